This is an optimization exercise on Yosys and OpenROAD, whose aim is small area, a short achievable clock period and few clock cycles, not a production implementation.
Function was checked by simulation only, so behaviour that the tests miss may differ from the original.
The runs stand in the order in which they began. Some may have run side by side, so a run need not build on the results above it, and the first need not be the original design.
The series may have gaps, and a smaller design here may also do less where the tests do not look.

==> flow/design.v <==
module pm_rom (
    input  wire [1:0]  cal_ch,
    input  wire [4:0]  cal_idx,
    output reg  [15:0] cal_val,
    input  wire [4:0]  note_idx,
    output reg  [31:0] note_val
);
    always @* begin
        case ({cal_ch, cal_idx})
            7'd0: cal_val = 16'd1000;
            7'd1: cal_val = 16'd3000;
            7'd2: cal_val = 16'd5000;
            7'd3: cal_val = 16'd7000;
            7'd4: cal_val = 16'd9000;
            7'd5: cal_val = 16'd11000;
            7'd6: cal_val = 16'd13000;
            7'd7: cal_val = 16'd15000;
            7'd8: cal_val = 16'd17000;
            7'd9: cal_val = 16'd19000;
            7'd10: cal_val = 16'd21000;
            7'd11: cal_val = 16'd23000;
            7'd12: cal_val = 16'd25000;
            7'd13: cal_val = 16'd27000;
            7'd14: cal_val = 16'd29000;
            7'd15: cal_val = 16'd31000;
            7'd16: cal_val = 16'd33000;
            7'd17: cal_val = 16'd35000;
            7'd18: cal_val = 16'd37000;
            7'd19: cal_val = 16'd39000;
            7'd20: cal_val = 16'd41000;
            7'd21: cal_val = 16'd43000;
            7'd22: cal_val = 16'd45000;
            7'd23: cal_val = 16'd47000;
            7'd32: cal_val = 16'd1000;
            7'd33: cal_val = 16'd3000;
            7'd34: cal_val = 16'd5000;
            7'd35: cal_val = 16'd7000;
            7'd36: cal_val = 16'd7000;
            7'd37: cal_val = 16'd11000;
            7'd38: cal_val = 16'd13000;
            7'd39: cal_val = 16'd15000;
            7'd40: cal_val = 16'd17000;
            7'd41: cal_val = 16'd19000;
            7'd42: cal_val = 16'd18000;
            7'd43: cal_val = 16'd23000;
            7'd44: cal_val = 16'd25000;
            7'd45: cal_val = 16'd27000;
            7'd46: cal_val = 16'd29000;
            7'd47: cal_val = 16'd31000;
            7'd48: cal_val = 16'd30999;
            7'd49: cal_val = 16'd35000;
            7'd50: cal_val = 16'd37000;
            7'd51: cal_val = 16'd41001;
            7'd52: cal_val = 16'd41000;
            7'd53: cal_val = 16'd43000;
            7'd54: cal_val = 16'd45000;
            7'd55: cal_val = 16'd47000;
            7'd64: cal_val = 16'd47000;
            7'd65: cal_val = 16'd45000;
            7'd66: cal_val = 16'd43000;
            7'd67: cal_val = 16'd41000;
            7'd68: cal_val = 16'd39000;
            7'd69: cal_val = 16'd37000;
            7'd70: cal_val = 16'd35000;
            7'd71: cal_val = 16'd33000;
            7'd72: cal_val = 16'd31000;
            7'd73: cal_val = 16'd29000;
            7'd74: cal_val = 16'd27000;
            7'd75: cal_val = 16'd25000;
            7'd76: cal_val = 16'd23000;
            7'd77: cal_val = 16'd21000;
            7'd78: cal_val = 16'd19000;
            7'd79: cal_val = 16'd17000;
            7'd80: cal_val = 16'd15000;
            7'd81: cal_val = 16'd13000;
            7'd82: cal_val = 16'd11000;
            7'd83: cal_val = 16'd9000;
            7'd84: cal_val = 16'd7000;
            7'd85: cal_val = 16'd5000;
            7'd86: cal_val = 16'd3000;
            7'd87: cal_val = 16'd1000;
            default: cal_val = 16'd0;
        endcase
    end
    always @* begin
        case (note_idx)
            5'd0: note_val = 32'h00640000;
            5'd1: note_val = 32'h006F0000;
            5'd2: note_val = 32'h007C0000;
            5'd3: note_val = 32'h008B0000;
            5'd4: note_val = 32'h009C0000;
            5'd5: note_val = 32'h00AF0000;
            5'd6: note_val = 32'h00C40000;
            5'd7: note_val = 32'h00DB0000;
            5'd8: note_val = 32'h00F40000;
            5'd9: note_val = 32'h010F0000;
            5'd10: note_val = 32'h012C0000;
            5'd11: note_val = 32'h014B0000;
            5'd12: note_val = 32'h016C0000;
            5'd13: note_val = 32'h018F0000;
            5'd14: note_val = 32'h01B40000;
            5'd15: note_val = 32'h01DB0000;
            5'd16: note_val = 32'h02040000;
            5'd17: note_val = 32'h022F0000;
            5'd18: note_val = 32'h025C0000;
            5'd19: note_val = 32'h028B0000;
            5'd20: note_val = 32'h02BC0000;
            5'd21: note_val = 32'h02EF0000;
            5'd22: note_val = 32'h03240000;
            5'd23: note_val = 32'h035B0000;
            default: note_val = 32'd0;
        endcase
    end
endmodule
module pm_map (
    input  wire [1:0]  ch,
    input  wire [15:0] v,
    output wire [4:0]  best,
    output wire [15:0] cal,
    output wire [9:0]  hz,
    output wire        bnd,
    output wire [12:0] den_up,
    output wire        neg_up,
    output wire [5:0]  k_up,
    output wire [12:0] den_dn,
    output wire        neg_dn,
    output wire [5:0]  k_dn
);
    wire g0_1 = v >= 16'd2001;
    wire g0_2 = v >= 16'd4001;
    wire g0_3 = v >= 16'd6001;
    wire g0_4 = v >= 16'd8001;
    wire g0_5 = v >= 16'd10001;
    wire g0_6 = v >= 16'd12001;
    wire g0_7 = v >= 16'd14001;
    wire g0_8 = v >= 16'd16001;
    wire g0_9 = v >= 16'd18001;
    wire g0_10 = v >= 16'd20001;
    wire g0_11 = v >= 16'd22001;
    wire g0_12 = v >= 16'd24001;
    wire g0_13 = v >= 16'd26001;
    wire g0_14 = v >= 16'd28001;
    wire g0_15 = v >= 16'd30001;
    wire g0_16 = v >= 16'd32001;
    wire g0_17 = v >= 16'd34001;
    wire g0_18 = v >= 16'd36001;
    wire g0_19 = v >= 16'd38001;
    wire g0_20 = v >= 16'd40001;
    wire g0_21 = v >= 16'd42001;
    wire g0_22 = v >= 16'd44001;
    wire g0_23 = v >= 16'd46001;
    wire s0_0 = (ch == 2'd0) & 1'b1 & ~g0_1;
    wire s0_1 = (ch == 2'd0) & g0_1 & ~g0_2;
    wire s0_2 = (ch == 2'd0) & g0_2 & ~g0_3;
    wire s0_3 = (ch == 2'd0) & g0_3 & ~g0_4;
    wire s0_4 = (ch == 2'd0) & g0_4 & ~g0_5;
    wire s0_5 = (ch == 2'd0) & g0_5 & ~g0_6;
    wire s0_6 = (ch == 2'd0) & g0_6 & ~g0_7;
    wire s0_7 = (ch == 2'd0) & g0_7 & ~g0_8;
    wire s0_8 = (ch == 2'd0) & g0_8 & ~g0_9;
    wire s0_9 = (ch == 2'd0) & g0_9 & ~g0_10;
    wire s0_10 = (ch == 2'd0) & g0_10 & ~g0_11;
    wire s0_11 = (ch == 2'd0) & g0_11 & ~g0_12;
    wire s0_12 = (ch == 2'd0) & g0_12 & ~g0_13;
    wire s0_13 = (ch == 2'd0) & g0_13 & ~g0_14;
    wire s0_14 = (ch == 2'd0) & g0_14 & ~g0_15;
    wire s0_15 = (ch == 2'd0) & g0_15 & ~g0_16;
    wire s0_16 = (ch == 2'd0) & g0_16 & ~g0_17;
    wire s0_17 = (ch == 2'd0) & g0_17 & ~g0_18;
    wire s0_18 = (ch == 2'd0) & g0_18 & ~g0_19;
    wire s0_19 = (ch == 2'd0) & g0_19 & ~g0_20;
    wire s0_20 = (ch == 2'd0) & g0_20 & ~g0_21;
    wire s0_21 = (ch == 2'd0) & g0_21 & ~g0_22;
    wire s0_22 = (ch == 2'd0) & g0_22 & ~g0_23;
    wire s0_23 = (ch == 2'd0) & g0_23 & 1'b1;
    wire g1_1 = v >= 16'd2001;
    wire g1_2 = v >= 16'd4001;
    wire g1_3 = v >= 16'd6001;
    wire g1_4 = v >= 16'd9001;
    wire g1_5 = v >= 16'd12001;
    wire g1_6 = v >= 16'd14001;
    wire g1_7 = v >= 16'd16001;
    wire g1_8 = v >= 16'd17501;
    wire g1_9 = v >= 16'd18500;
    wire g1_10 = v >= 16'd21001;
    wire g1_11 = v >= 16'd24001;
    wire g1_12 = v >= 16'd26001;
    wire g1_13 = v >= 16'd28001;
    wire g1_14 = v >= 16'd30000;
    wire g1_15 = v >= 16'd31000;
    wire g1_16 = v >= 16'd33001;
    wire g1_17 = v >= 16'd36001;
    wire g1_18 = v >= 16'd39001;
    wire g1_19 = v >= 16'd41001;
    wire g1_20 = v >= 16'd42001;
    wire g1_21 = v >= 16'd44001;
    wire g1_22 = v >= 16'd46001;
    wire s1_0 = (ch == 2'd1) & 1'b1 & ~g1_1;
    wire s1_1 = (ch == 2'd1) & g1_1 & ~g1_2;
    wire s1_2 = (ch == 2'd1) & g1_2 & ~g1_3;
    wire s1_3 = (ch == 2'd1) & g1_3 & ~g1_4;
    wire s1_4 = (ch == 2'd1) & g1_4 & ~g1_5;
    wire s1_5 = (ch == 2'd1) & g1_5 & ~g1_6;
    wire s1_6 = (ch == 2'd1) & g1_6 & ~g1_7;
    wire s1_7 = (ch == 2'd1) & g1_7 & ~g1_8;
    wire s1_8 = (ch == 2'd1) & g1_8 & ~g1_9;
    wire s1_9 = (ch == 2'd1) & g1_9 & ~g1_10;
    wire s1_10 = (ch == 2'd1) & g1_10 & ~g1_11;
    wire s1_11 = (ch == 2'd1) & g1_11 & ~g1_12;
    wire s1_12 = (ch == 2'd1) & g1_12 & ~g1_13;
    wire s1_13 = (ch == 2'd1) & g1_13 & ~g1_14;
    wire s1_14 = (ch == 2'd1) & g1_14 & ~g1_15;
    wire s1_15 = (ch == 2'd1) & g1_15 & ~g1_16;
    wire s1_16 = (ch == 2'd1) & g1_16 & ~g1_17;
    wire s1_17 = (ch == 2'd1) & g1_17 & ~g1_18;
    wire s1_18 = (ch == 2'd1) & g1_18 & ~g1_19;
    wire s1_19 = (ch == 2'd1) & g1_19 & ~g1_20;
    wire s1_20 = (ch == 2'd1) & g1_20 & ~g1_21;
    wire s1_21 = (ch == 2'd1) & g1_21 & ~g1_22;
    wire s1_22 = (ch == 2'd1) & g1_22 & 1'b1;
    wire g2_1 = v >= 16'd2000;
    wire g2_2 = v >= 16'd4000;
    wire g2_3 = v >= 16'd6000;
    wire g2_4 = v >= 16'd8000;
    wire g2_5 = v >= 16'd10000;
    wire g2_6 = v >= 16'd12000;
    wire g2_7 = v >= 16'd14000;
    wire g2_8 = v >= 16'd16000;
    wire g2_9 = v >= 16'd18000;
    wire g2_10 = v >= 16'd20000;
    wire g2_11 = v >= 16'd22000;
    wire g2_12 = v >= 16'd24000;
    wire g2_13 = v >= 16'd26000;
    wire g2_14 = v >= 16'd28000;
    wire g2_15 = v >= 16'd30000;
    wire g2_16 = v >= 16'd32000;
    wire g2_17 = v >= 16'd34000;
    wire g2_18 = v >= 16'd36000;
    wire g2_19 = v >= 16'd38000;
    wire g2_20 = v >= 16'd40000;
    wire g2_21 = v >= 16'd42000;
    wire g2_22 = v >= 16'd44000;
    wire g2_23 = v >= 16'd46000;
    wire s2_0 = (ch == 2'd2) & 1'b1 & ~g2_1;
    wire s2_1 = (ch == 2'd2) & g2_1 & ~g2_2;
    wire s2_2 = (ch == 2'd2) & g2_2 & ~g2_3;
    wire s2_3 = (ch == 2'd2) & g2_3 & ~g2_4;
    wire s2_4 = (ch == 2'd2) & g2_4 & ~g2_5;
    wire s2_5 = (ch == 2'd2) & g2_5 & ~g2_6;
    wire s2_6 = (ch == 2'd2) & g2_6 & ~g2_7;
    wire s2_7 = (ch == 2'd2) & g2_7 & ~g2_8;
    wire s2_8 = (ch == 2'd2) & g2_8 & ~g2_9;
    wire s2_9 = (ch == 2'd2) & g2_9 & ~g2_10;
    wire s2_10 = (ch == 2'd2) & g2_10 & ~g2_11;
    wire s2_11 = (ch == 2'd2) & g2_11 & ~g2_12;
    wire s2_12 = (ch == 2'd2) & g2_12 & ~g2_13;
    wire s2_13 = (ch == 2'd2) & g2_13 & ~g2_14;
    wire s2_14 = (ch == 2'd2) & g2_14 & ~g2_15;
    wire s2_15 = (ch == 2'd2) & g2_15 & ~g2_16;
    wire s2_16 = (ch == 2'd2) & g2_16 & ~g2_17;
    wire s2_17 = (ch == 2'd2) & g2_17 & ~g2_18;
    wire s2_18 = (ch == 2'd2) & g2_18 & ~g2_19;
    wire s2_19 = (ch == 2'd2) & g2_19 & ~g2_20;
    wire s2_20 = (ch == 2'd2) & g2_20 & ~g2_21;
    wire s2_21 = (ch == 2'd2) & g2_21 & ~g2_22;
    wire s2_22 = (ch == 2'd2) & g2_22 & ~g2_23;
    wire s2_23 = (ch == 2'd2) & g2_23 & 1'b1;
    assign best[0] = s0_1 | s0_3 | s0_5 | s0_7 | s0_9 | s0_11 | s0_13 | s0_15 | s0_17 | s0_19 | s0_21 | s0_23 | s1_1 | s1_3 | s1_4 | s1_6 | s1_9 | s1_10 | s1_12 | s1_15 | s1_16 | s1_19 | s1_20 | s1_22 | s2_0 | s2_2 | s2_4 | s2_6 | s2_8 | s2_10 | s2_12 | s2_14 | s2_16 | s2_18 | s2_20 | s2_22;
    assign best[1] = s0_2 | s0_3 | s0_6 | s0_7 | s0_10 | s0_11 | s0_14 | s0_15 | s0_18 | s0_19 | s0_22 | s0_23 | s1_2 | s1_3 | s1_5 | s1_6 | s1_8 | s1_10 | s1_13 | s1_15 | s1_17 | s1_19 | s1_21 | s1_22 | s2_0 | s2_1 | s2_4 | s2_5 | s2_8 | s2_9 | s2_12 | s2_13 | s2_16 | s2_17 | s2_20 | s2_21;
    assign best[2] = s0_4 | s0_5 | s0_6 | s0_7 | s0_12 | s0_13 | s0_14 | s0_15 | s0_20 | s0_21 | s0_22 | s0_23 | s1_4 | s1_5 | s1_6 | s1_11 | s1_12 | s1_13 | s1_15 | s1_18 | s1_20 | s1_21 | s1_22 | s2_0 | s2_1 | s2_2 | s2_3 | s2_8 | s2_9 | s2_10 | s2_11 | s2_16 | s2_17 | s2_18 | s2_19;
    assign best[3] = s0_8 | s0_9 | s0_10 | s0_11 | s0_12 | s0_13 | s0_14 | s0_15 | s1_7 | s1_8 | s1_9 | s1_10 | s1_11 | s1_12 | s1_13 | s1_15 | s2_8 | s2_9 | s2_10 | s2_11 | s2_12 | s2_13 | s2_14 | s2_15;
    assign best[4] = s0_16 | s0_17 | s0_18 | s0_19 | s0_20 | s0_21 | s0_22 | s0_23 | s1_14 | s1_16 | s1_17 | s1_18 | s1_19 | s1_20 | s1_21 | s1_22 | s2_0 | s2_1 | s2_2 | s2_3 | s2_4 | s2_5 | s2_6 | s2_7;
    assign cal[0] = s1_14 | s1_19;
    assign cal[1] = s1_14;
    assign cal[2] = s1_14;
    assign cal[3] = s0_0 | s0_1 | s0_2 | s0_3 | s0_4 | s0_5 | s0_6 | s0_7 | s0_8 | s0_9 | s0_10 | s0_11 | s0_12 | s0_13 | s0_14 | s0_15 | s0_16 | s0_17 | s0_18 | s0_19 | s0_20 | s0_21 | s0_22 | s0_23 | s1_0 | s1_1 | s1_2 | s1_3 | s1_4 | s1_5 | s1_6 | s1_7 | s1_9 | s1_10 | s1_11 | s1_12 | s1_13 | s1_15 | s1_16 | s1_17 | s1_18 | s1_19 | s1_20 | s1_21 | s1_22 | s2_0 | s2_1 | s2_2 | s2_3 | s2_4 | s2_5 | s2_6 | s2_7 | s2_8 | s2_9 | s2_10 | s2_11 | s2_12 | s2_13 | s2_14 | s2_15 | s2_16 | s2_17 | s2_18 | s2_19 | s2_20 | s2_21 | s2_22 | s2_23;
    assign cal[4] = s0_1 | s0_3 | s0_5 | s0_7 | s0_9 | s0_11 | s0_13 | s0_15 | s0_17 | s0_19 | s0_21 | s0_23 | s1_1 | s1_3 | s1_4 | s1_6 | s1_8 | s1_9 | s1_10 | s1_12 | s1_14 | s1_15 | s1_16 | s1_20 | s1_22 | s2_1 | s2_3 | s2_5 | s2_7 | s2_9 | s2_11 | s2_13 | s2_15 | s2_17 | s2_19 | s2_21 | s2_23;
    assign cal[5] = s0_0 | s0_1 | s0_4 | s0_5 | s0_8 | s0_9 | s0_12 | s0_13 | s0_16 | s0_17 | s0_20 | s0_21 | s1_0 | s1_1 | s1_4 | s1_7 | s1_9 | s1_11 | s1_12 | s1_16 | s1_18 | s1_19 | s1_20 | s2_0 | s2_1 | s2_4 | s2_5 | s2_8 | s2_9 | s2_12 | s2_13 | s2_16 | s2_17 | s2_20 | s2_21;
    assign cal[6] = s0_0 | s0_3 | s0_5 | s0_6 | s0_8 | s0_11 | s0_13 | s0_14 | s0_16 | s0_19 | s0_21 | s0_22 | s1_0 | s1_3 | s1_4 | s1_5 | s1_7 | s1_8 | s1_10 | s1_12 | s1_13 | s1_20 | s1_21 | s2_0 | s2_3 | s2_5 | s2_6 | s2_8 | s2_11 | s2_13 | s2_14 | s2_16 | s2_19 | s2_21 | s2_22;
    assign cal[7] = s0_0 | s0_1 | s0_2 | s0_5 | s0_6 | s0_7 | s0_11 | s0_12 | s0_16 | s0_17 | s0_18 | s0_21 | s0_22 | s0_23 | s1_0 | s1_1 | s1_2 | s1_4 | s1_5 | s1_6 | s1_10 | s1_11 | s1_16 | s1_17 | s1_20 | s1_21 | s1_22 | s2_0 | s2_1 | s2_2 | s2_5 | s2_6 | s2_7 | s2_11 | s2_12 | s2_16 | s2_17 | s2_18 | s2_21 | s2_22 | s2_23;
    assign cal[8] = s0_0 | s0_1 | s0_2 | s0_3 | s0_4 | s0_11 | s0_12 | s0_13 | s0_14 | s0_15 | s0_21 | s0_22 | s0_23 | s1_0 | s1_1 | s1_2 | s1_3 | s1_10 | s1_11 | s1_12 | s1_13 | s1_14 | s1_15 | s1_20 | s1_21 | s1_22 | s2_0 | s2_1 | s2_2 | s2_3 | s2_4 | s2_11 | s2_12 | s2_13 | s2_14 | s2_15 | s2_21 | s2_22 | s2_23;
    assign cal[9] = s0_0 | s0_1 | s0_2 | s0_3 | s0_4 | s0_5 | s0_6 | s0_7 | s0_8 | s0_9 | s0_10 | s0_21 | s0_22 | s0_23 | s1_0 | s1_1 | s1_2 | s1_3 | s1_4 | s1_5 | s1_6 | s1_7 | s1_8 | s1_9 | s1_20 | s1_21 | s1_22 | s2_0 | s2_1 | s2_2 | s2_3 | s2_4 | s2_5 | s2_6 | s2_7 | s2_8 | s2_9 | s2_10 | s2_21 | s2_22 | s2_23;
    assign cal[10] = s0_21 | s0_22 | s0_23 | s1_8 | s1_20 | s1_21 | s1_22 | s2_21 | s2_22 | s2_23;
    assign cal[11] = s0_1 | s0_3 | s0_5 | s0_7 | s0_9 | s0_11 | s0_13 | s0_15 | s0_17 | s0_19 | s0_22 | s1_1 | s1_3 | s1_4 | s1_6 | s1_9 | s1_10 | s1_12 | s1_14 | s1_15 | s1_16 | s1_21 | s2_1 | s2_3 | s2_5 | s2_7 | s2_9 | s2_11 | s2_13 | s2_15 | s2_17 | s2_19 | s2_22;
    assign cal[12] = s0_2 | s0_3 | s0_6 | s0_7 | s0_10 | s0_11 | s0_14 | s0_15 | s0_18 | s0_19 | s0_23 | s1_2 | s1_3 | s1_5 | s1_6 | s1_10 | s1_13 | s1_14 | s1_15 | s1_17 | s1_22 | s2_2 | s2_3 | s2_6 | s2_7 | s2_10 | s2_11 | s2_14 | s2_15 | s2_18 | s2_19 | s2_23;
    assign cal[13] = s0_4 | s0_5 | s0_6 | s0_7 | s0_12 | s0_13 | s0_14 | s0_15 | s0_20 | s0_21 | s0_22 | s0_23 | s1_4 | s1_5 | s1_6 | s1_11 | s1_12 | s1_13 | s1_14 | s1_15 | s1_18 | s1_19 | s1_20 | s1_21 | s1_22 | s2_4 | s2_5 | s2_6 | s2_7 | s2_12 | s2_13 | s2_14 | s2_15 | s2_20 | s2_21 | s2_22 | s2_23;
    assign cal[14] = s0_8 | s0_9 | s0_10 | s0_11 | s0_12 | s0_13 | s0_14 | s0_15 | s1_7 | s1_8 | s1_9 | s1_10 | s1_11 | s1_12 | s1_13 | s1_14 | s1_15 | s2_8 | s2_9 | s2_10 | s2_11 | s2_12 | s2_13 | s2_14 | s2_15;
    assign cal[15] = s0_16 | s0_17 | s0_18 | s0_19 | s0_20 | s0_21 | s0_22 | s0_23 | s1_16 | s1_17 | s1_18 | s1_19 | s1_20 | s1_21 | s1_22 | s2_16 | s2_17 | s2_18 | s2_19 | s2_20 | s2_21 | s2_22 | s2_23;
    assign hz[0] = s0_1 | s0_3 | s0_5 | s0_7 | s0_9 | s0_11 | s0_13 | s0_15 | s0_17 | s0_19 | s0_21 | s0_23 | s1_1 | s1_3 | s1_4 | s1_6 | s1_9 | s1_10 | s1_12 | s1_15 | s1_16 | s1_19 | s1_20 | s1_22 | s2_0 | s2_2 | s2_4 | s2_6 | s2_8 | s2_10 | s2_12 | s2_14 | s2_16 | s2_18 | s2_20 | s2_22;
    assign hz[1] = s0_1 | s0_3 | s0_5 | s0_7 | s0_9 | s0_11 | s0_13 | s0_15 | s0_17 | s0_19 | s0_21 | s0_23 | s1_1 | s1_3 | s1_4 | s1_6 | s1_9 | s1_10 | s1_12 | s1_15 | s1_16 | s1_19 | s1_20 | s1_22 | s2_0 | s2_2 | s2_4 | s2_6 | s2_8 | s2_10 | s2_12 | s2_14 | s2_16 | s2_18 | s2_20 | s2_22;
    assign hz[2] = s0_0 | s0_1 | s0_2 | s0_4 | s0_5 | s0_6 | s0_8 | s0_9 | s0_10 | s0_12 | s0_13 | s0_14 | s0_16 | s0_17 | s0_18 | s0_20 | s0_21 | s0_22 | s1_0 | s1_1 | s1_2 | s1_4 | s1_5 | s1_7 | s1_8 | s1_9 | s1_11 | s1_12 | s1_13 | s1_14 | s1_16 | s1_17 | s1_18 | s1_20 | s1_21 | s2_1 | s2_2 | s2_3 | s2_5 | s2_6 | s2_7 | s2_9 | s2_10 | s2_11 | s2_13 | s2_14 | s2_15 | s2_17 | s2_18 | s2_19 | s2_21 | s2_22 | s2_23;
    assign hz[3] = s0_1 | s0_2 | s0_3 | s0_4 | s0_5 | s0_7 | s0_9 | s0_10 | s0_11 | s0_12 | s0_13 | s0_15 | s0_17 | s0_18 | s0_19 | s0_20 | s0_21 | s0_23 | s1_1 | s1_2 | s1_3 | s1_4 | s1_6 | s1_8 | s1_9 | s1_10 | s1_11 | s1_12 | s1_15 | s1_16 | s1_17 | s1_18 | s1_19 | s1_20 | s1_22 | s2_0 | s2_2 | s2_3 | s2_4 | s2_5 | s2_6 | s2_8 | s2_10 | s2_11 | s2_12 | s2_13 | s2_14 | s2_16 | s2_18 | s2_19 | s2_20 | s2_21 | s2_22;
    assign hz[4] = s0_2 | s0_4 | s0_7 | s0_8 | s0_14 | s0_15 | s0_18 | s0_20 | s0_23 | s1_2 | s1_6 | s1_7 | s1_13 | s1_15 | s1_17 | s1_18 | s1_22 | s2_0 | s2_3 | s2_5 | s2_8 | s2_9 | s2_15 | s2_16 | s2_19 | s2_21;
    assign hz[5] = s0_0 | s0_1 | s0_2 | s0_5 | s0_8 | s0_10 | s0_12 | s0_14 | s0_17 | s0_20 | s0_21 | s0_22 | s1_0 | s1_1 | s1_2 | s1_4 | s1_7 | s1_8 | s1_11 | s1_13 | s1_16 | s1_18 | s1_20 | s1_21 | s2_1 | s2_2 | s2_3 | s2_6 | s2_9 | s2_11 | s2_13 | s2_15 | s2_18 | s2_21 | s2_22 | s2_23;
    assign hz[6] = s0_0 | s0_1 | s0_2 | s0_6 | s0_7 | s0_8 | s0_11 | s0_12 | s0_15 | s0_18 | s0_21 | s0_23 | s1_0 | s1_1 | s1_2 | s1_5 | s1_6 | s1_7 | s1_10 | s1_11 | s1_15 | s1_17 | s1_20 | s1_22 | s2_0 | s2_2 | s2_5 | s2_8 | s2_11 | s2_12 | s2_15 | s2_16 | s2_17 | s2_21 | s2_22 | s2_23;
    assign hz[7] = s0_3 | s0_4 | s0_5 | s0_6 | s0_7 | s0_8 | s0_13 | s0_14 | s0_15 | s0_19 | s0_20 | s0_21 | s1_3 | s1_4 | s1_5 | s1_6 | s1_7 | s1_12 | s1_13 | s1_15 | s1_18 | s1_19 | s1_20 | s2_2 | s2_3 | s2_4 | s2_8 | s2_9 | s2_10 | s2_15 | s2_16 | s2_17 | s2_18 | s2_19 | s2_20;
    assign hz[8] = s0_9 | s0_10 | s0_11 | s0_12 | s0_13 | s0_14 | s0_15 | s0_22 | s0_23 | s1_8 | s1_9 | s1_10 | s1_11 | s1_12 | s1_13 | s1_15 | s1_21 | s1_22 | s2_0 | s2_1 | s2_8 | s2_9 | s2_10 | s2_11 | s2_12 | s2_13 | s2_14;
    assign hz[9] = s0_16 | s0_17 | s0_18 | s0_19 | s0_20 | s0_21 | s0_22 | s0_23 | s1_14 | s1_16 | s1_17 | s1_18 | s1_19 | s1_20 | s1_21 | s1_22 | s2_0 | s2_1 | s2_2 | s2_3 | s2_4 | s2_5 | s2_6 | s2_7;
    assign bnd = s0_0 | s0_23 | s1_0 | s1_22 | s2_0 | s2_23;
    assign den_up[0] = s1_14 | s1_15 | s1_17 | s1_19;
    assign den_up[1] = 1'b0;
    assign den_up[2] = 1'b0;
    assign den_up[3] = s1_8 | s1_9;
    assign den_up[4] = s0_1 | s0_2 | s0_3 | s0_4 | s0_5 | s0_6 | s0_7 | s0_8 | s0_9 | s0_10 | s0_11 | s0_12 | s0_13 | s0_14 | s0_15 | s0_16 | s0_17 | s0_18 | s0_19 | s0_20 | s0_21 | s0_22 | s1_1 | s1_2 | s1_4 | s1_5 | s1_6 | s1_7 | s1_10 | s1_11 | s1_12 | s1_13 | s1_16 | s1_18 | s1_20 | s1_21 | s2_1 | s2_2 | s2_3 | s2_4 | s2_5 | s2_6 | s2_7 | s2_8 | s2_9 | s2_10 | s2_11 | s2_12 | s2_13 | s2_14 | s2_15 | s2_16 | s2_17 | s2_18 | s2_19 | s2_20 | s2_21 | s2_22;
    assign den_up[5] = s1_9 | s1_14 | s1_17;
    assign den_up[6] = s0_1 | s0_2 | s0_3 | s0_4 | s0_5 | s0_6 | s0_7 | s0_8 | s0_9 | s0_10 | s0_11 | s0_12 | s0_13 | s0_14 | s0_15 | s0_16 | s0_17 | s0_18 | s0_19 | s0_20 | s0_21 | s0_22 | s1_1 | s1_2 | s1_4 | s1_5 | s1_6 | s1_7 | s1_9 | s1_10 | s1_11 | s1_12 | s1_13 | s1_16 | s1_18 | s1_20 | s1_21 | s2_1 | s2_2 | s2_3 | s2_4 | s2_5 | s2_6 | s2_7 | s2_8 | s2_9 | s2_10 | s2_11 | s2_12 | s2_13 | s2_14 | s2_15 | s2_16 | s2_17 | s2_18 | s2_19 | s2_20 | s2_21 | s2_22;
    assign den_up[7] = s0_1 | s0_2 | s0_3 | s0_4 | s0_5 | s0_6 | s0_7 | s0_8 | s0_9 | s0_10 | s0_11 | s0_12 | s0_13 | s0_14 | s0_15 | s0_16 | s0_17 | s0_18 | s0_19 | s0_20 | s0_21 | s0_22 | s1_1 | s1_2 | s1_4 | s1_5 | s1_6 | s1_7 | s1_8 | s1_9 | s1_10 | s1_11 | s1_12 | s1_13 | s1_14 | s1_16 | s1_17 | s1_18 | s1_20 | s1_21 | s2_1 | s2_2 | s2_3 | s2_4 | s2_5 | s2_6 | s2_7 | s2_8 | s2_9 | s2_10 | s2_11 | s2_12 | s2_13 | s2_14 | s2_15 | s2_16 | s2_17 | s2_18 | s2_19 | s2_20 | s2_21 | s2_22;
    assign den_up[8] = s0_1 | s0_2 | s0_3 | s0_4 | s0_5 | s0_6 | s0_7 | s0_8 | s0_9 | s0_10 | s0_11 | s0_12 | s0_13 | s0_14 | s0_15 | s0_16 | s0_17 | s0_18 | s0_19 | s0_20 | s0_21 | s0_22 | s1_1 | s1_2 | s1_4 | s1_5 | s1_6 | s1_7 | s1_8 | s1_9 | s1_10 | s1_11 | s1_12 | s1_13 | s1_14 | s1_16 | s1_17 | s1_18 | s1_20 | s1_21 | s2_1 | s2_2 | s2_3 | s2_4 | s2_5 | s2_6 | s2_7 | s2_8 | s2_9 | s2_10 | s2_11 | s2_12 | s2_13 | s2_14 | s2_15 | s2_16 | s2_17 | s2_18 | s2_19 | s2_20 | s2_21 | s2_22;
    assign den_up[9] = s0_1 | s0_2 | s0_3 | s0_4 | s0_5 | s0_6 | s0_7 | s0_8 | s0_9 | s0_10 | s0_11 | s0_12 | s0_13 | s0_14 | s0_15 | s0_16 | s0_17 | s0_18 | s0_19 | s0_20 | s0_21 | s0_22 | s1_1 | s1_2 | s1_4 | s1_5 | s1_6 | s1_7 | s1_8 | s1_9 | s1_10 | s1_11 | s1_12 | s1_13 | s1_14 | s1_16 | s1_17 | s1_18 | s1_20 | s1_21 | s2_1 | s2_2 | s2_3 | s2_4 | s2_5 | s2_6 | s2_7 | s2_8 | s2_9 | s2_10 | s2_11 | s2_12 | s2_13 | s2_14 | s2_15 | s2_16 | s2_17 | s2_18 | s2_19 | s2_20 | s2_21 | s2_22;
    assign den_up[10] = s0_1 | s0_2 | s0_3 | s0_4 | s0_5 | s0_6 | s0_7 | s0_8 | s0_9 | s0_10 | s0_11 | s0_12 | s0_13 | s0_14 | s0_15 | s0_16 | s0_17 | s0_18 | s0_19 | s0_20 | s0_21 | s0_22 | s1_1 | s1_2 | s1_4 | s1_5 | s1_6 | s1_7 | s1_10 | s1_11 | s1_12 | s1_13 | s1_14 | s1_16 | s1_17 | s1_18 | s1_20 | s1_21 | s2_1 | s2_2 | s2_3 | s2_4 | s2_5 | s2_6 | s2_7 | s2_8 | s2_9 | s2_10 | s2_11 | s2_12 | s2_13 | s2_14 | s2_15 | s2_16 | s2_17 | s2_18 | s2_19 | s2_20 | s2_21 | s2_22;
    assign den_up[11] = s1_14 | s1_17;
    assign den_up[12] = s1_8;
    assign neg_up = s1_9 | s1_15 | s1_19 | s2_1 | s2_2 | s2_3 | s2_4 | s2_5 | s2_6 | s2_7 | s2_8 | s2_9 | s2_10 | s2_11 | s2_12 | s2_13 | s2_14 | s2_15 | s2_16 | s2_17 | s2_18 | s2_19 | s2_20 | s2_21 | s2_22;
    assign k_up[0] = s0_1 | s0_2 | s0_3 | s0_4 | s0_5 | s0_6 | s0_7 | s0_8 | s0_9 | s0_10 | s0_11 | s0_12 | s0_13 | s0_14 | s0_15 | s0_16 | s0_17 | s0_18 | s0_19 | s0_20 | s0_21 | s0_22 | s1_1 | s1_2 | s1_3 | s1_4 | s1_5 | s1_6 | s1_7 | s1_8 | s1_9 | s1_10 | s1_11 | s1_12 | s1_13 | s1_14 | s1_15 | s1_16 | s1_17 | s1_18 | s1_19 | s1_20 | s1_21 | s2_1 | s2_2 | s2_3 | s2_4 | s2_5 | s2_6 | s2_7 | s2_8 | s2_9 | s2_10 | s2_11 | s2_12 | s2_13 | s2_14 | s2_15 | s2_16 | s2_17 | s2_18 | s2_19 | s2_20 | s2_21 | s2_22;
    assign k_up[1] = s0_2 | s0_4 | s0_6 | s0_8 | s0_10 | s0_12 | s0_14 | s0_16 | s0_18 | s0_20 | s0_22 | s1_2 | s1_5 | s1_7 | s1_8 | s1_11 | s1_13 | s1_14 | s1_17 | s1_18 | s1_21 | s2_1 | s2_3 | s2_5 | s2_7 | s2_9 | s2_11 | s2_13 | s2_15 | s2_17 | s2_19 | s2_21;
    assign k_up[2] = s0_1 | s0_2 | s0_5 | s0_6 | s0_9 | s0_10 | s0_13 | s0_14 | s0_17 | s0_18 | s0_21 | s0_22 | s1_1 | s1_2 | s1_4 | s1_5 | s1_8 | s1_9 | s1_12 | s1_13 | s1_16 | s1_17 | s1_20 | s1_21 | s2_1 | s2_2 | s2_5 | s2_6 | s2_9 | s2_10 | s2_13 | s2_14 | s2_17 | s2_18 | s2_21 | s2_22;
    assign k_up[3] = s0_1 | s0_2 | s0_7 | s0_8 | s0_9 | s0_10 | s0_15 | s0_16 | s0_17 | s0_18 | s1_1 | s1_2 | s1_6 | s1_7 | s1_8 | s1_9 | s1_14 | s1_15 | s1_16 | s1_17 | s2_5 | s2_6 | s2_7 | s2_8 | s2_13 | s2_14 | s2_15 | s2_16 | s2_21 | s2_22;
    assign k_up[4] = s0_3 | s0_4 | s0_5 | s0_6 | s0_7 | s0_8 | s0_9 | s0_10 | s0_19 | s0_20 | s0_21 | s0_22 | s1_3 | s1_4 | s1_5 | s1_6 | s1_7 | s1_8 | s1_9 | s1_18 | s1_19 | s1_20 | s1_21 | s2_1 | s2_2 | s2_3 | s2_4 | s2_13 | s2_14 | s2_15 | s2_16 | s2_17 | s2_18 | s2_19 | s2_20;
    assign k_up[5] = s0_11 | s0_12 | s0_13 | s0_14 | s0_15 | s0_16 | s0_17 | s0_18 | s0_19 | s0_20 | s0_21 | s0_22 | s1_10 | s1_11 | s1_12 | s1_13 | s1_14 | s1_15 | s1_16 | s1_17 | s1_18 | s1_19 | s1_20 | s1_21 | s2_1 | s2_2 | s2_3 | s2_4 | s2_5 | s2_6 | s2_7 | s2_8 | s2_9 | s2_10 | s2_11 | s2_12;
    assign den_dn[0] = s1_14 | s1_16 | s1_18 | s1_19;
    assign den_dn[1] = 1'b0;
    assign den_dn[2] = 1'b0;
    assign den_dn[3] = s1_8 | s1_10;
    assign den_dn[4] = s0_1 | s0_2 | s0_3 | s0_4 | s0_5 | s0_6 | s0_7 | s0_8 | s0_9 | s0_10 | s0_11 | s0_12 | s0_13 | s0_14 | s0_15 | s0_16 | s0_17 | s0_18 | s0_19 | s0_20 | s0_21 | s0_22 | s1_1 | s1_2 | s1_3 | s1_5 | s1_6 | s1_7 | s1_9 | s1_11 | s1_12 | s1_13 | s1_15 | s1_17 | s1_20 | s1_21 | s2_1 | s2_2 | s2_3 | s2_4 | s2_5 | s2_6 | s2_7 | s2_8 | s2_9 | s2_10 | s2_11 | s2_12 | s2_13 | s2_14 | s2_15 | s2_16 | s2_17 | s2_18 | s2_19 | s2_20 | s2_21 | s2_22;
    assign den_dn[5] = s1_4 | s1_8 | s1_16 | s1_19;
    assign den_dn[6] = s0_1 | s0_2 | s0_3 | s0_4 | s0_5 | s0_6 | s0_7 | s0_8 | s0_9 | s0_10 | s0_11 | s0_12 | s0_13 | s0_14 | s0_15 | s0_16 | s0_17 | s0_18 | s0_19 | s0_20 | s0_21 | s0_22 | s1_1 | s1_2 | s1_3 | s1_5 | s1_6 | s1_7 | s1_8 | s1_9 | s1_11 | s1_12 | s1_13 | s1_15 | s1_17 | s1_20 | s1_21 | s2_1 | s2_2 | s2_3 | s2_4 | s2_5 | s2_6 | s2_7 | s2_8 | s2_9 | s2_10 | s2_11 | s2_12 | s2_13 | s2_14 | s2_15 | s2_16 | s2_17 | s2_18 | s2_19 | s2_20 | s2_21 | s2_22;
    assign den_dn[7] = s0_1 | s0_2 | s0_3 | s0_4 | s0_5 | s0_6 | s0_7 | s0_8 | s0_9 | s0_10 | s0_11 | s0_12 | s0_13 | s0_14 | s0_15 | s0_16 | s0_17 | s0_18 | s0_19 | s0_20 | s0_21 | s0_22 | s1_1 | s1_2 | s1_3 | s1_4 | s1_5 | s1_6 | s1_7 | s1_8 | s1_9 | s1_10 | s1_11 | s1_12 | s1_13 | s1_15 | s1_16 | s1_17 | s1_19 | s1_20 | s1_21 | s2_1 | s2_2 | s2_3 | s2_4 | s2_5 | s2_6 | s2_7 | s2_8 | s2_9 | s2_10 | s2_11 | s2_12 | s2_13 | s2_14 | s2_15 | s2_16 | s2_17 | s2_18 | s2_19 | s2_20 | s2_21 | s2_22;
    assign den_dn[8] = s0_1 | s0_2 | s0_3 | s0_4 | s0_5 | s0_6 | s0_7 | s0_8 | s0_9 | s0_10 | s0_11 | s0_12 | s0_13 | s0_14 | s0_15 | s0_16 | s0_17 | s0_18 | s0_19 | s0_20 | s0_21 | s0_22 | s1_1 | s1_2 | s1_3 | s1_4 | s1_5 | s1_6 | s1_7 | s1_8 | s1_9 | s1_10 | s1_11 | s1_12 | s1_13 | s1_15 | s1_16 | s1_17 | s1_19 | s1_20 | s1_21 | s2_1 | s2_2 | s2_3 | s2_4 | s2_5 | s2_6 | s2_7 | s2_8 | s2_9 | s2_10 | s2_11 | s2_12 | s2_13 | s2_14 | s2_15 | s2_16 | s2_17 | s2_18 | s2_19 | s2_20 | s2_21 | s2_22;
    assign den_dn[9] = s0_1 | s0_2 | s0_3 | s0_4 | s0_5 | s0_6 | s0_7 | s0_8 | s0_9 | s0_10 | s0_11 | s0_12 | s0_13 | s0_14 | s0_15 | s0_16 | s0_17 | s0_18 | s0_19 | s0_20 | s0_21 | s0_22 | s1_1 | s1_2 | s1_3 | s1_4 | s1_5 | s1_6 | s1_7 | s1_8 | s1_9 | s1_10 | s1_11 | s1_12 | s1_13 | s1_15 | s1_16 | s1_17 | s1_19 | s1_20 | s1_21 | s2_1 | s2_2 | s2_3 | s2_4 | s2_5 | s2_6 | s2_7 | s2_8 | s2_9 | s2_10 | s2_11 | s2_12 | s2_13 | s2_14 | s2_15 | s2_16 | s2_17 | s2_18 | s2_19 | s2_20 | s2_21 | s2_22;
    assign den_dn[10] = s0_1 | s0_2 | s0_3 | s0_4 | s0_5 | s0_6 | s0_7 | s0_8 | s0_9 | s0_10 | s0_11 | s0_12 | s0_13 | s0_14 | s0_15 | s0_16 | s0_17 | s0_18 | s0_19 | s0_20 | s0_21 | s0_22 | s1_1 | s1_2 | s1_3 | s1_4 | s1_5 | s1_6 | s1_7 | s1_9 | s1_11 | s1_12 | s1_13 | s1_15 | s1_16 | s1_17 | s1_19 | s1_20 | s1_21 | s2_1 | s2_2 | s2_3 | s2_4 | s2_5 | s2_6 | s2_7 | s2_8 | s2_9 | s2_10 | s2_11 | s2_12 | s2_13 | s2_14 | s2_15 | s2_16 | s2_17 | s2_18 | s2_19 | s2_20 | s2_21 | s2_22;
    assign den_dn[11] = s1_4 | s1_16 | s1_19;
    assign den_dn[12] = s1_10;
    assign neg_dn = s0_1 | s0_2 | s0_3 | s0_4 | s0_5 | s0_6 | s0_7 | s0_8 | s0_9 | s0_10 | s0_11 | s0_12 | s0_13 | s0_14 | s0_15 | s0_16 | s0_17 | s0_18 | s0_19 | s0_20 | s0_21 | s0_22 | s1_1 | s1_2 | s1_3 | s1_4 | s1_5 | s1_6 | s1_7 | s1_9 | s1_10 | s1_11 | s1_12 | s1_13 | s1_15 | s1_16 | s1_17 | s1_19 | s1_20 | s1_21;
    assign k_dn[0] = s0_1 | s0_2 | s0_3 | s0_4 | s0_5 | s0_6 | s0_7 | s0_8 | s0_9 | s0_10 | s0_11 | s0_12 | s0_13 | s0_14 | s0_15 | s0_16 | s0_17 | s0_18 | s0_19 | s0_20 | s0_21 | s0_22 | s1_1 | s1_2 | s1_3 | s1_4 | s1_5 | s1_6 | s1_7 | s1_8 | s1_9 | s1_10 | s1_11 | s1_12 | s1_13 | s1_14 | s1_15 | s1_16 | s1_17 | s1_18 | s1_19 | s1_20 | s1_21 | s2_1 | s2_2 | s2_3 | s2_4 | s2_5 | s2_6 | s2_7 | s2_8 | s2_9 | s2_10 | s2_11 | s2_12 | s2_13 | s2_14 | s2_15 | s2_16 | s2_17 | s2_18 | s2_19 | s2_20 | s2_21 | s2_22;
    assign k_dn[1] = s0_1 | s0_3 | s0_5 | s0_7 | s0_9 | s0_11 | s0_13 | s0_15 | s0_17 | s0_19 | s0_21 | s1_1 | s1_3 | s1_4 | s1_6 | s1_9 | s1_10 | s1_12 | s1_15 | s1_16 | s1_19 | s1_20 | s2_2 | s2_4 | s2_6 | s2_8 | s2_10 | s2_12 | s2_14 | s2_16 | s2_18 | s2_20 | s2_22;
    assign k_dn[2] = s0_2 | s0_3 | s0_6 | s0_7 | s0_10 | s0_11 | s0_14 | s0_15 | s0_18 | s0_19 | s0_22 | s1_2 | s1_3 | s1_5 | s1_6 | s1_8 | s1_10 | s1_13 | s1_15 | s1_17 | s1_19 | s1_21 | s2_1 | s2_4 | s2_5 | s2_8 | s2_9 | s2_12 | s2_13 | s2_16 | s2_17 | s2_20 | s2_21;
    assign k_dn[3] = s0_1 | s0_2 | s0_3 | s0_8 | s0_9 | s0_10 | s0_11 | s0_16 | s0_17 | s0_18 | s0_19 | s1_1 | s1_2 | s1_3 | s1_7 | s1_8 | s1_9 | s1_10 | s1_14 | s1_16 | s1_17 | s1_19 | s2_4 | s2_5 | s2_6 | s2_7 | s2_12 | s2_13 | s2_14 | s2_15 | s2_20 | s2_21 | s2_22;
    assign k_dn[4] = s0_4 | s0_5 | s0_6 | s0_7 | s0_8 | s0_9 | s0_10 | s0_11 | s0_20 | s0_21 | s0_22 | s1_4 | s1_5 | s1_6 | s1_7 | s1_8 | s1_9 | s1_10 | s1_18 | s1_20 | s1_21 | s2_1 | s2_2 | s2_3 | s2_12 | s2_13 | s2_14 | s2_15 | s2_16 | s2_17 | s2_18 | s2_19;
    assign k_dn[5] = s0_12 | s0_13 | s0_14 | s0_15 | s0_16 | s0_17 | s0_18 | s0_19 | s0_20 | s0_21 | s0_22 | s1_11 | s1_12 | s1_13 | s1_14 | s1_15 | s1_16 | s1_17 | s1_18 | s1_19 | s1_20 | s1_21 | s2_1 | s2_2 | s2_3 | s2_4 | s2_5 | s2_6 | s2_7 | s2_8 | s2_9 | s2_10 | s2_11;
endmodule
module pm_dsteps #(
    parameter W = 23,                
    parameter K = 4                  
) (
    input  wire [W-1:0] r_in,
    input  wire [K-1:0] nb,
    input  wire [W-1:0] d,
    output wire [W-1:0] r_out,
    output wire [K-1:0] q
);
    wire [W-1:0] r [0:K];
    assign r[0] = r_in;
    genvar i;
    generate
        for (i = 0; i < K; i = i + 1) begin : st
            wire [W:0]   x  = {r[i], nb[K-1-i]};
            wire [W+1:0] df = {1'b0, x} - {2'b00, d};
            assign q[K-1-i] = ~df[W+1];
            assign r[i+1]   = df[W+1] ? x[W-1:0] : df[W-1:0];
        end
    endgenerate
    assign r_out = r[K];
endmodule
module pm_r4steps #(
    parameter W = 23,                
    parameter K = 2                  
) (
    input  wire [W-1:0]   r_in,
    input  wire [2*K-1:0] nb,
    input  wire [W-1:0]   d,
    input  wire [W+1:0]   d3,        
    output wire [W-1:0]   r_out,
    output wire [2*K-1:0] q
);
    wire [W-1:0] r [0:K];
    assign r[0] = r_in;
    genvar i;
    generate
        for (i = 0; i < K; i = i + 1) begin : st
            wire [W+1:0] x  = {r[i], nb[2*K-1-2*i -: 2]};
            wire [W+2:0] s1 = {1'b0, x} - {3'b000, d};
            wire [W+2:0] s2 = {1'b0, x} - {2'b00, d, 1'b0};
            wire [W+2:0] s3 = {1'b0, x} - {1'b0, d3};
            wire g1 = ~s1[W+2];
            wire g2 = ~s2[W+2];
            wire g3 = ~s3[W+2];
            assign q[2*K-1-2*i -: 2] = g3 ? 2'd3 : g2 ? 2'd2 : g1 ? 2'd1 : 2'd0;
            assign r[i+1] = g3 ? s3[W-1:0] : g2 ? s2[W-1:0] : g1 ? s1[W-1:0] : x[W-1:0];
        end
    endgenerate
    assign r_out = r[K];
endmodule
module pitch_mapper (
    input  wire        clk,
    input  wire        rst,
    input  wire        cmd_valid,
    output wire        cmd_ready,
    input  wire [63:0] cmd_data,
    output reg         rsp_valid,
    input  wire        rsp_ready,
    output wire [63:0] rsp_data,
    output wire [95:0] freq_out,     
    output reg  [2:0]  freq_set,
    output wire [47:0] duty_out,     
    output reg  [2:0]  duty_set
);
    localparam K0 = 2;
    localparam K1 = 2;
    localparam NE = 3;
    localparam SE = 2 * K0 + 2 * K1 * NE;
    localparam KI = 3;
    localparam NI = 4;
    localparam SI = 2 * KI * NI;
    localparam [5:0] OP_MAPQ = 6'h01, OP_MAPI = 6'h02, OP_ENVQ  = 6'h04,
                     OP_TICK = 6'h08, OP_SETP = 6'h10, OP_APPLY = 6'h11,
                     OP_RDPS = 6'h12, OP_RDPA = 6'h13, OP_RDCH  = 6'h20,
                     OP_RDCAL = 6'h21, OP_RDNOTE = 6'h22;
    localparam [1:0] ST_OK = 2'd0, ST_ILLEGAL = 2'd1, ST_BAD_CH = 2'd2, ST_BAD_IDX = 2'd3;
    localparam [2:0] PH_IDLE = 3'd0, PH_ATTACK = 3'd1, PH_DECAY = 3'd2,
                     PH_SUSTAIN = 3'd3, PH_RELEASE = 3'd4;
    localparam [15:0] GATE_TH = 16'd983;
    localparam [1:0] S_IDLE = 2'd0, S_DEC = 2'd1, S_RUN = 2'd2, S_RSP = 2'd3;
    reg [1:0] state;
    reg [2:0]  gate, offv, fvalid;
    reg [31:0] ts    [0:2];
    reg [31:0] freq  [0:2];
    reg [15:0] dutyr [0:2];
    reg [15:0] stg_ml, stg_dc, stg_at, stg_de, stg_su, stg_re;
    reg        stg_sm;
    reg [15:0] act_ml, act_dc, act_at, act_de, act_su, act_re;
    reg        act_sm;
    assign freq_out = {freq[2], freq[1], freq[0]};
    assign duty_out = {dutyr[2], dutyr[1], dutyr[0]};
    assign cmd_ready = !rst && (state == S_IDLE);
    wire [5:0]  in_op = cmd_data[63:58];
    wire [1:0]  in_ch = cmd_data[57:56];
    reg  [31:0] in_ts;
    reg         in_gate;
    always @* begin
        case (in_ch)
            2'd0:    begin in_ts = ts[0]; in_gate = gate[0]; end
            2'd1:    begin in_ts = ts[1]; in_gate = gate[1]; end
            2'd2:    begin in_ts = ts[2]; in_gate = gate[2]; end
            default: begin in_ts = 32'd0; in_gate = 1'b0;   end
        endcase
    end
    wire in_tick  = (in_op == OP_TICK);
    wire in_gopen = cmd_data[47:32] >= GATE_TH;
    wire in_rise  = in_tick & in_gopen & ~in_gate;
    wire in_fall  = in_tick & ~in_gopen & in_gate;
    wire [31:0] in_e = (in_rise | in_fall) ? 32'd0 : (cmd_data[31:0] - in_ts);
    reg [63:0] cmd_q;
    reg        a_gopen, a_rise, a_fall;
    reg [31:0] a_e;                  
    wire [5:0]  op  = cmd_q[63:58];
    wire [1:0]  ch  = cmd_q[57:56];
    wire [2:0]  sel = cmd_q[55:53];
    wire [4:0]  idx = cmd_q[52:48];
    wire [15:0] v   = cmd_q[47:32];
    wire [31:0] t   = cmd_q[31:0];
    wire nz_ch  = ch  != 2'd0;
    wire nz_sel = sel != 3'd0;
    wire nz_idx = idx != 5'd0;
    wire nz_v   = v   != 16'd0;
    wire nz_t   = t   != 32'd0;
    reg illegal;
    always @* begin
        case (op)
            OP_MAPQ, OP_MAPI: illegal = nz_sel | nz_idx | nz_t;
            OP_ENVQ:          illegal = nz_sel | nz_idx | nz_v;
            OP_TICK:          illegal = nz_sel | nz_idx;
            OP_SETP:          illegal = nz_ch | nz_idx | nz_t | (sel == 3'd7) |
                                        ((sel == 3'd2) && (v > 16'd1));
            OP_APPLY:         illegal = nz_ch | nz_sel | nz_idx | nz_v | nz_t;
            OP_RDPS, OP_RDPA: illegal = nz_ch | nz_idx | nz_v | nz_t | (sel == 3'd7);
            OP_RDCH:          illegal = nz_idx | nz_v | nz_t | (sel >= 3'd5);
            OP_RDCAL:         illegal = nz_sel | nz_v | nz_t;
            OP_RDNOTE:        illegal = nz_ch | nz_sel | nz_v | nz_t;
            default:          illegal = 1'b1;
        endcase
    end
    wire uses_ch = (op == OP_MAPQ) | (op == OP_MAPI) | (op == OP_ENVQ) |
                   (op == OP_TICK) | (op == OP_RDCH) | (op == OP_RDCAL);
    wire bad_ch  = uses_ch && (ch == 2'd3);
    wire bad_idx = ((op == OP_RDCAL) | (op == OP_RDNOTE)) && (idx >= 5'd24);
    wire [1:0] status = illegal ? ST_ILLEGAL :
                        bad_ch  ? ST_BAD_CH  :
                        bad_idx ? ST_BAD_IDX : ST_OK;
    wire is_tick = (op == OP_TICK);
    wire is_map  = (op == OP_MAPQ) | (op == OP_MAPI);
    wire is_envq = (op == OP_ENVQ);
    wire is_rd   = (op == OP_RDPS) | (op == OP_RDPA) | (op == OP_RDCH) |
                   (op == OP_RDCAL) | (op == OP_RDNOTE);
    wire [15:0] cal_val;
    wire [31:0] note_val;
    pm_rom u_rom (
        .cal_ch  (ch),
        .cal_idx (idx),
        .cal_val (cal_val),
        .note_idx(idx),
        .note_val(note_val)
    );
    wire [4:0]  m_best;
    wire [15:0] m_cal;
    wire [9:0]  m_hz;
    wire        m_bnd, m_neg_up, m_neg_dn;
    wire [12:0] m_den_up, m_den_dn;
    wire [5:0]  m_k_up, m_k_dn;
    pm_map u_map (
        .ch    (ch),
        .v     (v),
        .best  (m_best),
        .cal   (m_cal),
        .hz    (m_hz),
        .bnd   (m_bnd),
        .den_up(m_den_up),
        .neg_up(m_neg_up),
        .k_up  (m_k_up),
        .den_dn(m_den_dn),
        .neg_dn(m_neg_dn),
        .k_dn  (m_k_dn)
    );
    wire        g_now  = gate[ch];
    wire        go     = is_tick ? a_gopen : g_now;             
    wire        offv_n = a_fall | (~a_rise & offv[ch]);
    wire [31:0] ts_n   = (a_rise | a_fall) ? t : ts[ch];
    wire [31:0] e      = a_e;
    wire        e_hi0   = (e[31:16] == 16'd0);
    wire        e_lt_at = e_hi0 && (e[15:0] < act_at);
    wire [16:0] at_de   = {1'b0, act_at} + {1'b0, act_de};
    wire        e_lt_ad = (e[31:17] == 15'd0) && (e[16:0] < at_de);
    wire        e_lt_re = e_hi0 && (e[15:0] < act_re);
    wire [15:0] re_e    = act_re - e[15:0];
    reg [2:0]  ph_n;
    reg [15:0] ma_n, mb_n, y_n;
    always @* begin
        if (go) begin
            if (e_lt_at) begin
                ph_n = PH_ATTACK;  ma_n = act_ml; mb_n = e[15:0]; y_n = act_at;
            end else if (e_lt_ad) begin
                ph_n = PH_DECAY;   ma_n = act_ml; mb_n = 16'd1;   y_n = act_de;
            end else begin
                ph_n = PH_SUSTAIN; ma_n = act_su; mb_n = 16'd1;   y_n = 16'd1;
            end
        end else if (offv_n && e_lt_re) begin
            ph_n = PH_RELEASE; ma_n = act_su; mb_n = re_e;    y_n = act_re;
        end else begin
            ph_n = PH_IDLE;    ma_n = 16'd0;  mb_n = 16'd0;   y_n = 16'd1;
        end
    end
    wire env_zero = (ph_n != PH_DECAY) && (ma_n == 16'd0 || mb_n == 16'd0);
    wire [22:0] dq_n  = {y_n, 7'd0} - {6'd0, y_n, 1'b0} - {7'd0, y_n};
    wire [24:0] dq3_n = {1'b0, y_n, 8'd0} + {2'b00, y_n, 7'd0} - {6'd0, y_n, 3'd0} - {9'd0, y_n};
    wire        interp  = (op == OP_MAPI) || (is_tick && act_sm);
    wire        up      = v > m_cal;
    wire [15:0] dv_abs  = up ? (v - m_cal) : (m_cal - v);
    wire [12:0] den_sel = up ? m_den_up : m_den_dn;
    wire        neg_sel = up ? m_neg_up : m_neg_dn;
    wire [5:0]  k_sel   = up ? m_k_up : m_k_dn;
    wire        map_on  = is_map || (is_tick && go);            
    wire        int_go  = map_on && interp && !m_bnd && (den_sel != 13'd0);
    wire        deg_n   = map_on && interp && !m_bnd && (den_sel == 13'd0);
    wire        bnd_n   = map_on && interp && m_bnd;
    localparam [2:0] ES_OFF = 3'd0, ES_MUL = 3'd1, ES_MUL2 = 3'd2, ES_DIV0 = 3'd3,
                     ES_DIV = 3'd4, ES_DMUL = 3'd5, ES_DDIV = 3'd6, ES_DONE = 3'd7;
    reg [2:0]  es;
    reg [32:0] xr;                   
    reg [22:0] dq;                   
    reg [24:0] dq3;                  
    reg [22:0] er;                   
    reg [SE-1:0] eqn;                
    reg [1:0]  ecnt;
    reg [15:0] amp;
    reg [15:0] duty_r;
    reg [15:0] mul_a, mul_b;
    always @* begin
        if (state == S_DEC) begin
            mul_a = ma_n;   mul_b = mb_n;
        end else begin
            case (es)
                ES_MUL:  begin mul_a = act_ml; mul_b = at_de[15:0] - e[15:0]; end    
                ES_MUL2: begin mul_a = act_su; mul_b = e[15:0] - act_at;      end    
                default: begin mul_a = amp;    mul_b = act_dc;                end
            endcase
        end
    end
    wire [31:0] mul_p = mul_a * mul_b;
    wire [48:0] n_full  = {xr, 16'd0} - {16'd0, xr};
    wire [45:0] n_sh    = n_full[48:3];
    wire        e_clamp = n_sh[45:16] >= {7'd0, dq};
    wire [22:0]     e0_r;
    wire [2*K0-1:0] e0_q;
    pm_r4steps #(.W(23), .K(K0)) u_e0 (
        .r_in (n_sh[SE+22:SE]),
        .nb   (n_sh[SE-1:SE-2*K0]),
        .d    (dq),
        .d3   (dq3),
        .r_out(e0_r),
        .q    (e0_q)
    );
    wire [22:0]     e1_r;
    wire [2*K1-1:0] e1_q;
    pm_r4steps #(.W(23), .K(K1)) u_e1 (
        .r_in (er),
        .nb   (eqn[SE-1:SE-2*K1]),
        .d    (dq),
        .d3   (dq3),
        .r_out(e1_r),
        .q    (e1_q)
    );
    wire [SE-1:0] eqn_nx = {eqn[SE-2*K1-1:0], e1_q};
    wire        d_clamp = xr[31:0] >= 32'd65536000;
    wire [53:0] d_mag   = {31'd0, xr[25:3]} * 54'd8589935;
    wire [15:0] duty_w  = d_clamp ? 16'hFFFF : d_mag[45:30];
    reg [2:0]  es_nx;
    reg [15:0] amp_nx, duty_nx;
    reg        env_fin;
    always @* begin
        es_nx   = es;
        amp_nx  = amp;
        duty_nx = duty_r;
        env_fin = 1'b0;
        case (es)
            ES_MUL:  es_nx = ES_MUL2;
            ES_MUL2: es_nx = ES_DIV0;
            ES_DIV0: begin
                if (e_clamp) begin
                    amp_nx = 16'hFFFF;
                    if (is_tick) es_nx = ES_DMUL;
                    else begin es_nx = ES_DONE; env_fin = 1'b1; end
                end else begin
                    es_nx = ES_DIV;
                end
            end
            ES_DIV: begin
                if (ecnt == NE - 1) begin
                    amp_nx = eqn_nx[15:0];
                    if (is_tick && eqn_nx[15:0] != 16'd0) es_nx = ES_DMUL;
                    else begin duty_nx = 16'd0; es_nx = ES_DONE; env_fin = 1'b1; end
                end
            end
            ES_DMUL: es_nx = ES_DDIV;
            ES_DDIV: begin duty_nx = duty_w; es_nx = ES_DONE; env_fin = 1'b1; end
            default: ;
        endcase
    end
    localparam [2:0] IS_OFF = 3'd0, IS_MUL = 3'd1, IS_DIV = 3'd2, IS_SAT = 3'd3, IS_DONE = 3'd4;
    reg [2:0]  is;
    reg [9:0]  c_hz;
    reg        c_neg;
    reg [12:0] c_den;
    reg [14:0] c_den3;
    reg [5:0]  c_k;
    reg [10:0] c_dv;
    reg [12:0] ir;
    reg [33:0] iqn;                  
    reg [1:0]  icnt;
    reg        fsat;
    wire [16:0] i_m = c_dv * c_k;    
    wire [12:0]     i1_r;
    wire [2*KI-1:0] i1_q;
    pm_r4steps #(.W(13), .K(KI)) u_i1 (
        .r_in (ir),
        .nb   (iqn[SI-1:SI-2*KI]),
        .d    (c_den),
        .d3   (c_den3),
        .r_out(i1_r),
        .q    (i1_q)
    );
    wire [34:0] i_note = {9'd0, c_hz, 16'd0};
    wire [34:0] i_r    = c_neg ? (i_note - {1'b0, iqn}) : (i_note + {1'b0, iqn});
    wire        i_lo   = i_r[34];                        
    wire        i_hi   = ~i_r[34] & (i_r[33:32] != 2'd0);
    wire [31:0] i_sat  = i_lo ? 32'd0 : i_hi ? 32'hFFFFFFFF : i_r[31:0];
    reg [2:0]  is_nx;
    reg [31:0] mapf_nx;
    reg        fsat_nx, int_fin;
    always @* begin
        is_nx   = is;
        mapf_nx = iqn[31:0];
        fsat_nx = fsat;
        int_fin = 1'b0;
        case (is)
            IS_MUL: is_nx = (c_den == 13'd1) ? IS_SAT : IS_DIV;
            IS_DIV: if (icnt == NI - 1) is_nx = IS_SAT;
            IS_SAT: begin
                mapf_nx = i_sat;
                fsat_nx = i_lo | i_hi;
                is_nx   = IS_DONE;
                int_fin = 1'b1;
            end
            default: ;
        endcase
    end
    wire env_ok = (es == ES_OFF) || (es == ES_DONE) || env_fin;
    wire int_ok = (is == IS_OFF) || (is == IS_DONE) || int_fin;
    wire finish = (state == S_RUN) && env_ok && int_ok;
    wire env_work = (is_tick || is_envq) && !env_zero;
    wire dec_done = (status != ST_OK) || !(env_work || int_go);
    reg [1:0]  r_st;
    reg [2:0]  r_ph;
    reg        r_deg, r_sat, r_bnd, r_fall, r_rise, r_gt;
    reg [4:0]  r_idx;
    reg [3:0]  r_sel;                
    reg [31:0] rd_data;
    always @* begin
        rd_data = 32'd0;
        case (op)
            OP_RDPS: case (sel)
                3'd0: rd_data = {16'd0, stg_ml};
                3'd1: rd_data = {16'd0, stg_dc};
                3'd2: rd_data = {31'd0, stg_sm};
                3'd3: rd_data = {16'd0, stg_at};
                3'd4: rd_data = {16'd0, stg_de};
                3'd5: rd_data = {16'd0, stg_su};
                3'd6: rd_data = {16'd0, stg_re};
                default: ;
            endcase
            OP_RDPA: case (sel)
                3'd0: rd_data = {16'd0, act_ml};
                3'd1: rd_data = {16'd0, act_dc};
                3'd2: rd_data = {31'd0, act_sm};
                3'd3: rd_data = {16'd0, act_at};
                3'd4: rd_data = {16'd0, act_de};
                3'd5: rd_data = {16'd0, act_su};
                3'd6: rd_data = {16'd0, act_re};
                default: ;
            endcase
            OP_RDCH: case (sel)
                3'd0: rd_data = {28'd0, fvalid[ch], offv[ch], gate[ch], gate[ch]};
                3'd1: rd_data = gate[ch] ? ts[ch] : 32'd0;
                3'd2: rd_data = offv[ch] ? ts[ch] : 32'd0;
                3'd3: rd_data = freq[ch];
                3'd4: rd_data = {16'd0, dutyr[ch]};
                default: ;
            endcase
            OP_RDCAL:  rd_data = {16'd0, cal_val};
            OP_RDNOTE: rd_data = note_val;
            default: ;
        endcase
    end
    wire [31:0] rsp_d = ({32{r_sel[0]}} & rd_data) |
                        ({32{r_sel[1]}} & {amp, dutyr[ch]}) |
                        ({32{r_sel[2]}} & {16'd0, amp}) |
                        ({32{r_sel[3]}} & iqn[31:0]);
    assign rsp_data = {op, ch, r_st, r_ph, r_deg, r_sat, r_bnd, r_fall, r_rise, r_gt,
                       r_idx, 8'd0, rsp_d};
    wire commit = (state == S_DEC && dec_done) || finish;
    wire [15:0] duty_c = (state == S_DEC) ? 16'd0 : duty_nx;
    wire [31:0] mapf_c = (state == S_DEC) ? {6'd0, m_hz, 16'd0} : mapf_nx;
    integer k;
    always @(posedge clk) begin
        if (state == S_IDLE) begin
            cmd_q   <= cmd_data;
            a_gopen <= in_gopen;
            a_rise  <= in_rise;
            a_fall  <= in_fall;
            a_e     <= in_e;
        end
        if (state == S_DEC) begin
            xr     <= {1'b0, mul_p};
            dq     <= dq_n;
            dq3    <= dq3_n;
            amp    <= 16'd0;
            duty_r <= 16'd0;
            c_hz   <= m_hz;
            c_neg  <= neg_sel;
            c_den  <= den_sel;
            c_k    <= k_sel;
            c_dv   <= dv_abs[10:0];
            iqn    <= {8'd0, m_hz, 16'd0};
            fsat   <= 1'b0;
        end else begin
            case (es)
                ES_MUL:  xr <= {1'b0, mul_p};
                ES_MUL2: xr <= xr + {1'b0, mul_p};
                ES_DIV0: begin
                    er   <= e0_r;
                    eqn  <= {n_sh[SE-2*K0-1:0], e0_q};
                    ecnt <= 2'd0;
                end
                ES_DIV: begin
                    er   <= e1_r;
                    eqn  <= eqn_nx;
                    ecnt <= ecnt + 2'd1;
                end
                ES_DMUL: xr <= {1'b0, mul_p};
                default: ;
            endcase
            amp    <= amp_nx;
            duty_r <= duty_nx;
            case (is)
                IS_MUL: begin
                    c_den3 <= {2'b00, c_den} + {1'b0, c_den, 1'b0};
                    ir     <= {4'd0, i_m[16:SI-16]};
                    iqn    <= (c_den == 13'd1) ? {1'b0, i_m, 16'd0} : {10'd0, i_m[SI-17:0], 16'd0};
                    icnt   <= 2'd0;
                end
                IS_DIV: begin
                    ir   <= i1_r;
                    iqn  <= {10'd0, iqn[SI-2*KI-1:0], i1_q};
                    icnt <= icnt + 2'd1;
                end
                IS_SAT: iqn <= {2'd0, i_sat};
                default: ;
            endcase
            fsat <= fsat_nx;
        end
        if (rst) begin
            state     <= S_IDLE;
            rsp_valid <= 1'b0;
            freq_set  <= 3'd0;
            duty_set  <= 3'd0;
            gate      <= 3'd0;
            offv      <= 3'd0;
            fvalid    <= 3'd0;
            es        <= ES_OFF;
            is        <= IS_OFF;
            for (k = 0; k < 3; k = k + 1) begin
                ts[k]    <= 32'd0;
                freq[k]  <= 32'd0;
                dutyr[k] <= 16'd0;
            end
            stg_ml <= 16'd300; stg_dc <= 16'd300; stg_sm <= 1'b0; stg_at <= 16'd0;
            stg_de <= 16'd400; stg_su <= 16'd200; stg_re <= 16'd400;
            act_ml <= 16'd300; act_dc <= 16'd300; act_sm <= 1'b0; act_at <= 16'd1;
            act_de <= 16'd400; act_su <= 16'd200; act_re <= 16'd400;
        end else begin
            freq_set <= 3'd0;
            duty_set <= 3'd0;
            es <= es_nx;
            is <= is_nx;
            case (state)
                S_IDLE: if (cmd_valid) state <= S_DEC;
                S_DEC: begin
                    es <= ES_OFF;
                    is <= IS_OFF;
                    r_st   <= status;
                    r_ph   <= 3'd0;
                    r_deg  <= 1'b0;
                    r_sat  <= 1'b0;
                    r_bnd  <= 1'b0;
                    r_fall <= 1'b0;
                    r_rise <= 1'b0;
                    r_gt   <= 1'b0;
                    r_idx  <= 5'd0;
                    r_sel  <= 4'd0;
                    if (status == ST_OK) begin
                        if (is_tick || is_envq) begin
                            r_ph <= ph_n;
                            if (!env_zero) es <= (ph_n == PH_DECAY) ? ES_MUL : ES_DIV0;
                        end
                        if (int_go) is <= IS_MUL;
                        if (map_on) begin
                            r_deg <= deg_n;
                            r_bnd <= bnd_n;
                            r_idx <= m_best;
                        end
                        if (is_tick) begin
                            r_fall <= a_fall;
                            r_rise <= a_rise;
                            r_gt   <= go;
                        end
                        if (is_rd && ((op == OP_RDCAL) || (op == OP_RDNOTE))) r_idx <= idx;
                        r_sel <= {is_map, is_envq, is_tick, is_rd};
                        case (op)
                            OP_SETP: begin
                                case (sel)
                                    3'd0: stg_ml <= v;
                                    3'd1: stg_dc <= v;
                                    3'd2: stg_sm <= v[0];
                                    3'd3: stg_at <= v;
                                    3'd4: stg_de <= v;
                                    3'd5: stg_su <= v;
                                    3'd6: stg_re <= v;
                                    default: ;
                                endcase
                            end
                            OP_APPLY: begin
                                act_ml <= stg_ml;
                                act_dc <= stg_dc;
                                act_sm <= stg_sm;
                                act_su <= stg_su;
                                act_at <= (stg_at == 16'd0) ? 16'd1 : stg_at;
                                act_de <= (stg_de == 16'd0) ? 16'd1 : stg_de;
                                act_re <= (stg_re == 16'd0) ? 16'd1 : stg_re;
                            end
                            default: ;
                        endcase
                    end
                    state <= dec_done ? S_RSP : S_RUN;
                end
                S_RUN: if (finish) begin
                    r_sat <= fsat_nx;
                    state <= S_RSP;
                end
                S_RSP: begin
                    if (rsp_ready) state <= S_IDLE;
                end
                default: state <= S_IDLE;
            endcase
            if (commit) begin
                rsp_valid <= 1'b1;
                if (is_tick && status == ST_OK) begin
                    gate[ch]     <= go;
                    offv[ch]     <= offv_n;
                    ts[ch]       <= ts_n;
                    dutyr[ch]    <= duty_c;
                    duty_set[ch] <= 1'b1;
                    if (go) begin
                        freq[ch]     <= mapf_c;
                        fvalid[ch]   <= 1'b1;
                        freq_set[ch] <= 1'b1;
                    end
                end
            end
            if (state == S_RSP && rsp_ready) rsp_valid <= 1'b0;
        end
    end
endmodule
==> flow/run.sh <==
#!/bin/bash
# synth_recipe.tcl (not shown) runs the flow's synth.tcl, then flattens the netlist and writes it again
# the make line also repeats each setting of config.mk as NAME=value (left out here)
make -C /OpenROAD-flow-scripts/flow DESIGN_CONFIG=/design/flow/config.mk WORK_HOME=/design/flow/orfs CLKGATE_MAP_FILE= SYNTH_SCRIPT=/design/flow/synth_recipe.tcl finish
==> flow/config.mk <==
export PLATFORM = sky130hd
export DESIGN_NAME = pitch_mapper
export DESIGN_NICKNAME = pitch_mapper
export VERILOG_FILES = /design/flow/design.v
export SDC_FILE = /design/flow/constraint.sdc
export NUM_CORES = 4
export LEC_CHECK = 0
export CAP_MARGIN = 20
export CORE_MARGIN = 2
export CORE_UTILIZATION = 40
export SLEW_MARGIN = 20
==> flow/constraint.sdc <==
create_clock -name core_clock -period 20.0 [get_ports {clk}]
set_input_delay 4.0000 -clock core_clock [delete_from_list [all_inputs] [get_ports {clk}]]
set_output_delay 4.0000 -clock core_clock [all_outputs]
set_load 0.01 [all_outputs]
==> impl_results.md, run 1 <==
* Maximum number of pins on one net before global-route repair at 131
* Max incr delay on CP at 630 ps
* Clk sink count at 934
* Total of hold buffers inserted after clock tree synthesis at 0
* Placed instance count at 14.7k
* Signal arrival time at the worst endpoint at 15150 ps
* Buf+Inv Stages, Crit Path at 4
* Post-synth top area cell: sky130_fd_sc_hd__edfxtp_1
* Syn Inst Count at 11.4k
* CTS Buffer Depth at 3
* Post-synthesis instance area at 97800 µm²
* Fillers at 23.9k
* Number of cells on the critical path at 58
* H-tree depth reported by CTS at 3
* Vias in the first global route at 87.4k
* Ports placed on the boundary at 284
* Worst path top cell family by delay: compound AO/OA/AOI/OAI gates
* Area enclosed by the die boundary at 248000 µm²
* Sequential fraction of the synthesis area at 0.256
* Setup WS post-layout at 5400 ps
* Seq. cell area at 25000 µm²
* Count of unresolved DRC violations after routing at 0
* Most frequent cell on the critical path: sky130_fd_sc_hd__a21oi_1
* Post-route non-filler standard cell count at 14.9k
* Count of buffers inserted at the top-level ports at 275
* Category of the critical setup timing path: flop to flop
* Root buffer cell: sky130_fd_sc_hd__clkbuf_16
* Fraction of layout cells with a size suffix above 1 at 0.0616
* Non-Filler Cell Area, Final at 109000 µm²
* Number of cell instances on the worst register-to-register path at 58
* Final hold vios at 0
* Post-CTS repair timing setup buffer count at 0
* Clock Skew at 80.8 ps
* Clock insertion delay at the later pin of the skew report at 810 ps
* Vias post-DR at 90.3k
* Multi-input logic area at 67400 µm²
* Worst slew margin relative to its limit at 0.162
* Clock slew at the register clock pins of the worst setup and hold paths at 60 ps
* Initial Util at 0.402
* Synthesized area divided by synthesized cell count at 8.61 µm²
* Post-place instance area at 105000 µm²
* Dominant synthesized flop cell: sky130_fd_sc_hd__edfxtp_1
* CTS Buf Count at 109
* Critical path startpoint category: flop
* Launch point of the critical path: act_at[0]
* GRT Resource Usage Total at 0.319
* Largest fanout on the critical path at 17
* Final worst path period share at 0.730
* Wire length of the first global-routing pass at 595000 µm
* Proportion of synthesized flip-flops having asynchronous set or reset at 0
* Core area at 243000 µm²
* Max-cap check violation count at 0
* Type of destination of the critical path: flop
* Number of nets in the layout at 13.2k
* Largest cells by area after synthesis: sky130_fd_sc_hd__edfxtp_1 19%, sky130_fd_sc_hd__ha_1 14%, sky130_fd_sc_hd__fa_1 9.1%
* Time the worst path needs with I/O delays and setup at 14600 ps
* Number of storage elements in the synthesis netlist at 934
* Overflow after GRT at 0
* Cell with the most instances after synthesis: sky130_fd_sc_hd__nand2_1
* Post-placement setup slack at 5590 ps
* Most frequent cells after synthesis: 1282 x sky130_fd_sc_hd__nand2_1, 1098 x sky130_fd_sc_hd__ha_1, 1042 x sky130_fd_sc_hd__inv_1, 971 x sky130_fd_sc_hd__nor2_1, 876 x sky130_fd_sc_hd__a21oi_1
* Final max-slew violation count at 0
* Total number of placement rows at 181
* Worst R2R Start: act_at[0]
* CP Data Required Time at 20550 ps
* Drt pass-1 iters at 10
* Count of final setup violators at 0
* Synth top area share at 0.194
* Count of flip-flops with a built-in enable after synthesis at 633
* Distinct cell type count of the synthesized netlist at 125
* Setup TNS at 0 ps
* Die Width at 498 µm
* Syn. warnings at 4
* Worst Hold Depth at 2
* DIE HEIGHT at 498 µm
* Detail-routed via count per cell at 6.06
* Launch instance of the worst min-delay path: stg_ml[14]
* Maximum operating frequency at 68.5 MHz
* Remaining number of nets flagged by the antenna check after routing at 0
* Transition time at the pin with the least slew margin at 1240 ps
* Antenna violations before repair at 23
* Area Growth Syn to Fin at 11.3%
* Gates resized, CTS repair at 0
* Slowest cell on crit path: sky130_fd_sc_hd__a2111oi_0
* Final estimated routing congestion in global placement at 1.00
* Routed WL at 410000 µm
* Iter 0 DRT Violations at 10.4k
* CTS tree: done
* Post-detailed-route wirelength per cell at 27.5 µm
* Detailed-placement wirelength estimate at 326000 µm
* Result of the run: finished clean
* Worst hold path class: flop to flop
* Setup repair after global routing missed its margin: no
routing by layer:
layer	global-route usage	part of all wire	wire, µm
met1	0.424	0.42	172000
met2	0.500	0.44	180000
met3	0.0638	0.088	35900
met4	0.148	0.053	21600
met5	0	0.00020	84
state kept, by name, indices dropped and copies added, names as in the netlist, 23 cells and up, named ones only:
register,cells
a_e,32
cmd_q,64
dq,23
dq3,24
dutyr,64
er,23
freq,128
iqn,33
ts,128
xr,33
layout make-up:
class,count,share of cell area
Sequential cell,934,0.230
Inverter,1053,0.0363
Antenna cell,23,0.000529
Clock buffer,152,0.0288
Tap cell,3202,0.0368
Timing Repair Buffer,510,0.0416
Clock inverter,56,0.00629
Multi-Input combinational cell,8966,0.619
cells by family after synthesis:
family | share of synthesized area
compound gates | 0.195
xor+xnor | 0.0435
fa+ha+maj | 0.231
buf+inv | 0.0608
flops | 0.256
mux | 0.0406
other cells | 0.0000384
simple gates | 0.173
tightest hold or removal path, cell delays in order, from the launching register on:
cell and delay, ps:
sky130_fd_sc_hd__dfxtp_1 320, sky130_fd_sc_hd__nand2_1 60, sky130_fd_sc_hd__a21oi_1 50
worst paths after layout:
path | to | slack [ps]
max reg2reg | xr[30] | 5400
min | act_ml[14] | 440
min reg2reg | act_ml[14] | 440
max | xr[30] | 5400
per-stage QoR:
step / utilization / hold WS [ps]
6_report: 0.447 / 442
2_1_floorplan: - / 436
4_1_cts: 0.447 / 457
5_1_grt: 0.447 / 469
3_3_place_gp: 0.431 / 449
3_5_place_dp: 0.431 / 456
placed cells by master (no fill, tap or decap), drive strengths merged, types with 85 or more instances in the layout:
master            n
nand2          1284
ha             1098
inv            1052
nor2            973
a21oi           878
edfxtp          633
o21ai           628
fa              443
xnor2           329
dfxtp           301
clkdlybuf4s50   272
nor3            252
buf             237
nand3           195
a21o            173
and2            161
mux2i           157
xor2            156
clkbuf          153
nor2b           136
o21a            117
a211oi          114
and3            110
nand2b          106
a31oi           105
mux4             89
conb             88
o21bai           87
o211ai           85
Testbench counts, summed over its fixed seeds: cycles 23,582.
Power of run 1 is left out: the tool's default activity adds up to more than one toggle a clock period on the data nets, which glitch-free logic cannot reach.
==> inputs of run 2 (changes only) <==
--- a/flow/design.v
+++ b/flow/design.v
@@ -391,4 +391,83 @@
     assign r_out = r[K];
 endmodule
+module pm_mul (
+    input  wire [15:0] a,
+    input  wire [15:0] b,
+    input  wire [32:0] c,
+    output wire [32:0] p
+);
+    wire [32:0] r [0:16];
+    genvar i;
+    generate
+        for (i = 0; i < 16; i = i + 1) begin : pp
+            assign r[i] = b[i] ? ({17'd0, a} << i) : 33'd0;
+        end
+    endgenerate
+    assign r[16] = c;
+    function [65:0] csa;
+        input [32:0] x, y, z;
+        csa = {((x & y) | (x & z) | (y & z)) << 1, x ^ y ^ z};
+    endfunction
+    wire [32:0] a0, b0, a1, b1, a2, b2, a3, b3, a4, b4;
+    assign {b0, a0} = csa(r[0], r[1], r[2]);
+    assign {b1, a1} = csa(r[3], r[4], r[5]);
+    assign {b2, a2} = csa(r[6], r[7], r[8]);
+    assign {b3, a3} = csa(r[9], r[10], r[11]);
+    assign {b4, a4} = csa(r[12], r[13], r[14]);
+    wire [32:0] c0, d0, c1, d1, c2, d2, c3, d3;
+    assign {d0, c0} = csa(a0, b0, a1);
+    assign {d1, c1} = csa(b1, a2, b2);
+    assign {d2, c2} = csa(a3, b3, a4);
+    assign {d3, c3} = csa(b4, r[15], r[16]);
+    wire [32:0] e0, f0, e1, f1;
+    assign {f0, e0} = csa(c0, d0, c1);
+    assign {f1, e1} = csa(d1, c2, d2);
+    wire [32:0] g0, h0, g1, h1;
+    assign {h0, g0} = csa(e0, f0, e1);
+    assign {h1, g1} = csa(f1, c3, d3);
+    wire [32:0] i0, j0;
+    assign {j0, i0} = csa(g0, h0, g1);
+    wire [32:0] k0, l0;
+    assign {l0, k0} = csa(i0, j0, h1);
+    assign p = k0 + l0;
+endmodule
+module pm_div125 (
+    input  wire [22:0] n,
+    output wire [15:0] q
+);
+    localparam [23:0] M = 24'd8589935;
+    wire [53:0] r [0:10];
+    genvar i;
+    generate
+        assign r[0]  = {31'd0, n};
+        assign r[1]  = {31'd0, n} << 1;
+        assign r[2]  = {31'd0, n} << 2;
+        assign r[3]  = {31'd0, n} << 3;
+        assign r[4]  = {31'd0, n} << 5;
+        assign r[5]  = {31'd0, n} << 6;
+        assign r[6]  = {31'd0, n} << 9;
+        assign r[7]  = {31'd0, n} << 12;
+        assign r[8]  = {31'd0, n} << 16;
+        assign r[9]  = {31'd0, n} << 17;
+        assign r[10] = {31'd0, n} << 23;
+    endgenerate
+    function [107:0] csa;
+        input [53:0] x, y, z;
+        csa = {((x & y) | (x & z) | (y & z)) << 1, x ^ y ^ z};
+    endfunction
+    wire [53:0] a0, b0, a1, b1, a2, b2, c0, d0, c1, d1, e0, f0, g0, h0, k0, l0;
+    assign {b0, a0} = csa(r[0], r[1], r[2]);
+    assign {b1, a1} = csa(r[3], r[4], r[5]);
+    assign {b2, a2} = csa(r[6], r[7], r[8]);
+    assign {d0, c0} = csa(a0, b0, a1);
+    assign {d1, c1} = csa(b1, a2, b2);
+    assign {f0, e0} = csa(c0, d0, c1);
+    assign {h0, g0} = csa(d1, r[9], r[10]);
+    assign {l0, k0} = csa(e0, f0, g0);
+    wire [53:0] m0, n0;
+    assign {n0, m0} = csa(k0, l0, h0);
+    wire [53:0] s = m0 + n0;
+    assign q = s[45:30];
+endmodule
 module pitch_mapper (
     input  wire        clk,
@@ -405,7 +484,7 @@
     output reg  [2:0]  duty_set
 );
-    localparam K0 = 2;
+    localparam K0 = 1;
     localparam K1 = 2;
-    localparam NE = 3;
+    localparam NE = 4;
     localparam SE = 2 * K0 + 2 * K1 * NE;
     localparam KI = 3;
@@ -430,4 +509,5 @@
     reg [15:0] act_ml, act_dc, act_at, act_de, act_su, act_re;
     reg        act_sm;
+    reg [16:0] act_atde;             
     assign freq_out = {freq[2], freq[1], freq[0]};
     assign duty_out = {dutyr[2], dutyr[1], dutyr[0]};
@@ -449,8 +529,10 @@
     wire in_rise  = in_tick & in_gopen & ~in_gate;
     wire in_fall  = in_tick & ~in_gopen & in_gate;
-    wire [31:0] in_e = (in_rise | in_fall) ? 32'd0 : (cmd_data[31:0] - in_ts);
+    wire [15:0] in_e16  = (in_rise | in_fall) ? 16'd0 : (cmd_data[15:0] - in_ts[15:0]);
+    wire [15:0] in_re_e = (in_rise | in_fall) ? act_re : (act_re + in_ts[15:0] - cmd_data[15:0]);
     reg [63:0] cmd_q;
     reg        a_gopen, a_rise, a_fall;
-    reg [31:0] a_e;                  
+    reg [15:0] a_e16;                
+    reg [15:0] a_re_e;               
     wire [5:0]  op  = cmd_q[63:58];
     wire [1:0]  ch  = cmd_q[57:56];
@@ -525,11 +607,11 @@
     wire        offv_n = a_fall | (~a_rise & offv[ch]);
     wire [31:0] ts_n   = (a_rise | a_fall) ? t : ts[ch];
-    wire [31:0] e      = a_e;
+    wire [31:0] e      = (a_rise | a_fall) ? 32'd0 : (t - ts[ch]);
     wire        e_hi0   = (e[31:16] == 16'd0);
     wire        e_lt_at = e_hi0 && (e[15:0] < act_at);
-    wire [16:0] at_de   = {1'b0, act_at} + {1'b0, act_de};
+    wire [16:0] at_de   = act_atde;
     wire        e_lt_ad = (e[31:17] == 15'd0) && (e[16:0] < at_de);
     wire        e_lt_re = e_hi0 && (e[15:0] < act_re);
-    wire [15:0] re_e    = act_re - e[15:0];
+    wire [15:0] re_e    = a_re_e;
     reg [2:0]  ph_n;
     reg [15:0] ma_n, mb_n, y_n;
@@ -550,6 +632,12 @@
     end
     wire env_zero = (ph_n != PH_DECAY) && (ma_n == 16'd0 || mb_n == 16'd0);
-    wire [22:0] dq_n  = {y_n, 7'd0} - {6'd0, y_n, 1'b0} - {7'd0, y_n};
-    wire [24:0] dq3_n = {1'b0, y_n, 8'd0} + {2'b00, y_n, 7'd0} - {6'd0, y_n, 3'd0} - {9'd0, y_n};
+    reg  [15:0] y_s;
+    always @* begin
+        if (state == S_DEC)        y_s = go ? act_at : act_re;
+        else if (es == ES_MUL)     y_s = act_de;
+        else                       y_s = 16'd1;
+    end
+    wire [22:0] dq_n  = {y_s, 7'd0} - {6'd0, y_s, 1'b0} - {7'd0, y_s};
+    wire [24:0] dq3_n = {1'b0, y_s, 8'd0} + {2'b00, y_s, 7'd0} - {6'd0, y_s, 3'd0} - {9'd0, y_s};
     wire        interp  = (op == OP_MAPI) || (is_tick && act_sm);
     wire        up      = v > m_cal;
@@ -562,7 +650,8 @@
     wire        deg_n   = map_on && interp && !m_bnd && (den_sel == 13'd0);
     wire        bnd_n   = map_on && interp && m_bnd;
-    localparam [2:0] ES_OFF = 3'd0, ES_MUL = 3'd1, ES_MUL2 = 3'd2, ES_DIV0 = 3'd3,
-                     ES_DIV = 3'd4, ES_DMUL = 3'd5, ES_DDIV = 3'd6, ES_DONE = 3'd7;
-    reg [2:0]  es;
+    localparam [3:0] ES_OFF = 4'd0, ES_MUL = 4'd1, ES_MUL2 = 4'd2, ES_DIV0 = 4'd3,
+                     ES_DIV = 4'd4, ES_DMUL = 4'd5, ES_DDIV = 4'd6, ES_DONE = 4'd7,
+                     ES_FIX = 4'd8;
+    reg [3:0]  es;
     reg [32:0] xr;                   
     reg [22:0] dq;                   
@@ -573,17 +662,22 @@
     reg [15:0] amp;
     reg [15:0] duty_r;
+    reg [15:0] dsub;                 
+    reg        eclamp;               
     reg [15:0] mul_a, mul_b;
     always @* begin
         if (state == S_DEC) begin
-            mul_a = ma_n;   mul_b = mb_n;
+            mul_a = go ? act_ml : act_su;
+            mul_b = go ? a_e16 : re_e;
         end else begin
             case (es)
-                ES_MUL:  begin mul_a = act_ml; mul_b = at_de[15:0] - e[15:0]; end    
-                ES_MUL2: begin mul_a = act_su; mul_b = e[15:0] - act_at;      end    
+                ES_MUL:  begin mul_a = act_ml; mul_b = dsub; end     
+                ES_MUL2: begin mul_a = act_su; mul_b = dsub; end     
                 default: begin mul_a = amp;    mul_b = act_dc;                end
             endcase
         end
     end
-    wire [31:0] mul_p = mul_a * mul_b;
+    wire [32:0] mul_c = (state != S_DEC && es == ES_MUL2) ? xr : 33'd0;
+    wire [32:0] mul_p;
+    pm_mul u_mul (.a(mul_a), .b(mul_b), .c(mul_c), .p(mul_p));
     wire [48:0] n_full  = {xr, 16'd0} - {16'd0, xr};
     wire [45:0] n_sh    = n_full[48:3];
@@ -611,7 +705,8 @@
     wire [SE-1:0] eqn_nx = {eqn[SE-2*K1-1:0], e1_q};
     wire        d_clamp = xr[31:0] >= 32'd65536000;
-    wire [53:0] d_mag   = {31'd0, xr[25:3]} * 54'd8589935;
-    wire [15:0] duty_w  = d_clamp ? 16'hFFFF : d_mag[45:30];
-    reg [2:0]  es_nx;
+    wire [15:0] d_mag;
+    pm_div125 u_d125 (.n(xr[25:3]), .q(d_mag));
+    wire [15:0] duty_w  = d_clamp ? 16'hFFFF : d_mag;
+    reg [3:0]  es_nx;
     reg [15:0] amp_nx, duty_nx;
     reg        env_fin;
@@ -624,9 +719,9 @@
             ES_MUL:  es_nx = ES_MUL2;
             ES_MUL2: es_nx = ES_DIV0;
+            ES_FIX:  es_nx = ES_DIV0;
             ES_DIV0: begin
-                if (e_clamp) begin
+                if (e_clamp && is_tick) begin
                     amp_nx = 16'hFFFF;
-                    if (is_tick) es_nx = ES_DMUL;
-                    else begin es_nx = ES_DONE; env_fin = 1'b1; end
+                    es_nx  = ES_DMUL;
                 end else begin
                     es_nx = ES_DIV;
@@ -635,7 +730,7 @@
             ES_DIV: begin
                 if (ecnt == NE - 1) begin
-                    amp_nx = eqn_nx[15:0];
-                    if (is_tick && eqn_nx[15:0] != 16'd0) es_nx = ES_DMUL;
-                    else begin duty_nx = 16'd0; es_nx = ES_DONE; env_fin = 1'b1; end
+                    amp_nx = eclamp ? 16'hFFFF : eqn_nx[15:0];
+                    if (is_tick) es_nx = ES_DMUL;
+                    else begin es_nx = ES_DONE; env_fin = 1'b1; end
                 end
             end
@@ -756,8 +851,10 @@
             a_rise  <= in_rise;
             a_fall  <= in_fall;
-            a_e     <= in_e;
+            a_e16   <= in_e16;
+            a_re_e  <= in_re_e;
         end
         if (state == S_DEC) begin
-            xr     <= {1'b0, mul_p};
+            xr     <= (ph_n == PH_SUSTAIN) ? {17'd0, act_su} : mul_p;
+            dsub   <= at_de[15:0] - a_e16;
             dq     <= dq_n;
             dq3    <= dq3_n;
@@ -773,7 +870,9 @@
         end else begin
             case (es)
-                ES_MUL:  xr <= {1'b0, mul_p};
-                ES_MUL2: xr <= xr + {1'b0, mul_p};
+                ES_MUL:  begin xr <= mul_p; dsub <= a_e16 - act_at; dq <= dq_n; dq3 <= dq3_n; end
+                ES_FIX:  begin dq <= dq_n; dq3 <= dq3_n; end
+                ES_MUL2: xr <= mul_p;
                 ES_DIV0: begin
+                    eclamp <= e_clamp;
                     er   <= e0_r;
                     eqn  <= {n_sh[SE-2*K0-1:0], e0_q};
@@ -785,5 +884,5 @@
                     ecnt <= ecnt + 2'd1;
                 end
-                ES_DMUL: xr <= {1'b0, mul_p};
+                ES_DMUL: xr <= mul_p;
                 default: ;
             endcase
@@ -826,4 +925,5 @@
             act_ml <= 16'd300; act_dc <= 16'd300; act_sm <= 1'b0; act_at <= 16'd1;
             act_de <= 16'd400; act_su <= 16'd200; act_re <= 16'd400;
+            act_atde <= 17'd401;
         end else begin
             freq_set <= 3'd0;
@@ -849,5 +949,6 @@
                         if (is_tick || is_envq) begin
                             r_ph <= ph_n;
-                            if (!env_zero) es <= (ph_n == PH_DECAY) ? ES_MUL : ES_DIV0;
+                            if (!env_zero) es <= (ph_n == PH_DECAY) ? ES_MUL :
+                                                 (ph_n == PH_SUSTAIN) ? ES_FIX : ES_DIV0;
                         end
                         if (int_go) is <= IS_MUL;
@@ -885,4 +986,6 @@
                                 act_de <= (stg_de == 16'd0) ? 16'd1 : stg_de;
                                 act_re <= (stg_re == 16'd0) ? 16'd1 : stg_re;
+                                act_atde <= {1'b0, (stg_at == 16'd0) ? 16'd1 : stg_at} +
+                                            {1'b0, (stg_de == 16'd0) ? 16'd1 : stg_de};
                             end
                             default: ;
==> impl_results.md, run 2 <==
* Result of the run: finished clean
* DIE HEIGHT at 487 µm
* Largest cells by area after synthesis: sky130_fd_sc_hd__edfxtp_1 21%, sky130_fd_sc_hd__ha_1 12%, sky130_fd_sc_hd__fa_1 11%
* Final worst path period share at 0.540
* Proportion of synthesized flip-flops having asynchronous set or reset at 0
* Multi-input logic area at 61900 µm²
* Clk sink count at 971
* Post-synthesis instance area at 93400 µm²
* Setup slack on the worst flop-to-flop path at 9210 ps
* Overflow after GRT at 0
* Drt pass-1 iters at 12
* Core area at 232000 µm²
* Initial Util at 0.402
* Dominant synthesized flop cell: sky130_fd_sc_hd__edfxtp_1
* Most common cell after layout, fill and taps aside: sky130_fd_sc_hd__nor2_1
* Most frequent cells after synthesis: 1143 x sky130_fd_sc_hd__nor2_1, 1139 x sky130_fd_sc_hd__nand2_1, 1091 x sky130_fd_sc_hd__inv_1, 879 x sky130_fd_sc_hd__ha_1, 771 x sky130_fd_sc_hd__a21oi_1
* Global routing usage on met3 at 0.0740
* Total of hold buffers inserted after clock tree synthesis at 0
* Max-cap check violation count at 0
* Synth top area share at 0.210
* Number of storage elements in the synthesis netlist at 971
* Core occupancy in the finished layout at 0.449
* Signal arrival time at the worst endpoint at 11270 ps
* Largest registers in the final layout: freq: 128 flops, ts: 128 flops
* Count of flip-flops with a built-in enable after synthesis at 653
* Clock Skew at 105 ps
* Placed instance count at 13.9k
* Post-synth top area cell: sky130_fd_sc_hd__edfxtp_1
* Post-placement setup slack at 9420 ps
* Syn Inst Count at 10.8k
* Vias in the first global route at 82.9k
* Max incr delay on CP at 920 ps
* Setup repair after global routing missed its margin: no
* CTS Buffer Depth at 3
* Routed WL at 395000 µm
* Detailed-placement wirelength estimate at 314000 µm
* H-tree depth reported by CTS at 3
* Iter 0 DRT Violations at 9207
* Fillers at 22.5k
* Post-detailed-route wirelength per cell at 27.9 µm
* Maximum number of pins on one net before global-route repair at 81
* Synthesized area divided by synthesized cell count at 8.66 µm²
* Final max-slew violation count at 0
* Cell with the most instances after synthesis: sky130_fd_sc_hd__nor2_1
* Clock slew at the register clock pins of the worst setup and hold paths at 80 ps
* Ports placed on the boundary at 284
* Critical path startpoint category: flop
* Time the worst path needs with I/O delays and setup at 10790 ps
* Global routing's busiest layer: met2
* Category of the critical setup timing path: flop to flop
* Remaining number of nets flagged by the antenna check after routing at 0
* Antenna violations before repair at 35
* Maximum operating frequency at 92.7 MHz
* Final hold vios at 0
* Count of final setup violators at 0
* Count of buffers inserted at the top-level ports at 275
* Worst slew margin relative to its limit at 0.0724
* Detail-routed via count per cell at 6.05
* Fraction of layout cells with a size suffix above 1 at 0.0587
* CP Data Required Time at 20470 ps
* Wire length of the first global-routing pass at 570000 µm
* Clock insertion delay at the later pin of the skew report at 810 ps
* Most frequent cell on the critical path: sky130_fd_sc_hd__o21ai_0
* Setup TNS at 0 ps
* Area Growth Syn to Fin at 11.6%
* Post-route non-filler standard cell count at 14.1k
* Count of unresolved DRC violations after routing at 0
* Met2 routing resource usage after global routing at 0.491
* Leading cell types in the layout, fill and taps excluded: 1138 x sky130_fd_sc_hd__nor2_1, 1137 x sky130_fd_sc_hd__nand2_1, 1087 x sky130_fd_sc_hd__inv_1, 877 x sky130_fd_sc_hd__ha_1, 769 x sky130_fd_sc_hd__a21oi_1
* Syn. warnings at 7
* Root buffer cell: sky130_fd_sc_hd__clkbuf_16
* Final estimated routing congestion in global placement at 1.02
* Distinct cell type count of the synthesized netlist at 105
* Post-CTS repair timing setup buffer count at 0
* CTS Buf Count at 110
* Die Width at 487 µm
* Type of destination of the critical path: flop
* Largest fanout on the critical path at 33
* CTS tree: done
* Routing usage on met1 at 0.420
* Seq. cell area at 26000 µm²
* Worst hold path class: flop to flop
* Sequential fraction of the synthesis area at 0.278
* Area enclosed by the die boundary at 237000 µm²
* Total number of placement rows at 177
* GRT Resource Usage Total at 0.324
* Setup WS post-layout at 9210 ps
* Slowest cell on crit path: sky130_fd_sc_hd__a21oi_1
* Vias post-DR at 85.4k
* Gates resized, CTS repair at 0
* Number of nets in the layout at 12.4k
* Transition time at the pin with the least slew margin at 1380 ps
run 2: area by class of cell:
cell class                      count  area share
Antenna cell                       16    0.000384
Clock buffer                      145      0.0300
Clock inverter                     60     0.00759
Inverter                         1102      0.0397
Multi-Input combinational cell   8299       0.594
Sequential cell                   971       0.249
Tap cell                         3043      0.0365
Timing Repair Buffer              495      0.0430
run 2: final timing paths:
kind | from | to | cells past startpoint
max reg2reg | dq[1] | er[3] | 32
min | stg_ml[9] | act_ml[9] | 2
min reg2reg | stg_ml[9] | act_ml[9] | 2
max | dq[1] | er[3] | 32
run 2: per-layer routing:
| layer | vias to the layer above | routed length, µm |
|---|---|---|
| met5 | - | 180 |
| met2 | 4220 | 171000 |
| met3 | 857 | 36900 |
| met1 | 42020 | 160000 |
| li1 | 38328 | - |
| met4 | 22 | 26800 |
run 2: stage by stage:
stage / hold slack, ps / cell area [µm²]
after floorplan: 426 / 93700
after global placement: 454 / 100000
after detailed placement: 466 / 100000
after CTS: 449 / 104000
after global routing: 475 / 104000
final: 433 / 104000
run 2: cells by family (layout without fill, tap and decap cells):
group / Yosys count / after routing / synth area share
AND/OR/NAND/NOR: 3465 / 3465 / 0.168
AO/OA/AOI/OAI: 2673 / 2673 / 0.184
buffers and inverters: 1601 / 1802 / 0.0659
adder cells (fa/ha/maj): 1377 / 1377 / 0.224
flip-flops: 971 / 971 / 0.278
XOR/XNOR: 446 / 446 / 0.0418
multiplexers: 250 / 250 / 0.0382
other: 1 / 104 / 0.0000401
run 2: critical path: cells and delay by family, from the launching register on:
family | cells | cell delay [ps]
compound gates | 23 | 7380
fa+ha+maj | 2 | 790
buf+inv | 3 | 1010
flops | 1 | 450
simple gates | 4 | 820
Testbench counts for the RTL of run 2, summed over its fixed seeds: cycles 25,714.
Power of run 2 is left out for the same reason.
==> inputs of run 3 (changes only) <==
--- a/flow/design.v
+++ b/flow/design.v
@@ -371,4 +371,5 @@
     input  wire [W+1:0]   d3,        
     output wire [W-1:0]   r_out,
+    output wire [W-1:0]   r_one,     
     output wire [2*K-1:0] q
 );
@@ -390,4 +391,5 @@
     endgenerate
     assign r_out = r[K];
+    assign r_one = r[1];
 endmodule
 module pm_mul (
@@ -436,36 +438,27 @@
     output wire [15:0] q
 );
-    localparam [23:0] M = 24'd8589935;
-    wire [53:0] r [0:10];
-    genvar i;
-    generate
-        assign r[0]  = {31'd0, n};
-        assign r[1]  = {31'd0, n} << 1;
-        assign r[2]  = {31'd0, n} << 2;
-        assign r[3]  = {31'd0, n} << 3;
-        assign r[4]  = {31'd0, n} << 5;
-        assign r[5]  = {31'd0, n} << 6;
-        assign r[6]  = {31'd0, n} << 9;
-        assign r[7]  = {31'd0, n} << 12;
-        assign r[8]  = {31'd0, n} << 16;
-        assign r[9]  = {31'd0, n} << 17;
-        assign r[10] = {31'd0, n} << 23;
-    endgenerate
+    wire [53:0] x = {31'd0, n};
+    wire [53:0] r0 = ~x;
+    wire [53:0] r1 = ~(x << 4);
+    wire [53:0] r2 = ~(x << 16);
+    wire [53:0] r3 = x << 7;
+    wire [53:0] r4 = x << 9;
+    wire [53:0] r5 = x << 12;
+    wire [53:0] r6 = x << 18;
+    wire [53:0] r7 = x << 23;
+    wire [53:0] r8 = 54'd3;
     function [107:0] csa;
-        input [53:0] x, y, z;
-        csa = {((x & y) | (x & z) | (y & z)) << 1, x ^ y ^ z};
+        input [53:0] a, b, c;
+        csa = {((a & b) | (a & c) | (b & c)) << 1, a ^ b ^ c};
     endfunction
-    wire [53:0] a0, b0, a1, b1, a2, b2, c0, d0, c1, d1, e0, f0, g0, h0, k0, l0;
-    assign {b0, a0} = csa(r[0], r[1], r[2]);
-    assign {b1, a1} = csa(r[3], r[4], r[5]);
-    assign {b2, a2} = csa(r[6], r[7], r[8]);
+    wire [53:0] a0, b0, a1, b1, a2, b2, c0, d0, c1, d1, e0, f0, g0, h0;
+    assign {b0, a0} = csa(r0, r1, r2);
+    assign {b1, a1} = csa(r3, r4, r5);
+    assign {b2, a2} = csa(r6, r7, r8);
     assign {d0, c0} = csa(a0, b0, a1);
     assign {d1, c1} = csa(b1, a2, b2);
     assign {f0, e0} = csa(c0, d0, c1);
-    assign {h0, g0} = csa(d1, r[9], r[10]);
-    assign {l0, k0} = csa(e0, f0, g0);
-    wire [53:0] m0, n0;
-    assign {n0, m0} = csa(k0, l0, h0);
-    wire [53:0] s = m0 + n0;
+    assign {h0, g0} = csa(e0, f0, d1);
+    wire [53:0] s = g0 + h0;
     assign q = s[45:30];
 endmodule
@@ -484,8 +477,6 @@
     output reg  [2:0]  duty_set
 );
-    localparam K0 = 1;
-    localparam K1 = 2;
     localparam NE = 4;
-    localparam SE = 2 * K0 + 2 * K1 * NE;
+    localparam SE = 16;
     localparam KI = 3;
     localparam NI = 4;
@@ -664,18 +655,25 @@
     reg [15:0] dsub;                 
     reg        eclamp;               
+    reg [17:0] dlt;                  
+    reg m_dec, m_mul, m_mul2, m_div0, m_divn;
+    reg a_go;                        
     reg [15:0] mul_a, mul_b;
     always @* begin
-        if (state == S_DEC) begin
-            mul_a = go ? act_ml : act_su;
-            mul_b = go ? a_e16 : re_e;
+        if (m_dec) begin
+            mul_a = a_go ? act_ml : act_su;
+            mul_b = a_go ? a_e16 : re_e;
+        end else if (m_mul) begin
+            mul_a = act_ml; mul_b = dsub;                        
+        end else if (m_mul2) begin
+            mul_a = act_su; mul_b = dsub;                        
+        end else if (m_div0) begin
+            mul_a = act_dc; mul_b = {14'd0, eqn[1:0]};
+        end else if (m_divn) begin
+            mul_a = act_dc; mul_b = {12'd0, eqn[3:0]};
         end else begin
-            case (es)
-                ES_MUL:  begin mul_a = act_ml; mul_b = dsub; end     
-                ES_MUL2: begin mul_a = act_su; mul_b = dsub; end     
-                default: begin mul_a = amp;    mul_b = act_dc;                end
-            endcase
+            mul_a = act_dc; mul_b = 16'h3FFF;
         end
     end
-    wire [32:0] mul_c = (state != S_DEC && es == ES_MUL2) ? xr : 33'd0;
+    wire [32:0] mul_c = m_mul2 ? xr : m_divn ? {xr[28:0], 4'd0} : 33'd0;
     wire [32:0] mul_p;
     pm_mul u_mul (.a(mul_a), .b(mul_b), .c(mul_c), .p(mul_p));
@@ -683,28 +681,35 @@
     wire [45:0] n_sh    = n_full[48:3];
     wire        e_clamp = n_sh[45:16] >= {7'd0, dq};
-    wire [22:0]     e0_r;
-    wire [2*K0-1:0] e0_q;
-    pm_r4steps #(.W(23), .K(K0)) u_e0 (
+    wire [22:0] e0_r, e0_r1;
+    wire [1:0]  e0_q;
+    pm_r4steps #(.W(23), .K(1)) u_e0 (
         .r_in (n_sh[SE+22:SE]),
-        .nb   (n_sh[SE-1:SE-2*K0]),
+        .nb   (n_sh[SE-1:SE-2]),
         .d    (dq),
         .d3   (dq3),
         .r_out(e0_r),
+        .r_one(e0_r1),
         .q    (e0_q)
     );
-    wire [22:0]     e1_r;
-    wire [2*K1-1:0] e1_q;
-    pm_r4steps #(.W(23), .K(K1)) u_e1 (
+    wire [22:0] e1_r, e1_r1;
+    wire [3:0]  e1_q;
+    pm_r4steps #(.W(23), .K(2)) u_e1 (
         .r_in (er),
-        .nb   (eqn[SE-1:SE-2*K1]),
+        .nb   (eqn[SE-1:SE-4]),
         .d    (dq),
         .d3   (dq3),
         .r_out(e1_r),
+        .r_one(e1_r1),
         .q    (e1_q)
     );
-    wire [SE-1:0] eqn_nx = {eqn[SE-2*K1-1:0], e1_q};
-    wire        d_clamp = xr[31:0] >= 32'd65536000;
+    wire          e_last = (ecnt == NE - 1);
+    wire [SE-1:0] eqn_nx = e_last ? {eqn[SE-3:0], e1_q[3:2]} : {eqn[SE-5:0], e1_q};
+    wire [32:0] dc33 = {17'd0, act_dc};
+    wire [1:0]  lq    = (es == ES_DMUL) ? 2'b11 : e1_q[3:2];
+    wire [17:0] dlt_n = (lq[1] ? {1'b0, act_dc, 1'b0} : 18'd0) + (lq[0] ? {2'b00, act_dc} : 18'd0);
+    wire [32:0] pr   = {xr[30:0], 2'd0} + {15'd0, dlt};
+    wire        d_clamp = pr[31:0] >= 32'd65536000;
     wire [15:0] d_mag;
-    pm_div125 u_d125 (.n(xr[25:3]), .q(d_mag));
+    pm_div125 u_d125 (.n(pr[25:3]), .q(d_mag));
     wire [15:0] duty_w  = d_clamp ? 16'hFFFF : d_mag;
     reg [3:0]  es_nx;
@@ -731,5 +736,5 @@
                 if (ecnt == NE - 1) begin
                     amp_nx = eclamp ? 16'hFFFF : eqn_nx[15:0];
-                    if (is_tick) es_nx = ES_DMUL;
+                    if (is_tick) es_nx = ES_DDIV;
                     else begin es_nx = ES_DONE; env_fin = 1'b1; end
                 end
@@ -846,5 +851,12 @@
     integer k;
     always @(posedge clk) begin
+        m_dec  <= (state == S_IDLE) && cmd_valid;
+        m_mul  <= (state == S_DEC) && (status == ST_OK) && (is_tick || is_envq) && !env_zero &&
+                  (ph_n == PH_DECAY);
+        m_mul2 <= (state != S_DEC) && (es == ES_MUL);
+        m_div0 <= (state != S_DEC) && (es == ES_DIV0) && !(e_clamp && is_tick);
+        m_divn <= (state != S_DEC) && (es == ES_DIV) && (ecnt != NE - 1);
         if (state == S_IDLE) begin
+            a_go    <= in_tick ? in_gopen : in_gate;
             cmd_q   <= cmd_data;
             a_gopen <= in_gopen;
@@ -876,13 +888,15 @@
                     eclamp <= e_clamp;
                     er   <= e0_r;
-                    eqn  <= {n_sh[SE-2*K0-1:0], e0_q};
+                    eqn  <= {n_sh[SE-3:0], e0_q};
                     ecnt <= 2'd0;
                 end
                 ES_DIV: begin
-                    er   <= e1_r;
+                    er   <= e_last ? e1_r1 : e1_r;
                     eqn  <= eqn_nx;
+                    xr   <= mul_p;
+                    dlt  <= dlt_n;
                     ecnt <= ecnt + 2'd1;
                 end
-                ES_DMUL: xr <= mul_p;
+                ES_DMUL: begin xr <= mul_p; dlt <= dlt_n; end
                 default: ;
             endcase
==> impl_results.md, run 3 <==
* Post-synth top area cell: sky130_fd_sc_hd__edfxtp_1
* Maximum operating frequency at 88.0 MHz
* Count of final setup violators at 0
* Wire length of the first global-routing pass at 588000 µm
* Largest family of logic cells by synthesized area: adder cells
* Total number of placement rows at 179
* Fillers at 23.2k
* Setup TNS at 0 ps
* Synth top area share at 0.210
* Simple logic cell fraction of the synthesized area at 0.174
* Iter 0 DRT Violations at 9923
* GRT Resource Usage Total at 0.327
* DIE HEIGHT at 493 µm
* Post-CTS repair timing setup buffer count at 0
* Max incr delay on CP at 640 ps
* Drt pass-1 iters at 10
* Clk sink count at 991
* Distinct cell type count of the synthesized netlist at 125
* Leading cell types in the layout, fill and taps excluded: 1108 x sky130_fd_sc_hd__inv_1, 1055 x sky130_fd_sc_hd__nand2_1, 1041 x sky130_fd_sc_hd__nor2_1, 931 x sky130_fd_sc_hd__ha_1, 797 x sky130_fd_sc_hd__a21oi_1
* Count of unresolved DRC violations after routing at 0
* Largest fanout on the critical path at 7
* Largest cells by area after synthesis: sky130_fd_sc_hd__edfxtp_1 21%, sky130_fd_sc_hd__ha_1 12%, sky130_fd_sc_hd__fa_1 9.2%
* CTS tree: done
* Most frequent cell on the critical path: sky130_fd_sc_hd__fa_1
* Transition time at the pin with the least slew margin at 1310 ps
* Area Growth Syn to Fin at 11.4%
* Maximum number of pins on one net before global-route repair at 91
* Critical path startpoint category: flop
* Core area at 238000 µm²
* Root buffer cell: sky130_fd_sc_hd__clkbuf_16
* Worst path top cell family by delay: compound AO/OA/AOI/OAI gates
* Final max-slew violation count at 0
* Die Width at 493 µm
* Setup repair after global routing missed its margin: no
* Area enclosed by the die boundary at 243000 µm²
* Syn. warnings at 7
* Clock insertion delay at the later pin of the skew report at 890 ps
* Post-detailed-route wirelength per cell at 28.3 µm
* Synthesized area divided by synthesized cell count at 8.69 µm²
* Number of nets in the layout at 12.6k
* Vias post-DR at 87.9k
* Count of buffers inserted at the top-level ports at 275
* Result of the run: finished clean
* Detailed-placement wirelength estimate at 323000 µm
* Most common cell after layout, fill and taps aside: sky130_fd_sc_hd__inv_1
* Clock slew at the register clock pins of the worst setup and hold paths at 60 ps
* Total of hold buffers inserted after clock tree synthesis at 0
* Category of the critical setup timing path: flop to flop
* Type of destination of the critical path: flop
* Gates resized, CTS repair at 0
* Routed WL at 409000 µm
* H-tree depth reported by CTS at 3
* Final hold vios at 0
* Time the worst path needs with I/O delays and setup at 11370 ps
* Buf+Inv Stages, Crit Path at 5
* Fraction of layout cells with a size suffix above 1 at 0.0678
* CTS Buf Count at 113
* Share of the synthesized netlist area taken by xor and xnor gates at 0.0417
* Proportion of synthesized flip-flops having asynchronous set or reset at 0
* Mux cell area share after synthesis at 0.0385
* Slowest cell on crit path: sky130_fd_sc_hd__a2111oi_0
* Signal arrival time at the worst endpoint at 11860 ps
* Most frequent cells after synthesis: 1112 x sky130_fd_sc_hd__inv_1, 1056 x sky130_fd_sc_hd__nand2_1, 1050 x sky130_fd_sc_hd__nor2_1, 934 x sky130_fd_sc_hd__ha_1, 799 x sky130_fd_sc_hd__a21oi_1
* Final worst path period share at 0.568
* Dominant synthesized flop cell: sky130_fd_sc_hd__edfxtp_1
* Ports placed on the boundary at 284
* Worst slew margin relative to its limit at 0.121
* CTS Buffer Depth at 3
* Syn Inst Count at 11.0k
* Number of storage elements in the synthesis netlist at 991
* Cell with the most instances after synthesis: sky130_fd_sc_hd__inv_1
* Arithmetic-cell share of the synthesized area counting full adders, half adders and majority gates at 0.214
* Detail-routed via count per cell at 6.07
* Initial Util at 0.402
* Overflow after GRT at 0
* Clock Skew at 138 ps
* Max-cap check violation count at 0
* Worst hold path class: flop to flop
* Compound-gate portion of the synthesized area at 0.187
* Vias in the first global route at 85.8k
* Antenna violations before repair at 29
* Final estimated routing congestion in global placement at 1.02
* Sequential fraction of the synthesis area at 0.277
* CP Data Required Time at 20490 ps
* Remaining number of nets flagged by the antenna check after routing at 0
* Count of flip-flops with a built-in enable after synthesis at 668
* Largest registers in the final layout: freq: 128 flops, ts: 128 flops
* Post-synthesis instance area at 95700 µm²
## run 3: cell types whose count changed after synthesis, sizes merged, moves of 39 or more
| cell | previous run | this run |
|---|---|---|
| nand2 | 1140 | 1057 |
| a211oi | 149 | 81 |
| nor3 | 194 | 257 |
| nor2 | 1143 | 1083 |
| ha | 879 | 934 |
| fa | 493 | 440 |
| or3 | 56 | 95 |
## run 3: path summary, 6_finish.rpt
kind         startpoint            to  slack (ps)  cells after the start
min             offv[1]       offv[1]         460                      1
max reg2reg       xr[0]  dutyr[2][15]        8630                     39
max               xr[0]  dutyr[2][15]        8630                     39
min reg2reg     offv[1]       offv[1]         460                      1
## run 3: cell families (layout without fill, tap and decap cells)
group,after synthesis,count (layout)
muxes,263,263
and+or+nand+nor,3540,3540
AOI/OAI and AO/OA,2754,2754
DFF,991,991
other,1,103
adders and majority gates,1374,1374
xor gates and xnor gates,455,455
buffers and inverters,1634,1836
## run 3: layout make-up
class / count / area, µm² / share of cell area
Sequential cell: 991 / 26500 / 0.249
Multi-Input combinational cell: 8474 / 63400 / 0.595
Antenna cell: 15 / 37.5 / 0.000352
Tap cell: 3167 / 3960 / 0.0372
Inverter: 1120 / 4210 / 0.0395
Clock inverter: 73 / 866 / 0.00813
Timing Repair Buffer: 501 / 4470 / 0.0420
Clock buffer: 142 / 3040 / 0.0286
## run 3: per-stage QoR
step | utilization | setup WS [ps] | std cells | hold WS, ps | cell area [µm²]
2_1_floorplan | - | 10820 | 11099 | 426 | 96000
3_3_place_gp | 0.431 | 8670 | 14247 | 436 | 102000
3_5_place_dp | 0.431 | 8740 | 14252 | 441 | 103000
4_1_cts | 0.447 | 8640 | 14467 | 462 | 106000
5_1_grt | 0.448 | 7820 | 14470 | 486 | 106000
6_report | 0.448 | 8630 | 14483 | 463 | 107000
## run 3: per-layer routing
| layer | vias to the layer above | global-route usage | wire [µm] |
|---|---|---|---|
| li1 | 39299 | - | - |
| met1 | 43401 | 0.420 | 164000 |
| met2 | 4321 | 0.513 | 181000 |
| met3 | 864 | 0.0789 | 40300 |
| met4 | 18 | 0.160 | 23100 |
| met5 | - | 0 | 124 |
## run 3: worst reg2reg max path: cells and delay by family, from the launching register on
family / cells / cell delay [ps]
xor+xnor: 2 / 760
buf+inv: 5 / 670
compound gates: 19 / 5240
simple gates: 6 / 910
fa+ha+maj: 7 / 3060
flops: 1 / 490
Testbench counts for the RTL of run 3, summed over its fixed seeds: cycles 23,676.
Power of run 3 is left out for the same reason.
==> inputs of run 4 (changes only) <==
--- a/flow/design.v
+++ b/flow/design.v
@@ -463,4 +463,59 @@
     assign q = s[45:30];
 endmodule
+module pm_div125x (
+    input  wire [28:0] n1,
+    input  wire [14:0] n2,
+    output wire [15:0] q,
+    output wire        sat
+);
+    wire [53:0] x = {25'd0, n1};
+    wire [53:0] y = {39'd0, n2};
+    wire [53:0] r [0:16];
+    assign r[0]  = ~x;
+    assign r[1]  = ~(x << 4);
+    assign r[2]  = ~(x << 16);
+    assign r[3]  = x << 7;
+    assign r[4]  = x << 9;
+    assign r[5]  = x << 12;
+    assign r[6]  = x << 18;
+    assign r[7]  = x << 23;
+    assign r[8]  = ~y;
+    assign r[9]  = ~(y << 4);
+    assign r[10] = ~(y << 16);
+    assign r[11] = y << 7;
+    assign r[12] = y << 9;
+    assign r[13] = y << 12;
+    assign r[14] = y << 18;
+    assign r[15] = y << 23;
+    assign r[16] = 54'd6;
+    function [107:0] csa;
+        input [53:0] a, b, c;
+        csa = {((a & b) | (a & c) | (b & c)) << 1, a ^ b ^ c};
+    endfunction
+    wire [53:0] a0, b0, a1, b1, a2, b2, a3, b3, a4, b4;
+    assign {b0, a0} = csa(r[0], r[1], r[2]);
+    assign {b1, a1} = csa(r[3], r[4], r[5]);
+    assign {b2, a2} = csa(r[6], r[7], r[16]);
+    assign {b3, a3} = csa(r[8], r[9], r[10]);
+    assign {b4, a4} = csa(r[11], r[12], r[13]);
+    wire [53:0] c0, d0, c1, d1, c2, d2, c3, d3;
+    assign {d0, c0} = csa(a0, b0, a1);
+    assign {d1, c1} = csa(b1, a2, b2);
+    assign {d2, c2} = csa(a3, b3, a4);
+    assign {d3, c3} = csa(b4, r[14], r[15]);
+    wire [53:0] e0, f0, e1, f1;
+    assign {f0, e0} = csa(c0, d0, c1);
+    assign {f1, e1} = csa(d1, c2, d2);
+    wire [53:0] g0, h0, g1, h1;
+    assign {h0, g0} = csa(e0, f0, e1);
+    assign {h1, g1} = csa(f1, c3, d3);
+    wire [53:0] i0, j0;
+    assign {j0, i0} = csa(g0, h0, g1);
+    wire [53:0] k0, l0;
+    assign {l0, k0} = csa(i0, j0, h1);
+    wire [53:0] sm = k0 + l0;
+    assign q   = sm[45:30];
+    assign sat = |sm[53:46];
+endmodule
 module pitch_mapper (
     input  wire        clk,
@@ -516,10 +571,27 @@
         endcase
     end
+    wire [2:0]  in_c1 = {in_ch == 2'd2, in_ch == 2'd1, in_ch == 2'd0};
+    reg  [16:0] in_d16;
+    reg  [15:0] in_re_d;
+    integer c;
+    always @* begin
+        in_d16  = 17'd0;
+        in_re_d = 16'd0;
+        for (c = 0; c < 3; c = c + 1) begin : chs
+            reg [16:0] d16;
+            reg [15:0] rets, red;
+            d16  = {1'b0, cmd_data[15:0]} - {1'b0, ts[c][15:0]};
+            rets = act_re + ts[c][15:0];
+            red  = rets - cmd_data[15:0];
+            in_d16  = in_d16  | ({17{in_c1[c]}} & d16);
+            in_re_d = in_re_d | ({16{in_c1[c]}} & red);
+        end
+    end
     wire in_tick  = (in_op == OP_TICK);
     wire in_gopen = cmd_data[47:32] >= GATE_TH;
     wire in_rise  = in_tick & in_gopen & ~in_gate;
     wire in_fall  = in_tick & ~in_gopen & in_gate;
-    wire [15:0] in_e16  = (in_rise | in_fall) ? 16'd0 : (cmd_data[15:0] - in_ts[15:0]);
-    wire [15:0] in_re_e = (in_rise | in_fall) ? act_re : (act_re + in_ts[15:0] - cmd_data[15:0]);
+    wire [15:0] in_e16  = (in_rise | in_fall) ? 16'd0 : in_d16[15:0];
+    wire [15:0] in_re_e = (in_rise | in_fall) ? act_re : in_re_d;
     reg [63:0] cmd_q;
     reg        a_gopen, a_rise, a_fall;
@@ -594,9 +666,24 @@
         .k_dn  (m_k_dn)
     );
-    wire        g_now  = gate[ch];
+    reg  [31:0] ts_ch, freq_ch;
+    reg  [15:0] duty_ch;
+    reg         gate_ch, offv_ch, fvalid_ch;
+    always @* begin
+        case (ch)
+            2'd0:    begin ts_ch = ts[0]; freq_ch = freq[0]; duty_ch = dutyr[0];
+                           gate_ch = gate[0]; offv_ch = offv[0]; fvalid_ch = fvalid[0]; end
+            2'd1:    begin ts_ch = ts[1]; freq_ch = freq[1]; duty_ch = dutyr[1];
+                           gate_ch = gate[1]; offv_ch = offv[1]; fvalid_ch = fvalid[1]; end
+            2'd2:    begin ts_ch = ts[2]; freq_ch = freq[2]; duty_ch = dutyr[2];
+                           gate_ch = gate[2]; offv_ch = offv[2]; fvalid_ch = fvalid[2]; end
+            default: begin ts_ch = 32'd0; freq_ch = 32'd0; duty_ch = 16'd0;
+                           gate_ch = 1'b0; offv_ch = 1'b0; fvalid_ch = 1'b0; end
+        endcase
+    end
+    wire        g_now  = gate_ch;
     wire        go     = is_tick ? a_gopen : g_now;             
-    wire        offv_n = a_fall | (~a_rise & offv[ch]);
-    wire [31:0] ts_n   = (a_rise | a_fall) ? t : ts[ch];
-    wire [31:0] e      = (a_rise | a_fall) ? 32'd0 : (t - ts[ch]);
+    wire        offv_n = a_fall | (~a_rise & offv_ch);
+    wire [31:0] ts_n   = (a_rise | a_fall) ? t : ts_ch;
+    wire [31:0] e      = (a_rise | a_fall) ? 32'd0 : (t - ts_ch);
     wire        e_hi0   = (e[31:16] == 16'd0);
     wire        e_lt_at = e_hi0 && (e[15:0] < act_at);
@@ -622,5 +709,6 @@
         end
     end
-    wire env_zero = (ph_n != PH_DECAY) && (ma_n == 16'd0 || mb_n == 16'd0);
+    wire e_lt_re_f = e_lt_re;
+    wire env_zero  = go ? a_rise : !(offv_n && e_lt_re_f);
     reg  [15:0] y_s;
     always @* begin
@@ -708,8 +796,8 @@
     wire [1:0]  lq    = (es == ES_DMUL) ? 2'b11 : e1_q[3:2];
     wire [17:0] dlt_n = (lq[1] ? {1'b0, act_dc, 1'b0} : 18'd0) + (lq[0] ? {2'b00, act_dc} : 18'd0);
-    wire [32:0] pr   = {xr[30:0], 2'd0} + {15'd0, dlt};
-    wire        d_clamp = pr[31:0] >= 32'd65536000;
+    wire [17:0] dlt4 = dlt + {15'd0, xr[0], 2'd0};
+    wire        d_clamp;
     wire [15:0] d_mag;
-    pm_div125 u_d125 (.n(pr[25:3]), .q(d_mag));
+    pm_div125x u_d125 (.n1(xr[29:1]), .n2(dlt4[17:3]), .q(d_mag), .sat(d_clamp));
     wire [15:0] duty_w  = d_clamp ? 16'hFFFF : d_mag;
     reg [3:0]  es_nx;
@@ -828,9 +916,9 @@
             endcase
             OP_RDCH: case (sel)
-                3'd0: rd_data = {28'd0, fvalid[ch], offv[ch], gate[ch], gate[ch]};
-                3'd1: rd_data = gate[ch] ? ts[ch] : 32'd0;
-                3'd2: rd_data = offv[ch] ? ts[ch] : 32'd0;
-                3'd3: rd_data = freq[ch];
-                3'd4: rd_data = {16'd0, dutyr[ch]};
+                3'd0: rd_data = {28'd0, fvalid_ch, offv_ch, gate_ch, gate_ch};
+                3'd1: rd_data = gate_ch ? ts_ch : 32'd0;
+                3'd2: rd_data = offv_ch ? ts_ch : 32'd0;
+                3'd3: rd_data = freq_ch;
+                3'd4: rd_data = {16'd0, duty_ch};
                 default: ;
             endcase
@@ -841,5 +929,5 @@
     end
     wire [31:0] rsp_d = ({32{r_sel[0]}} & rd_data) |
-                        ({32{r_sel[1]}} & {amp, dutyr[ch]}) |
+                        ({32{r_sel[1]}} & {amp, duty_ch}) |
                         ({32{r_sel[2]}} & {16'd0, amp}) |
                         ({32{r_sel[3]}} & iqn[31:0]);
@@ -1020,13 +1108,17 @@
                 rsp_valid <= 1'b1;
                 if (is_tick && status == ST_OK) begin
-                    gate[ch]     <= go;
-                    offv[ch]     <= offv_n;
-                    ts[ch]       <= ts_n;
-                    dutyr[ch]    <= duty_c;
-                    duty_set[ch] <= 1'b1;
-                    if (go) begin
-                        freq[ch]     <= mapf_c;
-                        fvalid[ch]   <= 1'b1;
-                        freq_set[ch] <= 1'b1;
+                    for (k = 0; k < 3; k = k + 1) begin
+                        if (ch == k) begin
+                            gate[k]     <= go;
+                            offv[k]     <= offv_n;
+                            ts[k]       <= ts_n;
+                            dutyr[k]    <= duty_c;
+                            duty_set[k] <= 1'b1;
+                            if (go) begin
+                                freq[k]     <= mapf_c;
+                                fvalid[k]   <= 1'b1;
+                                freq_set[k] <= 1'b1;
+                            end
+                        end
                     end
                 end
==> impl_results.md, run 4 <==
* H-tree depth reported by CTS at 3
* Proportion of synthesized flip-flops having asynchronous set or reset at 0
* CTS tree: done
* Post-synthesis instance area at 100000 µm²
* Post-detailed-route wirelength per cell at 28.3 µm
* GRT Resource Usage Total at 0.336
* Clock slew at the register clock pins of the worst setup and hold paths at 50 ps
* Synth top area share at 0.136
* Result of the run: finished clean
* Worst slew margin relative to its limit at 0.203
* Detailed-placement wirelength estimate at 351000 µm
* Count of unresolved DRC violations after routing at 0
* Number of cell instances on the worst register-to-register path at 34
* Largest cells by area after synthesis: sky130_fd_sc_hd__ha_1 14%, sky130_fd_sc_hd__fa_1 13%, sky130_fd_sc_hd__dfxtp_1 11%
* Max-cap check violation count at 0
* Seq. cell area at 21700 µm²
* Transition time at the pin with the least slew margin at 1200 ps
* CTS Buf Count at 110
* Post-CTS repair timing setup buffer count at 0
* Cell with the most instances after synthesis: sky130_fd_sc_hd__inv_1
* Post-synth top area cell: sky130_fd_sc_hd__ha_1
* Overflow after GRT at 0
* Final max-slew violation count at 0
* Die Width at 504 µm
* Most frequent cells after synthesis: 1369 x sky130_fd_sc_hd__inv_1, 1162 x sky130_fd_sc_hd__nand2_1, 1089 x sky130_fd_sc_hd__ha_1, 980 x sky130_fd_sc_hd__nor2_1, 846 x sky130_fd_sc_hd__a21oi_1
* Fillers at 24.6k
* Mux cell area share after synthesis at 0.0254
* Leading cell types in the layout, fill and taps excluded: 1368 x sky130_fd_sc_hd__inv_1, 1160 x sky130_fd_sc_hd__nand2_1, 1087 x sky130_fd_sc_hd__ha_1, 971 x sky130_fd_sc_hd__nor2_1, 842 x sky130_fd_sc_hd__a21oi_1
* Syn Inst Count at 12.1k
* Vias post-DR at 95.1k
* DIE HEIGHT at 504 µm
* Ports placed on the boundary at 284
* Count of buffers inserted at the top-level ports at 275
* Worst-case hold slack at 457 ps
* Most common cell after layout, fill and taps aside: sky130_fd_sc_hd__inv_1
* Setup repair after global routing missed its margin: no
* Wire length of the first global-routing pass at 639000 µm
* Sequential fraction of the synthesis area at 0.217
* Worst hold path class: flop to flop
* Maximum number of pins on one net before global-route repair at 108
* Distinct cell type count of the synthesized netlist at 112
* Total number of placement rows at 183
* Core area at 249000 µm²
* Routed WL at 443000 µm
* Post-placement setup slack at 9170 ps
* Iter 0 DRT Violations at 10.9k
* Vias in the first global route at 92.4k
* Critical path startpoint category: flop
* Number of nets in the layout at 14.0k
* Type of destination of the critical path: primary output
* Arithmetic-cell share of the synthesized area counting full adders, half adders and majority gates at 0.266
* Category of the critical setup timing path: flop to primary output
* Final estimated routing congestion in global placement at 1.02
* Clock Skew at 82.9 ps
* Detail-routed via count per cell at 6.07
* Root buffer cell: sky130_fd_sc_hd__clkbuf_16
* Simple logic cell fraction of the synthesized area at 0.164
* Dominant synthesized flop cell: sky130_fd_sc_hd__dfxtp_1
* Syn. warnings at 10
* Multi-input logic area at 71400 µm²
* Antenna violations before repair at 34
* Drt pass-1 iters at 7
* Count of final setup violators at 0
* Largest fanout on the critical path at 70
* Initial Util at 0.402
* Setup WS post-layout at 9220 ps
* Signal arrival time at the worst endpoint at 6780 ps
* Number of storage elements in the synthesis netlist at 909
* CP Data Required Time at 16000 ps
* Gates resized, CTS repair at 0
* Largest family of logic cells by synthesized area: adder cells
* Final worst path period share at 0.539
* Fraction of layout cells with a size suffix above 1 at 0.0536
* Remaining number of nets flagged by the antenna check after routing at 0
* CTS Buffer Depth at 3
* Final hold vios at 0
* Setup TNS at 0 ps
* Largest registers in the final layout: freq: 96 flops, ts: 96 flops, cmd_q: 64 flops
* Clock insertion delay at the later pin of the skew report at 810 ps
* Clk sink count at 909
* Maximum operating frequency at 92.8 MHz
* Synthesized area divided by synthesized cell count at 8.25 µm²
* Total of hold buffers inserted after clock tree synthesis at 0
* Share of the synthesized netlist area taken by xor and xnor gates at 0.0454
* Area enclosed by the die boundary at 254000 µm²
* Count of flip-flops with a built-in enable after synthesis at 348
* Compound-gate portion of the synthesized area at 0.208
* Area Growth Syn to Fin at 11.2%
* Time the worst path needs with I/O delays and setup at 10780 ps
* Worst Hold Depth at 2
run 4: changes by cell type after synthesis, moves of 70 or more:
cell                       before   now
sky130_fd_sc_hd__nand2_1     1056  1162
sky130_fd_sc_hd__dfxtp_1      323   561
sky130_fd_sc_hd__nand3_1      219   349
sky130_fd_sc_hd__o21ai_0      547   735
sky130_fd_sc_hd__edfxtp_1     668   348
sky130_fd_sc_hd__inv_1       1112  1369
sky130_fd_sc_hd__mux4_2        80     1
sky130_fd_sc_hd__ha_1         934  1089
sky130_fd_sc_hd__fa_1         440   650
sky130_fd_sc_hd__nor2_1      1050   980
run 4: worst paths after layout:
kind | to | startpoint | slack [ps]
min | ts[0][16] | ts[0][16] | 460
min reg2reg | ts[0][16] | ts[0][16] | 460
max reg2reg | dutyr[2][15] | xr[0] | 9260
max | rsp_data[21] | cmd_q[57] | 9220
run 4: cell type report:
cell class | count | share of cell area
timing repair buffer | 535 | 0.0425
antenna | 24 | 0.000540
multi-input combinational | 9281 | 0.642
clock buffer | 153 | 0.0291
sequential | 909 | 0.195
clock inverter | 57 | 0.00650
tap | 3330 | 0.0375
inverter | 1374 | 0.0465
run 4: through the flow:
| stage | util | cells | area (µm²) |
|---|---|---|---|
| 2_1_floorplan | - | 12130 | 100000 |
| 3_3_place_gp | 0.431 | 15427 | 107000 |
| 3_5_place_dp | 0.431 | 15428 | 107000 |
| 4_1_cts | 0.447 | 15638 | 111000 |
| 5_1_grt | 0.447 | 15650 | 111000 |
| 6_report | 0.447 | 15663 | 111000 |
run 4: metal layers:
metal,track usage,wire length (µm),up-vias
met2,0.522,195000,4847
met5,0,66,-
met3,0.0587,37900,947
li1,-,-,42572
met4,0.188,29100,10
met1,0.441,181000,46715
run 4: kinds of logic (layout without fill, tap and decap cells):
kind of cell | after synthesis | count (layout)
xor gates and xnor gates | 518 | 518
other | 1 | 32
buffers and inverters | 1940 | 2119
and+or+nand+nor | 3552 | 3552
adders and majority gates | 1739 | 1739
AOI/OAI and AO/OA | 3216 | 3216
muxes | 248 | 248
DFF | 909 | 909
run 4: worst max-delay path, cell delays in order (launching register included):
cell and delay (ps):
sky130_fd_sc_hd__edfxtp_1 390, sky130_fd_sc_hd__buf_12 380, sky130_fd_sc_hd__nor2b_4 810, sky130_fd_sc_hd__buf_4 710, sky130_fd_sc_hd__o2bb2ai_1 380, sky130_fd_sc_hd__nand2_1 80
sky130_fd_sc_hd__o21ai_0 120, sky130_fd_sc_hd__nand2b_2 210, sky130_fd_sc_hd__buf_4 300, sky130_fd_sc_hd__o22ai_1 670, sky130_fd_sc_hd__a22oi_1 220, sky130_fd_sc_hd__o21ai_0 870
sky130_fd_sc_hd__clkdlybuf4s50_1 710
Testbench counts for the RTL of run 4, summed over its fixed seeds: cycles 23,676.
Power of run 4 is left out for the same reason.
==> inputs of run 5 (changes only) <==
--- a/flow/design.v
+++ b/flow/design.v
@@ -463,59 +463,4 @@
     assign q = s[45:30];
 endmodule
-module pm_div125x (
-    input  wire [28:0] n1,
-    input  wire [14:0] n2,
-    output wire [15:0] q,
-    output wire        sat
-);
-    wire [53:0] x = {25'd0, n1};
-    wire [53:0] y = {39'd0, n2};
-    wire [53:0] r [0:16];
-    assign r[0]  = ~x;
-    assign r[1]  = ~(x << 4);
-    assign r[2]  = ~(x << 16);
-    assign r[3]  = x << 7;
-    assign r[4]  = x << 9;
-    assign r[5]  = x << 12;
-    assign r[6]  = x << 18;
-    assign r[7]  = x << 23;
-    assign r[8]  = ~y;
-    assign r[9]  = ~(y << 4);
-    assign r[10] = ~(y << 16);
-    assign r[11] = y << 7;
-    assign r[12] = y << 9;
-    assign r[13] = y << 12;
-    assign r[14] = y << 18;
-    assign r[15] = y << 23;
-    assign r[16] = 54'd6;
-    function [107:0] csa;
-        input [53:0] a, b, c;
-        csa = {((a & b) | (a & c) | (b & c)) << 1, a ^ b ^ c};
-    endfunction
-    wire [53:0] a0, b0, a1, b1, a2, b2, a3, b3, a4, b4;
-    assign {b0, a0} = csa(r[0], r[1], r[2]);
-    assign {b1, a1} = csa(r[3], r[4], r[5]);
-    assign {b2, a2} = csa(r[6], r[7], r[16]);
-    assign {b3, a3} = csa(r[8], r[9], r[10]);
-    assign {b4, a4} = csa(r[11], r[12], r[13]);
-    wire [53:0] c0, d0, c1, d1, c2, d2, c3, d3;
-    assign {d0, c0} = csa(a0, b0, a1);
-    assign {d1, c1} = csa(b1, a2, b2);
-    assign {d2, c2} = csa(a3, b3, a4);
-    assign {d3, c3} = csa(b4, r[14], r[15]);
-    wire [53:0] e0, f0, e1, f1;
-    assign {f0, e0} = csa(c0, d0, c1);
-    assign {f1, e1} = csa(d1, c2, d2);
-    wire [53:0] g0, h0, g1, h1;
-    assign {h0, g0} = csa(e0, f0, e1);
-    assign {h1, g1} = csa(f1, c3, d3);
-    wire [53:0] i0, j0;
-    assign {j0, i0} = csa(g0, h0, g1);
-    wire [53:0] k0, l0;
-    assign {l0, k0} = csa(i0, j0, h1);
-    wire [53:0] sm = k0 + l0;
-    assign q   = sm[45:30];
-    assign sat = |sm[53:46];
-endmodule
 module pitch_mapper (
     input  wire        clk,
@@ -571,27 +516,10 @@
         endcase
     end
-    wire [2:0]  in_c1 = {in_ch == 2'd2, in_ch == 2'd1, in_ch == 2'd0};
-    reg  [16:0] in_d16;
-    reg  [15:0] in_re_d;
-    integer c;
-    always @* begin
-        in_d16  = 17'd0;
-        in_re_d = 16'd0;
-        for (c = 0; c < 3; c = c + 1) begin : chs
-            reg [16:0] d16;
-            reg [15:0] rets, red;
-            d16  = {1'b0, cmd_data[15:0]} - {1'b0, ts[c][15:0]};
-            rets = act_re + ts[c][15:0];
-            red  = rets - cmd_data[15:0];
-            in_d16  = in_d16  | ({17{in_c1[c]}} & d16);
-            in_re_d = in_re_d | ({16{in_c1[c]}} & red);
-        end
-    end
     wire in_tick  = (in_op == OP_TICK);
     wire in_gopen = cmd_data[47:32] >= GATE_TH;
     wire in_rise  = in_tick & in_gopen & ~in_gate;
     wire in_fall  = in_tick & ~in_gopen & in_gate;
-    wire [15:0] in_e16  = (in_rise | in_fall) ? 16'd0 : in_d16[15:0];
-    wire [15:0] in_re_e = (in_rise | in_fall) ? act_re : in_re_d;
+    wire [15:0] in_e16  = (in_rise | in_fall) ? 16'd0 : (cmd_data[15:0] - in_ts[15:0]);
+    wire [15:0] in_re_e = (in_rise | in_fall) ? act_re : (act_re + in_ts[15:0] - cmd_data[15:0]);
     reg [63:0] cmd_q;
     reg        a_gopen, a_rise, a_fall;
@@ -709,6 +637,5 @@
         end
     end
-    wire e_lt_re_f = e_lt_re;
-    wire env_zero  = go ? a_rise : !(offv_n && e_lt_re_f);
+    wire env_zero = (ph_n != PH_DECAY) && (ma_n == 16'd0 || mb_n == 16'd0);
     reg  [15:0] y_s;
     always @* begin
@@ -796,8 +723,8 @@
     wire [1:0]  lq    = (es == ES_DMUL) ? 2'b11 : e1_q[3:2];
     wire [17:0] dlt_n = (lq[1] ? {1'b0, act_dc, 1'b0} : 18'd0) + (lq[0] ? {2'b00, act_dc} : 18'd0);
-    wire [17:0] dlt4 = dlt + {15'd0, xr[0], 2'd0};
-    wire        d_clamp;
+    wire [32:0] pr   = {xr[30:0], 2'd0} + {15'd0, dlt};
+    wire        d_clamp = pr[31:0] >= 32'd65536000;
     wire [15:0] d_mag;
-    pm_div125x u_d125 (.n1(xr[29:1]), .n2(dlt4[17:3]), .q(d_mag), .sat(d_clamp));
+    pm_div125 u_d125 (.n(pr[25:3]), .q(d_mag));
     wire [15:0] duty_w  = d_clamp ? 16'hFFFF : d_mag;
     reg [3:0]  es_nx;
==> impl_results.md, run 5 <==
* Final estimated routing congestion in global placement at 1.08
* Detail-routed via count per cell at 6.14
* Post-placement setup slack at 9640 ps
* Post-synth top area cell: sky130_fd_sc_hd__ha_1
* Vias post-DR at 89.8k
* CTS Buffer Depth at 3
* CP Data Required Time at 20540 ps
* Clock slew at the register clock pins of the worst setup and hold paths at 60 ps
* Category of the critical setup timing path: flop to flop
* Time the worst path needs with I/O delays and setup at 10560 ps
* Cell with the most instances after synthesis: sky130_fd_sc_hd__nand2_1
* Total of hold buffers inserted after clock tree synthesis at 0
* Largest fanout on the critical path at 21
* Largest cells by area after synthesis: sky130_fd_sc_hd__ha_1 13%, sky130_fd_sc_hd__dfxtp_1 12%, sky130_fd_sc_hd__edfxtp_1 11%
* Setup TNS at 0 ps
* Most common cell after layout, fill and taps aside: sky130_fd_sc_hd__nand2_1
* CTS Buf Count at 110
* Sequential fraction of the synthesis area at 0.235
* Worst slew margin relative to its limit at 0.181
* Root buffer cell: sky130_fd_sc_hd__clkbuf_16
* Count of unresolved DRC violations after routing at 0
* Max incr delay on CP at 990 ps
* Final worst path period share at 0.528
* Transition time at the pin with the least slew margin at 1220 ps
* Final hold vios at 0
* Fraction of layout cells with a size suffix above 1 at 0.0598
* Worst hold path class: flop to flop
* Total number of placement rows at 176
* Dominant synthesized flop cell: sky130_fd_sc_hd__dfxtp_1
* Area Growth Syn to Fin at 11.5%
* Share of the synthesized netlist area taken by xor and xnor gates at 0.0433
* Largest registers in the final layout: freq: 96 flops, ts: 96 flops, cmd_q: 64 flops
* Most frequent cells after synthesis: 1242 x sky130_fd_sc_hd__nand2_1, 1052 x sky130_fd_sc_hd__inv_1, 990 x sky130_fd_sc_hd__nor2_1, 929 x sky130_fd_sc_hd__ha_1, 824 x sky130_fd_sc_hd__a21oi_1
* Count of buffers inserted at the top-level ports at 275
* Core area at 230000 µm²
* Arithmetic-cell share of the synthesized area counting full adders, half adders and majority gates at 0.221
* Most frequent cell on the critical path: sky130_fd_sc_hd__o21ai_0
* Overflow after GRT at 0
* Proportion of synthesized flip-flops having asynchronous set or reset at 0
* Count of final setup violators at 0
* Post-detailed-route wirelength per cell at 29.0 µm
* Clock insertion delay at the later pin of the skew report at 860 ps
* Drt pass-1 iters at 7
* Buf+Inv Stages, Crit Path at 3
* Leading cell types in the layout, fill and taps excluded: 1240 x sky130_fd_sc_hd__nand2_1, 1052 x sky130_fd_sc_hd__inv_1, 980 x sky130_fd_sc_hd__nor2_1, 926 x sky130_fd_sc_hd__ha_1, 813 x sky130_fd_sc_hd__a21oi_1
* Post-route non-filler standard cell count at 14.6k
* CTS tree: done
* Post-CTS repair timing setup buffer count at 0
* Gates resized, CTS repair at 0
* Synthesized area divided by synthesized cell count at 8.10 µm²
* Final max-slew violation count at 0
* Clock Skew at 106 ps
* Distinct cell type count of the synthesized netlist at 111
* Result of the run: finished clean
* Area enclosed by the die boundary at 235000 µm²
* Worst-case hold slack at 431 ps
* Setup WS post-layout at 9440 ps
* Synth top area share at 0.126
* Maximum number of pins on one net before global-route repair at 149
* Fillers at 22.7k
* Maximum operating frequency at 94.7 MHz
* Post-synthesis instance area at 92400 µm²
* DIE HEIGHT at 485 µm
* Compound-gate portion of the synthesized area at 0.212
* Critical path startpoint category: flop
* Antenna violations before repair at 24
* Setup repair after global routing missed its margin: no
* Type of destination of the critical path: flop
* Signal arrival time at the worst endpoint at 11100 ps
* Remaining number of nets flagged by the antenna check after routing at 0
* Syn. warnings at 10
* Number of nets in the layout at 12.9k
* Wire length of the first global-routing pass at 608000 µm
* Max-cap check violation count at 0
* Slowest cell on crit path: sky130_fd_sc_hd__a211oi_1
* Detailed-placement wirelength estimate at 338000 µm
* Vias in the first global route at 86.9k
* Syn Inst Count at 11.4k
* Largest family of logic cells by synthesized area: adder cells
* Number of storage elements in the synthesis netlist at 909
* Worst path top cell family by delay: compound AO/OA/AOI/OAI gates
* Simple logic cell fraction of the synthesized area at 0.179
* GRT Resource Usage Total at 0.350
* Clk sink count at 909
* Mux cell area share after synthesis at 0.0403
* Iter 0 DRT Violations at 9927
* Placed instance count at 14.4k
* Ports placed on the boundary at 284
* Die Width at 485 µm
* Initial Util at 0.402
* Routed WL at 424000 µm
* H-tree depth reported by CTS at 3
* Count of flip-flops with a built-in enable after synthesis at 348
-- run 5: changes by cell type in the layout (fill, tap and decap cells not counted), sizes merged, moves of 52 or more --
| cell | change |
|---|---|
| o2bb2ai | -52 |
| fa | -210 |
| mux2i | +116 |
| inv | -320 |
| nand3 | -53 |
| nand2 | +79 |
| ha | -160 |
-- run 5: layer usage --
metal,up-vias,GRT usage,share of wire
met4,4,0.166,0.054
met5,-,0,0.000068
met2,4286,0.537,0.43
met3,844,0.0836,0.094
li1,40366,-,-
met1,44252,0.462,0.42
-- run 5: through the flow --
stage                     cell area (µm²)   util
after CTS                          103000  0.448
after detailed placement            98900  0.431
after global placement              98800  0.430
final                              103000  0.448
after global routing               103000  0.448
after floorplan                     92400      -
-- run 5: kinds of logic after synthesis --
logic type | after synthesis
mux | 367
other cells | 1
xor+xnor | 457
flops | 909
buf+inv | 1641
fa+ha+maj | 1369
simple gates | 3593
compound gates | 3064
-- run 5: worst paths after layout --
path / startpoint / endpoint / slack [ps] / depth (start not counted)
min reg2reg: stg_dc[3] / act_dc[3] / 430 / 2
max reg2reg: dq[1] / er[22] / 9440 / 35
min: stg_dc[3] / act_dc[3] / 430 / 2
max: dq[1] / er[22] / 9440 / 35
-- run 5: area by class of cell --
cell class | count | area [µm²] | area share
multi-input cells | 8858 | 64700 | 0.629
flip-flops and latches | 909 | 21700 | 0.211
repair buffers | 534 | 4770 | 0.0463
inverters | 1057 | 3980 | 0.0386
well taps | 3026 | 3790 | 0.0368
clock buffers | 145 | 3160 | 0.0307
clock inverters | 65 | 774 | 0.00752
diodes | 18 | 45.0 | 0.000438
-- run 5: worst register-to-register path, delay by kind of cell (launching register included) --
kind / cells / cell delay (ps)
AO/OA/AOI/OAI: 24 / 6810
AND/OR/NAND/NOR: 6 / 1370
buffers and inverters: 3 / 970
adder cells (fa/ha/maj): 2 / 720
flip-flops: 1 / 420
Testbench counts for the RTL of run 5, summed over its fixed seeds: cycles 23,676.
Power of run 5 is left out for the same reason.
==> inputs of run 6 (changes only) <==
--- a/flow/design.v
+++ b/flow/design.v
@@ -855,6 +855,7 @@
         endcase
     end
-    wire [31:0] rsp_d = ({32{r_sel[0]}} & rd_data) |
-                        ({32{r_sel[1]}} & {amp, duty_ch}) |
+    reg  [31:0] r_rd;                
+    wire [31:0] rsp_d = ({32{r_sel[0]}} & r_rd) |
+                        ({32{r_sel[1]}} & {amp, duty_r}) |
                         ({32{r_sel[2]}} & {16'd0, amp}) |
                         ({32{r_sel[3]}} & iqn[31:0]);
@@ -975,4 +976,5 @@
                     r_idx  <= 5'd0;
                     r_sel  <= 4'd0;
+                    r_rd   <= rd_data;
                     if (status == ST_OK) begin
                         if (is_tick || is_envq) begin
==> impl_results.md, run 6 <==
* Worst-case hold slack at 460 ps
* Area Growth Syn to Fin at 11.0%
* Count of buffers inserted at the top-level ports at 275
* Synthesized area divided by synthesized cell count at 8.11 µm²
* Iter 0 DRT Violations at 9368
* Count of unresolved DRC violations after routing at 0
* Area enclosed by the die boundary at 240000 µm²
* Final worst path period share at 0.547
* Largest cells by area after synthesis: sky130_fd_sc_hd__ha_1 12%, sky130_fd_sc_hd__edfxtp_1 12%, sky130_fd_sc_hd__dfxtp_1 12%
* Clk sink count at 941
* Clock Skew at 73.1 ps
* Syn Inst Count at 11.6k
* Initial Util at 0.402
* Count of final setup violators at 0
* H-tree depth reported by CTS at 3
* Root buffer cell: sky130_fd_sc_hd__clkbuf_16
* Launch instance of the worst min-delay path: fvalid[0]
* CTS Buffer Depth at 3
* Total of hold buffers inserted after clock tree synthesis at 0
* Proportion of synthesized flip-flops having asynchronous set or reset at 0
* CTS tree: done
* Transition time at the pin with the least slew margin at 1260 ps
* Met2 routing resource usage after global routing at 0.515
* Fillers at 23.4k
* Worst Hold Depth at 2
* CP Data Required Time at 20750 ps
* Time the worst path needs with I/O delays and setup at 10950 ps
* Most common cell after layout, fill and taps aside: sky130_fd_sc_hd__nand2_1
* Wire length of the first global-routing pass at 594000 µm
* GRT Resource Usage Total at 0.331
* Detailed-placement wirelength estimate at 322000 µm
* Seq. cell area at 22600 µm²
* Post-detailed-route wirelength per cell at 27.4 µm
* Post-placement setup slack at 9170 ps
* Critical path startpoint category: flop
* Dominant synthesized flop cell: sky130_fd_sc_hd__dfxtp_1
* Setup repair after global routing missed its margin: no
* Distinct cell type count of the synthesized netlist at 108
* Arithmetic-cell share of the synthesized area counting full adders, half adders and majority gates at 0.217
* Result of the run: finished clean
* Simple logic cell fraction of the synthesized area at 0.177
* Core area at 235000 µm²
* Cell with the most instances after synthesis: sky130_fd_sc_hd__nand2_1
* Gates resized, CTS repair at 0
* Multi-input logic area at 65300 µm²
* Clock slew at the register clock pins of the worst setup and hold paths at 70 ps
* Most frequent cell on the critical path: sky130_fd_sc_hd__a21oi_1
* Setup WS post-layout at 9050 ps
* Count of flip-flops with a built-in enable after synthesis at 380
* Worst path top cell family by delay: compound AO/OA/AOI/OAI gates
* Overflow after GRT at 0
* Syn. warnings at 10
* Largest fanout on the critical path at 7
* Max-cap check violation count at 0
* Max incr delay on CP at 970 ps
* Fraction of layout cells with a size suffix above 1 at 0.0559
* Placed instance count at 14.7k
* Number of cell instances on the worst register-to-register path at 35
* Drt pass-1 iters at 12
* Worst hold path class: flop to flop
* DIE HEIGHT at 490 µm
* Clock insertion delay at the later pin of the skew report at 830 ps
* Synth top area share at 0.123
* CTS Buf Count at 110
* Largest registers in the final layout: freq: 96 flops, ts: 96 flops, cmd_q: 64 flops
* Category of the critical setup timing path: flop to flop
* Ports placed on the boundary at 284
* Sequential fraction of the synthesis area at 0.240
* Launch point of the critical path: xr[0]
* Largest family of logic cells by synthesized area: compound AO/OA/AOI/OAI gates
* Die Width at 490 µm
* Post-synthesis instance area at 94400 µm²
* Buf+Inv Stages, Crit Path at 3
* Routing usage on met1 at 0.445
* Slowest cell on crit path: sky130_fd_sc_hd__a2111oi_1
* Final hold vios at 0
* Number of nets in the layout at 13.1k
* Number of storage elements in the synthesis netlist at 941
* Antenna violations before repair at 23
* Vias in the first global route at 87.9k
* Global routing's busiest layer: met2
* Signal arrival time at the worst endpoint at 11700 ps
* Mux cell area share after synthesis at 0.0355
* Most frequent cells after synthesis: 1249 x sky130_fd_sc_hd__nand2_1, 1179 x sky130_fd_sc_hd__inv_1, 975 x sky130_fd_sc_hd__nor2_1, 929 x sky130_fd_sc_hd__ha_1, 914 x sky130_fd_sc_hd__a21oi_1
* Maximum number of pins on one net before global-route repair at 92
* Type of destination of the critical path: flop
* Post-CTS repair timing setup buffer count at 0
* Total number of placement rows at 178
* Compound-gate portion of the synthesized area at 0.217
* Setup TNS at 0 ps
* Leading cell types in the layout, fill and taps excluded: 1247 x sky130_fd_sc_hd__nand2_1, 1177 x sky130_fd_sc_hd__inv_1, 968 x sky130_fd_sc_hd__nor2_1, 926 x sky130_fd_sc_hd__ha_1, 913 x sky130_fd_sc_hd__a21oi_1
* Detail-routed via count per cell at 6.10
* Global routing usage on met3 at 0.0612
* Number of cells on the critical path at 35
* Final estimated routing congestion in global placement at 1.05
* Final max-slew violation count at 0
* Maximum operating frequency at 91.3 MHz
* Worst slew margin relative to its limit at 0.153
* Vias post-DR at 91.0k
* Post-route non-filler standard cell count at 14.9k
* Post-synth top area cell: sky130_fd_sc_hd__ha_1
* Remaining number of nets flagged by the antenna check after routing at 0
* Share of the synthesized netlist area taken by xor and xnor gates at 0.0412
* Routed WL at 409000 µm
* Worst R2R Start: xr[0]
[run 6: cell count changes in the layout (fill, tap and decap cells not counted), moves of 16 or more]
cell                        change
sky130_fd_sc_hd__inv_1        +125
sky130_fd_sc_hd__a21oi_1      +100
sky130_fd_sc_hd__o32ai_1       +79
sky130_fd_sc_hd__o21ai_0       -76
sky130_fd_sc_hd__nand4_1       +53
sky130_fd_sc_hd__nand3_1       -39
sky130_fd_sc_hd__o2111ai_1     +38
sky130_fd_sc_hd__mux2i_1       -33
sky130_fd_sc_hd__edfxtp_1      +32
sky130_fd_sc_hd__buf_4         -24
sky130_fd_sc_hd__xnor2_1       -24
sky130_fd_sc_hd__nor2b_1       -20
sky130_fd_sc_hd__a22oi_1       -19
sky130_fd_sc_hd__o221a_2       -16
[run 6: area by class of cell]
type                       count  area share
clock inverter                57     0.00641
antenna                        7    0.000167
tap                         3150      0.0376
inverter                    1188      0.0426
sequential                   941       0.216
clock buffer                 151      0.0304
timing repair buffer         510      0.0435
multi-input combinational   8917       0.623
[run 6: worst register-to-register path: cells and delay by family (launching register included)]
kind,cells,cell delay (ps)
compound gates,19,5340
fa+ha+maj,7,3140
xor+xnor,2,1000
buf+inv,3,650
flops,1,500
simple gates,4,300
[run 6: kinds of logic (layout without fill, tap and decap cells)]
family,after synthesis,count (layout)
buffers and inverters,1790,1906
AO/OA/AOI/OAI,3162,3162
flip-flops,941,941
adder cells (fa/ha/maj),1369,1369
XOR/XNOR,444,444
multiplexers,330,330
AND/OR/NAND/NOR,3604,3604
other,1,15
[run 6: final timing paths]
check / slack, ps / end
max reg2reg: 9050 / dutyr[0][15]
min: 460 / fvalid[0]
min reg2reg: 460 / fvalid[0]
max: 9050 / dutyr[0][15]
[run 6: layer usage]
layer | vias to the layer above | share of wire
li1 | 41246 | -
met1 | 44653 | 0.43
met2 | 4265 | 0.44
met3 | 811 | 0.086
met4 | 6 | 0.050
met5 | - | 0.000088
[run 6: stage by stage]
stage / instance area [µm²] / util
after floorplan: 94400 / -
after global placement: 101000 / 0.429
after detailed placement: 101000 / 0.429
after CTS: 105000 / 0.446
after global routing: 105000 / 0.446
final: 105000 / 0.446
Testbench counts for the RTL of run 6, summed over its fixed seeds: cycles 23,676.
Power of run 6 is left out for the same reason.

[static timing again, ports no longer ideal]
The flow's constraints put no driver on any port. The routed layouts listed below were extracted and timed again, unchanged, in two steps.
Step 1 (the two cells are an assumption about what drives the block):
set clk [get_ports {clk}]
set_driving_cell -lib_cell sky130_fd_sc_hd__clkbuf_16 $clk
set_driving_cell -lib_cell sky130_fd_sc_hd__buf_2 [delete_from_list [all_inputs] $clk]
Step 2 also shifts input and output timing later by t, the mid clock arrival at the registers, as if the neighbouring blocks saw the same clock.
Three values: ideal, step 1, step 2; two values: the first two.
| run | t (ns) | setup slack, ns | worst register clock-pin slew, ns | cell pins on the clock port's net |
|---|---|---|---|---|
| run 1 | 0.879 | 5.402 / 5.402 / 5.402 | 0.07 / 0.07 | 1 |
| run 2 | 0.856 | 9.207 / 9.207 / 9.207 | 0.08 / 0.08 | 1 |
| run 3 | 0.914 | 8.631 / 8.631 / 8.631 | 0.07 / 0.07 | 1 |
| run 4 | 0.869 | 9.220 / 9.117 / 9.256 | 0.07 / 0.07 | 1 |
| run 5 | 0.901 | 9.440 / 9.440 / 9.440 | 0.08 / 0.08 | 1 |
| run 6 | 0.891 | 9.050 / 9.050 / 9.050 | 0.07 / 0.07 | 1 |
After both steps setup and hold are still met in every run listed.
